This design comes from an exercise in tuning for a short achievable clock period and few clock cycles on the open sky130 flow, not from production work.
Where RTL was checked, it was by simulation tests only, not by an equivalence proof against the original.
Runs are listed by start time; runs that overlapped did not see each other's results, and the first one shown may already differ from the original design.
Some runs may be left out. An edit can pass the tests and still lose a function that they never use.
Only the layout flow was run in runs 3, 4, 8 to 16, 18 and 19; the RTL was not checked for function there.

## flow/design.v

```verilog
module turquoise (
    input  wire        clk,
    input  wire        rst,
    input  wire        cmd_valid,
    output wire        cmd_ready,
    input  wire [1:0]  cmd_op,
    input  wire [7:0]  cmd_data,
    output wire        resp_valid,
    output reg         resp_halted,
    output reg         resp_fault,
    output reg  [15:0] cur_x,
    output reg  [15:0] cur_y,
    output reg         paint_valid,
    output reg  [8:0]  paint_x,
    output reg  [7:0]  paint_y,
    output reg         paint_color
);
    localparam ROM_SIZE = 128;
    localparam WIDTH    = 272;
    localparam HEIGHT   = 192;
    localparam X0       = 136;
    localparam Y0       = 96;
    localparam OP_TICK  = 2'd0;
    localparam OP_BEGIN = 2'd1;
    localparam OP_BYTE  = 2'd2;
    localparam OP_END   = 2'd3;
    localparam S_IDLE  = 2'd0;
    localparam S_CHECK = 2'd1;
    localparam S_EXEC  = 2'd2;
    localparam S_RESP  = 2'd3;
    reg [1:0] state;
    reg [7:0] mem [0:2*ROM_SIZE-1];
    reg       act;
    reg [7:0] rom_len;
    reg [7:0] stage_len;
    reg       stage_ovf;
    reg       trk_term;
    reg [8:0] trk_next;
    reg [7:0] base;
    reg [7:0] body_k;
    reg [7:0] pass;
    reg [3:0] op_r;
    reg       flipx;    
    reg       flipy;
    reg       mirror;
    reg       draw;
    reg       color;
    assign cmd_ready  = (state == S_IDLE);
    assign resp_valid = (state == S_RESP);
    wire accept = cmd_valid && cmd_ready;
    wire [7:0] cnt_byte = mem[{act, base[6:0]}];
    wire [7:0] cyc_byte = mem[{act, base[6:0] + 7'd1}];
    wire [7:0] pay_addr = base + 8'd2 + {1'b0, body_k[7:1]};
    wire [7:0] pay_byte = mem[{act, pay_addr[6:0]}];
    wire [3:0] nibble   = body_k[0] ? pay_byte[3:0] : pay_byte[7:4];
    wire [7:0] half_n   = {1'b0, cnt_byte[7:1]} + {7'd0, cnt_byte[0]};    
    wire [7:0] next_base = base + 8'd2 + half_n;
    wire prog_done = (base >= rom_len) || (cnt_byte == 8'd0);
    wire rule_done = (pass >= cyc_byte);
    reg               is_move;
    reg signed [1:0]  dx, dy;
    always @(*) begin
        is_move = 1'b1;
        dx = 2'sd0;
        dy = 2'sd0;
        case (op_r)
            4'h1: begin dx =  2'sd1; dy =  2'sd0; end
            4'h2: begin dx = -2'sd1; dy =  2'sd0; end
            4'h4: begin dx =  2'sd0; dy = -2'sd1; end
            4'h5: begin dx =  2'sd1; dy = -2'sd1; end
            4'h6: begin dx = -2'sd1; dy = -2'sd1; end
            4'h8: begin dx =  2'sd0; dy =  2'sd1; end
            4'h9: begin dx =  2'sd1; dy =  2'sd1; end
            4'hA: begin dx = -2'sd1; dy =  2'sd1; end
            default: is_move = 1'b0;
        endcase
    end
    wire signed [1:0] mx = mirror ? dy : dx;
    wire signed [1:0] my = mirror ? dx : dy;
    wire signed [1:0] ex = flipx ? -mx : mx;
    wire signed [1:0] ey = flipy ? -my : my;
    wire signed [15:0] nx = $signed(cur_x) + {{14{ex[1]}}, ex};
    wire signed [15:0] ny = $signed(cur_y) + {{14{ey[1]}}, ey};
    wire in_bounds = (nx >= 16'sd0) && (nx < WIDTH) && (ny >= 16'sd0) && (ny < HEIGHT);
    wire [7:0] half_d     = {1'b0, cmd_data[7:1]} + {7'd0, cmd_data[0]};
    wire       load_fault = stage_ovf || (!trk_term && (trk_next != {1'b0, stage_len}));
    always @(posedge clk) begin
        if (accept && cmd_op == OP_BYTE && stage_len < ROM_SIZE)
            mem[{~act, stage_len[6:0]}] <= cmd_data;
    end
    always @(posedge clk) begin
        if (rst) begin
            state       <= S_IDLE;
            act         <= 1'b0;
            rom_len     <= 8'd0;
            stage_len   <= 8'd0;
            stage_ovf   <= 1'b0;
            trk_term    <= 1'b0;
            trk_next    <= 9'd0;
            base        <= 8'd0;
            body_k      <= 8'd0;
            pass        <= 8'd0;
            op_r        <= 4'd0;
            cur_x       <= X0;
            cur_y       <= Y0;
            flipx       <= 1'b0;
            flipy       <= 1'b0;
            mirror      <= 1'b0;
            draw        <= 1'b1;
            color       <= 1'b1;
            resp_halted <= 1'b0;
            resp_fault  <= 1'b0;
            paint_valid <= 1'b0;
            paint_x     <= 9'd0;
            paint_y     <= 8'd0;
            paint_color <= 1'b0;
        end else begin
            paint_valid <= 1'b0;
            case (state)
                S_IDLE: begin
                    if (accept) begin
                        resp_halted <= 1'b0;
                        resp_fault  <= 1'b0;
                        case (cmd_op)
                            OP_TICK: state <= S_CHECK;
                            OP_BEGIN: begin
                                stage_len <= 8'd0;
                                stage_ovf <= 1'b0;
                                trk_term  <= 1'b0;
                                trk_next  <= 9'd0;
                                state     <= S_RESP;
                            end
                            OP_BYTE: begin
                                if (stage_len == ROM_SIZE) begin
                                    stage_ovf <= 1'b1;
                                end else begin
                                    stage_len <= stage_len + 8'd1;
                                    if (!trk_term && trk_next == {1'b0, stage_len}) begin
                                        if (cmd_data == 8'd0)
                                            trk_term <= 1'b1;
                                        else
                                            trk_next <= {1'b0, stage_len} + 9'd2 + {1'b0, half_d};
                                    end
                                end
                                state <= S_RESP;
                            end
                            OP_END: begin
                                resp_fault <= load_fault;
                                if (!load_fault) begin
                                    act     <= ~act;
                                    rom_len <= stage_len;
                                    base    <= 8'd0;
                                    body_k  <= 8'd0;
                                    pass    <= 8'd0;
                                end
                                stage_len <= 8'd0;
                                stage_ovf <= 1'b0;
                                trk_term  <= 1'b0;
                                trk_next  <= 9'd0;
                                state     <= S_RESP;
                            end
                        endcase
                    end
                end
                S_CHECK: begin
                    if (prog_done) begin
                        resp_halted <= 1'b1;
                        state       <= S_RESP;
                    end else if (rule_done) begin
                        base   <= next_base;
                        body_k <= 8'd0;
                        pass   <= 8'd0;
                    end else begin
                        op_r <= nibble;
                        if (body_k + 8'd1 == cnt_byte) begin
                            body_k <= 8'd0;
                            pass   <= pass + 8'd1;
                        end else begin
                            body_k <= body_k + 8'd1;
                        end
                        state <= S_EXEC;
                    end
                end
                S_EXEC: begin
                    case (op_r)
                        4'h3: flipx  <= ~flipx;
                        4'hB: flipy  <= ~flipy;
                        4'h7: mirror <= ~mirror;
                        4'hC: color  <= ~color;
                        4'hD: draw   <= ~draw;
                        default: ;
                    endcase
                    if (is_move) begin
                        cur_x <= nx;
                        cur_y <= ny;
                        if (draw && in_bounds) begin
                            paint_valid <= 1'b1;
                            paint_x     <= nx[8:0];
                            paint_y     <= ny[7:0];
                            paint_color <= color;
                        end
                    end
                    state <= S_RESP;
                end
                default: begin  
                    state <= S_IDLE;
                end
            endcase
        end
    end
endmodule
```

## flow/run.sh

```bash
#!/bin/bash
# synth_recipe.tcl (not shown) runs the flow's synth.tcl, then flattens the netlist and writes it again
# the make line also repeats each setting of config.mk as NAME=value (left out here)
make -C /OpenROAD-flow-scripts/flow DESIGN_CONFIG=/design/flow/config.mk WORK_HOME=/design/flow/orfs CLKGATE_MAP_FILE= SYNTH_SCRIPT=/design/flow/synth_recipe.tcl finish
```

## flow/config.mk

```make
export PLATFORM = sky130hd
export DESIGN_NAME = turquoise
export DESIGN_NICKNAME = turquoise
export VERILOG_FILES = /design/flow/design.v
export SDC_FILE = /design/flow/constraint.sdc
export NUM_CORES = 4
export LEC_CHECK = 0
export CAP_MARGIN = 20
export CORE_MARGIN = 2
export CORE_UTILIZATION = 40
export SLEW_MARGIN = 20
export SYNTH_MEMORY_MAX_BITS = 4096
```

## flow/constraint.sdc

```tcl
create_clock -name core_clock -period 12.0 [get_ports {clk}]
set_input_delay 2.4000 -clock core_clock [delete_from_list [all_inputs] [get_ports {clk}]]
set_output_delay 2.4000 -clock core_clock [all_outputs]
set_load 0.01 [all_outputs]
```

==> out/results.tsv, run 1 <==
metric	value	unit
run_status	complete, no violations	
place_area	125800	µm²
ioPinCount	68	
cp.arrival	9.14	ns
crit_path_start	base[0]	
first_global_vias	73980	
fin_skew	0.06766	ns
grt_pass1_wl	597.1	mm
ys_async_sr_fraction	0	
die-area	304600	µm²
track_usage	0.2806	
fill_cells	25420	
die_height	551.9	µm
hold_path_class	reg2reg	
clk_pin_slew	0.06	ns
first_pass_iters	8	
synth_cell_types	96	
min_period_over_period	0.6929	
drt-total-wl	430.5	mm
crit_fanout	57	
synthFlopType	edfxtp_1	
synth_top_area_cell	edfxtp_1	
hpwl	269.3	mm
coreArea	299300	µm²
worst_setup_path_start_kind	flop	
yosys.cell_count.top_type	edfxtp_1	
worstPathBufferInverterCount	4	
ctsLongestPathBuffers	4	
cts_root_buffer	clkbuf_16	
finalSetupTns	0	ns
rsz0062_at_grt	false	
route.detailed.drc	0	
cts_max_level	4	
crit_cells	20	
instances_no_fill	10860	
crit_chain	buf_4, buf_4, buf_4, mux4_2, mux4_2, mux4_2, mux4_2, inv_1, ha_1, nor2b_1, o21ai_0, a21oi_1, nor2_1, o21ai_0, nor2_1, nand2_1, mux2i_1, or2_2, ha_1, o32ai_1	
die_w	551.9	µm
drt-vias-per-instance	7.017	
max_freq	120.3	MHz
path_common_cell	mux4_2	
antenna_violating_nets_post_route	0	
ff_latch_area	63940	µm²
worst_path_max_delay_cell	dfxtp_4	
required	12.82	ns
cpPeakStageDelay	0.97	ns
cp-end-kind	flop	
tightest_slew	1.287	ns
min_from	paint_x[6]	
avgRoutedWirePerCell	39.66	µm
dr.first_iter.drc_count	11350	
cts_resized	0	
ys_ff_latch	2169	
numCtsBuffers	236	
synth.area.top_cells	edfxtp_1 (51%), mux4_2 (31%), mux2i_1 (2.6%), dfxtp_1 (2.0%), nor2_1 (1.4%)	
cts_tree	done	
start_util	0.4012	
drive_above_1_share	0.3719	
nets	6782	
relSlewSlack	0.1420	
fin_area	133700	µm²
synth_edf_count	2048	
clk_latency	0.94	ns
setup_viol	0	
yosysTopAreaCellShare	0.5121	
syn_area	120100	µm²
maxCapViolations	0	
crit_family	buffers and inverters	
postCtsSetupRepairBufs	0	
vias	76170	
holdBufCountCts	0	
ys.warnings.count	1	
reg2reg_from	base[0]	
synth_common_cells	edfxtp_1 (2048), mux4_2 (1660), nor2_1 (438)	
endpoint	is_move	
r2r_end	is_move	
multi_input_area	53460	µm²
ys_seq_area_frac	0.5323	
finalCriticalPeriod	8.315	ns
syn_to_final_growth	11.31	%
final_hold_viol_count	0	
gp_congestion	0.9286	
gr-total-overflow	0	
fp-row-count	201	
dp_cells	10390	
grt_start_max_net_pins	165	
rrSetupSlack	3.69	ns
synthCells	6653	
antenna_found_initial	23	
synth_area_per_cell	18.05	µm²
r2r_cells	20	
crit_type	reg2reg	
synth_nets	6761	
drv_slew	0	
port_buffers	67	
clock-sinks	2169	
worst register-to-register path, stage by stage, from the launching register on:
cell	delay, ns
dfxtp_4	0.97
buf_4	0.92
buf_4	0.82
buf_4	0.74
mux4_2	0.45
mux4_2	0.56
mux4_2	0.62
mux4_2	0.50
inv_1	0.09
ha_1	0.22
nor2b_1	0.12
o21ai_0	0.18
a21oi_1	0.09
nor2_1	0.13
o21ai_0	0.18
nor2_1	0.26
nand2_1	0.19
mux2i_1	0.20
or2_2	0.31
ha_1	0.33
o32ai_1	0.31
cell families (layout without fill, tap and decap cells):
kind of cell             Yosys count  after routing  synth area share
adder cells (fa/ha/maj)           95             95           0.01034
AND/OR/NAND/NOR                  933            933           0.03453
multiplexers                    2076           2076            0.3502
flip-flops                      2169           2169            0.5323
buffers and inverters            645            859           0.02646
XOR/XNOR                          88             88          0.006533
AO/OA/AOI/OAI                    647            647           0.03963
other                              0             30                 0
area by class of cell:
class,instances,area share
well taps,3958,0.03705
clock inverters,152,0.01200
multi-input cells,3839,0.4000
flip-flops and latches,2169,0.4783
repair buffers,375,0.02498
clock buffers,279,0.04561
diodes,30,0.0005616
inverters,53,0.001488
sequential cells by signal, summed over array words and instances (netlist names), 2 cells and up:
register,flops
trk_next,9
body_k,8
cur_y,16
cur_x,16
paint_x,9
dy,2
pass,8
dx,2
paint_y,8
op_r,4
mem,2048
base,8
state,2
rom_len,8
stage_len,8
worst min-delay path by stage:
stage | slack [ns] | endpoint | depth (start not counted)
after floorplan | 0.46 | stage_ovf | 2
after global placement | 0.44 | paint_x[6] | 2
after detailed placement | 0.46 | paint_x[6] | 2
after CTS | 0.46 | paint_x[6] | 2
after global routing | 0.47 | paint_x[3] | 2
final | 0.46 | paint_x[6] | 2
metal layers:
layer  part of all wire  GRT usage
met2               0.45     0.4202
met1               0.36     0.3632
met3               0.14     0.1010
met4              0.056     0.1352
met5            0.00047   0.002345
cell usage in the layout, fill, tap and decap left out, drive strengths merged, types with 30 or more instances in the layout:
master	synthesis	layout
a211o	31	31
a211oi	63	63
a21oi	115	115
a221oi	30	30
a22o	41	41
a22oi	82	82
a31oi	34	34
buf	268	309
clkbuf	324	287
clkdlybuf4s50	0	58
clkinv	0	97
dfxtp	121	121
diode	0	30
edfxtp	2048	2048
ha	88	88
inv	53	60
mux2	81	81
mux2i	312	312
mux4	1683	1683
nand2	204	204
nand3	75	75
nand4	39	39
nor2	438	438
nor3	47	47
o21ai	40	40
o221ai	38	38
o22ai	41	41
xnor2	59	59
metrics by stage:
stage	util	hold WS, ns	setup WS [ns]
2_1_floorplan	-	0.4559	5.670
3_3_place_gp	0.4198	0.4390	3.875
3_5_place_dp	0.4203	0.4552	3.939
4_1_cts	0.4460	0.4643	3.905
5_1_grt	0.4464	0.4713	3.306
6_report	0.4466	0.4629	3.685
Testbench counts, summed over its fixed seeds: cycles 776,472.
Power of run 1 is not shown: the default activity estimate is doubtful for this run.
==> run 2: changes to the inputs <==
==> flow/design.v (replaced) <==
module turquoise (
    input  wire        clk,
    input  wire        rst,
    input  wire        cmd_valid,
    output wire        cmd_ready,
    input  wire [1:0]  cmd_op,
    input  wire [7:0]  cmd_data,
    output reg         resp_valid,
    output reg         resp_halted,
    output reg         resp_fault,
    output reg  [15:0] cur_x,
    output reg  [15:0] cur_y,
    output reg         paint_valid,
    output reg  [8:0]  paint_x,
    output reg  [7:0]  paint_y,
    output reg         paint_color
);
    localparam ROM_SIZE = 128;
    localparam NT       = 42;       
    localparam QD       = 4;        
    localparam X0       = 16'd136;
    localparam Y0       = 16'd96;
    localparam OP_TICK  = 2'd0;
    localparam OP_BEGIN = 2'd1;
    localparam OP_BYTE  = 2'd2;
    localparam OP_END   = 2'd3;
    integer i;
    reg rdy;
    reg rst_r;
    assign cmd_ready = rdy;
    wire acc      = cmd_valid && rdy;
    wire acc_tick = acc && (cmd_op == OP_TICK);
    wire acc_end  = acc && (cmd_op == OP_END);
    reg       p_byte, p_begin, p_end;
    reg [7:0] p_data;
    always @(posedge clk) begin
        p_byte  <= acc && !rst && (cmd_op == OP_BYTE);
        p_begin <= acc && !rst && (cmd_op == OP_BEGIN);
        p_end   <= acc && !rst && (cmd_op == OP_END);
        p_data  <= cmd_data;
        rst_r   <= rst;
    end
    reg [7:0]    smem [0:ROM_SIZE-1];
    reg [7:0]    s_len;
    reg          s_ovf;
    reg          s_term;      
    reg [7:0]    s_rem;       
    reg          s_cyc;       
    reg [7:0]    s_n1;        
    reg [7:0]    st_n1 [0:NT-1];
    reg [7:0]    st_c1 [0:NT-1];
    reg [6:0]    st_ps [0:NT-1];
    reg [NT-1:0] s_v;
    reg [NT-1:0] s_wp;        
    wire       s_room = !s_len[7];
    wire       s_fs   = !s_term && (s_rem == 8'd0);
    wire [7:0] half_d = {1'b0, p_data[7:1]} + {7'd0, p_data[0]};
    wire       s_app  = p_byte && s_room && s_cyc && (p_data != 8'd0);
    always @(posedge clk) begin
        if (p_byte && s_room)
            smem[s_len[6:0]] <= p_data;
        for (i = 0; i < NT; i = i + 1)
            if (s_app && s_wp[i]) begin
                st_n1[i] <= s_n1;
                st_c1[i] <= p_data - 8'd1;
                st_ps[i] <= s_len[6:0] + 7'd1;
            end
    end
    always @(posedge clk) begin
        if (rst_r || p_begin || p_end) begin
            s_len  <= 8'd0;
            s_ovf  <= 1'b0;
            s_term <= 1'b0;
            s_rem  <= 8'd0;
            s_cyc  <= 1'b0;
            s_v    <= {NT{1'b0}};
            s_wp   <= {{(NT-1){1'b0}}, 1'b1};
        end else if (p_byte) begin
            if (!s_room) begin
                s_ovf <= 1'b1;
            end else begin
                s_len <= s_len + 8'd1;
                if (s_cyc)
                    s_cyc <= 1'b0;
                if (s_app) begin
                    s_v  <= s_v | s_wp;
                    s_wp <= s_wp << 1;
                end
                if (s_fs) begin
                    if (p_data == 8'd0) begin
                        s_term <= 1'b1;
                    end else begin
                        s_rem <= 8'd1 + half_d;
                        s_n1  <= p_data - 8'd1;
                        s_cyc <= 1'b1;
                    end
                end else if (!s_term) begin
                    s_rem <= s_rem - 8'd1;
                end
            end
        end
    end
    wire fault_cur  = s_ovf || (!s_term && (s_rem != 8'd0));
    wire fault_next = (p_begin || p_end) ? 1'b0 :
                      p_byte ? (!s_room ? 1'b1 :
                                s_fs    ? (p_data != 8'd0) :
                                          (!s_term && (s_rem != 8'd1))) :
                      fault_cur;
    wire do_load = p_end && !fault_cur && !rst_r;
    reg [7:0]    amem [0:ROM_SIZE-1];
    reg [7:0]    at_n1 [0:NT-1];
    reg [7:0]    at_c1 [0:NT-1];
    reg [6:0]    at_ps [0:NT-1];
    reg [NT-1:0] a_v;
    always @(posedge clk) begin
        if (do_load) begin
            for (i = 0; i < ROM_SIZE; i = i + 1)
                amem[i] <= smem[i];
            for (i = 0; i < NT; i = i + 1) begin
                at_n1[i] <= st_n1[i];
                at_c1[i] <= st_c1[i];
                at_ps[i] <= st_ps[i];
            end
        end
    end
    always @(posedge clk) begin
        if (rst_r)
            a_v <= {NT{1'b0}};
        else if (do_load)
            a_v <= s_v;
    end
    reg          g_v;
    reg [7:0]    g_addr;
    reg [7:0]    g_krem;      
    reg [7:0]    g_prem;      
    reg [7:0]    g_n1;
    reg [6:0]    g_ps;
    reg          x_v;         
    reg [7:0]    x_n1;
    reg [7:0]    x_c1;
    reg [6:0]    x_ps;
    reg [NT-1:0] x_oh;        
    reg [2:0]    cred;        
    wire emit = g_v && (cred != 3'd0);
    reg          r_v;
    reg [7:0]    r_n1, r_c1;
    reg [6:0]    r_ps;
    always @(*) begin
        r_v  = 1'b0;
        r_n1 = 8'd0;
        r_c1 = 8'd0;
        r_ps = 7'd0;
        for (i = 0; i < NT - 1; i = i + 1) begin
            r_v  = r_v  | (x_oh[i] & a_v[i+1]);
            r_n1 = r_n1 | ({8{x_oh[i]}} & at_n1[i+1]);
            r_c1 = r_c1 | ({8{x_oh[i]}} & at_c1[i+1]);
            r_ps = r_ps | ({7{x_oh[i]}} & at_ps[i+1]);
        end
    end
    wire k_last = (g_krem == 8'd0);
    wire p_last = (g_prem == 8'd0);
    wire g_v_next = rst_r ? 1'b0 : do_load ? s_v[0] : (emit && k_last && p_last) ? x_v : g_v;
    always @(posedge clk) begin
        g_v <= g_v_next;
        if (do_load) begin
            g_addr <= {st_ps[0], 1'b0};
            g_ps   <= st_ps[0];
            g_n1   <= st_n1[0];
            g_krem <= st_n1[0];
            g_prem <= st_c1[0];
            x_v    <= s_v[1];
            x_n1   <= st_n1[1];
            x_c1   <= st_c1[1];
            x_ps   <= st_ps[1];
            x_oh   <= {{(NT-2){1'b0}}, 2'b10};
        end else if (emit) begin
            if (!k_last) begin
                g_krem <= g_krem - 8'd1;
                g_addr <= g_addr + 8'd1;
            end else if (!p_last) begin
                g_prem <= g_prem - 8'd1;
                g_krem <= g_n1;
                g_addr <= {g_ps, 1'b0};
            end else begin
                g_n1   <= x_n1;
                g_krem <= x_n1;
                g_prem <= x_c1;
                g_ps   <= x_ps;
                g_addr <= {x_ps, 1'b0};
                x_v    <= r_v;
                x_n1   <= r_n1;
                x_c1   <= r_c1;
                x_ps   <= r_ps;
                x_oh   <= x_oh << 1;
            end
        end
    end
    reg [3:0] m1_c [0:15];
    reg [3:0] m1_hi;
    reg       m1_v;
    wire      m1_v_next = emit && !do_load && !rst_r;
    always @(posedge clk) begin
        for (i = 0; i < 16; i = i + 1)
            m1_c[i] <= g_addr[0] ? amem[{i[3:0], g_addr[3:1]}][3:0]
                                 : amem[{i[3:0], g_addr[3:1]}][7:4];
        m1_hi <= g_addr[7:4];
        m1_v  <= m1_v_next;
    end
    wire [3:0] arr_op = m1_c[m1_hi];
    wire       arr_v  = m1_v;
    reg [3:0] q_op [0:QD-1];
    reg [QD-1:0] q_v;
    wire pop = acc_tick && q_v[0];
    reg [3:0]    qn_op [0:QD-1];    
    reg [QD-1:0] qn_v;
    reg [3:0]    qp_op [0:QD-1];    
    reg [QD-1:0] qp_v;
    always @(*) begin
        for (i = 0; i < QD; i = i + 1) begin
            if (q_v[i] || !(arr_v && (i == 0 || q_v[i-1]))) begin
                qn_op[i] = q_op[i];
                qn_v[i]  = q_v[i];
            end else begin
                qn_op[i] = arr_op;
                qn_v[i]  = 1'b1;
            end
            if (i < QD - 1 && q_v[i+1]) begin
                qp_op[i] = q_op[(i+1) % QD];
                qp_v[i]  = 1'b1;
            end else begin
                qp_op[i] = arr_op;
                qp_v[i]  = arr_v && q_v[i];
            end
        end
    end
    wire q_clr = rst_r || do_load;
    wire q_v0_next = !q_clr && (pop ? qp_v[0] : qn_v[0]);
    always @(posedge clk) begin
        for (i = 0; i < QD; i = i + 1) begin
            q_op[i] <= pop ? qp_op[i] : qn_op[i];
            q_v[i]  <= !q_clr && (pop ? qp_v[i] : qn_v[i]);
        end
    end
    wire [2:0] cred_e = cred - {2'd0, emit};
    always @(posedge clk) begin
        if (q_clr)
            cred <= QD;
        else
            cred <= pop ? cred_e + 3'd1 : cred_e;
    end
    wire exhausted_next = !g_v_next && !m1_v_next && !q_v0_next;
    always @(posedge clk) begin
        rdy <= !rst && !acc_end && (q_v0_next || exhausted_next);
    end
    reg flipx, flipy, mirror, draw, color;
    wire [3:0] op = q_op[0];
    reg              is_move;
    reg signed [1:0] dx, dy;
    always @(*) begin
        is_move = 1'b1;
        dx = 2'sd0;
        dy = 2'sd0;
        case (op)
            4'h1: begin dx =  2'sd1; dy =  2'sd0; end
            4'h2: begin dx = -2'sd1; dy =  2'sd0; end
            4'h4: begin dx =  2'sd0; dy = -2'sd1; end
            4'h5: begin dx =  2'sd1; dy = -2'sd1; end
            4'h6: begin dx = -2'sd1; dy = -2'sd1; end
            4'h8: begin dx =  2'sd0; dy =  2'sd1; end
            4'h9: begin dx =  2'sd1; dy =  2'sd1; end
            4'hA: begin dx = -2'sd1; dy =  2'sd1; end
            default: is_move = 1'b0;
        endcase
    end
    wire signed [1:0] mx = mirror ? dy : dx;
    wire signed [1:0] my = mirror ? dx : dy;
    wire signed [1:0] ex = flipx ? -mx : mx;
    wire signed [1:0] ey = flipy ? -my : my;
    wire x_inc = (ex == 2'sd1);
    wire x_dec = (ex == -2'sd1);
    wire y_inc = (ey == 2'sd1);
    wire y_dec = (ey == -2'sd1);
    wire signed [15:0] sx = $signed(cur_x);
    wire signed [15:0] sy = $signed(cur_y);
    wire [15:0] nx = x_inc ? cur_x + 16'd1 : x_dec ? cur_x - 16'd1 : cur_x;
    wire [15:0] ny = y_inc ? cur_y + 16'd1 : y_dec ? cur_y - 16'd1 : cur_y;
    wire inx = x_inc ? (sx >= -16'sd1 && sx <= 16'sd270) :
               x_dec ? (sx >=  16'sd1 && sx <= 16'sd272) :
                       (sx >=  16'sd0 && sx <= 16'sd271);
    wire iny = y_inc ? (sy >= -16'sd1 && sy <= 16'sd190) :
               y_dec ? (sy >=  16'sd1 && sy <= 16'sd192) :
                       (sy >=  16'sd0 && sy <= 16'sd191);
    wire paint_spec = is_move && draw && inx && iny;
    always @(posedge clk) begin
        if (rst_r) begin
            cur_x  <= X0;
            cur_y  <= Y0;
            flipx  <= 1'b0;
            flipy  <= 1'b0;
            mirror <= 1'b0;
            draw   <= 1'b1;
            color  <= 1'b1;
        end else if (pop) begin
            cur_x <= nx;
            cur_y <= ny;
            if (op == 4'h3) flipx  <= ~flipx;
            if (op == 4'hB) flipy  <= ~flipy;
            if (op == 4'h7) mirror <= ~mirror;
            if (op == 4'hC) color  <= ~color;
            if (op == 4'hD) draw   <= ~draw;
        end
    end
    always @(posedge clk) begin
        resp_valid  <= acc && !rst;
        paint_valid <= pop && !rst && paint_spec;
        paint_x     <= nx[8:0];
        paint_y     <= ny[7:0];
        paint_color <= color;
        resp_halted <= !q_v[0];
        resp_fault  <= fault_next;
    end
endmodule
==> run 2 against run 1 <==
Against the previous run:
- non-clock buffer count fell by 97
- maximum frequency rose by 55%
- synthesized cell count rose by 20%
- via count rose by 2.3%
- utilization rose by 1.1 points
- routed wire length fell by 5.7%
- final area rose by 28%
- flip-flop and latch count rose by 2189
- register-to-register slack improved by 2.9 ns
- setup slack improved by 2.9 ns
- worst hold slack got worse by 0.10 ns
==> out/results.tsv, run 2 <==
metric	value	unit	change
run_status	complete, no violations		unchanged
min_from	color		was paint_x[6]
relSlewSlack	0.2219		was 0.1420
r2r_end	amem[116][6]		was is_move
synth_cell_types	79		was 96
tightest_slew	1.167	ns	was 1.287 ns
holdBufCountCts	0		unchanged
synth_edf_count	4020		was 2048
crit_chain	nor4_1, and3_1, o211a_1, buf_4, nand2b_4, inv_8, buf_12, buf_12		was buf_4, buf_4, buf_4, mux4_2, mux4_2, mux4_2, mux4_2, inv_1, ha_1, nor2b_1, o21ai_0, a21oi_1, nor2_1, o21ai_0, nor2_1, nand2_1, mux2i_1, or2_2, ha_1, o32ai_1
r2r_cells	8		was 20
rsz0062_at_grt	false		unchanged
start_util	0.4017		was 0.4012
port_buffers	67		unchanged
route.detailed.drc	0		unchanged
grt_pass1_wl	565.5	mm	was 597.1 mm
crit_fanout	176		was 57
clk_latency	0.92	ns	was 0.94 ns
hpwl	212.2	mm	was 269.3 mm
dp_slack	5.951	ns	was 3.939 ns
clock-sinks	4358		was 2169
synthCells	8014		was 6653
drv_slew	0		unchanged
min_period_over_period	0.4471		was 0.6929
synth_nets	8050		was 6761
whs_path_depth	0		was 2
antenna_found_initial	19		was 23
synth_common_cells	edfxtp_1 (4020), a22oi_1 (505), nand2_1 (504)		was edfxtp_1 (2048), mux4_2 (1660), nor2_1 (438)
clk_pin_slew	0.07	ns	was 0.06 ns
cts_resized	0		unchanged
grt_start_max_net_pins	177		was 165
synth.area.top_cells	edfxtp_1 (81%), dfxtp_1 (4.5%), a22oi_1 (2.5%), nand2_1 (1.3%), mux2i_1 (1.0%)		was edfxtp_1 (51%), mux4_2 (31%), mux2i_1 (2.6%), dfxtp_1 (2.0%), nor2_1 (1.4%)
holdPathEnd	paint_color		was paint_x[6]
antenna_violating_nets_post_route	0		unchanged
gr-total-overflow	0		unchanged
ctsLongestPathBuffers	4		unchanged
fin_skew	0.07214	ns	was 0.06766 ns
place_area	156900	µm²	was 125800 µm²
cpPeakStageDelay	0.78	ns	was 0.97 ns
reg2reg_from	s_rem[4]		was base[0]
final_common_cell	edfxtp_1		unchanged
ys.warnings.count	14		was 1
final_hold_viol_count	0		unchanged
cp-end-kind	flop		unchanged
postCtsSetupRepairBufs	0		unchanged
yosysTopAreaCellShare	0.8073		was 0.5121
drive_above_1_share	0.1196		was 0.3719
die_w	615.4	µm	was 551.9 µm
crit_type	reg2reg		unchanged
fin_area	170500	µm²	was 133700 µm²
first_pass_iters	6		was 8
ys_ff_latch	4358		was 2169
gp_congestion	0.8551		was 0.9286
finalSetupTns	0	ns	unchanged
cts_root_buffer	clkbuf_16		unchanged
track_usage	0.2092		was 0.2806
nets	8338		was 6782
max_freq	186.4	MHz	was 120.3 MHz
synth_top_area_cell	edfxtp_1		unchanged
yosys.cell_count.top_type	edfxtp_1		unchanged
worst_setup_path_start_kind	flop		unchanged
avgRoutedWirePerCell	29.81	µm	was 39.66 µm
finalWorstSetupSlack	6.635	ns	was 3.685 ns
hold_path_class	reg2reg		unchanged
most-common-layout-cells	edfxtp_1 (4020), a22oi_1 (505), nand2_1 (502), clkbuf_16 (419), nor2_1 (351)		was edfxtp_1 (2048), mux4_2 (1660), nor2_1 (375), mux2i_1 (311), buf_4 (280)
finalCriticalPeriod	5.365	ns	was 8.315 ns
numCtsBuffers	412		was 236
path_common_cell	buf_12		was mux4_2
first_global_vias	75200		was 73.98k
die_height	615.4	µm	was 551.9 µm
worst_path_max_delay_cell	inv_8		was dfxtp_4
cp.arrival	5.86	ns	was 9.14 ns
fp-row-count	224		was 201
required	12.50	ns	was 12.82 ns
drt-total-wl	406.2	mm	was 430.5 mm
synth_area_per_cell	18.66	µm²	was 18.05 µm²
cts_tree	done		unchanged
rrSetupSlack	6.64	ns	was 3.69 ns
ys_seq_area_frac	0.8526		was 0.5323
ioPinCount	68		unchanged
syn_area	149500	µm²	was 120100 µm²
syn_to_final_growth	14.01	%	was 11.31%
synthFlopType	edfxtp_1		unchanged
die-area	378700	µm²	was 304600 µm²
cts_max_level	5		was 4
drt-vias-per-instance	5.719		was 7.017
dr.first_iter.drc_count	11950		was 11.35k
maxCapViolations	0		unchanged
ys_async_sr_fraction	0		unchanged
setup_viol	0		unchanged
coreArea	372200	µm²	was 299300 µm²
vias	77930		was 76.17k
-- run 2: cell types whose count changed after synthesis, sizes merged, moves of 42 or more --
cell	change
o21ai	+199
edfxtp	+1972
mux2i	-157
nor2	-80
a221oi	+42
mux4	-1672
a22oi	+423
a21oi	+145
nand2	+300
dfxtp	+217
buf	-212
nand4	+94
ha	-65
-- run 2: cell type report --
| cell class | instances | area, µm² |
|---|---|---|
| fill | 31270 | 201700 |
| sequential | 4358 | 127600 |
| multi-input combinational | 3163 | 20360 |
| clock buffer | 534 | 11180 |
| tap | 4972 | 6221 |
| timing repair buffer | 278 | 2499 |
| clock inverter | 223 | 2220 |
| inverter | 89 | 354.1 |
| antenna | 10 | 25.02 |
-- run 2: routing by layer --
layer	vias to the layer above	routed length (µm)	track usage
met5	-	27	0
met4	4	12040	0.06191
met3	702	41560	0.03943
met2	4233	190000	0.3337
met1	40720	162600	0.2928
li1	32270	-	-
-- run 2: worst max path at each step --
stage | to | slack, ns | from | cells after the start
2_1_floorplan | amem[0][0] | 2.06 | s_rem[4] | 7
3_3_place_gp | cur_y[8] | 6.04 | cmd_op[0] | 6
3_5_place_dp | is_move | 5.95 | cmd_op[0] | 10
4_1_cts | at_ps[22][1] | 6.42 | s_rem[4] | 8
5_1_grt | at_n1[40][6] | 6.29 | s_rem[4] | 8
6_report | amem[116][6] | 6.64 | s_rem[4] | 8
-- run 2: critical path, delay by kind of cell, from the launching register on --
family          cells  cell delay, ns
buf+inv             4            2.67
compound gates      1            0.19
flops               1            0.34
simple gates        3            1.31
-- run 2: cell families after synthesis --
kind of cell	synth area share
and+or+nand+nor	0.03909
buffers and inverters	0.01300
muxes	0.01715
DFF	0.8526
AOI/OAI and AO/OA	0.07125
adders and majority gates	0.001925
xor gates and xnor gates	0.004979
-- run 2: metrics by stage --
step	hold WS [ns]	util	std cells
after floorplan	0.3501	-	8014
after global placement	0.3639	0.4214	12850
final	0.3580	0.4580	13630
after global routing	0.3559	0.4580	13620
after CTS	0.3444	0.4576	13610
after detailed placement	0.3605	0.4216	12850
Testbench counts for the RTL of run 2, summed over its fixed seeds: cycles 202,311.
Power of run 2 is not shown: the default activity estimate is doubtful for this run.
==> run 3: changes to the inputs <==
--- a/flow/design.v
+++ b/flow/design.v
@@ -42,14 +42,15 @@
     end
-    reg [7:0]    smem [0:ROM_SIZE-1];
-    reg [7:0]    s_len;
-    reg          s_ovf;
-    reg          s_term;      
-    reg [7:0]    s_rem;       
-    reg          s_cyc;       
-    reg [7:0]    s_n1;        
-    reg [7:0]    st_n1 [0:NT-1];
-    reg [7:0]    st_c1 [0:NT-1];
-    reg [6:0]    st_ps [0:NT-1];
-    reg [NT-1:0] s_v;
-    reg [NT-1:0] s_wp;        
+    reg            act;
+    reg [7:0]      mem  [0:2*ROM_SIZE-1];
+    reg [7:0]      t_n1 [0:2*NT-1];     
+    reg [7:0]      t_c1 [0:2*NT-1];     
+    reg [6:0]      t_ps [0:2*NT-1];     
+    reg [2*NT-1:0] t_v;
+    reg [7:0]      s_len;
+    reg            s_ovf;
+    reg            s_term;      
+    reg [7:0]      s_rem;       
+    reg            s_cyc;       
+    reg [7:0]      s_n1;        
+    reg [2*NT-1:0] s_wp;        
     wire       s_room = !s_len[7];
@@ -58,10 +59,19 @@
     wire       s_app  = p_byte && s_room && s_cyc && (p_data != 8'd0);
+    wire fault_cur  = s_ovf || (!s_term && (s_rem != 8'd0));
+    wire fault_next = (p_begin || p_end) ? 1'b0 :
+                      p_byte ? (!s_room ? 1'b1 :
+                                s_fs    ? (p_data != 8'd0) :
+                                          (!s_term && (s_rem != 8'd1))) :
+                      fault_cur;
+    wire do_load = p_end && !fault_cur && !rst_r;
+    wire s_clr   = rst_r || p_begin || p_end;
+    wire sb_next = rst_r ? 1'b1 : do_load ? act : ~act;
     always @(posedge clk) begin
         if (p_byte && s_room)
-            smem[s_len[6:0]] <= p_data;
-        for (i = 0; i < NT; i = i + 1)
+            mem[{~act, s_len[6:0]}] <= p_data;
+        for (i = 0; i < 2*NT; i = i + 1)
             if (s_app && s_wp[i]) begin
-                st_n1[i] <= s_n1;
-                st_c1[i] <= p_data - 8'd1;
-                st_ps[i] <= s_len[6:0] + 7'd1;
+                t_n1[i] <= s_n1;
+                t_c1[i] <= p_data - 8'd1;
+                t_ps[i] <= s_len[6:0] + 7'd1;
             end
@@ -69,3 +79,13 @@
     always @(posedge clk) begin
-        if (rst_r || p_begin || p_end) begin
+        if (rst_r)
+            act <= 1'b0;
+        else if (do_load)
+            act <= ~act;
+        if (rst_r)
+            t_v <= {(2*NT){1'b0}};
+        else if (s_clr)
+            t_v <= sb_next ? {{NT{1'b0}}, t_v[NT-1:0]} : {t_v[2*NT-1:NT], {NT{1'b0}}};
+        else if (s_app)
+            t_v <= t_v | s_wp;
+        if (s_clr) begin
             s_len  <= 8'd0;
@@ -75,4 +95,3 @@
             s_cyc  <= 1'b0;
-            s_v    <= {NT{1'b0}};
-            s_wp   <= {{(NT-1){1'b0}}, 1'b1};
+            s_wp   <= sb_next ? {{(NT-1){1'b0}}, 1'b1, {NT{1'b0}}} : {{(2*NT-1){1'b0}}, 1'b1};
         end else if (p_byte) begin
@@ -84,6 +103,4 @@
                     s_cyc <= 1'b0;
-                if (s_app) begin
-                    s_v  <= s_v | s_wp;
+                if (s_app)
                     s_wp <= s_wp << 1;
-                end
                 if (s_fs) begin
@@ -102,43 +119,14 @@
     end
-    wire fault_cur  = s_ovf || (!s_term && (s_rem != 8'd0));
-    wire fault_next = (p_begin || p_end) ? 1'b0 :
-                      p_byte ? (!s_room ? 1'b1 :
-                                s_fs    ? (p_data != 8'd0) :
-                                          (!s_term && (s_rem != 8'd1))) :
-                      fault_cur;
-    wire do_load = p_end && !fault_cur && !rst_r;
-    reg [7:0]    amem [0:ROM_SIZE-1];
-    reg [7:0]    at_n1 [0:NT-1];
-    reg [7:0]    at_c1 [0:NT-1];
-    reg [6:0]    at_ps [0:NT-1];
-    reg [NT-1:0] a_v;
-    always @(posedge clk) begin
-        if (do_load) begin
-            for (i = 0; i < ROM_SIZE; i = i + 1)
-                amem[i] <= smem[i];
-            for (i = 0; i < NT; i = i + 1) begin
-                at_n1[i] <= st_n1[i];
-                at_c1[i] <= st_c1[i];
-                at_ps[i] <= st_ps[i];
-            end
-        end
-    end
-    always @(posedge clk) begin
-        if (rst_r)
-            a_v <= {NT{1'b0}};
-        else if (do_load)
-            a_v <= s_v;
-    end
-    reg          g_v;
-    reg [7:0]    g_addr;
-    reg [7:0]    g_krem;      
-    reg [7:0]    g_prem;      
-    reg [7:0]    g_n1;
-    reg [6:0]    g_ps;
-    reg          x_v;         
-    reg [7:0]    x_n1;
-    reg [7:0]    x_c1;
-    reg [6:0]    x_ps;
-    reg [NT-1:0] x_oh;        
-    reg [2:0]    cred;        
+    reg            g_v;
+    reg [7:0]      g_addr;
+    reg [7:0]      g_krem;      
+    reg [7:0]      g_prem;      
+    reg [7:0]      g_n1;
+    reg [6:0]      g_ps;
+    reg            x_v;         
+    reg [7:0]      x_n1;
+    reg [7:0]      x_c1;
+    reg [6:0]      x_ps;
+    reg [2*NT-1:0] x_oh;        
+    reg [2:0]      cred;        
     wire emit = g_v && (cred != 3'd0);
@@ -152,12 +140,21 @@
         r_ps = 7'd0;
-        for (i = 0; i < NT - 1; i = i + 1) begin
-            r_v  = r_v  | (x_oh[i] & a_v[i+1]);
-            r_n1 = r_n1 | ({8{x_oh[i]}} & at_n1[i+1]);
-            r_c1 = r_c1 | ({8{x_oh[i]}} & at_c1[i+1]);
-            r_ps = r_ps | ({7{x_oh[i]}} & at_ps[i+1]);
-        end
+        for (i = 0; i < 2*NT - 1; i = i + 1)
+            if (i % NT != NT - 1) begin
+                r_v  = r_v  | (x_oh[i] & t_v[i+1]);
+                r_n1 = r_n1 | ({8{x_oh[i]}} & t_n1[i+1]);
+                r_c1 = r_c1 | ({8{x_oh[i]}} & t_c1[i+1]);
+                r_ps = r_ps | ({7{x_oh[i]}} & t_ps[i+1]);
+            end
     end
+    wire       f0_v  = act ? t_v[0]     : t_v[NT];
+    wire [7:0] f0_n1 = act ? t_n1[0]    : t_n1[NT];
+    wire [7:0] f0_c1 = act ? t_c1[0]    : t_c1[NT];
+    wire [6:0] f0_ps = act ? t_ps[0]    : t_ps[NT];
+    wire       f1_v  = act ? t_v[1]     : t_v[NT+1];
+    wire [7:0] f1_n1 = act ? t_n1[1]    : t_n1[NT+1];
+    wire [7:0] f1_c1 = act ? t_c1[1]    : t_c1[NT+1];
+    wire [6:0] f1_ps = act ? t_ps[1]    : t_ps[NT+1];
     wire k_last = (g_krem == 8'd0);
     wire p_last = (g_prem == 8'd0);
-    wire g_v_next = rst_r ? 1'b0 : do_load ? s_v[0] : (emit && k_last && p_last) ? x_v : g_v;
+    wire g_v_next = rst_r ? 1'b0 : do_load ? f0_v : (emit && k_last && p_last) ? x_v : g_v;
     always @(posedge clk) begin
@@ -165,12 +162,12 @@
         if (do_load) begin
-            g_addr <= {st_ps[0], 1'b0};
-            g_ps   <= st_ps[0];
-            g_n1   <= st_n1[0];
-            g_krem <= st_n1[0];
-            g_prem <= st_c1[0];
-            x_v    <= s_v[1];
-            x_n1   <= st_n1[1];
-            x_c1   <= st_c1[1];
-            x_ps   <= st_ps[1];
-            x_oh   <= {{(NT-2){1'b0}}, 2'b10};
+            g_addr <= {f0_ps, 1'b0};
+            g_ps   <= f0_ps;
+            g_n1   <= f0_n1;
+            g_krem <= f0_n1;
+            g_prem <= f0_c1;
+            x_v    <= f1_v;
+            x_n1   <= f1_n1;
+            x_c1   <= f1_c1;
+            x_ps   <= f1_ps;
+            x_oh   <= act ? {{(2*NT-2){1'b0}}, 2'b10} : {{(NT-2){1'b0}}, 2'b10, {NT{1'b0}}};
         end else if (emit) begin
@@ -197,4 +194,4 @@
     end
-    reg [3:0] m1_c [0:15];
-    reg [3:0] m1_hi;
+    reg [3:0] m1_c [0:31];
+    reg [4:0] m1_hi;
     reg       m1_v;
@@ -202,6 +199,6 @@
     always @(posedge clk) begin
-        for (i = 0; i < 16; i = i + 1)
-            m1_c[i] <= g_addr[0] ? amem[{i[3:0], g_addr[3:1]}][3:0]
-                                 : amem[{i[3:0], g_addr[3:1]}][7:4];
-        m1_hi <= g_addr[7:4];
+        for (i = 0; i < 32; i = i + 1)
+            m1_c[i] <= g_addr[0] ? mem[{i[4:0], g_addr[3:1]}][3:0]
+                                 : mem[{i[4:0], g_addr[3:1]}][7:4];
+        m1_hi <= {act, g_addr[7:4]};
         m1_v  <= m1_v_next;
==> flow/flow/run.sh (new file) <==
#!/bin/bash
set -euo pipefail
bash standard.sh SETUP_SLACK_MARGIN=8 TNS_END_PERCENT=100 finish > standard_flow.log 2>&1
==> flow/standard.sh (new file) <==
#!/bin/bash
# synth_recipe.tcl (not shown) runs the flow's synth.tcl, then flattens the netlist and writes it again
# the make line also repeats each setting of config.mk as NAME=value (left out here)
make -C /OpenROAD-flow-scripts/flow DESIGN_CONFIG=/design/flow/config.mk WORK_HOME=/design/flow/orfs CLKGATE_MAP_FILE= SYNTH_SCRIPT=/design/flow/synth_recipe.tcl "${@:-finish}"
removed: flow/run.sh
==> run 3 against run 2 <==
Against the previous run:
- area after synthesis increased by 14%
- setup slack improved by 1.2 ns
- count of clock-buffer cells in the layout increased by 9
==> out/results.tsv, run 3 <==
metric	value	unit	change
cts_tree	done		unchanged
port_buffers	67		unchanged
fp-row-count	239		was 224
largest_reg_flops	2048		
path_common_cell	nand4_1		was buf_12
yosys.cell_count.top_type	edfxtp_1		unchanged
required	12.75	ns	was 12.50 ns
synth_area_per_cell	19.27	µm²	was 18.66 µm²
crit_family	simple AND/OR/NAND/NOR gates		was buffers and inverters
vias	96870		was 77.93k
reg2reg_from	x_oh[50]		was s_rem[4]
fin_skew	0.09386	ns	was 0.07214 ns
rrSetupSlack	7.82	ns	was 6.64 ns
route.detailed.drc	0		unchanged
synth_nets	8859		was 8050
drt-total-wl	568.9	mm	was 406.2 mm
clock-sinks	4559		was 4358
synth_top_area_cell	edfxtp_1		unchanged
synth_cell_types	81		was 79
yosysTopAreaCellShare	0.7478		was 0.8073
die_w	655.8	µm	was 615.4 µm
die-area	430100	µm²	was 378700 µm²
synth_common_cells	edfxtp_1 (4232), mux4_2 (618), nor2_1 (466)		was edfxtp_1 (4020), a22oi_1 (505), nand2_1 (504)
first_pass_iters	28		was 6
cts_root_buffer	clkbuf_16		unchanged
r2r_end	x_c1[3]		was amem[116][6]
grt_start_max_net_pins	162		was 177
final_common_cell	edfxtp_1		unchanged
most-common-layout-cells	edfxtp_1 (4232), mux4_2 (618), a22oi_1 (462), nor2_1 (461), clkbuf_16 (444)		was edfxtp_1 (4020), a22oi_1 (505), nand2_1 (502), clkbuf_16 (419), nor2_1 (351)
worst_path_max_delay_cell	edfxtp_1		was inv_8
finalCriticalPeriod	4.184	ns	was 5.365 ns
worstPathBufferInverterCount	1		was 4
drv_slew	0		unchanged
numCtsBuffers	439		was 412
grt_pass1_wl	767.7	mm	was 565.5 mm
first_global_vias	92620		was 75.20k
final_hold_viol_count	0		unchanged
crit_type	reg2reg		unchanged
track_usage	0.2560		was 0.2092
ys_seq_area_frac	0.7863		was 0.8526
cpPeakStageDelay	0.82	ns	was 0.78 ns
avgRoutedWirePerCell	37.44	µm	was 29.81 µm
maxCapViolations	0		unchanged
ys_async_sr_fraction	0		unchanged
nets	9167		was 8338
crit_chain	buf_4, a22oi_1, nand4_1, nor4_1, nand4_1, nor4_4, a21oi_1		was nor4_1, and3_1, o211a_1, buf_4, nand2b_4, inv_8, buf_12, buf_12
gr-total-overflow	0		unchanged
die_height	655.8	µm	was 615.4 µm
antenna_found_initial	33		was 19
antenna_violating_nets_post_route	0		unchanged
endpoint	x_c1[3]		was amem[116][6]
ys_ff_latch	4559		was 4358
drt-vias-per-instance	6.374		was 5.719
hold_path_class	reg2reg		unchanged
dr.first_iter.drc_count	18410		was 11.95k
hpwl	315.0	mm	was 212.2 mm
crit_cells	7		was 8
setup_viol	0		unchanged
drive_above_1_share	0.2047		was 0.1196
synth.area.top_cells	edfxtp_1 (75%), mux4_2 (8.2%), dfxtp_1 (3.9%), a22oi_1 (2.0%), a22o_1 (1.3%)		was edfxtp_1 (81%), dfxtp_1 (4.5%), a22oi_1 (2.5%), nand2_1 (1.3%), mux2i_1 (1.0%)
crit_fanout	16		was 176
syn_to_final_growth	14.12	%	was 14.01%
rsz0062_at_grt	true		was false
syn_area	169900	µm²	was 149500 µm²
start_util	0.4013		was 0.4017
worst_setup_path_start_kind	flop		unchanged
run_status	complete, no violations		unchanged
coreArea	423400	µm²	was 372200 µm²
ys.warnings.count	10		was 14
finalSetupTns	0	ns	unchanged
tightest_slew	1.207	ns	was 1.167 ns
cts_max_level	5		unchanged
gp_congestion	0.8966		was 0.8551
relSlewSlack	0.1951		was 0.2219
clk_pin_slew	0.06	ns	was 0.07 ns
ctsLongestPathBuffers	4		unchanged
synth_edf_count	4232		was 4020
crit_path_start	x_oh[50]		was s_rem[4]
synthCells	8819		was 8014
synthFlopType	edfxtp_1		unchanged
clk_latency	1.03	ns	was 0.92 ns
max_freq	239.0	MHz	was 186.4 MHz
cp.arrival	4.93	ns	was 5.86 ns
r2r_cells	7		was 8
min_period_over_period	0.3487		was 0.4471
ioPinCount	68		unchanged
cp-end-kind	flop		unchanged
run 3: logic make-up (layout without fill, tap and decap cells):
family                   count (synthesis)  after routing  share of synthesized area
flip-flops                            4559           4559                     0.7863
AND/OR/NAND/NOR                       1427           1432                    0.04269
AO/OA/AOI/OAI                         1381           1381                    0.06135
multiplexers                           736            736                    0.08913
buffers and inverters                  604           1292                    0.01401
XOR/XNOR                                85             85                   0.004513
adder cells (fa/ha/maj)                 27             27                   0.001988
other                                    0             22                          0
run 3: what timing repair did:
action | 4_1_cts | 5_1_grt
hold buffers | 0 | 0
pin swaps | 4 | 2
setup buffers | 30 | 8
cloned | 3 | 3
setup endpoints to repair | 2237 | 1082
resized for setup | 337 | 24
run 3: area by class of cell:
cell class	count	area [µm²]
timing repair buffer	429	3475
sequential	4559	133800
fill	35400	229500
clock buffer	543	11660
inverter	37	150.1
tap	5663	7086
multi-input combinational	3661	34660
clock inverter	283	3033
antenna	22	55.05
run 3: how the worst min path moves through the flow:
stage / startpoint / to / cells past startpoint
6_report: color / paint_color / 0
4_1_cts: color / paint_color / 0
3_3_place_gp: color / paint_color / 0
5_1_grt: color / paint_color / 0
3_5_place_dp: color / paint_color / 0
2_1_floorplan: act / m1_hi[4] / 0
run 3: layer usage:
layer | vias to the layer above | part of all wire | GRT usage
li1 | 37020 | - | -
met1 | 50130 | 0.35 | 0.3329
met5 | - | 0.00025 | 0.0006649
met3 | 1691 | 0.15 | 0.08885
met4 | 16 | 0.057 | 0.1203
met2 | 8012 | 0.44 | 0.3861
run 3: metrics by stage:
| stage | hold slack, ns | setup WS [ns] | area, µm² | util | cells |
|---|---|---|---|---|---|
| after global routing | 0.3737 | 7.978 | 193900 | 0.4579 | 15180 |
| after global placement | 0.3787 | 6.789 | 178600 | 0.4217 | 14310 |
| after CTS | 0.3680 | 7.742 | 193600 | 0.4573 | 15160 |
| after floorplan | 0.3258 | 6.233 | 170200 | - | 8819 |
| after detailed placement | 0.3635 | 6.810 | 178600 | 0.4217 | 14310 |
| final | 0.3683 | 7.816 | 193900 | 0.4580 | 15200 |
Power of run 3 is not shown: the default activity estimate is doubtful for this run.
==> run 4: changes to the inputs <==
==> flow/run.sh (new file) <==
#!/bin/bash
# synth_recipe.tcl (not shown) runs the flow's synth.tcl, then flattens the netlist and writes it again
# the make line also repeats each setting of config.mk as NAME=value (left out here)
make -C /OpenROAD-flow-scripts/flow DESIGN_CONFIG=/design/flow/config.mk WORK_HOME=/design/flow/orfs CLKGATE_MAP_FILE= SYNTH_SCRIPT=/design/flow/synth_recipe.tcl finish
removed: flow/flow/run.sh
removed: flow/standard.sh
==> run 4 against run 3 <==
Against the previous run:
- routed wire length shrank 0.76%
- count of clock-buffer cells in the layout increased by 37
- critical path type unchanged
- critical path depth is 2 higher
- area after synthesis stayed put
- final area is 0.65% lower
- maximum frequency shrank 18%
- die area unchanged
- via count shrank 0.36%
- flip-flop and latch count did not move
- clock skew increased by 0.011 ns
- non-clock buffer count fell by 60
- setup slack worse by 0.90 ns
==> out/results.tsv, run 4 <==
metric	value	unit	change
worst_setup_path_start_kind	flop		unchanged
nets	9104		was 9167
die_w	655.8	µm	unchanged
synth.area.mux_share	0.08913		unchanged
max_freq	196.7	MHz	was 239.0 MHz
final_common_cell	edfxtp_1		unchanged
clk_pin_slew	0.06	ns	about the same
syn_area	169900	µm²	unchanged
track_usage	0.2551		was 0.2560
worst_path_max_delay_cell	dfxtp_4		was edfxtp_1
synth_compound_area_frac	0.06135		unchanged
dr.first_iter.drc_count	17920		was 18.41k
synth_simple_gate_area_frac	0.04269		unchanged
path_common_cell	buf_4		was nand4_1
start_util	0.4013		unchanged
ys_seq_area_frac	0.7863		unchanged
finalSetupTns	0	ns	unchanged
synth_top_area_cell	edfxtp_1		unchanged
finalWorstSetupSlack	6.916	ns	was 7.816 ns
synth_xor_area_frac	0.004513		unchanged
fin_util	0.4551		was 0.4580
setup_viol	0		unchanged
synth_cell_types	81		unchanged
synth_comb_area_leader	multiplexers		unchanged
crit_chain	inv_2, buf_4, ha_1, nand3b_1, nor3_1, nor2_4, buf_4, and3_2, buf_4		was buf_4, a22oi_1, nand4_1, nor4_1, nand4_1, nor4_4, a21oi_1
synthCells	8819		unchanged
most-common-layout-cells	edfxtp_1 (4232), mux4_2 (618), nor2_1 (462), a22oi_1 (462), clkbuf_16 (448)		was edfxtp_1 (4232), mux4_2 (618), a22oi_1 (462), nor2_1 (461), clkbuf_16 (444)
coreArea	423400	µm²	unchanged
synth-adder-area-share	0.001988		unchanged
die_height	655.8	µm	unchanged
cpPeakStageDelay	0.90	ns	was 0.82 ns
drt-total-wl	564.6	mm	was 568.9 mm
finalCriticalPeriod	5.084	ns	was 4.184 ns
grt_pass1_wl	765.7	mm	was 767.7 mm
postCtsSetupRepairBufs	0		was 30
grt_start_max_net_pins	185		was 162
ys_ff_latch	4559		unchanged
run_status	complete, no violations		unchanged
cts_max_level	5		unchanged
relSlewSlack	0.1237		was 0.1951
numCtsBuffers	441		was 439
synthFlopType	edfxtp_1		unchanged
synth_area_per_cell	19.27	µm²	unchanged
holdBufCountCts	0		unchanged
crit_type	reg2reg		unchanged
ff_latch_area	133700	µm²	was 133800 µm²
fill_cells	35490		was 35.40k
multi_input_area	34480	µm²	was 34660 µm²
tightest_slew	1.304	ns	was 1.207 ns
largest_reg_flops	2048		unchanged
cp-end-kind	flop		unchanged
ioPinCount	68		unchanged
drive_above_1_share	0.1846		was 0.2047
syn_to_final_growth	13.38	%	was 14.12%
rsz0062_at_grt	false		was true
ctsLongestPathBuffers	4		unchanged
yosysTopAreaCellShare	0.7478		unchanged
cts_root_buffer	clkbuf_16		unchanged
route.detailed.drc	0		unchanged
fp-row-count	239		unchanged
required	12.60	ns	was 12.75 ns
fin_skew	0.1051	ns	was 0.09386 ns
clk_latency	1.03	ns	about the same
cts_resized	0		was 337
synth_nets	8859		unchanged
ys.warnings.count	10		unchanged
synth_common_cells	edfxtp_1 (4232), mux4_2 (618), nor2_1 (466)		unchanged
die-area	430100	µm²	unchanged
gp_congestion	0.8964		was 0.8966
hold_path_class	reg2reg		unchanged
min_period_over_period	0.4236		was 0.3487
antenna_found_initial	43		was 33
first_global_vias	92650		was 92.62k
gr-total-overflow	0		unchanged
vias	96520		was 96.87k
clock-sinks	4559		unchanged
antenna_violating_nets_post_route	0		unchanged
yosys.cell_count.top_type	edfxtp_1		unchanged
dp_slack	6.602	ns	was 6.810 ns
ys_async_sr_fraction	0		unchanged
port_buffers	67		unchanged
cp.arrival	5.69	ns	was 4.93 ns
maxCapViolations	0		unchanged
avgRoutedWirePerCell	37.31	µm	was 37.44 µm
drv_slew	0		unchanged
crit_fanout	87		was 16
first_pass_iters	30		was 28
synth.area.top_cells	edfxtp_1 (75%), mux4_2 (8.2%), dfxtp_1 (3.9%), a22oi_1 (2.0%), a22o_1 (1.3%)		unchanged
synth_edf_count	4232		unchanged
hpwl	315.4	mm	was 315.0 mm
drt-vias-per-instance	6.378		was 6.374
final_hold_viol_count	0		unchanged
cts_tree	done		unchanged
-- run 4: cell counts after synthesis --
No cell type changed its count.
-- run 4: kinds of logic after synthesis --
family,count (synthesis)
AO/OA/AOI/OAI,1381
XOR/XNOR,85
adder cells (fa/ha/maj),27
buffers and inverters,604
flip-flops,4559
multiplexers,736
AND/OR/NAND/NOR,1427
-- run 4: final timing paths --
path                  start          end  slack, ns  cells after the start
setup / recovery  p_data[0]  t_n1[64][0]       6.92                      9
hold / removal        color  paint_color       0.38                      0
setup reg to reg  p_data[0]  t_n1[64][0]       6.92                      9
hold reg to reg       color  paint_color       0.38                      0
-- run 4: worst max-delay path: cells and delay by family, from the launching register on --
| kind | cells | cell delay [ns] |
|---|---|---|
| buf+inv | 4 | 1.74 |
| flops | 1 | 0.90 |
| simple gates | 4 | 1.31 |
| fa+ha+maj | 1 | 0.41 |
-- run 4: layout make-up --
class / count / share of cell area
antenna: 37 / 0.0004805
multi-input combinational: 3656 / 0.1789
clock buffer: 580 / 0.06190
timing repair buffer: 369 / 0.01591
clock inverter: 231 / 0.01145
inverter: 37 / 0.0007208
sequential: 4559 / 0.6938
tap: 5663 / 0.03677
-- run 4: routing by layer --
| layer | global-route usage | routed length, µm | up-vias |
|---|---|---|---|
| met4 | 0.1295 | 33520 | 8 |
| met5 | 0.0006649 | 81 | - |
| met1 | 0.3309 | 199800 | 49920 |
| li1 | - | - | 36900 |
| met2 | 0.3857 | 250900 | 7967 |
| met3 | 0.08284 | 80240 | 1726 |
-- run 4: through the flow --
| step | instance area (µm²) | instances | hold WS [ns] |
|---|---|---|---|
| 2_1_floorplan | 169900 | 8819 | 0.3258 |
| 3_3_place_gp | 178300 | 14280 | 0.3635 |
| 3_5_place_dp | 178400 | 14280 | 0.3712 |
| 4_1_cts | 192500 | 15090 | 0.3865 |
| 5_1_grt | 192600 | 15110 | 0.3955 |
| 6_report | 192700 | 15130 | 0.3804 |
Power of run 4 is not shown: the default activity estimate is doubtful for this run.
==> run 5: changes to the inputs <==
--- a/flow/design.v
+++ b/flow/design.v
@@ -34,3 +34,7 @@
     reg       p_byte, p_begin, p_end;
+    reg       p_load;       
     reg [7:0] p_data;
+    reg       p_nz;         
+    reg       p_one;        
+    wire      fault_next;
     always @(posedge clk) begin
@@ -39,3 +43,6 @@
         p_end   <= acc && !rst && (cmd_op == OP_END);
+        p_load  <= acc && !rst && (cmd_op == OP_END) && !fault_next;
         p_data  <= cmd_data;
+        p_nz    <= (cmd_data != 8'd0);
+        p_one   <= (cmd_data == 8'd1);
         rst_r   <= rst;
@@ -47,2 +54,4 @@
     reg [6:0]      t_ps [0:2*NT-1];     
+    reg [2*NT-1:0] t_n1z;               
+    reg [2*NT-1:0] t_c1z;               
     reg [2*NT-1:0] t_v;
@@ -54,3 +63,4 @@
     reg [7:0]      s_n1;        
-    reg [2*NT-1:0] s_wp;        
+    reg            s_n1z;
+    reg [NT-1:0]   s_wp;        
     wire       s_room = !s_len[7];
@@ -58,12 +68,17 @@
     wire [7:0] half_d = {1'b0, p_data[7:1]} + {7'd0, p_data[0]};
-    wire       s_app  = p_byte && s_room && s_cyc && (p_data != 8'd0);
+    wire       s_app  = p_byte && s_room && s_cyc && p_nz;
     wire fault_cur  = s_ovf || (!s_term && (s_rem != 8'd0));
-    wire fault_next = (p_begin || p_end) ? 1'b0 :
-                      p_byte ? (!s_room ? 1'b1 :
-                                s_fs    ? (p_data != 8'd0) :
-                                          (!s_term && (s_rem != 8'd1))) :
-                      fault_cur;
-    wire do_load = p_end && !fault_cur && !rst_r;
+    assign fault_next = (p_begin || p_end) ? 1'b0 :
+                        p_byte ? (!s_room ? 1'b1 :
+                                  s_fs    ? p_nz :
+                                            (!s_term && (s_rem != 8'd1))) :
+                        fault_cur;
+    wire do_load = p_load && !rst_r;
     wire s_clr   = rst_r || p_begin || p_end;
     wire sb_next = rst_r ? 1'b1 : do_load ? act : ~act;
+    wire g_adv;                 
+    wire sh0 = act ? do_load : g_adv;     
+    wire sh1 = act ? g_adv : do_load;     
+    wire ap0 = act && s_app;              
+    wire ap1 = !act && s_app;
     always @(posedge clk) begin
@@ -71,8 +86,29 @@
             mem[{~act, s_len[6:0]}] <= p_data;
-        for (i = 0; i < 2*NT; i = i + 1)
-            if (s_app && s_wp[i]) begin
-                t_n1[i] <= s_n1;
-                t_c1[i] <= p_data - 8'd1;
-                t_ps[i] <= s_len[6:0] + 7'd1;
+        for (i = 0; i < 2*NT; i = i + 1) begin
+            if ((i < NT) ? sh0 : sh1) begin
+                if (i % NT != NT - 1) begin
+                    t_n1[i]  <= t_n1[i+1];
+                    t_c1[i]  <= t_c1[i+1];
+                    t_ps[i]  <= t_ps[i+1];
+                    t_n1z[i] <= t_n1z[i+1];
+                    t_c1z[i] <= t_c1z[i+1];
+                end
+            end else if (((i < NT) ? ap0 : ap1) && s_wp[i % NT]) begin
+                t_n1[i]  <= s_n1;
+                t_c1[i]  <= p_data - 8'd1;
+                t_ps[i]  <= s_len[6:0] + 7'd1;
+                t_n1z[i] <= s_n1z;
+                t_c1z[i] <= p_one;
             end
+        end
+    end
+    always @(posedge clk) begin
+        for (i = 0; i < 2*NT; i = i + 1) begin
+            if (rst_r || (s_clr && (sb_next == (i >= NT))))
+                t_v[i] <= 1'b0;
+            else if ((i < NT) ? sh0 : sh1)
+                t_v[i] <= (i % NT != NT - 1) ? t_v[(i+1) % (2*NT)] : 1'b0;
+            else if (((i < NT) ? ap0 : ap1) && s_wp[i % NT])
+                t_v[i] <= 1'b1;
+        end
     end
@@ -83,8 +119,2 @@
             act <= ~act;
-        if (rst_r)
-            t_v <= {(2*NT){1'b0}};
-        else if (s_clr)
-            t_v <= sb_next ? {{NT{1'b0}}, t_v[NT-1:0]} : {t_v[2*NT-1:NT], {NT{1'b0}}};
-        else if (s_app)
-            t_v <= t_v | s_wp;
         if (s_clr) begin
@@ -95,3 +125,3 @@
             s_cyc  <= 1'b0;
-            s_wp   <= sb_next ? {{(NT-1){1'b0}}, 1'b1, {NT{1'b0}}} : {{(2*NT-1){1'b0}}, 1'b1};
+            s_wp   <= {{(NT-1){1'b0}}, 1'b1};
         end else if (p_byte) begin
@@ -106,3 +136,3 @@
                 if (s_fs) begin
-                    if (p_data == 8'd0) begin
+                    if (!p_nz) begin
                         s_term <= 1'b1;
@@ -111,2 +141,3 @@
                         s_n1  <= p_data - 8'd1;
+                        s_n1z <= p_one;
                         s_cyc <= 1'b1;
@@ -125,68 +156,43 @@
     reg [6:0]      g_ps;
-    reg            x_v;         
-    reg [7:0]      x_n1;
-    reg [7:0]      x_c1;
-    reg [6:0]      x_ps;
-    reg [2*NT-1:0] x_oh;        
+    reg            g_kz;        
+    reg            g_pz;        
+    reg            g_n1z;       
     reg [2:0]      cred;        
     wire emit = g_v && (cred != 3'd0);
-    reg          r_v;
-    reg [7:0]    r_n1, r_c1;
-    reg [6:0]    r_ps;
-    always @(*) begin
-        r_v  = 1'b0;
-        r_n1 = 8'd0;
-        r_c1 = 8'd0;
-        r_ps = 7'd0;
-        for (i = 0; i < 2*NT - 1; i = i + 1)
-            if (i % NT != NT - 1) begin
-                r_v  = r_v  | (x_oh[i] & t_v[i+1]);
-                r_n1 = r_n1 | ({8{x_oh[i]}} & t_n1[i+1]);
-                r_c1 = r_c1 | ({8{x_oh[i]}} & t_c1[i+1]);
-                r_ps = r_ps | ({7{x_oh[i]}} & t_ps[i+1]);
-            end
-    end
-    wire       f0_v  = act ? t_v[0]     : t_v[NT];
-    wire [7:0] f0_n1 = act ? t_n1[0]    : t_n1[NT];
-    wire [7:0] f0_c1 = act ? t_c1[0]    : t_c1[NT];
-    wire [6:0] f0_ps = act ? t_ps[0]    : t_ps[NT];
-    wire       f1_v  = act ? t_v[1]     : t_v[NT+1];
-    wire [7:0] f1_n1 = act ? t_n1[1]    : t_n1[NT+1];
-    wire [7:0] f1_c1 = act ? t_c1[1]    : t_c1[NT+1];
-    wire [6:0] f1_ps = act ? t_ps[1]    : t_ps[NT+1];
-    wire k_last = (g_krem == 8'd0);
-    wire p_last = (g_prem == 8'd0);
-    wire g_v_next = rst_r ? 1'b0 : do_load ? f0_v : (emit && k_last && p_last) ? x_v : g_v;
+    assign g_adv = emit && g_kz && g_pz;
+    wire       x_v   = act ? t_v[NT]   : t_v[0];
+    wire [7:0] x_n1  = act ? t_n1[NT]  : t_n1[0];
+    wire [7:0] x_c1  = act ? t_c1[NT]  : t_c1[0];
+    wire [6:0] x_ps  = act ? t_ps[NT]  : t_ps[0];
+    wire       x_n1z = act ? t_n1z[NT] : t_n1z[0];
+    wire       x_c1z = act ? t_c1z[NT] : t_c1z[0];
+    wire       f_v   = act ? t_v[0]    : t_v[NT];
+    wire [7:0] f_n1  = act ? t_n1[0]   : t_n1[NT];
+    wire [7:0] f_c1  = act ? t_c1[0]   : t_c1[NT];
+    wire [6:0] f_ps  = act ? t_ps[0]   : t_ps[NT];
+    wire       f_n1z = act ? t_n1z[0]  : t_n1z[NT];
+    wire       f_c1z = act ? t_c1z[0]  : t_c1z[NT];
+    wire g_v_next = rst_r ? 1'b0 : do_load ? f_v : g_adv ? x_v : g_v;
     always @(posedge clk) begin
         g_v <= g_v_next;
-        if (do_load) begin
-            g_addr <= {f0_ps, 1'b0};
-            g_ps   <= f0_ps;
-            g_n1   <= f0_n1;
-            g_krem <= f0_n1;
-            g_prem <= f0_c1;
-            x_v    <= f1_v;
-            x_n1   <= f1_n1;
-            x_c1   <= f1_c1;
-            x_ps   <= f1_ps;
-            x_oh   <= act ? {{(2*NT-2){1'b0}}, 2'b10} : {{(NT-2){1'b0}}, 2'b10, {NT{1'b0}}};
+        if (do_load || g_adv) begin
+            g_addr <= {do_load ? f_ps : x_ps, 1'b0};
+            g_ps   <= do_load ? f_ps : x_ps;
+            g_n1   <= do_load ? f_n1 : x_n1;
+            g_krem <= do_load ? f_n1 : x_n1;
+            g_prem <= do_load ? f_c1 : x_c1;
+            g_kz   <= do_load ? f_n1z : x_n1z;
+            g_n1z  <= do_load ? f_n1z : x_n1z;
+            g_pz   <= do_load ? f_c1z : x_c1z;
         end else if (emit) begin
-            if (!k_last) begin
+            if (!g_kz) begin
                 g_krem <= g_krem - 8'd1;
+                g_kz   <= (g_krem == 8'd1);
                 g_addr <= g_addr + 8'd1;
-            end else if (!p_last) begin
+            end else begin
                 g_prem <= g_prem - 8'd1;
+                g_pz   <= (g_prem == 8'd1);
                 g_krem <= g_n1;
+                g_kz   <= g_n1z;
                 g_addr <= {g_ps, 1'b0};
-            end else begin
-                g_n1   <= x_n1;
-                g_krem <= x_n1;
-                g_prem <= x_c1;
-                g_ps   <= x_ps;
-                g_addr <= {x_ps, 1'b0};
-                x_v    <= r_v;
-                x_n1   <= r_n1;
-                x_c1   <= r_c1;
-                x_ps   <= r_ps;
-                x_oh   <= x_oh << 1;
             end
==> flow/flow/run.sh (new file) <==
#!/bin/bash
# The standard layout (standard.sh), with two changes in how it is made:
#  * timing repair is asked to leave extra setup slack, so it keeps optimising
#    below the design's period (the SDC and the period are not changed);
#  * port buffers are plain buffers instead of the default delay-buffer cell.
set -euo pipefail
export SETUP_SLACK_MARGIN=8.5
export TNS_END_PERCENT=100
export BUFFER_PORTS_ARGS="-buffer_cell sky130_fd_sc_hd__buf_4"
bash standard.sh finish > standard_flow.log 2>&1
==> flow/standard.sh (new file) <==
#!/bin/bash
# synth_recipe.tcl (not shown) runs the flow's synth.tcl, then flattens the netlist and writes it again
# the make line also repeats each setting of config.mk as NAME=value (left out here)
make -C /OpenROAD-flow-scripts/flow DESIGN_CONFIG=/design/flow/config.mk WORK_HOME=/design/flow/orfs CLKGATE_MAP_FILE= SYNTH_SCRIPT=/design/flow/synth_recipe.tcl "${@:-finish}"
--- a/flow/config.mk
+++ b/flow/config.mk
@@ -9,3 +9,3 @@
 export CORE_MARGIN = 2
-export CORE_UTILIZATION = 40
+export CORE_UTILIZATION = 50
 export SLEW_MARGIN = 20
removed: flow/run.sh
==> run 5 against run 4 <==
Against the previous run:
- via count down 4.3%
- area after synthesis up 3.8%
- non-clock buffer count down 55
- register-to-register slack better by 1.5 ns
- highest routed layer unchanged
- largest cell class unchanged
- routed wire length down 28%
- still clean
- worst hold slack worse by 0.021 ns
==> out/results.tsv, run 5 <==
metric	value	unit	change
coreArea	351900	µm²	was 423400 µm²
vias	92320		was 96.52k
rsz0062_at_grt	true		was false
cp.arrival	1.52	ns	was 5.69 ns
min_period_over_period	0.3265		was 0.4236
finalSetupTns	0	ns	unchanged
die_height	598.0	µm	was 655.8 µm
numCtsBuffers	461		was 441
nets	10780		was 9104
place_area	182000	µm²	was 178400 µm²
clock-sinks	4586		was 4559
cts_tree	done		unchanged
crit_type	reg2out		was reg2reg
fin_skew	0.06996	ns	was 0.1051 ns
crit_family	flip-flops		was buffers and inverters
relSlewSlack	0.1957		was 0.1237
antenna_found_initial	13		was 43
synthCells	10710		was 8819
fin_area	199100	µm²	was 192700 µm²
ys.warnings.count	10		unchanged
yosysTopAreaCellShare	0.7173		was 0.7478
syn_area	176400	µm²	was 169900 µm²
worst_setup_path_start_kind	flop		unchanged
clk_pin_slew	0.06	ns	about the same
syn_to_final_growth	12.84	%	was 13.38%
finalCriticalPeriod	3.918	ns	was 5.084 ns
holdBufCountCts	0		unchanged
synth_nets	10750		was 8859
start_util	0.5014		was 0.4013
required	9.60	ns	was 12.60 ns
max_freq	255.2	MHz	was 196.7 MHz
fp-row-count	218		was 239
final_common_cell	edfxtp_1		unchanged
worstPathBufferInverterCount	1		was 4
final_hold_viol_count	0		unchanged
grt_pass1_wl	606.7	mm	was 765.7 mm
cp-end-kind	primary output		was flop
maxCapViolations	0		unchanged
synthFlopType	edfxtp_1		unchanged
gr-total-overflow	0		unchanged
synth_area_per_cell	16.47	µm²	was 19.27 µm²
route.detailed.drc	0		unchanged
cts_root_buffer	clkbuf_16		unchanged
run_status	complete, no violations		unchanged
yosys.cell_count.top_type	edfxtp_1		unchanged
track_usage	0.2253		was 0.2551
drt-vias-per-instance	5.854		was 6.378
synth_edf_count	4214		was 4232
port_buffers	67		unchanged
ys_ff_latch	4586		was 4559
ys_async_sr_fraction	0		unchanged
gp_congestion	0.8521		was 0.8964
most-common-layout-cells	edfxtp_1 (4214), nor2_1 (1351), nand2_1 (1167), a21o_1 (705), mux4_2 (626)		was edfxtp_1 (4232), mux4_2 (618), nor2_1 (462), a22oi_1 (462), clkbuf_16 (448)
first_global_vias	95130		was 92.65k
drive_above_1_share	0.1805		was 0.1846
drv_slew	0		unchanged
crit_fanout	1		was 87
die_w	598.0	µm	was 655.8 µm
die-area	357600	µm²	was 430100 µm²
clk_latency	0.99	ns	was 1.03 ns
worst_path_max_delay_cell	dfxtp_4		unchanged
setup_viol	0		unchanged
crit_chain	buf_6		was inv_2, buf_4, ha_1, nand3b_1, nor3_1, nor2_4, buf_4, and3_2, buf_4
drt-total-wl	405.5	mm	was 564.6 mm
ctsLongestPathBuffers	4		unchanged
synth_common_cells	edfxtp_1 (4214), nor2_1 (1441), nand2_1 (1218)		was edfxtp_1 (4232), mux4_2 (618), nor2_1 (466)
cts_max_level	5		unchanged
antenna_violating_nets_post_route	0		unchanged
hold_path_class	reg2reg		unchanged
synth.area.top_cells	edfxtp_1 (72%), mux4_2 (8.0%), dfxtp_1 (4.2%), nor2_1 (3.1%), a21o_1 (3.0%)		was edfxtp_1 (75%), mux4_2 (8.2%), dfxtp_1 (3.9%), a22oi_1 (2.0%), a22o_1 (1.3%)
synth_cell_types	80		was 81
avgRoutedWirePerCell	25.71	µm	was 37.31 µm
tightest_slew	1.203	ns	was 1.304 ns
largest_reg_flops	2048		unchanged
synth_top_area_cell	edfxtp_1		unchanged
first_pass_iters	7		was 30
dr.first_iter.drc_count	8490		was 17.92k
ys_seq_area_frac	0.7595		was 0.7863
ioPinCount	68		unchanged
hpwl	226.9	mm	was 315.4 mm
cpPeakStageDelay	0.41	ns	was 0.90 ns
grt_start_max_net_pins	214		was 185
## run 5: cell types whose count changed in the layout (fill, tap and decap cells not counted), moves of 248 or more
cell,before,now
a22o_1,249,1
a21o_1,2,705
nand2_1,157,1167
a22oi_1,462,19
o21a_1,2,412
nor2_1,462,1351
## run 5: through the flow
stage,hold slack (ns),instances,util,worst slack [ns]
2_1_floorplan,0.3501,10710,-,7.880
3_3_place_gp,0.3603,14820,0.5167,7.207
3_5_place_dp,0.3628,14830,0.5172,7.343
4_1_cts,0.3619,15750,0.5640,8.018
5_1_grt,0.3677,15770,0.5657,8.046
6_report,0.3596,15770,0.5657,8.082
## run 5: final timing paths
check / startpoint / end / slack, ns / cells past startpoint
max: resp_fault / resp_fault / 8.08 / 1
min: color / paint_color / 0.36 / 0
max reg2reg: m1_hi[2] / is_move / 8.42 / 9
min reg2reg: color / paint_color / 0.36 / 0
## run 5: cell families after synthesis
family,synth area share
buffers and inverters,0.01872
muxes,0.08495
xor gates and xnor gates,0.003965
and+or+nand+nor,0.06646
DFF,0.7595
AOI/OAI and AO/OA,0.06439
adders and majority gates,0.001986
## run 5: cell type report
cell class	instances	area (µm²)
diodes	4	10.01
clock buffers	657	13020
clock inverters	213	2067
fillers	27040	152800
inverters	39	150.1
multi-input cells	5336	40280
flip-flops and latches	4586	134200
well taps	4620	5781
repair buffers	314	3555
## run 5: repair_timing
item,4_1_cts,5_1_grt
pin swaps,3,4
setup buffers,38,8
endpoints found under the setup margin,2752,1648
gates resized for setup,228,101
gates cloned,12,4
## run 5: routing by layer
metal	track usage	vias to the layer above	share of wire
li1	-	40530	-
met1	0.3020	48550	0.41
met2	0.3864	2585	0.50
met3	0.02812	654	0.056
met4	0.06863	2	0.030
met5	0	-	0.000025
Testbench counts for the RTL of run 5, summed over its fixed seeds: cycles 202,311.
Power of run 5 is not shown: the default activity estimate is doubtful for this run.
==> run 6: changes to the inputs <==
--- a/flow/config.mk
+++ b/flow/config.mk
@@ -9,3 +9,3 @@
 export CORE_MARGIN = 2
-export CORE_UTILIZATION = 50
+export CORE_UTILIZATION = 60
 export SLEW_MARGIN = 20
==> run 6 against run 5 <==
Against the previous run:
- worst hold slack better by 0.0028 ns
- flip-flop and latch count stayed put
- first-iteration DRC count is 13% higher
- count of clock-buffer cells in the layout is 42 lower
- final area is 0.58% lower
- maximum frequency is 2.4% higher
- sequential share of layout area is 0.39 points higher
- clock skew is 0.043 ns lower
- utilization is 11 points higher
- register-to-register slack worse by 0.06 ns
- die area is 17% lower
- critical path type unchanged
- critical endpoint is now cur_x[10]
==> out/results.tsv, run 6 <==
metric	value	unit	change
run_status	complete, no violations		unchanged
gr-total-overflow	0		unchanged
drt-total-wl	403.4	mm	was 405.5 mm
whs_path_depth	0		unchanged
synth_cell_types	80		unchanged
clk_latency	0.96	ns	was 0.99 ns
grt_pass1_wl	603.2	mm	was 606.7 mm
rsz0062_at_grt	true		unchanged
route.detailed.drc	0		unchanged
reg2reg_from	p_byte		was m1_hi[2]
antenna_found_initial	18		was 13
hpwl	225.9	mm	was 226.9 mm
drv_slew	0		unchanged
holdBufCountCts	0		unchanged
syn_to_final_growth	12.18	%	was 12.84%
drive_above_1_share	0.1766		was 0.1805
ioPinCount	68		unchanged
required	9.60	ns	about the same
clock-sinks	4586		unchanged
finalSetupTns	0	ns	unchanged
crit_chain	buf_6		unchanged
min_from	color		unchanged
cpPeakStageDelay	0.36	ns	was 0.41 ns
r2r_cells	6		was 9
synth_nets	10750		unchanged
numCtsBuffers	457		was 461
crit_family	flip-flops		unchanged
dr.first_iter.drc_count	9569		was 8490
drt-vias-per-instance	6.155		was 5.854
worst_path_max_delay_cell	dfxtp_4		unchanged
cts_root_buffer	clkbuf_16		unchanged
clk_pin_slew	0.06	ns	about the same
cp.arrival	1.43	ns	was 1.52 ns
fin_skew	0.02745	ns	was 0.06996 ns
synth_edf_count	4214		unchanged
synthCells	10710		unchanged
track_usage	0.2684		was 0.2253
synth_area_per_cell	16.47	µm²	unchanged
ys_ff_latch	4586		unchanged
cp-end-kind	primary output		unchanged
cts_tree	done		unchanged
ys_async_sr_fraction	0		unchanged
crit_fanout	3		was 1
avgRoutedWirePerCell	26.76	µm	was 25.71 µm
vias	92790		was 92.32k
synthFlopType	edfxtp_1		unchanged
final_common_cell	edfxtp_1		unchanged
first_global_vias	94920		was 95.13k
worst_setup_path_start_kind	flop		unchanged
grt_start_max_net_pins	229		was 214
setup_viol	0		unchanged
yosys.cell_count.top_type	edfxtp_1		unchanged
die_w	546.2	µm	was 598.0 µm
ys_seq_area_frac	0.7595		unchanged
yosysTopAreaCellShare	0.7173		unchanged
antenna_violating_nets_post_route	0		unchanged
ys.warnings.count	10		unchanged
nets	10790		was 10.78k
r2r_end	t_ps[18][5]		was is_move
rrSetupSlack	8.36	ns	was 8.42 ns
worstPathBufferInverterCount	1		unchanged
holdPathEnd	paint_color		unchanged
start_util	0.6015		was 0.5014
final_hold_viol_count	0		unchanged
relSlewSlack	0.2084		was 0.1957
fp-row-count	199		was 218
die_height	546.2	µm	was 598.0 µm
port_buffers	67		unchanged
first_pass_iters	7		unchanged
cts_max_level	5		unchanged
die-area	298400	µm²	was 357600 µm²
tightest_slew	1.187	ns	was 1.203 ns
min_period_over_period	0.3189		was 0.3265
most-common-layout-cells	edfxtp_1 (4214), nor2_1 (1378), nand2_1 (1177), a21o_1 (705), mux4_2 (626)		was edfxtp_1 (4214), nor2_1 (1351), nand2_1 (1167), a21o_1 (705), mux4_2 (626)
synth.area.top_cells	edfxtp_1 (72%), mux4_2 (8.0%), dfxtp_1 (4.2%), nor2_1 (3.1%), a21o_1 (3.0%)		unchanged
synth_top_area_cell	edfxtp_1		unchanged
synth_common_cells	edfxtp_1 (4214), nor2_1 (1441), nand2_1 (1218)		unchanged
crit_type	reg2out		unchanged
syn_area	176400	µm²	unchanged
hold_path_class	reg2reg		unchanged
coreArea	293300	µm²	was 351900 µm²
gp_congestion	0.8516		was 0.8521
maxCapViolations	0		unchanged
max_freq	261.3	MHz	was 255.2 MHz
finalCriticalPeriod	3.827	ns	was 3.918 ns
largest_reg_flops	2048		unchanged
ctsLongestPathBuffers	4		unchanged
[run 6: cell counts after synthesis]
No cell type changed its count.
[run 6: layout make-up]
class	instances	area (µm²)
Antenna cell	5	12.51
Clock buffer	615	12560
Clock inverter	242	2292
Fill cell	19970	95400
Inverter	39	150.1
Multi-Input combinational cell	5339	40260
Sequential cell	4586	134200
Tap cell	3919	4903
Timing Repair Buffer	329	3532
[run 6: stage by stage]
stage,area (µm²),hold slack (ns),worst slack [ns],std cells,util
final,197900,0.3624,8.173,15070,0.6747
after global routing,197900,0.3722,8.126,15070,0.6747
after CTS,197400,0.3635,8.103,15050,0.6729
after detailed placement,181200,0.3627,6.962,14140,0.6176
after global placement,181000,0.3663,7.196,14140,0.6172
after floorplan,176500,0.3501,7.880,10710,-
[run 6: worst max-delay path by stage]
stage          slack (ns)   endpoint       from  cells after the start
6_report             8.17  cur_x[10]  cur_x[10]                      1
5_1_grt              8.13  cur_x[10]  cur_x[10]                      1
4_1_cts              8.10  cur_x[11]  cur_x[11]                      1
3_5_place_dp         6.96    t_v[66]    cred[1]                      8
3_3_place_gp         7.20    t_v[67]    cred[1]                      8
2_1_floorplan        7.88    is_move  cmd_op[1]                      7
[run 6: repair_timing]
item | in CTS | in global routing
resized for setup | 249 | 72
pin swaps | 4 | 6
gates cloned | 10 | 6
setup buffers | 41 | 7
setup endpoints to repair | 3225 | 1830
[run 6: metal layers]
layer,vias up,GRT usage,share of wire
li1,40530,-,-
met1,48530,0.3721,0.41
met2,3118,0.4503,0.50
met3,605,0.03855,0.062
met4,0,0.07420,0.028
met5,-,0,0
[run 6: logic make-up (layout without fill, tap and decap cells)]
kind of cell | after synthesis | count (layout) | synth area share
adder cells (fa/ha/maj) | 28 | 28 | 0.001986
flip-flops | 4586 | 4586 | 0.7595
XOR/XNOR | 79 | 79 | 0.003965
buffers and inverters | 792 | 1225 | 0.01872
AND/OR/NAND/NOR | 2948 | 2949 | 0.06646
AO/OA/AOI/OAI | 1567 | 1573 | 0.06439
other | 0 | 5 | 0
multiplexers | 710 | 710 | 0.08495
Power of run 6 is not shown: the default activity estimate is doubtful for this run.
==> run 7: changes to the inputs <==
--- a/flow/config.mk
+++ b/flow/config.mk
@@ -9,3 +9,3 @@
 export CORE_MARGIN = 2
-export CORE_UTILIZATION = 60
+export CORE_UTILIZATION = 70
 export SLEW_MARGIN = 20
==> run 7 against run 6 <==
Against the previous run:
- count of clock-buffer cells in the layout is 23 lower
- first-iteration DRC count grew 27%
- global-route usage up 4.7 points
==> out/results.tsv, run 7 <==
metric	value	unit	change
run_status	complete, no violations		unchanged
finalCriticalPeriod	3.871	ns	was 3.827 ns
synth_simple_gate_area_frac	0.06646		unchanged
setup_viol	0		unchanged
nets	10760		was 10.79k
ys_ff_latch	4586		unchanged
final_common_cell	edfxtp_1		unchanged
drv_slew	0		unchanged
synth_cell_types	80		unchanged
synth_edf_count	4214		unchanged
worst_path_max_delay_cell	dfxtp_4		unchanged
crit_type	reg2out		unchanged
tightest_slew	1.303	ns	was 1.187 ns
hold_path_class	reg2reg		unchanged
coreArea	250900	µm²	was 293300 µm²
die_height	506.0	µm	was 546.2 µm
clock-sinks	4586		unchanged
drt-total-wl	403.4	mm	about the same
route.detailed.drc	0		unchanged
synth_common_cells	edfxtp_1 (4214), nor2_1 (1441), nand2_1 (1218)		unchanged
cts_tree	done		unchanged
required	9.60	ns	about the same
cp.arrival	1.47	ns	was 1.43 ns
min_period_over_period	0.3226		was 0.3189
drt-vias-per-instance	6.561		was 6.155
hpwl	222.8	mm	was 225.9 mm
first_pass_iters	6		was 7
synth_xor_area_frac	0.003965		unchanged
ctsLongestPathBuffers	4		unchanged
crit_fanout	5		was 3
syn_area	176400	µm²	unchanged
maxCapViolations	0		unchanged
final_hold_viol_count	0		unchanged
die_w	506.0	µm	was 546.2 µm
numCtsBuffers	449		was 457
drive_above_1_share	0.1743		was 0.1766
synth.area.top_cells	edfxtp_1 (72%), mux4_2 (8.0%), dfxtp_1 (4.2%), nor2_1 (3.1%), a21o_1 (3.0%)		unchanged
finalSetupTns	0	ns	unchanged
synth_nets	10750		unchanged
cts_root_buffer	clkbuf_16		unchanged
dr.first_iter.drc_count	12120		was 9569
crit_family	flip-flops		unchanged
yosysTopAreaCellShare	0.7173		unchanged
ys_async_sr_fraction	0		unchanged
antenna_violating_nets_post_route	0		unchanged
grt_start_max_net_pins	211		was 229
fin_skew	0.06950	ns	was 0.02745 ns
rsz0062_at_grt	true		unchanged
most-common-layout-cells	edfxtp_1 (4214), nor2_1 (1390), nand2_1 (1168), a21o_1 (705), mux4_2 (626)		was edfxtp_1 (4214), nor2_1 (1378), nand2_1 (1177), a21o_1 (705), mux4_2 (626)
ioPinCount	68		unchanged
gp_congestion	0.9206		was 0.8516
die-area	256000	µm²	was 298400 µm²
synth_area_per_cell	16.47	µm²	unchanged
ys.warnings.count	10		unchanged
holdBufCountCts	0		unchanged
antenna_found_initial	9		was 18
synth.area.mux_share	0.08495		unchanged
port_buffers	67		unchanged
max_freq	258.3	MHz	was 261.3 MHz
fp-row-count	184		was 199
ys_seq_area_frac	0.7595		unchanged
syn_to_final_growth	11.46	%	was 12.18%
grt_pass1_wl	603.2	mm	about the same
avgRoutedWirePerCell	27.94	µm	was 26.76 µm
synth-adder-area-share	0.001986		unchanged
track_usage	0.3154		was 0.2684
synth_comb_area_leader	multiplexers		unchanged
cp-end-kind	primary output		unchanged
cts_max_level	5		unchanged
gr-total-overflow	0		unchanged
synthCells	10710		unchanged
cpPeakStageDelay	0.36	ns	about the same
synth_compound_area_frac	0.06439		unchanged
relSlewSlack	0.1280		was 0.2084
worstPathBufferInverterCount	1		unchanged
yosys.cell_count.top_type	edfxtp_1		unchanged
synthFlopType	edfxtp_1		unchanged
clk_latency	1.00	ns	was 0.96 ns
synth_top_area_cell	edfxtp_1		unchanged
largest_reg_flops	2048		unchanged
clk_pin_slew	0.06	ns	about the same
worst_setup_path_start_kind	flop		unchanged
vias	94740		was 92.79k
crit_chain	buf_6		unchanged
start_util	0.7030		was 0.6015
first_global_vias	93440		was 94.92k
run 7: cell counts after synthesis:
No cell type changed its count.
run 7: repair_timing:
| item | 4_1_cts | 5_1_grt |
|---|---|---|
| pin swaps | 3 | 7 |
| hold endpoints to repair | 0 | 0 |
| setup buffers | 38 | 6 |
| cloned | 9 | 5 |
| endpoints found under the setup margin | 3106 | 1249 |
| gates resized for setup | 223 | 74 |
run 7: through the flow:
step           hold slack (ns)    util  cell area, µm²  setup WS, ns  cells
2_1_floorplan           0.3501       -          176500         7.880  10710
3_3_place_gp            0.3588  0.7173          180000         7.381  13540
3_5_place_dp            0.3597  0.7177          180100         7.297  13550
4_1_cts                 0.3610  0.7812          196000         8.075  14420
5_1_grt                 0.3701  0.7836          196600         8.083  14440
6_report                0.3567  0.7836          196600         8.129  14440
run 7: final timing paths:
| kind | slack, ns | depth (start not counted) | endpoint | from |
|---|---|---|---|---|
| setup / recovery | 8.13 | 1 | cur_x[14] | cur_x[14] |
| hold / removal | 0.36 | 0 | paint_color | color |
| setup reg to reg | 8.49 | 4 | mem[138][1] | p_byte |
| hold reg to reg | 0.36 | 0 | paint_color | color |
run 7: cell families (layout without fill, tap and decap cells):
logic type	Yosys count	in the layout
flops	4586	4586
simple gates	2948	2948
compound gates	1567	1571
buf+inv	792	1164
mux	710	710
xor+xnor	79	79
fa+ha+maj	28	28
other cells	0	6
run 7: layout make-up:
class | count | area (µm²)
diodes | 6 | 15.01
multi-input cells | 5336 | 40100
clock inverters | 228 | 2335
fillers | 13530 | 54310
inverters | 39 | 150.1
well taps | 3348 | 4189
repair buffers | 304 | 3283
clock buffers | 592 | 12360
repair inverters | 1 | 7.507
flip-flops and latches | 4586 | 134200
run 7: layer usage:
metal / GRT usage / part of all wire / vias up
li1: - / - / 40380
met2: 0.4803 / 0.47 / 4742
met5: 0 / 0.000037 / -
met4: 0.09100 / 0.030 / 2
met1: 0.4784 / 0.40 / 48870
met3: 0.05936 / 0.099 / 744
Power of run 7 is not shown: the default activity estimate is doubtful for this run.
==> run 8: changes to the inputs <==
--- a/flow/design.v
+++ b/flow/design.v
@@ -285,6 +285,7 @@
     wire y_dec = (ey == -2'sd1);
-    wire signed [15:0] sx = $signed(cur_x);
-    wire signed [15:0] sy = $signed(cur_y);
-    wire [15:0] nx = x_inc ? cur_x + 16'd1 : x_dec ? cur_x - 16'd1 : cur_x;
-    wire [15:0] ny = y_inc ? cur_y + 16'd1 : y_dec ? cur_y - 16'd1 : cur_y;
+    reg [15:0] cx, cy;
+    wire signed [15:0] sx = $signed(cx);
+    wire signed [15:0] sy = $signed(cy);
+    wire [15:0] nx = x_inc ? cx + 16'd1 : x_dec ? cx - 16'd1 : cx;
+    wire [15:0] ny = y_inc ? cy + 16'd1 : y_dec ? cy - 16'd1 : cy;
     wire inx = x_inc ? (sx >= -16'sd1 && sx <= 16'sd270) :
@@ -298,4 +299,4 @@
         if (rst_r) begin
-            cur_x  <= X0;
-            cur_y  <= Y0;
+            cx     <= X0;
+            cy     <= Y0;
             flipx  <= 1'b0;
@@ -306,4 +307,4 @@
         end else if (pop) begin
-            cur_x <= nx;
-            cur_y <= ny;
+            cx    <= nx;
+            cy    <= ny;
             if (op == 4'h3) flipx  <= ~flipx;
@@ -315,2 +316,6 @@
     end
+    always @(posedge clk) begin
+        cur_x <= rst_r ? X0 : pop ? nx : cx;
+        cur_y <= rst_r ? Y0 : pop ? ny : cy;
+    end
     always @(posedge clk) begin
--- a/flow/config.mk
+++ b/flow/config.mk
@@ -9,3 +9,3 @@
 export CORE_MARGIN = 2
-export CORE_UTILIZATION = 70
+export CORE_UTILIZATION = 60
 export SLEW_MARGIN = 20
==> run 8 against run 7 <==
Against the previous run:
- synthesized cell count shrank 0.17%
- worst hold slack better by 0.011 ns
- highest routed layer unchanged
- setup slack better by 0.0080 ns
- first-iteration DRC count is 20% lower
- via count down 3.1%
- flip-flop and latch count stayed put
==> out/results.tsv, run 8 <==
metric	value	unit	change
gp_congestion	0.8279		was 0.9206
die_w	546.4	µm	was 506.0 µm
crit_type	reg2out		unchanged
r2r_cells	4		unchanged
synth_cell_types	86		was 80
min_from	color		unchanged
grt_pass1_wl	600.9	mm	was 603.2 mm
first_global_vias	94720		was 93.44k
synth_edf_count	4214		unchanged
final_common_cell	edfxtp_1		unchanged
worstPathBufferInverterCount	1		unchanged
fin_skew	0.06231	ns	was 0.06950 ns
numCtsBuffers	454		was 449
drt-total-wl	399.5	mm	was 403.4 mm
clock-sinks	4586		unchanged
fin_util	0.6736		was 0.7836
fill_cells	19910		was 13.53k
yosys.cell_count.top_type	edfxtp_1		unchanged
synth_top_area_cell	edfxtp_1		unchanged
start_util	0.6019		was 0.7030
synthFlopType	edfxtp_1		unchanged
required	9.60	ns	about the same
nets	10740		was 10.76k
cp.arrival	1.46	ns	was 1.47 ns
synth_area_per_cell	16.51	µm²	was 16.47 µm²
gr-total-overflow	0		unchanged
min_period_over_period	0.3219		was 0.3226
die-area	298600	µm²	was 256000 µm²
worst_setup_path_start_kind	flop		unchanged
dr.first_iter.drc_count	9704		was 12.12k
instances_no_fill	15020		was 14.44k
antenna_found_initial	8		was 9
dp_cells	14110		was 13.55k
ys.warnings.count	10		unchanged
holdBufCountCts	0		unchanged
max_freq	258.8	MHz	was 258.3 MHz
die_height	546.4	µm	was 506.0 µm
holdPathEnd	paint_color		unchanged
finalCriticalPeriod	3.863	ns	was 3.871 ns
relSlewSlack	0.2424		was 0.1280
antenna_violating_nets_post_route	0		unchanged
clk_latency	0.99	ns	was 1.00 ns
synth_common_cells	edfxtp_1 (4214), nor2_1 (1436), nand2_1 (1242)		was edfxtp_1 (4214), nor2_1 (1441), nand2_1 (1218)
setup_viol	0		unchanged
hold_path_class	reg2reg		unchanged
drv_slew	0		unchanged
largest_reg_flops	2048		unchanged
rrSetupSlack	8.42	ns	was 8.49 ns
crit_chain	buf_6		unchanged
synth.area.top_cells	edfxtp_1 (72%), mux4_2 (8.1%), dfxtp_1 (4.2%), nor2_1 (3.1%), a21o_1 (3.0%)		was edfxtp_1 (72%), mux4_2 (8.0%), dfxtp_1 (4.2%), nor2_1 (3.1%), a21o_1 (3.0%)
cp-end-kind	primary output		unchanged
ys_ff_latch	4586		unchanged
cts_tree	done		unchanged
vias	91830		was 94.74k
port_buffers	67		unchanged
reg2reg_from	act		was p_byte
crit_family	flip-flops		unchanged
crit_fanout	2		was 5
first_pass_iters	7		was 6
grt_start_max_net_pins	239		was 211
whs_path_depth	0		unchanged
drive_above_1_share	0.1805		was 0.1743
hpwl	225.3	mm	was 222.8 mm
most-common-layout-cells	edfxtp_1 (4214), nor2_1 (1357), nand2_1 (1179), a21o_1 (703), mux4_2 (632)		was edfxtp_1 (4214), nor2_1 (1390), nand2_1 (1168), a21o_1 (705), mux4_2 (626)
drt-vias-per-instance	6.113		was 6.561
r2r_end	mem[51][7]		was mem[138][1]
route.detailed.drc	0		unchanged
final_hold_viol_count	0		unchanged
coreArea	293300	µm²	was 250900 µm²
cts_root_buffer	clkbuf_16		unchanged
maxCapViolations	0		unchanged
cpPeakStageDelay	0.36	ns	about the same
run_status	complete, no violations		unchanged
fp-row-count	199		was 184
worst_path_max_delay_cell	dfxtp_4		unchanged
clk_pin_slew	0.06	ns	about the same
tightest_slew	1.132	ns	was 1.303 ns
ys_seq_area_frac	0.7589		was 0.7595
syn_to_final_growth	11.92	%	was 11.46%
finalSetupTns	0	ns	unchanged
syn_area	176500	µm²	was 176400 µm²
track_usage	0.2669		was 0.3154
cts_max_level	5		unchanged
rsz0062_at_grt	true		unchanged
synthCells	10690		was 10.71k
ys_async_sr_fraction	0		unchanged
ioPinCount	68		unchanged
ctsLongestPathBuffers	4		unchanged
avgRoutedWirePerCell	26.60	µm	was 27.94 µm
yosysTopAreaCellShare	0.7168		was 0.7173
synth_nets	10730		was 10.75k
==> run 8: cell count changes after synthesis, sizes merged, moves of 7 or more <==
cell and change:
buf +72, clkbuf -71, nand2 +25, nor3 -13, mux2i -12, a22oi -11
a211oi -10, a31oi -10, o221ai -7
==> run 8: area by class of cell <==
cell class,instances,area [µm²],share of cell area
sequential,4586,134200,0.6792
timing repair buffer,306,3262,0.01651
inverter,38,142.6,0.0007219
antenna,8,20.02,0.0001013
multi-input combinational,5316,40220,0.2035
clock buffer,605,12610,0.06384
tap,3919,4903,0.02482
clock inverter,243,2236,0.01132
==> run 8: how the worst max path moves through the flow <==
stage	from	end	slack, ns	depth (start not counted)
3_5_place_dp	act	t_c1[30][7]	7.22	7
3_3_place_gp	act	t_v[29]	7.35	7
5_1_grt	cy[15]	cur_y[15]	8.08	1
6_report	cy[15]	cur_y[15]	8.14	1
4_1_cts	cy[1]	cur_y[1]	8.06	1
2_1_floorplan	cmd_op[1]	dy[1]	7.95	7
==> run 8: logic make-up after synthesis <==
logic type / share of synthesized area
xor gates and xnor gates: 0.004380
adders and majority gates: 0.001984
DFF: 0.7589
buffers and inverters: 0.01923
and+or+nand+nor: 0.06682
muxes: 0.08544
AOI/OAI and AO/OA: 0.06320
==> run 8: layer usage <==
| metal | GRT usage | part of all wire | vias to the layer above | wire [µm] |
|---|---|---|---|---|
| met5 | 0 | 0.000025 | - | 10 |
| met4 | 0.09114 | 0.037 | 2 | 14740 |
| met2 | 0.4534 | 0.51 | 2679 | 202700 |
| met3 | 0.03418 | 0.053 | 685 | 21220 |
| met1 | 0.3602 | 0.40 | 48080 | 160900 |
| li1 | - | - | 40380 | - |
==> run 8: through the flow <==
step	hold WS (ns)	area [µm²]	worst slack [ns]
after floorplan	0.3258	176700	7.954
after global placement	0.3623	180900	7.348
after detailed placement	0.3623	181000	7.218
after CTS	0.3677	197000	8.061
after global routing	0.3809	197600	8.079
final	0.3672	197600	8.137
==> run 8: repair_timing <==
action	CTS	global route
setup endpoints to repair	2536	1850
pin swaps	1	1
gates resized for setup	223	75
gates cloned	5	5
setup buffers	37	5
Power of run 8 is not shown: the default activity estimate is doubtful for this run.
==> run 9: changes to the inputs <==
--- a/flow/design.v
+++ b/flow/design.v
@@ -37,2 +37,4 @@
     reg       p_nz;         
+    reg       p_app;        
+    wire      app_next;     
     reg       p_one;        
@@ -47,2 +49,3 @@
         p_one   <= (cmd_data == 8'd1);
+        p_app   <= acc && !rst && (cmd_op == OP_BYTE) && (cmd_data != 8'd0) && app_next;
         rst_r   <= rst;
@@ -66,5 +69,9 @@
     wire       s_room = !s_len[7];
+    wire       s_clr  = rst_r || p_begin || p_end;
     wire       s_fs   = !s_term && (s_rem == 8'd0);
     wire [7:0] half_d = {1'b0, p_data[7:1]} + {7'd0, p_data[0]};
-    wire       s_app  = p_byte && s_room && s_cyc && p_nz;
+    wire       s_app  = p_app;
+    wire       s_cyc_n  = s_clr ? 1'b0 : (p_byte && s_room) ? (s_fs && p_nz) : s_cyc;
+    wire       s_room_n = s_clr ? 1'b1 : (p_byte && s_room) ? (s_len[6:0] != 7'd127) : s_room;
+    assign     app_next = s_cyc_n && s_room_n;
     wire fault_cur  = s_ovf || (!s_term && (s_rem != 8'd0));
@@ -76,7 +83,5 @@
     wire do_load = p_load && !rst_r;
-    wire s_clr   = rst_r || p_begin || p_end;
     wire sb_next = rst_r ? 1'b1 : do_load ? act : ~act;
-    wire g_adv;                 
-    wire sh0 = act ? do_load : g_adv;     
-    wire sh1 = act ? g_adv : do_load;     
+    reg  g_adv;                 
+    reg  sh0, sh1;              
     wire ap0 = act && s_app;              
@@ -161,3 +166,2 @@
     wire emit = g_v && (cred != 3'd0);
-    assign g_adv = emit && g_kz && g_pz;
     wire       x_v   = act ? t_v[NT]   : t_v[0];
@@ -175,2 +179,16 @@
     wire g_v_next = rst_r ? 1'b0 : do_load ? f_v : g_adv ? x_v : g_v;
+    wire g_kz_next = (do_load || g_adv) ? (do_load ? f_n1z : x_n1z) :
+                     emit ? (!g_kz ? (g_krem == 8'd1) : g_n1z) : g_kz;
+    wire g_pz_next = (do_load || g_adv) ? (do_load ? f_c1z : x_c1z) :
+                     (emit && g_kz) ? (g_prem == 8'd1) : g_pz;
+    wire [2:0] cred_next;
+    wire emit_next  = g_v_next && (cred_next != 3'd0);
+    wire adv_next   = emit_next && g_kz_next && g_pz_next;
+    wire load_next  = acc && !rst && (cmd_op == OP_END) && !fault_next;
+    wire act_next   = rst_r ? 1'b0 : do_load ? ~act : act;
+    always @(posedge clk) begin
+        g_adv <= adv_next;
+        sh0   <= act_next ? load_next : adv_next;
+        sh1   <= act_next ? adv_next : load_next;
+    end
     always @(posedge clk) begin
@@ -247,7 +265,5 @@
     wire [2:0] cred_e = cred - {2'd0, emit};
+    assign cred_next = q_clr ? QD : pop ? cred_e + 3'd1 : cred_e;
     always @(posedge clk) begin
-        if (q_clr)
-            cred <= QD;
-        else
-            cred <= pop ? cred_e + 3'd1 : cred_e;
+        cred <= cred_next;
     end
==> run 9 against run 8 <==
Against the previous run:
- still clean
- via count up 2.5%
- die area up 0.89%
- area after synthesis up 0.90%
- critical path type unchanged
- highest routed layer unchanged
==> out/results.tsv, run 9 <==
metric	value	unit	change
required	9.60	ns	about the same
synthFlopType	edfxtp_1		unchanged
r2r_end	mem[200][5]		was mem[51][7]
fin_skew	0.03506	ns	was 0.06231 ns
multi_input_area	38150	µm²	was 40220 µm²
synth_nets	11660		was 10.73k
drv_slew	0		unchanged
port_buffers	67		unchanged
m1WireLength	162.6	mm	was 160.9 mm
crit_fanout	2		unchanged
syn_area	178100	µm²	was 176500 µm²
reg2reg_from	p_byte		was act
cp-end-kind	primary output		unchanged
cts_tree	done		unchanged
fill_cells	20700		was 19.91k
avgRoutedWirePerCell	24.99	µm	was 26.60 µm
die_height	548.9	µm	was 546.4 µm
final_hold_viol_count	0		unchanged
cpPeakStageDelay	0.36	ns	about the same
hpwl	226.8	mm	was 225.3 mm
start_util	0.6017		was 0.6019
drt-vias-per-instance	5.904		was 6.113
first_global_vias	97140		was 94.72k
die-area	301300	µm²	was 298600 µm²
grt_start_max_net_pins	243		was 239
cts_root_buffer	clkbuf_16		unchanged
tightest_slew	1.249	ns	was 1.132 ns
clk_latency	0.95	ns	was 0.99 ns
antenna_violating_nets_post_route	0		unchanged
most-common-layout-cells	edfxtp_1 (4213), nand2_1 (2024), a21oi_1 (1027), inv_1 (937), mux4_2 (628)		was edfxtp_1 (4214), nor2_1 (1357), nand2_1 (1179), a21o_1 (703), mux4_2 (632)
nets	11650		was 10.74k
syn_to_final_growth	11.33	%	was 11.92%
crit_cells	1		unchanged
fp-row-count	200		was 199
ys_async_sr_fraction	0		unchanged
antenna_found_initial	12		was 8
clock-sinks	4590		was 4586
ioPinCount	68		unchanged
route.detailed.drc	0		unchanged
maxCapViolations	0		unchanged
gp_congestion	0.8608		was 0.8279
synth_top_area_cell	edfxtp_1		unchanged
routed-wl-met3	21.37	mm	was 21.22 mm
coreArea	296000	µm²	was 293300 µm²
drt-total-wl	398.5	mm	was 399.5 mm
synth_cell_types	85		was 86
crit_family	flip-flops		unchanged
first_pass_iters	6		was 7
drive_above_1_share	0.1600		was 0.1805
yosys.cell_count.top_type	edfxtp_1		unchanged
final_common_cell	edfxtp_1		unchanged
synthCells	11620		was 10.69k
crit_type	reg2out		unchanged
cts_max_level	5		unchanged
run_status	complete, no violations		unchanged
relSlewSlack	0.1676		was 0.2424
min_period_over_period	0.3183		was 0.3219
hold-worst-slack	0.3672	ns	about the same
die_w	548.9	µm	was 546.4 µm
synth_area_per_cell	15.34	µm²	was 16.51 µm²
r2r_cells	5		was 4
ys_seq_area_frac	0.7526		was 0.7589
max_freq	261.8	MHz	was 258.8 MHz
cp.arrival	1.42	ns	was 1.46 ns
dr_wl_met2	202.1	mm	was 202.7 mm
clk_pin_slew	0.06	ns	about the same
rrSetupSlack	8.47	ns	was 8.42 ns
ys.warnings.count	10		unchanged
endpoint	cur_x[15]		was cur_y[15]
crit_chain	buf_6		unchanged
track_usage	0.2650		was 0.2669
gr-total-overflow	0		unchanged
setup_viol	0		unchanged
rsz0062_at_grt	true		unchanged
crit_path_start	cx[15]		was cy[15]
synth_edf_count	4213		was 4214
topRoutingLayerUsed	met5		unchanged
worst_path_max_delay_cell	dfxtp_4		unchanged
yosysTopAreaCellShare	0.7102		was 0.7168
synth.area.top_cells	edfxtp_1 (71%), mux4_2 (7.9%), nand2_1 (4.3%), dfxtp_1 (4.2%), a21oi_1 (2.9%)		was edfxtp_1 (72%), mux4_2 (8.1%), dfxtp_1 (4.2%), nor2_1 (3.1%), a21o_1 (3.0%)
finalSetupTns	0	ns	unchanged
hold_path_class	reg2reg		unchanged
ys_ff_latch	4590		was 4586
worst_setup_path_start_kind	flop		unchanged
finalCriticalPeriod	3.819	ns	was 3.863 ns
synth_common_cells	edfxtp_1 (4213), nand2_1 (2027), a21oi_1 (1030)		was edfxtp_1 (4214), nor2_1 (1436), nand2_1 (1242)
largest_reg_flops	2048		unchanged
vias	94160		was 91.83k
ff_latch_area	134300	µm²	was 134200 µm²
worstPathBufferInverterCount	1		unchanged
dr.first_iter.drc_count	8902		was 9704
ctsLongestPathBuffers	4		unchanged
grt_pass1_wl	602.0	mm	was 600.9 mm
numCtsBuffers	452		was 454
run 9: cell count changes after synthesis, moves of 64 or more:
cell,delta
nor2_1,-980
inv_1,+903
a21oi_1,+870
nand2_1,+785
o21a_1,-405
a21o_1,-367
clkbuf_1,+238
buf_2,-148
nand2b_1,+64
run 9: metrics by stage:
stage	worst slack, ns	util	area [µm²]	std cells
2_1_floorplan	7.615	-	178200	11620
3_3_place_gp	6.931	0.6165	182500	15050
3_5_place_dp	6.988	0.6166	182500	15050
4_1_cts	8.102	0.6688	198000	15940
5_1_grt	8.122	0.6699	198300	15940
6_report	8.181	0.6699	198300	15950
run 9: what timing repair did:
action / in CTS / in global routing
setup buffers: 38 / 5
endpoints found under the setup margin: 1093 / 1282
gates resized for setup: 181 / 71
cloned: 2 / 1
pin swaps: 1 / 3
hold buffers: 0 / 0
run 9: area by class of cell:
type                       count  area share
sequential                  4590      0.6771
timing repair buffer         303     0.01419
inverter                     940     0.01781
multi-input combinational   5319      0.1923
timing repair inverter         1  0.00002524
tap                         3939     0.02485
clock inverter               202    0.008813
clock buffer                 649     0.06484
antenna                        6  0.00007571
run 9: worst min-delay path by stage:
| stage | start | endpoint | slack, ns | cells past startpoint |
|---|---|---|---|---|
| after floorplan | color | paint_color | 0.35 | 0 |
| after global placement | color | paint_color | 0.37 | 0 |
| after detailed placement | color | paint_color | 0.36 | 0 |
| after CTS | color | paint_color | 0.37 | 0 |
| after global routing | color | paint_color | 0.39 | 0 |
| final | color | paint_color | 0.37 | 0 |
run 9: metal layers:
layer,GRT usage,vias up
met5,0,-
met4,0.07907,6
met3,0.03815,596
met2,0.4526,2502
met1,0.3573,48880
li1,-,42180
run 9: cells by family (layout without fill, tap and decap cells):
group / Yosys count / after routing / share of synthesized area
mux: 714 / 714 / 0.08452
fa+ha+maj: 28 / 28 / 0.001967
compound gates: 1591 / 1591 / 0.05335
simple gates: 2904 / 2904 / 0.06663
xor+xnor: 82 / 82 / 0.004032
other cells: 0 / 6 / 0
buf+inv: 1707 / 2095 / 0.03695
flops: 4590 / 4590 / 0.7526
Power of run 9 is not shown: the default activity estimate is doubtful for this run.
==> run 10: changes to the inputs <==
--- a/flow/design.v
+++ b/flow/design.v
@@ -18,3 +18,3 @@
     localparam ROM_SIZE = 128;
-    localparam NT       = 42;       
+    localparam RD       = 4;        
     localparam QD       = 4;        
@@ -54,8 +54,3 @@
     reg [7:0]      mem  [0:2*ROM_SIZE-1];
-    reg [7:0]      t_n1 [0:2*NT-1];     
-    reg [7:0]      t_c1 [0:2*NT-1];     
-    reg [6:0]      t_ps [0:2*NT-1];     
-    reg [2*NT-1:0] t_n1z;               
-    reg [2*NT-1:0] t_c1z;               
-    reg [2*NT-1:0] t_v;
+    reg [7:0]      a_len;       
     reg [7:0]      s_len;
@@ -66,4 +61,9 @@
     reg [7:0]      s_n1;        
-    reg            s_n1z;
-    reg [NT-1:0]   s_wp;        
+    reg            s_n1z;       
+    reg [8:0]      s_nfs;       
+    reg            s_f_v;
+    reg [7:0]      s_f_n1, s_f_c1;
+    reg [6:0]      s_f_ps;
+    reg            s_f_n1z, s_f_c1z;
+    reg [8:0]      s_f_nfs;
     wire       s_room = !s_len[7];
@@ -83,7 +83,2 @@
     wire do_load = p_load && !rst_r;
-    wire sb_next = rst_r ? 1'b1 : do_load ? act : ~act;
-    reg  g_adv;                 
-    reg  sh0, sh1;              
-    wire ap0 = act && s_app;              
-    wire ap1 = !act && s_app;
     always @(posedge clk) begin
@@ -91,29 +86,2 @@
             mem[{~act, s_len[6:0]}] <= p_data;
-        for (i = 0; i < 2*NT; i = i + 1) begin
-            if ((i < NT) ? sh0 : sh1) begin
-                if (i % NT != NT - 1) begin
-                    t_n1[i]  <= t_n1[i+1];
-                    t_c1[i]  <= t_c1[i+1];
-                    t_ps[i]  <= t_ps[i+1];
-                    t_n1z[i] <= t_n1z[i+1];
-                    t_c1z[i] <= t_c1z[i+1];
-                end
-            end else if (((i < NT) ? ap0 : ap1) && s_wp[i % NT]) begin
-                t_n1[i]  <= s_n1;
-                t_c1[i]  <= p_data - 8'd1;
-                t_ps[i]  <= s_len[6:0] + 7'd1;
-                t_n1z[i] <= s_n1z;
-                t_c1z[i] <= p_one;
-            end
-        end
-    end
-    always @(posedge clk) begin
-        for (i = 0; i < 2*NT; i = i + 1) begin
-            if (rst_r || (s_clr && (sb_next == (i >= NT))))
-                t_v[i] <= 1'b0;
-            else if ((i < NT) ? sh0 : sh1)
-                t_v[i] <= (i % NT != NT - 1) ? t_v[(i+1) % (2*NT)] : 1'b0;
-            else if (((i < NT) ? ap0 : ap1) && s_wp[i % NT])
-                t_v[i] <= 1'b1;
-        end
     end
@@ -124,2 +92,4 @@
             act <= ~act;
+        if (do_load)
+            a_len <= s_len;
         if (s_clr) begin
@@ -130,3 +100,3 @@
             s_cyc  <= 1'b0;
-            s_wp   <= {{(NT-1){1'b0}}, 1'b1};
+            s_f_v  <= 1'b0;
         end else if (p_byte) begin
@@ -138,4 +108,11 @@
                     s_cyc <= 1'b0;
-                if (s_app)
-                    s_wp <= s_wp << 1;
+                if (s_app && !s_f_v) begin
+                    s_f_v   <= 1'b1;
+                    s_f_n1  <= s_n1;
+                    s_f_c1  <= p_data - 8'd1;
+                    s_f_ps  <= s_len[6:0] + 7'd1;
+                    s_f_n1z <= s_n1z;
+                    s_f_c1z <= p_one;
+                    s_f_nfs <= s_nfs;
+                end
                 if (s_fs) begin
@@ -147,2 +124,3 @@
                         s_n1z <= p_one;
+                        s_nfs <= {1'b0, s_len} + 9'd2 + {1'b0, half_d};
                         s_cyc <= 1'b1;
@@ -155,2 +133,43 @@
     end
+    reg            sc_on;       
+    reg            sc_ph;       
+    reg            sc_cv;       
+    reg [8:0]      sc_fs;       
+    reg [8:0]      sc_fs1;      
+    reg [7:0]      sc_n1;
+    reg            sc_n1z;
+    reg [6:0]      sc_ps;
+    reg [7:0]      rd;          
+    reg [7:0]      r_n1 [0:RD-1];
+    reg [7:0]      r_c1 [0:RD-1];
+    reg [6:0]      r_ps [0:RD-1];
+    reg [RD-1:0]   r_n1z, r_c1z, r_v;
+    wire       sc_push  = sc_cv && (rd != 8'd0);
+    wire       sc_room  = !r_v[RD-2];
+    wire       sc_end   = (sc_fs >= {1'b0, a_len});
+    wire       sc_issue = sc_on && !sc_ph && !sc_end && sc_room;
+    wire [7:0] half_rd  = {1'b0, rd[7:1]} + {7'd0, rd[0]};
+    wire       sc_next  = sc_on && sc_ph && (rd != 8'd0);    
+    wire       sc_on_next = rst_r ? 1'b0 : do_load ? s_f_v :
+                            (sc_on && ((!sc_ph && sc_end) || (sc_ph && rd == 8'd0))) ? 1'b0 : sc_on;
+    wire       sc_cv_next = !rst_r && !do_load && sc_next;
+    always @(posedge clk) begin
+        rd <= mem[{act, sc_ph ? sc_fs1[6:0] : sc_fs[6:0]}];
+        sc_on <= sc_on_next;
+        sc_cv <= sc_cv_next;
+        if (rst_r || do_load) begin
+            sc_ph  <= 1'b0;
+            sc_fs  <= s_f_nfs;
+            sc_fs1 <= s_f_nfs + 9'd1;
+        end else if (sc_issue) begin
+            sc_ph <= 1'b1;
+        end else if (sc_ph) begin
+            sc_ph  <= 1'b0;
+            sc_n1  <= rd - 8'd1;
+            sc_n1z <= (rd == 8'd1);
+            sc_ps  <= sc_fs[6:0] + 7'd2;
+            sc_fs  <= sc_fs + 9'd2 + {1'b0, half_rd};
+            sc_fs1 <= sc_fs + 9'd3 + {1'b0, half_rd};
+        end
+    end
     reg            g_v;
@@ -165,41 +184,17 @@
     reg [2:0]      cred;        
-    wire emit = g_v && (cred != 3'd0);
-    wire       x_v   = act ? t_v[NT]   : t_v[0];
-    wire [7:0] x_n1  = act ? t_n1[NT]  : t_n1[0];
-    wire [7:0] x_c1  = act ? t_c1[NT]  : t_c1[0];
-    wire [6:0] x_ps  = act ? t_ps[NT]  : t_ps[0];
-    wire       x_n1z = act ? t_n1z[NT] : t_n1z[0];
-    wire       x_c1z = act ? t_c1z[NT] : t_c1z[0];
-    wire       f_v   = act ? t_v[0]    : t_v[NT];
-    wire [7:0] f_n1  = act ? t_n1[0]   : t_n1[NT];
-    wire [7:0] f_c1  = act ? t_c1[0]   : t_c1[NT];
-    wire [6:0] f_ps  = act ? t_ps[0]   : t_ps[NT];
-    wire       f_n1z = act ? t_n1z[0]  : t_n1z[NT];
-    wire       f_c1z = act ? t_c1z[0]  : t_c1z[NT];
-    wire g_v_next = rst_r ? 1'b0 : do_load ? f_v : g_adv ? x_v : g_v;
-    wire g_kz_next = (do_load || g_adv) ? (do_load ? f_n1z : x_n1z) :
-                     emit ? (!g_kz ? (g_krem == 8'd1) : g_n1z) : g_kz;
-    wire g_pz_next = (do_load || g_adv) ? (do_load ? f_c1z : x_c1z) :
-                     (emit && g_kz) ? (g_prem == 8'd1) : g_pz;
-    wire [2:0] cred_next;
-    wire emit_next  = g_v_next && (cred_next != 3'd0);
-    wire adv_next   = emit_next && g_kz_next && g_pz_next;
-    wire load_next  = acc && !rst && (cmd_op == OP_END) && !fault_next;
-    wire act_next   = rst_r ? 1'b0 : do_load ? ~act : act;
-    always @(posedge clk) begin
-        g_adv <= adv_next;
-        sh0   <= act_next ? load_next : adv_next;
-        sh1   <= act_next ? adv_next : load_next;
-    end
+    wire emit   = g_v && (cred != 3'd0);
+    wire g_end  = emit && g_kz && g_pz;            
+    wire g_take = (g_end || !g_v) && r_v[0] && !do_load && !rst_r;
+    wire g_v_next = rst_r ? 1'b0 : do_load ? s_f_v : g_take ? 1'b1 : g_end ? 1'b0 : g_v;
     always @(posedge clk) begin
         g_v <= g_v_next;
-        if (do_load || g_adv) begin
-            g_addr <= {do_load ? f_ps : x_ps, 1'b0};
-            g_ps   <= do_load ? f_ps : x_ps;
-            g_n1   <= do_load ? f_n1 : x_n1;
-            g_krem <= do_load ? f_n1 : x_n1;
-            g_prem <= do_load ? f_c1 : x_c1;
-            g_kz   <= do_load ? f_n1z : x_n1z;
-            g_n1z  <= do_load ? f_n1z : x_n1z;
-            g_pz   <= do_load ? f_c1z : x_c1z;
+        if (do_load || g_take) begin
+            g_addr <= {do_load ? s_f_ps : r_ps[0], 1'b0};
+            g_ps   <= do_load ? s_f_ps : r_ps[0];
+            g_n1   <= do_load ? s_f_n1 : r_n1[0];
+            g_krem <= do_load ? s_f_n1 : r_n1[0];
+            g_prem <= do_load ? s_f_c1 : r_c1[0];
+            g_kz   <= do_load ? s_f_n1z : r_n1z[0];
+            g_n1z  <= do_load ? s_f_n1z : r_n1z[0];
+            g_pz   <= do_load ? s_f_c1z : r_c1z[0];
         end else if (emit) begin
@@ -218,2 +213,27 @@
     end
+    reg [RD-1:0] rn_v;
+    always @(*) begin
+        for (i = 0; i < RD; i = i + 1)
+            rn_v[i] = g_take ? ((i < RD - 1) ? r_v[(i+1) % RD] : 1'b0) : r_v[i];
+    end
+    wire r_clr = rst_r || do_load;
+    always @(posedge clk) begin
+        for (i = 0; i < RD; i = i + 1) begin
+            if (!rn_v[i] && sc_push && (i == 0 || rn_v[i-1])) begin
+                r_n1[i]  <= sc_n1;
+                r_c1[i]  <= rd - 8'd1;
+                r_ps[i]  <= sc_ps;
+                r_n1z[i] <= sc_n1z;
+                r_c1z[i] <= (rd == 8'd1);
+            end else if (g_take && i < RD - 1) begin
+                r_n1[i]  <= r_n1[(i+1) % RD];
+                r_c1[i]  <= r_c1[(i+1) % RD];
+                r_ps[i]  <= r_ps[(i+1) % RD];
+                r_n1z[i] <= r_n1z[(i+1) % RD];
+                r_c1z[i] <= r_c1z[(i+1) % RD];
+            end
+            r_v[i] <= !r_clr && (rn_v[i] || (sc_push && (i == 0 || rn_v[i-1])));
+        end
+    end
+    wire r_v0_next = !r_clr && (rn_v[0] || sc_push);
     reg [3:0] m1_c [0:31];
@@ -265,7 +285,7 @@
     wire [2:0] cred_e = cred - {2'd0, emit};
-    assign cred_next = q_clr ? QD : pop ? cred_e + 3'd1 : cred_e;
     always @(posedge clk) begin
-        cred <= cred_next;
+        cred <= q_clr ? QD : pop ? cred_e + 3'd1 : cred_e;
     end
-    wire exhausted_next = !g_v_next && !m1_v_next && !q_v0_next;
+    wire exhausted_next = !g_v_next && !m1_v_next && !q_v0_next &&
+                          !r_v0_next && !sc_on_next && !sc_cv_next;
     always @(posedge clk) begin
==> run 10 against run 9 <==
Against the previous run:
- cell count shrank 30%
- critical endpoint unchanged
- clock skew increased by 0.00094 ns
- largest cell class unchanged
- register-to-register slack worse by 0.18 ns
- critical path depth is the same
- critical path type unchanged
- final area decreased by 33%
- die area decreased by 34%
- still clean on timing, DRC and antenna
- non-clock buffer count up 26
- count of clock-buffer cells in the layout shrank 278
- highest routed layer unchanged
==> out/results.tsv, run 10 <==
metric	value	unit	change
run_status	complete, no violations		unchanged
synth_edf_count	2297		was 4213
ys_ff_latch	2560		was 4590
synth_comb_area_leader	multiplexers		unchanged
finalSetupTns	0	ns	unchanged
cpPeakStageDelay	0.35	ns	was 0.36 ns
hpwl	208.5	mm	was 226.8 mm
syn_area	117200	µm²	was 178100 µm²
synth_cell_types	84		was 85
drt-total-wl	383.7	mm	was 398.5 mm
cp.arrival	1.38	ns	was 1.42 ns
grt_start_max_net_pins	201		was 243
crit_fanout	2		unchanged
crit_family	flip-flops		unchanged
ys_seq_area_frac	0.6335		was 0.7526
synth-adder-area-share	0.008626		was 0.001967
clock-sinks	2560		was 4590
fp-row-count	162		was 200
synth_area_per_cell	14.04	µm²	was 15.34 µm²
synth.area.mux_share	0.1699		was 0.08452
yosys.cell_count.top_type	edfxtp_1		unchanged
rrSetupSlack	8.29	ns	was 8.47 ns
max_freq	264.3	MHz	was 261.8 MHz
avgRoutedWirePerCell	34.45	µm	was 24.99 µm
min_period_over_period	0.3153		was 0.3183
crit_type	reg2out		unchanged
largest_reg_flops	2048		unchanged
gp_congestion	0.9114		was 0.8608
setup_viol	0		unchanged
worstPathBufferInverterCount	1		unchanged
most-common-layout-cells	edfxtp_1 (2297), nand2_1 (1359), a21oi_1 (743), mux4_2 (629), mux2i_1 (483)		was edfxtp_1 (4213), nand2_1 (2024), a21oi_1 (1027), inv_1 (937), mux4_2 (628)
syn_to_final_growth	13.29	%	was 11.33%
yosysTopAreaCellShare	0.5885		was 0.7102
synthFlopType	edfxtp_1		unchanged
synth_compound_area_frac	0.06578		was 0.05335
ioPinCount	68		unchanged
first_global_vias	74750		was 97.14k
first_pass_iters	8		was 6
cts_root_buffer	clkbuf_16		unchanged
synth_xor_area_frac	0.009491		was 0.004032
tightest_slew	1.130	ns	was 1.249 ns
die-area	198900	µm²	was 301300 µm²
final_hold_viol_count	0		unchanged
synth_simple_gate_area_frac	0.08622		was 0.06663
ctsLongestPathBuffers	4		unchanged
synth_top_area_cell	edfxtp_1		unchanged
cts_max_level	5		unchanged
port_buffers	67		unchanged
worst_setup_path_start_kind	flop		unchanged
track_usage	0.3833		was 0.2650
required	9.60	ns	about the same
cp-end-kind	primary output		unchanged
vias	78010		was 94.16k
relSlewSlack	0.2250		was 0.1676
start_util	0.6023		was 0.6017
drt-vias-per-instance	7.004		was 5.904
route.detailed.drc	0		unchanged
maxCapViolations	0		unchanged
fin_skew	0.03599	ns	was 0.03506 ns
drive_above_1_share	0.2045		was 0.1600
grt_pass1_wl	541.2	mm	was 602.0 mm
worst_path_max_delay_cell	dfxtp_4		unchanged
drv_slew	0		unchanged
antenna_found_initial	21		was 12
die_height	446.0	µm	was 548.9 µm
ys.warnings.count	12		was 10
synth_common_cells	edfxtp_1 (2297), nand2_1 (1380), a21oi_1 (767)		was edfxtp_1 (4213), nand2_1 (2027), a21oi_1 (1030)
instances_no_fill	11140		was 15.95k
gr-total-overflow	0		unchanged
holdBufCountCts	0		unchanged
antenna_violating_nets_post_route	0		unchanged
synthCells	8350		was 11.62k
clk_latency	0.94	ns	was 0.95 ns
synth_nets	8442		was 11.66k
dp_cells	10500		was 15.05k
crit_chain	buf_6		unchanged
finalCriticalPeriod	3.783	ns	was 3.819 ns
dr.first_iter.drc_count	11300		was 8902
rsz0062_at_grt	true		unchanged
coreArea	194600	µm²	was 296000 µm²
synth.area.top_cells	edfxtp_1 (59%), mux4_2 (12%), dfxtp_1 (4.5%), nand2_1 (4.4%), mux2i_1 (4.2%)		was edfxtp_1 (71%), mux4_2 (7.9%), nand2_1 (4.3%), dfxtp_1 (4.2%), a21oi_1 (2.9%)
numCtsBuffers	288		was 452
ys_async_sr_fraction	0		unchanged
hold_path_class	reg2reg		unchanged
fill_cells	13440		was 20.70k
cts_tree	done		unchanged
die_w	446.0	µm	was 548.9 µm
nets	8470		was 11.65k
final_common_cell	edfxtp_1		unchanged
clk_pin_slew	0.06	ns	about the same
==> run 10: cell types whose count changed in the layout (fill, tap and decap cells not counted), moves of 69 or more <==
| cell | delta |
|---|---|
| a21o_1 | -277 |
| a21oi_1 | -284 |
| clkbuf_1 | -69 |
| clkbuf_16 | -166 |
| dfxtp_1 | -114 |
| edfxtp_1 | -1916 |
| inv_1 | -854 |
| mux2i_1 | +437 |
| nand2_1 | -665 |
| nor4_1 | +178 |
| o21ai_0 | +71 |
| o22ai_1 | +248 |
==> run 10: what timing repair did <==
item / CTS / global route
setup buffers: 76 / 9
pin swaps: 20 / 19
gates cloned: 42 / 7
endpoints found under the setup margin: 391 / 830
gates resized for setup: 364 / 141
==> run 10: cell families (layout without fill, tap and decap cells) <==
kind of cell,Yosys count,count (layout)
buf+inv,684,911
compound gates,1362,1364
other cells,0,10
simple gates,2346,2348
xor+xnor,127,127
mux,1192,1196
fa+ha+maj,79,79
flops,2560,2560
==> run 10: stage by stage <==
step	setup slack [ns]	utilization	area [µm²]	hold WS (ns)
global route	8.183	0.6822	132700	0.3813
global placement	6.439	0.6155	119800	0.3585
detailed placement	6.387	0.6155	119800	0.3619
floorplan	8.185	-	117400	0.3501
CTS	8.150	0.6786	132000	0.3701
finish	8.217	0.6823	132800	0.3590
==> run 10: worst paths after layout <==
path	end	cells after the start	start
setup / recovery	cur_x[15]	1	cx[15]
hold / removal	paint_color	0	color
setup reg to reg	mem[66][6]	3	s_len[4]
hold reg to reg	paint_color	0	color
==> run 10: routing by layer <==
layer  part of all wire  track usage
met5            0.00026            0
met3               0.12      0.08537
met1               0.36       0.5239
met4              0.063       0.2216
met2               0.45       0.5722
==> run 10: area by class of cell <==
class,count,area (µm²),area share
Clock buffer,371,7810,0.05882
Sequential cell,2560,74450,0.5608
Clock inverter,126,1139,0.008576
Timing Repair Buffer,329,4695,0.03536
Tap cell,2542,3181,0.02396
Antenna cell,10,25.02,0.0001885
Multi-Input combinational cell,5114,41150,0.3099
Inverter,85,322.8,0.002431
Power of run 10 is not shown: the default activity estimate is doubtful for this run.
==> run 11: changes to the inputs <==
--- a/flow/design.v
+++ b/flow/design.v
@@ -56,2 +56,3 @@
     reg [7:0]      s_len;
+    reg [ROM_SIZE-1:0] s_oh;    
     reg            s_ovf;
@@ -83,5 +84,11 @@
     wire do_load = p_load && !rst_r;
+    wire p_byte0 = p_byte && act;       
+    wire p_byte1 = p_byte && !act;
     always @(posedge clk) begin
-        if (p_byte && s_room)
-            mem[{~act, s_len[6:0]}] <= p_data;
+        for (i = 0; i < ROM_SIZE; i = i + 1) begin
+            if (p_byte0 && s_oh[i])
+                mem[i] <= p_data;
+            if (p_byte1 && s_oh[i])
+                mem[ROM_SIZE + i] <= p_data;
+        end
     end
@@ -96,2 +103,3 @@
             s_len  <= 8'd0;
+            s_oh   <= {{(ROM_SIZE-1){1'b0}}, 1'b1};
             s_ovf  <= 1'b0;
@@ -106,2 +114,3 @@
                 s_len <= s_len + 8'd1;
+                s_oh  <= s_oh << 1;
                 if (s_cyc)
--- a/flow/config.mk
+++ b/flow/config.mk
@@ -10,2 +10,4 @@
 export CORE_UTILIZATION = 60
+export CTS_CLUSTER_DIAMETER = 150
+export CTS_CLUSTER_SIZE = 40
 export SLEW_MARGIN = 20
==> run 11 against run 10 <==
Against the previous run:
- the flow now stops in global routing (5_1_grt)
- area after synthesis rose by 1.6%
- synthesized cell count up 11%
==> out/results.tsv, run 11 <==
metric	value	unit	change
run_status	aborted with a tool error		was complete, no violations
haltStage	global routing (5_1_grt)		
stop_error	[ERROR GRT-0116] Global routing finished with congestion. Check the congestion regions in the DRC Viewer.		
synth_edf_count	2297		unchanged
synthFlopType	edfxtp_1		unchanged
synth_simple_gate_area_frac	0.09954		was 0.08622
yosysTopAreaCellShare	0.5794		was 0.5885
ctsLongestPathBuffers	3		was 4
dp_slack	6.706	ns	was 6.387 ns
place_area	125100	µm²	was 119800 µm²
ioPinCount	68		unchanged
start_util	0.6037		was 0.6023
synth_nets	9325		was 8442
ys_ff_latch	2685		was 2560
die_w	449.5	µm	was 446.0 µm
die_height	449.5	µm	was 446.0 µm
first_global_vias	128300		
synthCells	9235		was 8350
synth_top_area_cell	edfxtp_1		unchanged
gp_congestion	1.827		was 0.9114
fp-row-count	163		was 162
clock-sinks	2685		was 2560
grt_pass1_wl	1377	mm	
syn_area	119100	µm²	was 117200 µm²
track_usage	1.010		
synth_compound_area_frac	0.1609		was 0.06578
cts_root_buffer	clkbuf_16		unchanged
numCtsBuffers	79		was 288
synth_comb_area_leader	compound AO/OA/AOI/OAI gates		was multiplexers
ys.warnings.count	13		was 12
synth_xor_area_frac	0.008901		was 0.009491
grt_start_max_net_pins	147		
port_buffers	67		unchanged
synth-adder-area-share	0.008281		was 0.008626
synth.area.top_cells	edfxtp_1 (58%), dfxtp_1 (6.5%), a22oi_1 (4.3%), nand2_1 (2.6%), o21ai_0 (2.4%)		was edfxtp_1 (59%), mux4_2 (12%), dfxtp_1 (4.5%), nand2_1 (4.4%), mux2i_1 (4.2%)
yosys.cell_count.top_type	edfxtp_1		unchanged
ys_async_sr_fraction	0		unchanged
synth.area.mux_share	0.05442		was 0.1699
cts_max_level	3		was 5
synth_cell_types	93		was 84
synth_area_per_cell	12.89	µm²	was 14.04 µm²
synth_common_cells	edfxtp_1 (2297), nand2_1 (810), a22oi_1 (683)		was edfxtp_1 (2297), nand2_1 (1380), a21oi_1 (767)
ys_seq_area_frac	0.6446		was 0.6335
hpwl	666.3	mm	was 208.5 mm
gr-total-overflow	13650		
run 11: what timing repair did:
item	4_1_cts
endpoints found under the hold margin	0
cloned	22
setup buffers	189
gates resized for setup	675
hold buffers	0
pin swaps	89
endpoints found under the setup margin	391
run 11: routing by layer:
layer | track usage | overflow
met4 | 0.9762 | 2163
met2 | 1.124 | 6814
met1 | 0.9880 | 2685
met3 | 0.9378 | 1798
met5 | 0.8123 | 191
run 11: cell families after synthesis:
group / count (synthesis)
adder cells (fa/ha/maj): 77
buffers and inverters: 700
XOR/XNOR: 121
multiplexers: 479
AO/OA/AOI/OAI: 2772
flip-flops: 2685
AND/OR/NAND/NOR: 2401
run 11: per-stage QoR:
step / util / cells
after floorplan: - / 9235
after global placement: 0.6338 / 11770
after detailed placement: 0.6346 / 11780
after CTS: 0.6732 / 12140
run 11: how the worst min path moves through the flow:
stage	startpoint	depth (start not counted)	end	slack [ns]
2_1_floorplan	color	0	paint_color	0.35
3_3_place_gp	color	0	paint_color	0.36
3_5_place_dp	color	0	paint_color	0.36
4_1_cts	color	0	paint_color	0.37
==> run 12: changes to the inputs <==
--- a/flow/design.v
+++ b/flow/design.v
@@ -151,2 +151,3 @@
     reg [7:0]      rd;          
+    reg [6:0]      sc_ra;       
     reg [7:0]      r_n1 [0:RD-1];
@@ -165,3 +166,3 @@
     always @(posedge clk) begin
-        rd <= mem[{act, sc_ph ? sc_fs1[6:0] : sc_fs[6:0]}];
+        rd <= mem[{act, sc_ra}];
         sc_on <= sc_on_next;
@@ -172,5 +173,8 @@
             sc_fs1 <= s_f_nfs + 9'd1;
+            sc_ra  <= s_f_nfs[6:0];
         end else if (sc_issue) begin
             sc_ph <= 1'b1;
+            sc_ra <= sc_fs1[6:0];
         end else if (sc_ph) begin
+            sc_ra  <= sc_fs[6:0] + 7'd2 + half_rd[6:0];
             sc_ph  <= 1'b0;
@@ -185,2 +189,3 @@
     reg [7:0]      g_addr;
+    reg [15:0]     g_oh;        
     reg [7:0]      g_krem;      
@@ -201,2 +206,3 @@
             g_addr <= {do_load ? s_f_ps : r_ps[0], 1'b0};
+            g_oh   <= 16'd1 << {do_load ? s_f_ps[2:0] : r_ps[0][2:0], 1'b0};
             g_ps   <= do_load ? s_f_ps : r_ps[0];
@@ -213,2 +219,3 @@
                 g_addr <= g_addr + 8'd1;
+                g_oh   <= {g_oh[14:0], g_oh[15]};
             end else begin
@@ -219,2 +226,3 @@
                 g_addr <= {g_ps, 1'b0};
+                g_oh   <= 16'd1 << {g_ps[2:0], 1'b0};
             end
@@ -251,6 +259,15 @@
     wire      m1_v_next = emit && !do_load && !rst_r;
+    reg [3:0] m1_sel [0:31];
+    integer k;
+    always @(*) begin
+        for (i = 0; i < 32; i = i + 1) begin
+            m1_sel[i] = 4'd0;
+            for (k = 0; k < 16; k = k + 1)
+                m1_sel[i] = m1_sel[i] | ({4{g_oh[k]}} &
+                            (k[0] ? mem[i*8 + k/2][3:0] : mem[i*8 + k/2][7:4]));
+        end
+    end
     always @(posedge clk) begin
         for (i = 0; i < 32; i = i + 1)
-            m1_c[i] <= g_addr[0] ? mem[{i[4:0], g_addr[3:1]}][3:0]
-                                 : mem[{i[4:0], g_addr[3:1]}][7:4];
+            m1_c[i] <= m1_sel[i];
         m1_hi <= {act, g_addr[7:4]};
==> run 12 against run 11 <==
Against the previous run:
- the run again fails in global routing (5_1_grt)
- area after synthesis shrank 2.6%
- synthesized cell count shrank 6.4%
==> out/results.tsv, run 12 <==
metric	value	unit	change
synth_nets	8737		was 9325
clock-sinks	2708		was 2685
haltStage	global routing (5_1_grt)		unchanged
grt_pass1_wl	1236	mm	
die_height	443.6	µm	was 449.5 µm
first_global_vias	118000		
syn_area	116000	µm²	was 119100 µm²
run_status	aborted with a tool error		unchanged
numCtsBuffers	77		was 79
synthCells	8641		was 9235
start_util	0.6028		was 0.6037
hpwl	553.3	mm	was 666.3 mm
ioPinCount	68		unchanged
yosysTopAreaCellShare	0.6007		was 0.5794
cts_max_level	3		unchanged
ys_seq_area_frac	0.6677		was 0.6446
port_buffers	67		unchanged
synth_common_cells	edfxtp_1 (2320), a22o_1 (578), a221oi_1 (547)		was edfxtp_1 (2297), nand2_1 (810), a22oi_1 (683)
track_usage	0.9234		
grt_start_max_net_pins	169		
ys_async_sr_fraction	0		unchanged
synthFlopType	edfxtp_1		unchanged
ys.warnings.count	14		was 13
synth_area_per_cell	13.42	µm²	was 12.89 µm²
synth.area.top_cells	edfxtp_1 (60%), dfxtp_1 (6.7%), a22o_1 (4.4%), a221oi_1 (4.1%), a22oi_1 (2.9%)		was edfxtp_1 (58%), dfxtp_1 (6.5%), a22oi_1 (4.3%), nand2_1 (2.6%), o21ai_0 (2.4%)
gp_congestion	1.677		was 1.827
synth_cell_types	78		was 93
stop_error	[ERROR GRT-0116] Global routing finished with congestion. Check the congestion regions in the DRC Viewer.		unchanged
synth_edf_count	2320		was 2297
yosys.cell_count.top_type	edfxtp_1		unchanged
synth_top_area_cell	edfxtp_1		unchanged
ys_ff_latch	2708		was 2685
dp_slack	6.385	ns	was 6.706 ns
fp-row-count	161		was 163
die_w	443.6	µm	was 449.5 µm
ctsLongestPathBuffers	3		unchanged
gr-total-overflow	6312		
cts_root_buffer	clkbuf_16		unchanged
[run 12: cell count changes after synthesis, moves of 159 or more]
cell / previous run / this run
nand3_1: 189 / 372
o21ai_0: 569 / 124
a221oi_1: 241 / 547
nand2_1: 810 / 538
nor3_1: 232 / 62
a22o_1: 155 / 578
nand4_1: 115 / 274
a22oi_1: 683 / 454
[run 12: how the worst max path moves through the flow]
stage	startpoint	end	slack [ns]	depth (start not counted)
after global placement	act	rd[7]	6.43	11
after detailed placement	act	rd[2]	6.38	11
after CTS	sc_ra[3]	rd[2]	8.10	12
after floorplan	cmd_valid	is_move	7.94	8
[run 12: kinds of logic after synthesis]
logic type,share of synthesized area
multiplexers,0.01200
XOR/XNOR,0.01020
AO/OA/AOI/OAI,0.1760
flip-flops,0.6677
adder cells (fa/ha/maj),0.009214
AND/OR/NAND/NOR,0.09641
buffers and inverters,0.02853
[run 12: per-layer routing]
metal,overflow,global-route usage
met5,157,0.7551
met4,1210,0.8468
met1,1017,0.9296
met2,3066,1.014
met3,862,0.8641
[run 12: per-stage QoR]
step	instance area (µm²)	cells	hold slack, ns
after detailed placement	119500	10780	0.3582
after CTS	126100	11070	0.3702
after global placement	119400	10770	0.3572
after floorplan	116100	8641	0.3501
[run 12: repair_timing]
item,4_1_cts
setup endpoints to repair,226
gates resized for setup,544
hold buffers,0
setup buffers,120
pin swaps,75
gates cloned,32
==> run 13: changes to the inputs <==
--- a/flow/config.mk
+++ b/flow/config.mk
@@ -9,5 +9,5 @@
 export CORE_MARGIN = 2
-export CORE_UTILIZATION = 60
-export CTS_CLUSTER_DIAMETER = 150
-export CTS_CLUSTER_SIZE = 40
+export CORE_UTILIZATION = 55
+export CTS_CLUSTER_DIAMETER = 80
+export CTS_CLUSTER_SIZE = 25
 export SLEW_MARGIN = 20
==> run 13 against run 12 <==
Against the previous run:
- the run again fails in global routing (5_1_grt)
- synthesized cell count stayed put
- area after synthesis stayed put
==> out/results.tsv, run 13 <==
metric	value	unit	change
run_status	aborted with a tool error		unchanged
haltStage	global routing (5_1_grt)		unchanged
stop_error	[ERROR GRT-0116] Global routing finished with congestion. Check the congestion regions in the DRC Viewer.		unchanged
ys_async_sr_fraction	0		unchanged
synth_cell_types	78		unchanged
syn_area	116000	µm²	unchanged
ioPinCount	68		unchanged
fp-row-count	168		was 161
synthCells	8641		unchanged
synth.area.top_cells	edfxtp_1 (60%), dfxtp_1 (6.7%), a22o_1 (4.4%), a221oi_1 (4.1%), a22oi_1 (2.9%)		unchanged
ys.warnings.count	14		unchanged
cts_max_level	4		was 3
die_height	463.2	µm	was 443.6 µm
ys_seq_area_frac	0.6677		unchanged
track_usage	0.8752		
first_global_vias	118700		
holdBufCountCts	0		unchanged
hpwl	616.9	mm	was 553.3 mm
numCtsBuffers	135		was 77
port_buffers	67		unchanged
ys_ff_latch	2708		unchanged
gr-total-overflow	1472		
ctsLongestPathBuffers	3		unchanged
yosys.cell_count.top_type	edfxtp_1		unchanged
synth_top_area_cell	edfxtp_1		unchanged
cts_root_buffer	clkbuf_16		unchanged
synthFlopType	edfxtp_1		unchanged
grt_pass1_wl	1270	mm	
gp_congestion	1.488		was 1.677
start_util	0.5534		was 0.6028
synth_edf_count	2320		unchanged
yosysTopAreaCellShare	0.6007		unchanged
clock-sinks	2708		unchanged
synth_area_per_cell	13.42	µm²	unchanged
die_w	463.2	µm	was 443.6 µm
synth_common_cells	edfxtp_1 (2320), a22o_1 (578), a221oi_1 (547)		unchanged
grt_start_max_net_pins	143		
synth_nets	8737		unchanged
## run 13: cell counts after synthesis
Identical to the previous run, type by type.
## run 13: metrics by stage
step,util,hold slack (ns),setup WS (ns),std cells,instance area [µm²]
after CTS,0.6177,0.3655,7.787,11520,129500
after detailed placement,0.5748,0.3582,6.411,11120,120500
after global placement,0.5737,0.3564,6.255,11100,120200
after floorplan,-,0.3501,7.937,8641,116100
## run 13: kinds of logic after synthesis
kind of cell,share of synthesized area
flip-flops,0.6677
AO/OA/AOI/OAI,0.1760
AND/OR/NAND/NOR,0.09641
buffers and inverters,0.02853
XOR/XNOR,0.01020
multiplexers,0.01200
adder cells (fa/ha/maj),0.009214
## run 13: how the worst max path moves through the flow
stage	from	end	slack, ns
after floorplan	cmd_valid	is_move	7.94
after global placement	act	rd[4]	6.26
after detailed placement	act	rd[4]	6.41
after CTS	sc_ra[2]	rd[6]	7.79
## run 13: routing by layer
metal	GRT usage	GRT overflow
met1	0.8934	150
met2	0.9441	704
met3	0.8270	191
met4	0.8047	418
met5	0.6783	9
## run 13: timing repair
action / CTS
setup buffers: 119
endpoints found under the hold margin: 0
pin swaps: 82
endpoints found under the setup margin: 192
gates cloned: 32
resized for setup: 594
==> run 14: changes to the inputs <==
==> flow/design.v: back to that of run 10 <==
--- a/flow/config.mk
+++ b/flow/config.mk
@@ -9,3 +9,3 @@
 export CORE_MARGIN = 2
-export CORE_UTILIZATION = 55
+export CORE_UTILIZATION = 60
 export CTS_CLUSTER_DIAMETER = 80
==> run 14 against run 13 <==
Against the previous run:
- the run now finishes clean
- synthesized cell count decreased by 3.4%
- area after synthesis increased by 1.1%
==> out/results.tsv, run 14 <==
metric	value	unit	change
synthCells	8350		was 8641
largest_reg_flops	2048		
run_status	complete, no violations		was aborted with a tool error
vias	76860		
ys_async_sr_fraction	0		unchanged
cts_tree	done		
yosysTopAreaCellShare	0.5885		was 0.6007
synth_common_cells	edfxtp_1 (2297), nand2_1 (1380), a21oi_1 (767)		was edfxtp_1 (2320), a22o_1 (578), a221oi_1 (547)
max_freq	268.9	MHz	
fp-row-count	162		was 168
synth_xor_area_frac	0.009491		was 0.01020
drt-total-wl	378.5	mm	
ys_seq_area_frac	0.6335		was 0.6677
synth-adder-area-share	0.008626		was 0.009214
first_pass_iters	7		
antenna_found_initial	13		
rrSetupSlack	8.28	ns	
avgRoutedWirePerCell	34.73	µm	
die_height	446.0	µm	was 463.2 µm
cp-end-kind	flop		
drive_above_1_share	0.1916		
final_common_cell	edfxtp_1		
relSlewSlack	0.2073		
finalSetupTns	0	ns	
maxCapViolations	0		
ys_ff_latch	2560		was 2708
dr.first_iter.drc_count	11000		
min_from	color		
clock-sinks	2560		was 2708
ctsLongestPathBuffers	3		unchanged
setup_viol	0		
yosys.cell_count.top_type	edfxtp_1		unchanged
crit_path_start	s_len[5]		
die_w	446.0	µm	was 463.2 µm
numCtsBuffers	143		was 135
hold_path_class	reg2reg		
crit_fanout	16		
hpwl	208.5	mm	was 616.9 mm
drv_slew	0		
synth_cell_types	84		was 78
rsz0062_at_grt	true		
min_period_over_period	0.3099		
crit_type	reg2reg		
cp.arrival	4.18	ns	
port_buffers	67		unchanged
synth_top_area_cell	edfxtp_1		unchanged
grt_start_max_net_pins	201		
hold-worst-slack	0.3654	ns	
synth_nets	8442		was 8737
gr-total-overflow	0		
reg2reg_from	s_len[5]		
synth.area.mux_share	0.1699		was 0.01200
syn_to_final_growth	9.773	%	
most-common-layout-cells	edfxtp_1 (2297), nand2_1 (1359), a21oi_1 (745), mux4_2 (629), mux2i_1 (484)		
whs_path_depth	0		
finalWorstSetupSlack	8.281	ns	
synth_compound_area_frac	0.06578		was 0.1760
finalCriticalPeriod	3.719	ns	
synth_area_per_cell	14.04	µm²	was 13.42 µm²
grt_pass1_wl	530.5	mm	
final_hold_viol_count	0		
track_usage	0.3758		
r2r_end	mem[72][0]		
coreArea	194600	µm²	
tightest_slew	1.185	ns	
synth.area.top_cells	edfxtp_1 (59%), mux4_2 (12%), dfxtp_1 (4.5%), nand2_1 (4.4%), mux2i_1 (4.2%)		was edfxtp_1 (60%), dfxtp_1 (6.7%), a22o_1 (4.4%), a221oi_1 (4.1%), a22oi_1 (2.9%)
antenna_violating_nets_post_route	0		
required	12.46	ns	
synthFlopType	edfxtp_1		unchanged
instances_no_fill	10900		
synth_simple_gate_area_frac	0.08622		was 0.09641
syn_area	117200	µm²	was 116000 µm²
die-area	198900	µm²	
holdPathEnd	paint_color		
dp_cells	10500		was 11.12k
clk_pin_slew	0.09	ns	
route.detailed.drc	0		
ys.warnings.count	12		was 14
nets	8331		
dp_slack	6.387	ns	was 6.411 ns
gp_congestion	0.9114		was 1.488
r2r_cells	3		
synth_edf_count	2297		was 2320
cts_root_buffer	clkbuf_16		unchanged
ioPinCount	68		unchanged
clk_latency	0.85	ns	
start_util	0.6023		was 0.5534
cts_max_level	4		unchanged
drt-vias-per-instance	7.051		
synth_comb_area_leader	multiplexers		was compound AO/OA/AOI/OAI gates
first_global_vias	72900		
worst_setup_path_start_kind	flop		
fin_skew	0.04029	ns	
run 14: critical path, stage by stage (launching register included):
cell	delay, ns
dfxtp_1	0.58
nor2_1	0.82
nand3_1	0.94
nor2_1	1.00
run 14: logic make-up (layout without fill, tap and decap cells):
| logic type | after synthesis | count (layout) |
|---|---|---|
| XOR/XNOR | 127 | 127 |
| buffers and inverters | 684 | 673 |
| other | 0 | 11 |
| adder cells (fa/ha/maj) | 79 | 79 |
| multiplexers | 1192 | 1197 |
| AO/OA/AOI/OAI | 1362 | 1364 |
| flip-flops | 2560 | 2560 |
| AND/OR/NAND/NOR | 2346 | 2347 |
run 14: cell type report:
type	count	area, µm²
clock inverter	84	1060
sequential	2560	74450
tap	2542	3181
fill	13840	65930
multi-input combinational	5114	41150
inverter	85	322.8
timing repair buffer	335	4733
antenna	11	27.53
clock buffer	169	3727
run 14: routing by layer:
metal	vias to the layer above	global-route usage	routed length, µm
li1	31940	-	-
met1	38960	0.5176	138000
met2	5052	0.5701	172600
met4	12	0.2020	23570
met3	892	0.07558	44260
met5	-	0	84
run 14: worst max-delay path by stage:
stage,end,slack [ns]
final,mem[72][0],8.28
after global routing,cur_x[10],8.25
after CTS,cur_x[15],8.24
after detailed placement,rd[1],6.39
after global placement,rd[1],6.44
after floorplan,is_move,8.19
run 14: repair_timing:
| action | 4_1_cts | 5_1_grt |
|---|---|---|
| endpoints found under the setup margin | 390 | 749 |
| resized for setup | 370 | 135 |
| endpoints found under the hold margin | 0 | 0 |
| setup buffers | 71 | 18 |
| hold buffers | 0 | 0 |
| pin swaps | 19 | 10 |
| gates cloned | 39 | 12 |
run 14: per-stage QoR:
stage                 util  cell area, µm²
floorplan                -          117400
global placement    0.6155          119800
detailed placement  0.6155          119800
CTS                 0.6564          127700
global route        0.6610          128600
finish              0.6612          128700
Power of run 14 is not shown: the default activity estimate is doubtful for this run.
==> run 15: changes to the inputs <==
--- a/flow/design.v
+++ b/flow/design.v
@@ -56,2 +56,4 @@
     reg [7:0]      s_len;
+    reg [15:0]     s_hoh;       
+    reg [7:0]      s_loh;       
     reg            s_ovf;
@@ -83,5 +85,11 @@
     wire do_load = p_load && !rst_r;
+    wire p_byte0 = p_byte && act;       
+    wire p_byte1 = p_byte && !act;
     always @(posedge clk) begin
-        if (p_byte && s_room)
-            mem[{~act, s_len[6:0]}] <= p_data;
+        for (i = 0; i < ROM_SIZE; i = i + 1) begin
+            if (p_byte0 && s_hoh[i/8] && s_loh[i%8])
+                mem[i] <= p_data;
+            if (p_byte1 && s_hoh[i/8] && s_loh[i%8])
+                mem[ROM_SIZE + i] <= p_data;
+        end
     end
@@ -96,2 +104,4 @@
             s_len  <= 8'd0;
+            s_hoh  <= 16'd1;
+            s_loh  <= 8'd1;
             s_ovf  <= 1'b0;
@@ -106,2 +116,5 @@
                 s_len <= s_len + 8'd1;
+                s_loh <= {s_loh[6:0], s_loh[7]};
+                if (s_loh[7])
+                    s_hoh <= s_hoh << 1;
                 if (s_cyc)
@@ -142,2 +155,3 @@
     reg [7:0]      rd;          
+    reg [6:0]      sc_ra;       
     reg [7:0]      r_n1 [0:RD-1];
@@ -156,3 +170,3 @@
     always @(posedge clk) begin
-        rd <= mem[{act, sc_ph ? sc_fs1[6:0] : sc_fs[6:0]}];
+        rd <= mem[{act, sc_ra}];
         sc_on <= sc_on_next;
@@ -163,5 +177,8 @@
             sc_fs1 <= s_f_nfs + 9'd1;
+            sc_ra  <= s_f_nfs[6:0];
         end else if (sc_issue) begin
             sc_ph <= 1'b1;
+            sc_ra <= sc_fs1[6:0];
         end else if (sc_ph) begin
+            sc_ra  <= sc_fs[6:0] + 7'd2 + half_rd[6:0];
             sc_ph  <= 1'b0;
@@ -176,2 +193,3 @@
     reg [7:0]      g_addr;
+    reg [15:0]     g_oh;        
     reg [7:0]      g_krem;      
@@ -192,2 +210,3 @@
             g_addr <= {do_load ? s_f_ps : r_ps[0], 1'b0};
+            g_oh   <= 16'd1 << {do_load ? s_f_ps[2:0] : r_ps[0][2:0], 1'b0};
             g_ps   <= do_load ? s_f_ps : r_ps[0];
@@ -204,2 +223,3 @@
                 g_addr <= g_addr + 8'd1;
+                g_oh   <= {g_oh[14:0], g_oh[15]};
             end else begin
@@ -210,2 +230,3 @@
                 g_addr <= {g_ps, 1'b0};
+                g_oh   <= 16'd1 << {g_ps[2:0], 1'b0};
             end
@@ -242,6 +263,15 @@
     wire      m1_v_next = emit && !do_load && !rst_r;
+    reg [3:0] m1_sel [0:31];
+    integer k;
+    always @(*) begin
+        for (i = 0; i < 32; i = i + 1) begin
+            m1_sel[i] = 4'd0;
+            for (k = 0; k < 16; k = k + 1)
+                m1_sel[i] = m1_sel[i] | ({4{g_oh[k]}} &
+                            (k[0] ? mem[i*8 + k/2][3:0] : mem[i*8 + k/2][7:4]));
+        end
+    end
     always @(posedge clk) begin
         for (i = 0; i < 32; i = i + 1)
-            m1_c[i] <= g_addr[0] ? mem[{i[4:0], g_addr[3:1]}][3:0]
-                                 : mem[{i[4:0], g_addr[3:1]}][7:4];
+            m1_c[i] <= m1_sel[i];
         m1_hi <= {act, g_addr[7:4]};
==> run 15 against run 14 <==
Against the previous run:
- the run now fails in global routing (5_1_grt)
- area after synthesis is 3.4% lower
- synthesized cell count is 0.49% lower
==> out/results.tsv, run 15 <==
metric	value	unit	change
ys_async_sr_fraction	0		unchanged
synth_area_per_cell	13.62	µm²	was 14.04 µm²
gr-total-overflow	7045		
gp_congestion	1.721		was 0.9114
dp_slack	6.995	ns	was 6.387 ns
die_height	438.3	µm	was 446.0 µm
numCtsBuffers	131		was 143
synth_cell_types	83		was 84
port_buffers	67		unchanged
synth_comb_area_leader	compound AO/OA/AOI/OAI gates		was multiplexers
synth_top_area_cell	edfxtp_1		unchanged
yosysTopAreaCellShare	0.6155		was 0.5885
ctsLongestPathBuffers	3		unchanged
synth_edf_count	2320		was 2297
die_w	438.3	µm	was 446.0 µm
cts_root_buffer	clkbuf_16		unchanged
run_status	aborted with a tool error		was complete, no violations
synth_xor_area_frac	0.01045		was 0.009491
hpwl	573.8	mm	was 208.5 mm
synth-adder-area-share	0.009329		was 0.008626
ys_seq_area_frac	0.6657		was 0.6335
synth.area.mux_share	0.01084		was 0.1699
synthFlopType	edfxtp_1		unchanged
grt_start_max_net_pins	151		
grt_pass1_wl	1224	mm	
haltStage	global routing (5_1_grt)		
first_global_vias	116400		
synth.area.top_cells	edfxtp_1 (62%), dfxtp_1 (5.0%), a22o_1 (4.5%), a221oi_1 (4.4%), a22oi_1 (2.7%)		was edfxtp_1 (59%), mux4_2 (12%), dfxtp_1 (4.5%), nand2_1 (4.4%), mux2i_1 (4.2%)
yosys.cell_count.top_type	edfxtp_1		unchanged
ioPinCount	68		unchanged
place_area	116800	µm²	was 119800 µm²
ys.warnings.count	14		was 12
fp-row-count	159		was 162
track_usage	0.9443		
synth_nets	8404		was 8442
cts_max_level	4		unchanged
stop_error	[ERROR GRT-0116] Global routing finished with congestion. Check the congestion regions in the DRC Viewer.		
synth_simple_gate_area_frac	0.09536		was 0.08622
start_util	0.6034		was 0.6023
holdBufCountCts	0		unchanged
ys_ff_latch	2604		was 2560
clock-sinks	2604		was 2560
synth_common_cells	edfxtp_1 (2320), a22o_1 (587), a221oi_1 (565)		was edfxtp_1 (2297), nand2_1 (1380), a21oi_1 (767)
synth_compound_area_frac	0.1784		was 0.06578
synthCells	8309		was 8350
syn_area	113200	µm²	was 117200 µm²
-- run 15: logic make-up after synthesis --
logic type | count (synthesis)
DFF | 2604
AOI/OAI and AO/OA | 2559
and+or+nand+nor | 1995
buffers and inverters | 822
xor gates and xnor gates | 135
muxes | 112
adders and majority gates | 82
-- run 15: what timing repair did --
action | 4_1_cts
pin swaps | 43
gates resized for setup | 440
setup buffers | 57
endpoints found under the setup margin | 221
gates cloned | 17
-- run 15: how the worst min path moves through the flow --
stage / start / endpoint / slack [ns] / cells past startpoint
detailed placement: color / paint_color / 0.36 / 0
global placement: color / paint_color / 0.35 / 0
floorplan: act / m1_hi[4] / 0.33 / 0
CTS: color / paint_color / 0.39 / 0
-- run 15: metal layers --
| layer | GRT usage | GRT overflow |
|---|---|---|
| met5 | 0.7782 | 104 |
| met4 | 0.8903 | 1337 |
| met3 | 0.8821 | 920 |
| met2 | 1.037 | 3576 |
| met1 | 0.9406 | 1108 |
-- run 15: per-stage QoR --
stage	hold WS (ns)	cells
detailed placement	0.3622	10430
floorplan	0.3258	8309
global placement	0.3536	10420
CTS	0.3922	10740
==> run 16: changes to the inputs <==
--- a/flow/design.v
+++ b/flow/design.v
@@ -56,4 +56,2 @@
     reg [7:0]      s_len;
-    reg [15:0]     s_hoh;       
-    reg [7:0]      s_loh;       
     reg            s_ovf;
@@ -85,11 +83,11 @@
     wire do_load = p_load && !rst_r;
-    wire p_byte0 = p_byte && act;       
-    wire p_byte1 = p_byte && !act;
-    always @(posedge clk) begin
-        for (i = 0; i < ROM_SIZE; i = i + 1) begin
-            if (p_byte0 && s_hoh[i/8] && s_loh[i%8])
-                mem[i] <= p_data;
-            if (p_byte1 && s_hoh[i/8] && s_loh[i%8])
-                mem[ROM_SIZE + i] <= p_data;
-        end
+    reg       w_en;
+    reg [7:0] w_addr;
+    reg [7:0] w_data;
+    always @(posedge clk) begin
+        w_en   <= p_byte && s_room && !rst_r;
+        w_addr <= {~act, s_len[6:0]};
+        w_data <= p_data;
+        if (w_en)
+            mem[w_addr] <= w_data;
     end
@@ -104,4 +102,2 @@
             s_len  <= 8'd0;
-            s_hoh  <= 16'd1;
-            s_loh  <= 8'd1;
             s_ovf  <= 1'b0;
@@ -116,5 +112,2 @@
                 s_len <= s_len + 8'd1;
-                s_loh <= {s_loh[6:0], s_loh[7]};
-                if (s_loh[7])
-                    s_hoh <= s_hoh << 1;
                 if (s_cyc)
@@ -155,3 +148,2 @@
     reg [7:0]      rd;          
-    reg [6:0]      sc_ra;       
     reg [7:0]      r_n1 [0:RD-1];
@@ -170,3 +162,3 @@
     always @(posedge clk) begin
-        rd <= mem[{act, sc_ra}];
+        rd <= mem[{act, sc_ph ? sc_fs1[6:0] : sc_fs[6:0]}];
         sc_on <= sc_on_next;
@@ -177,8 +169,5 @@
             sc_fs1 <= s_f_nfs + 9'd1;
-            sc_ra  <= s_f_nfs[6:0];
         end else if (sc_issue) begin
             sc_ph <= 1'b1;
-            sc_ra <= sc_fs1[6:0];
         end else if (sc_ph) begin
-            sc_ra  <= sc_fs[6:0] + 7'd2 + half_rd[6:0];
             sc_ph  <= 1'b0;
@@ -193,3 +182,2 @@
     reg [7:0]      g_addr;
-    reg [15:0]     g_oh;        
     reg [7:0]      g_krem;      
@@ -210,3 +198,2 @@
             g_addr <= {do_load ? s_f_ps : r_ps[0], 1'b0};
-            g_oh   <= 16'd1 << {do_load ? s_f_ps[2:0] : r_ps[0][2:0], 1'b0};
             g_ps   <= do_load ? s_f_ps : r_ps[0];
@@ -223,3 +210,2 @@
                 g_addr <= g_addr + 8'd1;
-                g_oh   <= {g_oh[14:0], g_oh[15]};
             end else begin
@@ -230,3 +216,2 @@
                 g_addr <= {g_ps, 1'b0};
-                g_oh   <= 16'd1 << {g_ps[2:0], 1'b0};
             end
@@ -263,15 +248,6 @@
     wire      m1_v_next = emit && !do_load && !rst_r;
-    reg [3:0] m1_sel [0:31];
-    integer k;
-    always @(*) begin
-        for (i = 0; i < 32; i = i + 1) begin
-            m1_sel[i] = 4'd0;
-            for (k = 0; k < 16; k = k + 1)
-                m1_sel[i] = m1_sel[i] | ({4{g_oh[k]}} &
-                            (k[0] ? mem[i*8 + k/2][3:0] : mem[i*8 + k/2][7:4]));
-        end
-    end
     always @(posedge clk) begin
         for (i = 0; i < 32; i = i + 1)
-            m1_c[i] <= m1_sel[i];
+            m1_c[i] <= g_addr[0] ? mem[{i[4:0], g_addr[3:1]}][3:0]
+                                 : mem[{i[4:0], g_addr[3:1]}][7:4];
         m1_hi <= {act, g_addr[7:4]};
==> run 16 against run 15 <==
Against the previous run:
- the run now finishes clean
- area after synthesis rose by 3.2%
- synthesized cell count fell by 16%
==> out/results.tsv, run 16 <==
metric	value	unit	change
finalSetupTns	0	ns	
clock-sinks	2577		was 2604
crit_family	simple AND/OR/NAND/NOR gates		
tightest_slew	1.268	ns	
cp-end-kind	flop		
synth_edf_count	2297		was 2320
setup_viol	0		
yosys.cell_count.top_type	edfxtp_1		unchanged
worst_path_max_delay_cell	nor2_1		
reg2reg_from	w_addr[4]		
port_buffers	67		unchanged
rrSetupSlack	8.19	ns	
crit_type	reg2reg		
worstPathBufferInverterCount	0		
antenna_found_initial	19		
fp-row-count	161		was 159
hpwl	229.6	mm	was 573.8 mm
synth_nets	7035		was 8404
ctsLongestPathBuffers	3		unchanged
clk_latency	0.85	ns	
cpPeakStageDelay	1.09	ns	
finalCriticalPeriod	3.814	ns	
ys.warnings.count	12		was 14
run_status	complete, no violations		was aborted with a tool error
worst_setup_path_start_kind	flop		
gr-total-overflow	0		
holdPathEnd	paint_color		
ioPinCount	68		unchanged
die_w	445.2	µm	was 438.3 µm
antenna_violating_nets_post_route	0		
largest_reg_flops	2048		
vias	70740		
hold_path_class	reg2reg		
ys_seq_area_frac	0.6387		was 0.6657
crit_chain	nor2b_1, nand3_1, nor2_1		
synth_common_cells	edfxtp_1 (2297), mux4_2 (1063), nand2_1 (691)		was edfxtp_1 (2320), a22o_1 (587), a221oi_1 (565)
most-common-layout-cells	edfxtp_1 (2297), mux4_2 (1063), nand2_1 (679), nor2_1 (346), nand3_1 (215)		
start_util	0.6051		was 0.6034
gp_congestion	0.9624		was 1.721
numCtsBuffers	142		was 131
avgRoutedWirePerCell	38.81	µm	
r2r_end	mem[218][0]		
grt_start_max_net_pins	185		
synthFlopType	edfxtp_1		unchanged
drv_slew	0		
syn_area	116800	µm²	was 113200 µm²
yosysTopAreaCellShare	0.5907		was 0.6155
cts_max_level	4		unchanged
clk_pin_slew	0.09	ns	
maxCapViolations	0		
synth_top_area_cell	edfxtp_1		unchanged
synth_cell_types	87		was 83
rsz0062_at_grt	true		
whs_path_depth	0		
fill_cells	13160		
fin_skew	0.02790	ns	
instances_no_fill	9612		
drt-vias-per-instance	7.360		
grt_pass1_wl	521.1	mm	
cp.arrival	4.28	ns	
r2r_cells	3		
relSlewSlack	0.1536		
coreArea	193000	µm²	
min_period_over_period	0.3179		
die_height	445.2	µm	was 438.3 µm
syn_to_final_growth	9.538	%	
nets	7063		
drive_above_1_share	0.2843		
dp_cells	9206		was 10.43k
min_from	color		
route.detailed.drc	0		
max_freq	262.2	MHz	
cts_root_buffer	clkbuf_16		unchanged
drt-total-wl	373.0	mm	
required	12.47	ns	
multi_input_area	41020	µm²	
final_common_cell	edfxtp_1		
ys_async_sr_fraction	0		unchanged
final_hold_viol_count	0		
ys_ff_latch	2577		was 2604
ff_latch_area	74780	µm²	
synthCells	6945		was 8309
die-area	198200	µm²	
first_pass_iters	6		
holdBufCountCts	0		unchanged
first_global_vias	67930		
dr.first_iter.drc_count	11410		
cts_tree	done		
synth.area.top_cells	edfxtp_1 (59%), mux4_2 (21%), dfxtp_1 (4.8%), nand2_1 (2.2%), nor2_1 (1.4%)		was edfxtp_1 (62%), dfxtp_1 (5.0%), a22o_1 (4.5%), a221oi_1 (4.4%), a22oi_1 (2.7%)
crit_fanout	16		
track_usage	0.3782		
synth_area_per_cell	16.81	µm²	was 13.62 µm²
[run 16: changes by cell type after synthesis, sizes merged, moves of 183 or more]
cell	previous run	this run
and3	340	48
mux4	1	1063
a32oi	198	15
a22o	587	11
a22oi	408	39
nand4	282	57
clkbuf	474	250
nand2	322	691
a221oi	566	10
[run 16: worst max path at each step]
stage               startpoint           to  cells past startpoint
global route         w_addr[4]  mem[216][2]                      3
global placement         sc_ph        rd[1]                      9
floorplan            cmd_valid      is_move                     10
detailed placement       sc_ph        rd[1]                      9
finish               w_addr[4]  mem[218][0]                      3
CTS                     cx[10]    cur_x[10]                      1
[run 16: worst reg2reg max path: cells and delay by family (launching register included)]
family,cells,cell delay (ns)
flip-flops,1,0.78
AND/OR/NAND/NOR,3,2.67
[run 16: cells by family after synthesis]
group	after synthesis	share of synthesized area
buf+inv	558	0.02135
fa+ha+maj	77	0.008443
mux	1236	0.2207
xor+xnor	125	0.009375
compound gates	629	0.03496
flops	2577	0.6387
simple gates	1743	0.06656
[run 16: metrics by stage]
stage,cell area [µm²],util,setup WS (ns),hold slack [ns]
after floorplan,116900,-,7.930,0.3289
after global placement,119800,0.6208,6.039,0.3588
after detailed placement,119900,0.6211,5.936,0.3603
after CTS,127000,0.6580,8.239,0.3720
after global routing,127900,0.6627,8.238,0.3747
final,127900,0.6628,8.186,0.3605
[run 16: routing by layer]
metal,vias to the layer above,track usage,part of all wire
met4,18,0.1663,0.051
met1,37020,0.5442,0.37
met2,4762,0.5474,0.45
met3,827,0.1063,0.13
met5,-,0,0.00031
li1,28110,-,-
[run 16: final cells by class]
cell class	count	area share
repair buffers	351	0.03221
clock buffers	179	0.03010
well taps	2526	0.02471
flip-flops and latches	2577	0.5846
inverters	81	0.002406
clock inverters	68	0.005096
diodes	10	0.0001956
multi-input cells	3820	0.3207
[run 16: what timing repair did]
item / in CTS / in global routing
pin swaps: 15 / 22
endpoints found under the setup margin: 564 / 768
gates cloned: 28 / 6
setup buffers: 84 / 27
resized for setup: 299 / 148
Power of run 16 is not shown: the default activity estimate is doubtful for this run.
==> run 17: changes to the inputs <==
--- a/flow/design.v
+++ b/flow/design.v
@@ -53,5 +53,7 @@
     reg            act;
-    reg [7:0]      mem  [0:2*ROM_SIZE-1];
+    reg [8*2*ROM_SIZE-1:0] mem;    
     reg [7:0]      a_len;       
     reg [7:0]      s_len;
+    reg [15:0]     s_hoh;       
+    reg [7:0]      s_loh;       
     reg            s_ovf;
@@ -83,11 +85,11 @@
     wire do_load = p_load && !rst_r;
-    reg       w_en;
-    reg [7:0] w_addr;
-    reg [7:0] w_data;
-    always @(posedge clk) begin
-        w_en   <= p_byte && s_room && !rst_r;
-        w_addr <= {~act, s_len[6:0]};
-        w_data <= p_data;
-        if (w_en)
-            mem[w_addr] <= w_data;
+    wire p_byte0 = p_byte && act;       
+    wire p_byte1 = p_byte && !act;
+    always @(posedge clk) begin
+        for (i = 0; i < ROM_SIZE; i = i + 1) begin
+            if (p_byte0 && s_hoh[i/8] && s_loh[i%8])
+                mem[8*i +: 8] <= p_data;
+            if (p_byte1 && s_hoh[i/8] && s_loh[i%8])
+                mem[8*(ROM_SIZE + i) +: 8] <= p_data;
+        end
     end
@@ -102,2 +104,4 @@
             s_len  <= 8'd0;
+            s_hoh  <= 16'd1;
+            s_loh  <= 8'd1;
             s_ovf  <= 1'b0;
@@ -112,2 +116,5 @@
                 s_len <= s_len + 8'd1;
+                s_loh <= {s_loh[6:0], s_loh[7]};
+                if (s_loh[7])
+                    s_hoh <= s_hoh << 1;
                 if (s_cyc)
@@ -148,2 +155,3 @@
     reg [7:0]      rd;          
+    reg [6:0]      sc_ra;       
     reg [7:0]      r_n1 [0:RD-1];
@@ -162,3 +170,3 @@
     always @(posedge clk) begin
-        rd <= mem[{act, sc_ph ? sc_fs1[6:0] : sc_fs[6:0]}];
+        rd <= mem[8*{act, sc_ra} +: 8];
         sc_on <= sc_on_next;
@@ -169,5 +177,8 @@
             sc_fs1 <= s_f_nfs + 9'd1;
+            sc_ra  <= s_f_nfs[6:0];
         end else if (sc_issue) begin
             sc_ph <= 1'b1;
+            sc_ra <= sc_fs1[6:0];
         end else if (sc_ph) begin
+            sc_ra  <= sc_fs[6:0] + 7'd2 + half_rd[6:0];
             sc_ph  <= 1'b0;
@@ -182,2 +193,3 @@
     reg [7:0]      g_addr;
+    reg [15:0]     g_oh;        
     reg [7:0]      g_krem;      
@@ -198,2 +210,3 @@
             g_addr <= {do_load ? s_f_ps : r_ps[0], 1'b0};
+            g_oh   <= 16'd1 << {do_load ? s_f_ps[2:0] : r_ps[0][2:0], 1'b0};
             g_ps   <= do_load ? s_f_ps : r_ps[0];
@@ -210,2 +223,3 @@
                 g_addr <= g_addr + 8'd1;
+                g_oh   <= {g_oh[14:0], g_oh[15]};
             end else begin
@@ -216,2 +230,3 @@
                 g_addr <= {g_ps, 1'b0};
+                g_oh   <= 16'd1 << {g_ps[2:0], 1'b0};
             end
@@ -248,6 +263,15 @@
     wire      m1_v_next = emit && !do_load && !rst_r;
+    reg [3:0] m1_sel [0:31];
+    integer k;
+    always @(*) begin
+        for (i = 0; i < 32; i = i + 1) begin
+            m1_sel[i] = 4'd0;
+            for (k = 0; k < 16; k = k + 1)
+                m1_sel[i] = m1_sel[i] | ({4{g_oh[k]}} &
+                            (k[0] ? mem[8*(i*8 + k/2) +: 4] : mem[8*(i*8 + k/2) + 4 +: 4]));
+        end
+    end
     always @(posedge clk) begin
         for (i = 0; i < 32; i = i + 1)
-            m1_c[i] <= g_addr[0] ? mem[{i[4:0], g_addr[3:1]}][3:0]
-                                 : mem[{i[4:0], g_addr[3:1]}][7:4];
+            m1_c[i] <= m1_sel[i];
         m1_hi <= {act, g_addr[7:4]};
==> run 17 against run 16 <==
Against the previous run:
- global-route usage grew 0.31 points
- worst hold slack improved by 0.011 ns
- highest routed layer unchanged
- critical path type is now reg2out
- final area decreased by 3.8%
==> out/results.tsv, run 17 <==
metric	value	unit	change
largest_reg_flops	2048		unchanged
antenna_violating_nets_post_route	0		unchanged
min_period_over_period	0.3103		was 0.3179
tightest_slew	1.213	ns	was 1.268 ns
clock-sinks	2604		was 2577
drive_above_1_share	0.2037		was 0.2843
final_common_cell	edfxtp_1		unchanged
ys_async_sr_fraction	0		unchanged
worst_setup_path_start_kind	flop		unchanged
cts_max_level	4		unchanged
clk_latency	0.84	ns	was 0.85 ns
cpPeakStageDelay	0.38	ns	was 1.09 ns
run_status	complete, no violations		unchanged
ys_seq_area_frac	0.6620		was 0.6387
holdBufCountCts	0		unchanged
antenna_found_initial	27		was 19
cp.arrival	1.32	ns	was 4.28 ns
drt-total-wl	371.2	mm	was 373.0 mm
dp_slack	7.008	ns	was 5.936 ns
synth_top_area_cell	edfxtp_1		unchanged
finalSetupTns	0	ns	unchanged
yosysTopAreaCellShare	0.6120		was 0.5907
synth_edf_count	2320		was 2297
drv_slew	0		unchanged
crit_type	reg2out		was reg2reg
fin_skew	0.03153	ns	was 0.02790 ns
synthCells	6817		was 6945
drt-vias-per-instance	7.755		was 7.360
synth_nets	6913		was 7035
rrSetupSlack	8.41	ns	was 8.19 ns
start_util	0.6048		was 0.6051
yosys.cell_count.top_type	edfxtp_1		unchanged
gp_congestion	0.9489		was 0.9624
crit_chain	buf_6		was nor2b_1, nand3_1, nor2_1
most-common-layout-cells	edfxtp_1 (2320), mux4_2 (641), a22o_1 (520), a221oi_1 (518), and3_1 (287)		was edfxtp_1 (2297), mux4_2 (1063), nand2_1 (679), nor2_1 (346), nand3_1 (215)
max_freq	268.6	MHz	was 262.2 MHz
syn_to_final_growth	8.101	%	was 9.538%
coreArea	188200	µm²	was 193000 µm²
synthFlopType	edfxtp_1		unchanged
numCtsBuffers	140		was 142
setup_viol	0		unchanged
fp-row-count	159		was 161
cp-end-kind	primary output		was flop
ioPinCount	68		unchanged
ys_ff_latch	2604		was 2577
cts_root_buffer	clkbuf_16		unchanged
dr.first_iter.drc_count	11830		was 11.41k
required	9.60	ns	was 12.47 ns
synth.area.top_cells	edfxtp_1 (61%), mux4_2 (13%), dfxtp_1 (5.0%), a22o_1 (4.0%), a221oi_1 (4.0%)		was edfxtp_1 (59%), mux4_2 (21%), dfxtp_1 (4.8%), nand2_1 (2.2%), nor2_1 (1.4%)
syn_area	113800	µm²	was 116800 µm²
first_pass_iters	9		was 6
ctsLongestPathBuffers	3		unchanged
grt_pass1_wl	522.8	mm	was 521.1 mm
worst_path_max_delay_cell	dfxtp_4		was nor2_1
rsz0062_at_grt	true		unchanged
crit_family	flip-flops		was simple AND/OR/NAND/NOR gates
hold_path_class	reg2reg		unchanged
nets	6789		was 7063
die_height	439.6	µm	was 445.2 µm
vias	72170		was 70.74k
final_hold_viol_count	0		unchanged
gr-total-overflow	0		unchanged
finalCriticalPeriod	3.724	ns	was 3.814 ns
crit_fanout	5		was 16
hpwl	221.3	mm	was 229.6 mm
port_buffers	67		unchanged
maxCapViolations	0		unchanged
grt_start_max_net_pins	110		was 185
synth_area_per_cell	16.70	µm²	was 16.81 µm²
die-area	193200	µm²	was 198200 µm²
ys.warnings.count	13		was 12
avgRoutedWirePerCell	39.88	µm	was 38.81 µm
fin_area	123000	µm²	was 127900 µm²
synth_cell_types	80		was 87
synth_common_cells	edfxtp_1 (2320), mux4_2 (641), a22o_1 (520)		was edfxtp_1 (2297), mux4_2 (1063), nand2_1 (691)
relSlewSlack	0.1916		was 0.1536
whs_path_depth	0		unchanged
clk_pin_slew	0.10	ns	was 0.09 ns
route.detailed.drc	0		unchanged
crit_cells	1		was 3
place_area	116900	µm²	was 119900 µm²
die_w	439.6	µm	was 445.2 µm
track_usage	0.3813		was 0.3782
cts_tree	done		unchanged
first_global_vias	69980		was 67.93k
worstPathBufferInverterCount	1		was 0
finalWorstSetupSlack	8.276	ns	was 8.186 ns
r2r_cells	6		was 3
run 17: cell types whose count changed in the layout (fill, tap and decap cells not counted), sizes merged, moves of 63 or more:
cell / previous run / this run
a221oi: 10 / 519
nand2: 691 / 272
nand4: 57 / 149
buf: 334 / 271
a22o: 11 / 520
mux4: 1063 / 641
and3: 48 / 287
nor2: 437 / 142
nand3: 223 / 63
run 17: timing repair:
action / in CTS / in global routing
resized for setup: 199 / 42
setup buffers: 42 / 9
cloned: 8 / 4
endpoints found under the setup margin: 155 / 104
pin swaps: 0 / 1
run 17: routing by layer:
| layer | GRT usage | wire length [µm] |
|---|---|---|
| met4 | 0.1763 | 20730 |
| met2 | 0.5699 | 165600 |
| met5 | 0 | 96 |
| met1 | 0.5311 | 132900 |
| met3 | 0.09841 | 51800 |
run 17: path summary, 6_finish.rpt:
path	start	to
min	color	paint_color
min reg2reg	color	paint_color
max reg2reg	g_oh[7]	m1_c[14][1]
max	cx[9]	cur_x[9]
run 17: through the flow:
stage	hold WS, ns	util	cells
global route	0.3795	0.6537	9294
floorplan	0.3501	-	6817
global placement	0.3609	0.6209	8983
detailed placement	0.3560	0.6209	8983
finish	0.3717	0.6538	9306
CTS	0.3749	0.6519	9281
run 17: kinds of logic (layout without fill, tap and decap cells):
group | count (synthesis) | in the layout | share of synthesized area
AO/OA/AOI/OAI | 1440 | 1440 | 0.1014
XOR/XNOR | 134 | 134 | 0.01031
AND/OR/NAND/NOR | 1114 | 1115 | 0.05195
adder cells (fa/ha/maj) | 83 | 83 | 0.009387
flip-flops | 2604 | 2604 | 0.6620
other | 0 | 12 | 0
buffers and inverters | 631 | 612 | 0.02194
multiplexers | 811 | 811 | 0.1430
run 17: final cells by class:
| class | instances | area [µm²] |
|---|---|---|
| sequential | 2604 | 75550 |
| fill | 13050 | 65150 |
| multi-input combinational | 3583 | 36390 |
| clock buffer | 186 | 3832 |
| tap | 2495 | 3122 |
| timing repair buffer | 282 | 3059 |
| clock inverter | 62 | 749.5 |
| inverter | 82 | 311.5 |
| antenna | 12 | 30.03 |
run 17: worst reg2reg max path, stage by stage (launching register included):
cell      delay [ns]
edfxtp_1        0.37
buf_4           0.64
buf_4           0.91
buf_4           0.84
a22o_1          0.30
a221oi_1        0.05
nand4_1         0.36
Testbench counts for the RTL of run 17, summed over its fixed seeds: cycles 202,313.
Power of run 17 is not shown: the default activity estimate is doubtful for this run.
==> run 18: changes to the inputs <==
--- a/flow/design.v
+++ b/flow/design.v
@@ -383,4 +383,9 @@
     always @(posedge clk) begin
-        cur_x <= rst_r ? X0 : pop ? nx : cx;
-        cur_y <= rst_r ? Y0 : pop ? ny : cy;
+        if (pop) begin
+            cur_x <= nx;
+            cur_y <= ny;
+        end else if (rst_r) begin
+            cur_x <= X0;
+            cur_y <= Y0;
+        end
     end
==> run 18 against run 17 <==
Against the previous run:
- still clean
- utilization down 0.30 points
- register-to-register slack better by 0.05 ns
- count of clock-buffer cells in the layout down 6
==> out/results.tsv, run 18 <==
metric	value	unit	change
vias	73110		was 72.17k
crit_fanout	1		was 5
most-common-layout-cells	edfxtp_1 (2352), mux4_2 (642), a22o_1 (517), a221oi_1 (513), and3_1 (300)		was edfxtp_1 (2320), mux4_2 (641), a22o_1 (520), a221oi_1 (518), and3_1 (287)
track_usage	0.3835		was 0.3813
setup_viol	0		unchanged
cpPeakStageDelay	0.42	ns	was 0.38 ns
synth_area_per_cell	16.62	µm²	was 16.70 µm²
crit_path_start	cur_y[8]		was cx[9]
grt_start_max_net_pins	138		was 110
required	9.60	ns	about the same
antenna_found_initial	33		was 27
rsz0062_at_grt	true		unchanged
coreArea	190200	µm²	was 188200 µm²
start_util	0.6035		was 0.6048
finalCriticalPeriod	3.782	ns	was 3.724 ns
synthCells	6907		was 6817
ctsLongestPathBuffers	3		unchanged
min_period_over_period	0.3152		was 0.3103
clk_latency	0.84	ns	about the same
cp-end-kind	primary output		unchanged
drt-total-wl	378.0	mm	was 371.2 mm
gp_congestion	0.9459		was 0.9489
finalSetupTns	0	ns	unchanged
first_global_vias	70070		was 69.98k
synth_nets	7003		was 6913
tightest_slew	1.235	ns	was 1.213 ns
final_common_cell	edfxtp_1		unchanged
min_from	color		unchanged
clock-sinks	2636		was 2604
worst_path_max_delay_cell	edfxtp_1		was dfxtp_4
dr.first_iter.drc_count	12540		was 11.83k
worstPathBufferInverterCount	1		unchanged
cts_max_level	4		unchanged
crit_chain	buf_6		unchanged
synth_common_cells	edfxtp_1 (2352), mux4_2 (642), a22o_1 (517)		was edfxtp_1 (2320), mux4_2 (641), a22o_1 (520)
ioPinCount	68		unchanged
syn_area	114800	µm²	was 113800 µm²
ys_ff_latch	2636		was 2604
ys.warnings.count	13		unchanged
port_buffers	67		unchanged
first_pass_iters	10		was 9
finalWorstSetupSlack	8.218	ns	was 8.276 ns
synth_top_area_cell	edfxtp_1		unchanged
synth_cell_types	76		was 80
worst_setup_path_start_kind	flop		unchanged
syn_to_final_growth	7.847	%	was 8.101%
synthFlopType	edfxtp_1		unchanged
run_status	complete, no violations		unchanged
max_freq	264.4	MHz	was 268.6 MHz
yosysTopAreaCellShare	0.6154		was 0.6120
fp-row-count	160		was 159
route.detailed.drc	0		unchanged
die-area	194800	µm²	was 193200 µm²
cts_tree	done		unchanged
hpwl	219.9	mm	was 221.3 mm
numCtsBuffers	140		unchanged
avgRoutedWirePerCell	40.32	µm	was 39.88 µm
cp.arrival	1.38	ns	was 1.32 ns
hold_path_class	reg2reg		unchanged
drive_above_1_share	0.1890		was 0.2037
ys_seq_area_frac	0.6649		was 0.6620
synth.area.top_cells	edfxtp_1 (62%), mux4_2 (13%), dfxtp_1 (5.0%), a22o_1 (3.9%), a221oi_1 (3.9%)		was edfxtp_1 (61%), mux4_2 (13%), dfxtp_1 (5.0%), a22o_1 (4.0%), a221oi_1 (4.0%)
cts_root_buffer	clkbuf_16		unchanged
final_hold_viol_count	0		unchanged
gr-total-overflow	0		unchanged
nets	6842		was 6789
synth_edf_count	2352		was 2320
yosys.cell_count.top_type	edfxtp_1		unchanged
crit_family	flip-flops		unchanged
relSlewSlack	0.1768		was 0.1916
ys_async_sr_fraction	0		unchanged
die_height	441.4	µm	was 439.6 µm
dp_slack	6.671	ns	was 7.008 ns
antenna_violating_nets_post_route	0		unchanged
drv_slew	0		unchanged
clk_pin_slew	0.10	ns	about the same
crit_type	reg2out		unchanged
largest_reg_flops	2048		unchanged
hold-worst-slack	0.3844	ns	was 0.3717 ns
die_w	441.4	µm	was 439.6 µm
grt_pass1_wl	526.5	mm	was 522.8 mm
maxCapViolations	0		unchanged
reg2reg_from	sc_ra[1]		was g_oh[7]
fill_cells	13140		was 13.05k
drt-vias-per-instance	7.798		was 7.755
fin_skew	0.02659	ns	was 0.03153 ns
run 18: cell types whose count changed after synthesis, moves of 19 or more:
cell | before | now
edfxtp_1 | 2320 | 2352
mux2i_1 | 56 | 31
nor2_1 | 141 | 161
a21oi_1 | 122 | 146
a22oi_1 | 33 | 14
mux2_1 | 21 | 0
clkbuf_1 | 396 | 415
o22ai_1 | 25 | 60
run 18: timing repair:
| item | CTS | global route |
|---|---|---|
| resized for setup | 129 | 52 |
| setup endpoints to repair | 91 | 98 |
| setup buffers | 7 | 13 |
| pin swaps | 2 | 1 |
| hold buffers | 0 | 0 |
| cloned | 10 | 9 |
run 18: path summary, 6_finish.rpt:
check | end | slack [ns] | cells after the start
worst max-delay path | cur_y[8] | 8.22 | 1
worst min-delay path | paint_color | 0.38 | 0
worst max register to register | rd[7] | 8.46 | 8
worst min register to register | paint_color | 0.38 | 0
run 18: area by class of cell:
type                            count  area, µm²  share of cell area
Antenna cell                       17      42.54           0.0003437
Inverter                           94      357.8            0.002891
Multi-Input combinational cell   3622      36170              0.2922
Sequential cell                  2636      76390              0.6171
Clock inverter                     63      733.2            0.005923
Timing Repair Buffer              251       3114             0.02516
Clock buffer                      180       3830             0.03094
Timing Repair inverter              1      5.005          0.00004043
Tap cell                         2511       3142             0.02538
run 18: per-stage QoR:
step	instance area (µm²)	std cells	utilization
final	123800	9375	0.6509
after detailed placement	117700	9075	0.6191
after global routing	123700	9361	0.6507
after CTS	123200	9335	0.6479
after floorplan	114900	6907	-
after global placement	117700	9075	0.6191
run 18: cell families after synthesis:
family,after synthesis,synth area share
AO/OA/AOI/OAI,1476,0.1019
XOR/XNOR,140,0.01068
adder cells (fa/ha/maj),83,0.009310
buffers and inverters,649,0.02247
flip-flops,2636,0.6649
multiplexers,755,0.1367
AND/OR/NAND/NOR,1168,0.05395
run 18: layer usage:
metal | routed length [µm] | GRT usage | part of all wire
met1 | 134200 | 0.5342 | 0.36
met2 | 166900 | 0.5677 | 0.44
met3 | 55580 | 0.1062 | 0.15
met4 | 21210 | 0.1792 | 0.056
met5 | 87 | 0 | 0.00023
Power of run 18 is not shown: the default activity estimate is doubtful for this run.
==> run 19: changes to the inputs <==
--- a/flow/design.v
+++ b/flow/design.v
@@ -193,3 +193,3 @@
     reg [7:0]      g_addr;
-    reg [15:0]     g_oh;        
+    reg [31:0]     g_oh;        
     reg [7:0]      g_krem;      
@@ -210,3 +210,3 @@
             g_addr <= {do_load ? s_f_ps : r_ps[0], 1'b0};
-            g_oh   <= 16'd1 << {do_load ? s_f_ps[2:0] : r_ps[0][2:0], 1'b0};
+            g_oh   <= 32'd1 << {do_load ? s_f_ps[3:0] : r_ps[0][3:0], 1'b0};
             g_ps   <= do_load ? s_f_ps : r_ps[0];
@@ -223,3 +223,3 @@
                 g_addr <= g_addr + 8'd1;
-                g_oh   <= {g_oh[14:0], g_oh[15]};
+                g_oh   <= {g_oh[30:0], g_oh[31]};
             end else begin
@@ -230,3 +230,3 @@
                 g_addr <= {g_ps, 1'b0};
-                g_oh   <= 16'd1 << {g_ps[2:0], 1'b0};
+                g_oh   <= 32'd1 << {g_ps[3:0], 1'b0};
             end
@@ -259,14 +259,14 @@
     wire r_v0_next = !r_clr && (rn_v[0] || sc_push);
-    reg [3:0] m1_c [0:31];
-    reg [4:0] m1_hi;
+    reg [3:0] m1_c [0:15];
+    reg [3:0] m1_hi;
     reg       m1_v;
     wire      m1_v_next = emit && !do_load && !rst_r;
-    reg [3:0] m1_sel [0:31];
+    reg [3:0] m1_sel [0:15];
     integer k;
     always @(*) begin
-        for (i = 0; i < 32; i = i + 1) begin
+        for (i = 0; i < 16; i = i + 1) begin
             m1_sel[i] = 4'd0;
-            for (k = 0; k < 16; k = k + 1)
+            for (k = 0; k < 32; k = k + 1)
                 m1_sel[i] = m1_sel[i] | ({4{g_oh[k]}} &
-                            (k[0] ? mem[8*(i*8 + k/2) +: 4] : mem[8*(i*8 + k/2) + 4 +: 4]));
+                            (k[0] ? mem[8*(i*16 + k/2) +: 4] : mem[8*(i*16 + k/2) + 4 +: 4]));
         end
@@ -274,5 +274,5 @@
     always @(posedge clk) begin
-        for (i = 0; i < 32; i = i + 1)
+        for (i = 0; i < 16; i = i + 1)
             m1_c[i] <= m1_sel[i];
-        m1_hi <= {act, g_addr[7:4]};
+        m1_hi <= {act, g_addr[7:5]};
         m1_v  <= m1_v_next;
==> run 19 against run 18 <==
Against the previous run:
- still clean on timing, DRC and antenna
- die area down 0.47%
- critical path depth is the same
- flip-flop and latch count is 49 lower
- count of clock-buffer cells in the layout decreased by 8
- worst hold slack worse by 0.020 ns
- via count grew 6.0%
- register-to-register slack worse by 0.15 ns
- maximum frequency shrank 0.96%
- clock skew is 0.012 ns higher
- highest routed layer unchanged
==> out/results.tsv, run 19 <==
metric	value	unit	change
worst_setup_path_start_kind	flop		unchanged
antenna_violating_nets_post_route	0		unchanged
synth_common_cells	edfxtp_1 (2368), a22oi_1 (777), mux4_2 (525)		was edfxtp_1 (2352), mux4_2 (642), a22o_1 (517)
avgRoutedWirePerCell	43.29	µm	was 40.32 µm
first_global_vias	73290		was 70.07k
synth_nets	7246		was 7003
track_usage	0.4261		was 0.3835
tightest_slew	1.240	ns	was 1.235 ns
drt-total-wl	418.1	mm	was 378.0 mm
finalSetupTns	0	ns	unchanged
whs_path_depth	0		unchanged
grt_start_max_net_pins	129		was 138
crit_chain	buf_6		unchanged
ys.warnings.count	13		unchanged
dr.first_iter.drc_count	14810		was 12.54k
gp_congestion	0.9682		was 0.9459
cp-end-kind	primary output		unchanged
cts_tree	done		unchanged
relSlewSlack	0.1730		was 0.1768
rrSetupSlack	8.31	ns	was 8.46 ns
cts_max_level	4		unchanged
drt-vias-per-instance	8.024		was 7.798
synthFlopType	edfxtp_1		unchanged
start_util	0.6025		was 0.6035
max_freq	261.8	MHz	was 264.4 MHz
vias	77500		was 73.11k
ys_ff_latch	2587		was 2636
crit_family	flip-flops		unchanged
min_from	color		unchanged
crit_type	reg2out		unchanged
crit_fanout	1		unchanged
run_status	complete, no violations		unchanged
grt_pass1_wl	573.1	mm	was 526.5 mm
rsz0062_at_grt	true		unchanged
final_hold_viol_count	0		unchanged
worstPathBufferInverterCount	1		unchanged
syn_to_final_growth	7.903	%	was 7.847%
reg2reg_from	sc_ra[1]		unchanged
maxCapViolations	0		unchanged
cts_root_buffer	clkbuf_16		unchanged
first_pass_iters	7		was 10
numCtsBuffers	141		was 140
largest_reg_flops	2048		unchanged
die_w	440.3	µm	was 441.4 µm
cpPeakStageDelay	0.44	ns	was 0.42 ns
required	9.60	ns	about the same
hold_path_class	reg2reg		unchanged
r2r_end	rd[5]		was rd[7]
synth_area_per_cell	15.98	µm²	was 16.62 µm²
clk_latency	0.85	ns	was 0.84 ns
finalCriticalPeriod	3.819	ns	was 3.782 ns
cp.arrival	1.42	ns	was 1.38 ns
holdPathEnd	paint_color		unchanged
route.detailed.drc	0		unchanged
fp-row-count	160		unchanged
fin_skew	0.03864	ns	was 0.02659 ns
drv_slew	0		unchanged
antenna_found_initial	21		was 33
worst_path_max_delay_cell	edfxtp_1		unchanged
holdBufCountCts	0		unchanged
hpwl	240.0	mm	was 219.9 mm
yosysTopAreaCellShare	0.6225		was 0.6154
die-area	193900	µm²	was 194800 µm²
clock-sinks	2587		was 2636
gr-total-overflow	0		unchanged
coreArea	189600	µm²	was 190200 µm²
port_buffers	67		unchanged
synth_cell_types	92		was 76
nets	7113		was 6842
synth.area.top_cells	edfxtp_1 (62%), mux4_2 (10%), a22oi_1 (5.1%), dfxtp_1 (3.8%), and3_1 (1.5%)		was edfxtp_1 (62%), mux4_2 (13%), dfxtp_1 (5.0%), a22o_1 (3.9%), a221oi_1 (3.9%)
ioPinCount	68		unchanged
setup_viol	0		unchanged
clk_pin_slew	0.09	ns	was 0.10 ns
r2r_cells	10		was 8
ys_seq_area_frac	0.6609		was 0.6649
most-common-layout-cells	edfxtp_1 (2368), a22oi_1 (777), mux4_2 (525), and3_1 (279), nand2_1 (247)		was edfxtp_1 (2352), mux4_2 (642), a22o_1 (517), a221oi_1 (513), and3_1 (300)
synth_top_area_cell	edfxtp_1		unchanged
synth_edf_count	2368		was 2352
ys_async_sr_fraction	0		unchanged
die_height	440.3	µm	was 441.4 µm
syn_area	114200	µm²	was 114800 µm²
yosys.cell_count.top_type	edfxtp_1		unchanged
min_period_over_period	0.3183		was 0.3152
final_common_cell	edfxtp_1		unchanged
drive_above_1_share	0.1823		was 0.1890
synthCells	7150		was 6907
ctsLongestPathBuffers	3		unchanged
-- run 19: repair_timing --
action                                  CTS  global route
setup buffers                            13             6
pin swaps                                 4             2
endpoints found under the setup margin  157           292
resized for setup                       147            60
hold endpoints to repair                  0             0
gates cloned                             16             5
-- run 19: cells by family after synthesis --
family / synth area share
compound gates: 0.1040
xor+xnor: 0.01050
fa+ha+maj: 0.009354
buf+inv: 0.02554
flops: 0.6609
mux: 0.1266
simple gates: 0.06304
-- run 19: per-stage QoR --
| step | util | worst slack [ns] | cells | hold WS (ns) | instance area [µm²] |
|---|---|---|---|---|---|
| CTS | 0.6474 | 8.148 | 9615 | 0.3780 | 122700 |
| detailed placement | 0.6174 | 6.742 | 9344 | 0.3610 | 117000 |
| global route | 0.6497 | 8.154 | 9628 | 0.3791 | 123200 |
| finish | 0.6501 | 8.181 | 9658 | 0.3643 | 123300 |
| global placement | 0.6174 | 6.593 | 9344 | 0.3604 | 117000 |
| floorplan | - | 7.664 | 7150 | 0.3290 | 114400 |
-- run 19: layer usage --
| layer | GRT usage | vias to the layer above | share of wire |
|---|---|---|---|
| met5 | 0 | - | 0.00025 |
| met4 | 0.2321 | 16 | 0.069 |
| met3 | 0.1533 | 1841 | 0.16 |
| met2 | 0.6203 | 7878 | 0.43 |
| met1 | 0.5622 | 38400 | 0.34 |
| li1 | - | 29360 | - |
-- run 19: final cells by class --
class	instances	area [µm²]
Antenna cell	31	77.57
Clock buffer	172	3822
Clock inverter	70	655.6
Fill cell	13240	66330
Inverter	92	345.3
Multi-Input combinational cell	3917	36410
Sequential cell	2587	75570
Tap cell	2511	3142
Timing Repair Buffer	278	3234
-- run 19: worst max-delay path by stage --
stage,from,endpoint,slack [ns],cells past startpoint
3_3_place_gp,sc_ra[1],rd[5],6.59,10
4_1_cts,cur_y[15],cur_y[15],8.15,1
6_report,cur_y[15],cur_y[15],8.18,1
3_5_place_dp,sc_ra[1],rd[5],6.74,10
5_1_grt,cur_y[15],cur_y[15],8.15,1
2_1_floorplan,cmd_op[1],is_move,7.66,8
-- run 19: worst reg2reg max path, stage by stage, from the launching register on --
cell	delay, ns
edfxtp_1	0.40
clkbuf_16	0.36
buf_16	0.36
buf_16	0.37
mux4_2	0.29
o22ai_1	0.08
or3_1	0.50
a2111oi_4	0.57
buf_4	0.21
o22ai_2	0.20
nor3_1	0.28
Power of run 19 is not shown: the default activity estimate is doubtful for this run.
==> run 20: changes to the inputs <==
--- a/flow/design.v
+++ b/flow/design.v
@@ -193,3 +193,3 @@
     reg [7:0]      g_addr;
-    reg [31:0]     g_oh;        
+    reg [15:0]     g_oh;        
     reg [7:0]      g_krem;      
@@ -210,3 +210,3 @@
             g_addr <= {do_load ? s_f_ps : r_ps[0], 1'b0};
-            g_oh   <= 32'd1 << {do_load ? s_f_ps[3:0] : r_ps[0][3:0], 1'b0};
+            g_oh   <= 16'd1 << {do_load ? s_f_ps[2:0] : r_ps[0][2:0], 1'b0};
             g_ps   <= do_load ? s_f_ps : r_ps[0];
@@ -223,3 +223,3 @@
                 g_addr <= g_addr + 8'd1;
-                g_oh   <= {g_oh[30:0], g_oh[31]};
+                g_oh   <= {g_oh[14:0], g_oh[15]};
             end else begin
@@ -230,3 +230,3 @@
                 g_addr <= {g_ps, 1'b0};
-                g_oh   <= 32'd1 << {g_ps[3:0], 1'b0};
+                g_oh   <= 16'd1 << {g_ps[2:0], 1'b0};
             end
@@ -259,14 +259,14 @@
     wire r_v0_next = !r_clr && (rn_v[0] || sc_push);
-    reg [3:0] m1_c [0:15];
-    reg [3:0] m1_hi;
+    reg [3:0] m1_c [0:31];
+    reg [4:0] m1_hi;
     reg       m1_v;
     wire      m1_v_next = emit && !do_load && !rst_r;
-    reg [3:0] m1_sel [0:15];
+    reg [3:0] m1_sel [0:31];
     integer k;
     always @(*) begin
-        for (i = 0; i < 16; i = i + 1) begin
+        for (i = 0; i < 32; i = i + 1) begin
             m1_sel[i] = 4'd0;
-            for (k = 0; k < 32; k = k + 1)
+            for (k = 0; k < 16; k = k + 1)
                 m1_sel[i] = m1_sel[i] | ({4{g_oh[k]}} &
-                            (k[0] ? mem[8*(i*16 + k/2) +: 4] : mem[8*(i*16 + k/2) + 4 +: 4]));
+                            (k[0] ? mem[8*(i*8 + k/2) +: 4] : mem[8*(i*8 + k/2) + 4 +: 4]));
         end
@@ -274,5 +274,5 @@
     always @(posedge clk) begin
-        for (i = 0; i < 16; i = i + 1)
+        for (i = 0; i < 32; i = i + 1)
             m1_c[i] <= m1_sel[i];
-        m1_hi <= {act, g_addr[7:5]};
+        m1_hi <= {act, g_addr[7:4]};
         m1_v  <= m1_v_next;
@@ -383,9 +383,4 @@
     always @(posedge clk) begin
-        if (pop) begin
-            cur_x <= nx;
-            cur_y <= ny;
-        end else if (rst_r) begin
-            cur_x <= X0;
-            cur_y <= Y0;
-        end
+        cur_x <= rst_r ? X0 : pop ? nx : cx;
+        cur_y <= rst_r ? Y0 : pop ? ny : cy;
     end
--- a/flow/config.mk
+++ b/flow/config.mk
@@ -9,3 +9,3 @@
 export CORE_MARGIN = 2
-export CORE_UTILIZATION = 60
+export CORE_UTILIZATION = 65
 export CTS_CLUSTER_DIAMETER = 80
==> run 20 against run 19 <==
Against the previous run:
- die area down 7.9%
- area after synthesis down 0.35%
- first-iteration DRC count down 17%
- still clean
- routed wire length down 12%
- largest cell class unchanged
- utilization up 5.7 points
- global-route usage down 1.5 points
- register-to-register slack better by 0.08 ns
- worst hold slack better by 0.0095 ns
- count of clock-buffer cells in the layout up 17
==> out/results.tsv, run 20 <==
metric	value	unit	change
run_status	complete, no violations		unchanged
relSlewSlack	0.2028		was 0.1730
first_pass_iters	8		was 7
fin_skew	0.03570	ns	was 0.03864 ns
r2r_cells	7		was 10
antenna_found_initial	31		was 21
most-common-layout-cells	edfxtp_1 (2320), mux4_2 (641), a22o_1 (520), a221oi_1 (518), and3_1 (287)		was edfxtp_1 (2368), a22oi_1 (777), mux4_2 (525), and3_1 (279), nand2_1 (247)
crit_family	flip-flops		unchanged
use_met1	0.5440		was 0.5622
start_util	0.6541		was 0.6025
hold_path_class	reg2reg		unchanged
ys_seq_area_frac	0.6620		was 0.6609
yosys.cell_count.top_type	edfxtp_1		unchanged
ctsLongestPathBuffers	3		unchanged
yosysTopAreaCellShare	0.6120		was 0.6225
ys_async_sr_fraction	0		unchanged
drt-total-wl	370.0	mm	was 418.1 mm
ioPinCount	68		unchanged
first_global_vias	70870		was 73.29k
antenna_violating_nets_post_route	0		unchanged
synth_cell_types	80		was 92
syn_to_final_growth	8.085	%	was 7.903%
largest_reg_flops	2048		unchanged
busiest_layer	met2		unchanged
min_period_over_period	0.3105		was 0.3183
cp.arrival	1.33	ns	was 1.42 ns
vias	73340		was 77.50k
worstPathBufferInverterCount	1		unchanged
grt_start_max_net_pins	185		was 129
cts_max_level	4		unchanged
hpwl	214.0	mm	was 240.0 mm
synthCells	6817		was 7150
nets	6782		was 7113
synth_edf_count	2320		was 2368
die_height	422.5	µm	was 440.3 µm
die-area	178500	µm²	was 193900 µm²
final_hold_viol_count	0		unchanged
drt-vias-per-instance	8.010		was 8.024
use_met2	0.6093		was 0.6203
synth_area_per_cell	16.70	µm²	was 15.98 µm²
numCtsBuffers	137		was 141
use_met3	0.1276		was 0.1533
synth_top_area_cell	edfxtp_1		unchanged
fp-row-count	153		was 160
finalSetupTns	0	ns	unchanged
drv_slew	0		unchanged
finalCriticalPeriod	3.726	ns	was 3.819 ns
cpPeakStageDelay	0.40	ns	was 0.44 ns
worst_setup_path_start_kind	flop		unchanged
holdPathEnd	paint_color		unchanged
r2r_end	m1_c[5][2]		was rd[5]
grt_pass1_wl	521.7	mm	was 573.1 mm
crit_chain	buf_6		unchanged
whs_path_depth	0		unchanged
max_freq	268.4	MHz	was 261.8 MHz
gp_congestion	1.010		was 0.9682
required	9.60	ns	about the same
setup_viol	0		unchanged
avgRoutedWirePerCell	40.41	µm	was 43.29 µm
track_usage	0.4111		was 0.4261
fill_cells	10860		was 13.24k
worst_path_max_delay_cell	dfxtp_4		was edfxtp_1
drive_above_1_share	0.2019		was 0.1823
holdBufCountCts	0		unchanged
synthFlopType	edfxtp_1		unchanged
clk_pin_slew	0.09	ns	about the same
die_w	422.5	µm	was 440.3 µm
crit_type	reg2out		unchanged
dr.first_iter.drc_count	12300		was 14.81k
rrSetupSlack	8.39	ns	was 8.31 ns
cts_root_buffer	clkbuf_16		unchanged
route.detailed.drc	0		unchanged
port_buffers	67		unchanged
tightest_slew	1.196	ns	was 1.240 ns
synth.area.top_cells	edfxtp_1 (61%), mux4_2 (13%), dfxtp_1 (5.0%), a22o_1 (4.0%), a221oi_1 (4.0%)		was edfxtp_1 (62%), mux4_2 (10%), a22oi_1 (5.1%), dfxtp_1 (3.8%), and3_1 (1.5%)
clk_latency	0.85	ns	about the same
ys_ff_latch	2604		was 2587
min_from	color		unchanged
maxCapViolations	0		unchanged
synth_common_cells	edfxtp_1 (2320), mux4_2 (641), a22o_1 (520)		was edfxtp_1 (2368), a22oi_1 (777), mux4_2 (525)
cts_tree	done		unchanged
coreArea	174000	µm²	was 189600 µm²
ys.warnings.count	13		unchanged
gr-total-overflow	0		unchanged
rsz0062_at_grt	true		unchanged
cp-end-kind	primary output		unchanged
clock-sinks	2604		was 2587
crit_fanout	3		was 1
synth_nets	6913		was 7246
reg2reg_from	g_oh[11]		was sc_ra[1]
syn_area	113800	µm²	was 114200 µm²
final_common_cell	edfxtp_1		unchanged
-- run 20: changes by cell type in the layout (fill, tap and decap cells not counted), sizes merged, moves of 62 or more --
cell    delta
or4       -62
a221oi   +352
nand3    -122
mux4     +116
mux2i     -74
a22o     +375
dfxtp     +65
a22oi    -744
-- run 20: what timing repair did --
| item | 4_1_cts | 5_1_grt |
|---|---|---|
| hold endpoints to repair | 0 | 0 |
| gates cloned | 13 | 5 |
| resized for setup | 187 | 32 |
| endpoints found under the setup margin | 89 | 108 |
| pin swaps | 0 | 2 |
| setup buffers | 39 | 13 |
-- run 20: worst max path at each step --
stage               cells after the start        to  slack [ns]      start
floorplan                               6     dx[0]        8.07  cmd_op[1]
global placement                        8     rd[0]        6.96   sc_ra[0]
detailed placement                      8     rd[2]        6.95   sc_ra[0]
CTS                                     1  cur_x[0]        8.23      cx[0]
global route                            1  cur_x[0]        8.24      cx[0]
finish                                  1  cur_x[0]        8.27      cx[0]
-- run 20: routing by layer --
layer	wire length, µm	share of wire	vias up
li1	-	-	28390
met1	123600	0.33	36540
met2	165100	0.45	6899
met3	56010	0.15	1494
met4	25100	0.068	20
met5	144	0.00039	-
-- run 20: area by class of cell --
| type | instances | area (µm²) | share of cell area |
|---|---|---|---|
| repair buffers | 279 | 3277 | 0.02664 |
| clock inverters | 55 | 663.1 | 0.005390 |
| inverters | 82 | 307.8 | 0.002502 |
| diodes | 40 | 100.1 | 0.0008136 |
| flip-flops and latches | 2604 | 75550 | 0.6141 |
| multi-input cells | 3582 | 36380 | 0.2957 |
| well taps | 2325 | 2909 | 0.02365 |
| clock buffers | 189 | 3845 | 0.03125 |
-- run 20: stage by stage --
stage	worst slack [ns]	cells	hold slack, ns	instance area (µm²)	util
6_report	8.274	9156	0.3738	123000	0.7070
5_1_grt	8.240	9120	0.3821	122900	0.7065
4_1_cts	8.233	9097	0.3750	122600	0.7043
3_5_place_dp	6.953	8801	0.3550	116700	0.6708
3_3_place_gp	6.963	8800	0.3618	116700	0.6706
2_1_floorplan	8.071	6817	0.3501	114100	-
-- run 20: logic make-up (layout without fill, tap and decap cells) --
| group | count (synthesis) | after routing | share of synthesized area |
|---|---|---|---|
| buffers and inverters | 631 | 605 | 0.02194 |
| multiplexers | 811 | 811 | 0.1430 |
| flip-flops | 2604 | 2604 | 0.6620 |
| AND/OR/NAND/NOR | 1114 | 1114 | 0.05195 |
| adder cells (fa/ha/maj) | 83 | 83 | 0.009387 |
| other | 0 | 40 | 0 |
| AO/OA/AOI/OAI | 1440 | 1440 | 0.1014 |
| XOR/XNOR | 134 | 134 | 0.01031 |
Testbench counts for the RTL of run 20, summed over its fixed seeds: cycles 202,313.
Power of run 20 is not shown: the default activity estimate is doubtful for this run.
==> run 21: changes to the inputs <==
--- a/flow/design.v
+++ b/flow/design.v
@@ -383,4 +383,4 @@
     always @(posedge clk) begin
-        cur_x <= rst_r ? X0 : pop ? nx : cx;
-        cur_y <= rst_r ? Y0 : pop ? ny : cy;
+        cur_x <= pop ? nx : rst_r ? X0 : cx;
+        cur_y <= pop ? ny : rst_r ? Y0 : cy;
     end
--- a/flow/config.mk
+++ b/flow/config.mk
@@ -9,3 +9,3 @@
 export CORE_MARGIN = 2
-export CORE_UTILIZATION = 65
+export CORE_UTILIZATION = 60
 export CTS_CLUSTER_DIAMETER = 80
==> run 21 against run 20 <==
Against the previous run:
- worst hold slack worse by 0.0091 ns
- still clean
- critical path depth unchanged
- final area up 0.33%
- die area up 9.2%
- via count up 0.11%
- critical endpoint unchanged
==> out/results.tsv, run 21 <==
metric	value	unit	change
relSlewSlack	0.1327		was 0.2028
clk_pin_slew	0.10	ns	was 0.09 ns
synthFlopType	edfxtp_1		unchanged
holdBufCountCts	0		unchanged
synth_top_area_cell	edfxtp_1		unchanged
ys.warnings.count	13		unchanged
run_status	complete, no violations		unchanged
antenna_found_initial	28		was 31
antenna_violating_nets_post_route	0		unchanged
nets	6884		was 6782
cts_root_buffer	clkbuf_16		unchanged
crit_fanout	1		was 3
required	9.60	ns	about the same
yosys.cell_count.top_type	edfxtp_1		unchanged
maxCapViolations	0		unchanged
synthCells	6967		was 6817
clk_latency	0.86	ns	was 0.85 ns
die_w	441.5	µm	was 422.5 µm
synth_edf_count	2320		unchanged
die_height	441.5	µm	was 422.5 µm
setup_viol	0		unchanged
crit_family	flip-flops		unchanged
grt_pass1_wl	530.2	mm	was 521.7 mm
syn_to_final_growth	7.460	%	was 8.085%
cts_tree	done		unchanged
fin_util	0.6490		was 0.7070
yosysTopAreaCellShare	0.6065		was 0.6120
die-area	195000	µm²	was 178500 µm²
crit_chain	buf_6		unchanged
port_buffers	67		unchanged
coreArea	190200	µm²	was 174000 µm²
hpwl	224.8	mm	was 214.0 mm
finalSetupTns	0	ns	unchanged
start_util	0.6040		was 0.6541
dp_slack	7.068	ns	was 6.953 ns
drt-vias-per-instance	7.783		was 8.010
synth_cell_types	82		was 80
synth_common_cells	edfxtp_1 (2320), mux4_2 (609), a22o_1 (526)		was edfxtp_1 (2320), mux4_2 (641), a22o_1 (520)
ctsLongestPathBuffers	3		unchanged
vias	73420		was 73.34k
gr-total-overflow	0		unchanged
ys_ff_latch	2636		was 2604
ioPinCount	68		unchanged
synth_area_per_cell	16.49	µm²	was 16.70 µm²
finalWorstSetupSlack	8.292	ns	was 8.274 ns
synth.area.top_cells	edfxtp_1 (61%), mux4_2 (12%), dfxtp_1 (5.5%), a22o_1 (4.0%), a221oi_1 (3.9%)		was edfxtp_1 (61%), mux4_2 (13%), dfxtp_1 (5.0%), a22o_1 (4.0%), a221oi_1 (4.0%)
largest_reg_flops	2048		unchanged
final_common_cell	edfxtp_1		unchanged
route.detailed.drc	0		unchanged
max_freq	269.7	MHz	was 268.4 MHz
first_global_vias	71300		was 70.87k
rsz0062_at_grt	true		unchanged
ys_seq_area_frac	0.6616		was 0.6620
cpPeakStageDelay	0.37	ns	was 0.40 ns
crit_type	reg2out		unchanged
tightest_slew	1.299	ns	was 1.196 ns
hold-worst-slack	0.3646	ns	was 0.3738 ns
clock-sinks	2636		was 2604
ys_async_sr_fraction	0		unchanged
dr.first_iter.drc_count	12350		was 12.30k
most-common-layout-cells	edfxtp_1 (2320), mux4_2 (609), a22o_1 (526), a221oi_1 (516), nand2_1 (290)		was edfxtp_1 (2320), mux4_2 (641), a22o_1 (520), a221oi_1 (518), and3_1 (287)
avgRoutedWirePerCell	40.27	µm	was 40.41 µm
cp-end-kind	primary output		unchanged
track_usage	0.3854		was 0.4111
syn_area	114900	µm²	was 113800 µm²
grt_start_max_net_pins	189		was 185
fin_skew	0.04034	ns	was 0.03570 ns
synth_nets	7063		was 6913
fill_cells	13140		was 10.86k
first_pass_iters	7		was 8
drive_above_1_share	0.1893		was 0.2019
drv_slew	0		unchanged
min_period_over_period	0.3090		was 0.3105
final_hold_viol_count	0		unchanged
hold_path_class	reg2reg		unchanged
gp_congestion	0.9655		was 1.010
numCtsBuffers	139		was 137
fp-row-count	160		was 153
finalCriticalPeriod	3.709	ns	was 3.726 ns
worstPathBufferInverterCount	1		unchanged
cp.arrival	1.31	ns	was 1.33 ns
drt-total-wl	379.9	mm	was 370.0 mm
worst_setup_path_start_kind	flop		unchanged
worst_path_max_delay_cell	dfxtp_2		was dfxtp_4
cts_max_level	4		unchanged
==> run 21: cell count changes after synthesis, moves of 23 or more <==
cell / before / now
mux2i_1: 56 / 82
dfxtp_1: 284 / 316
o21ai_0: 105 / 138
clkbuf_1: 396 / 370
buf_4: 4 / 27
o22ai_1: 25 / 52
mux4_2: 641 / 609
==> run 21: timing repair <==
item                                    in CTS  in global routing
endpoints found under the setup margin      78                124
setup buffers                                9                  8
pin swaps                                    0                  1
resized for setup                          157                 54
gates cloned                                 9                  3
==> run 21: logic make-up after synthesis <==
logic type               Yosys count  share of synthesized area
AO/OA/AOI/OAI                   1552                     0.1069
XOR/XNOR                         120                   0.009150
adder cells (fa/ha/maj)           83                   0.009303
buffers and inverters            650                    0.02476
flip-flops                      2636                     0.6616
multiplexers                     773                     0.1346
AND/OR/NAND/NOR                 1153                    0.05373
==> run 21: worst paths after layout <==
check / startpoint / to / cells after the start / slack, ns
setup / recovery: cur_x[0] / cur_x[0] / 1 / 8.29
hold / removal: color / paint_color / 0 / 0.36
setup reg to reg: m1_hi[2] / is_move / 11 / 8.43
hold reg to reg: color / paint_color / 0 / 0.36
==> run 21: through the flow <==
step	instances	instance area, µm²
after global placement	9127	117400
after CTS	9405	123000
after global routing	9417	123400
after detailed placement	9128	117500
final	9433	123400
after floorplan	6967	115000
==> run 21: layer usage <==
layer / track usage / part of all wire
met2: 0.5762 / 0.45
met3: 0.1142 / 0.14
met1: 0.5192 / 0.35
met5: 0 / 0.00038
met4: 0.1944 / 0.060
==> run 21: final cells by class <==
| type | instances | area (µm²) | area share |
|---|---|---|---|
| Clock buffer | 192 | 3929 | 0.03183 |
| Multi-Input combinational cell | 3681 | 36340 | 0.2945 |
| Clock inverter | 67 | 690.7 | 0.005595 |
| Antenna cell | 16 | 40.04 | 0.0003244 |
| Sequential cell | 2636 | 76120 | 0.6167 |
| Inverter | 88 | 330.3 | 0.002676 |
| Timing Repair Buffer | 242 | 2836 | 0.02298 |
| Tap cell | 2511 | 3142 | 0.02545 |
Testbench counts for the RTL of run 21, summed over its fixed seeds: cycles 202,313.
Power of run 21 is not shown: the default activity estimate is doubtful for this run.

## static timing again, ports no longer ideal
The results above use ideal ports. As a check the final layouts listed here were re-extracted and re-timed, cells and wires unchanged. Step 1 assumes that a clkbuf_16 drives the clock port and a buf_2 every other input. Step 2 also shifts input and output timing later by t, the mid clock arrival at the registers, as if the neighbouring blocks saw the same clock. a / b / c = ideal ports / drivers / drivers and shift; a / b = the first two.
| run | shift t [ns] | setup WS [ns] | hold WS [ns] | worst setup path at the end |
|---|---|---|---|---|
| run 1 | 1.029 | 3.685 / 3.685 / 3.685 | 0.463 / 0.463 / 0.463 | register to register |
| run 2 | 0.998 | 6.635 / 6.635 / 5.952 | 0.358 / 0.358 / 0.358 | input to register |
| run 3 | 1.097 | 7.816 / 7.816 / 7.111 | 0.368 / 0.368 / 0.368 | input to register |
| run 4 | 1.100 | 6.916 / 6.916 / 6.573 | 0.380 / 0.380 / 0.380 | input to register |
| run 5 | 1.058 | 8.082 / 7.981 / 7.532 | 0.360 / 0.360 / 0.360 | input to register |
| run 6 | 1.043 | 8.173 / 8.075 / 7.533 | 0.362 / 0.362 / 0.362 | input to register |
| run 7 | 1.067 | 8.129 / 8.031 / 7.587 | 0.357 / 0.357 / 0.357 | input to register |
| run 8 | 1.075 | 8.137 / 8.018 / 7.708 | 0.367 / 0.367 / 0.367 | input to register |
| run 9 | 1.034 | 8.181 / 8.080 / 7.417 | 0.367 / 0.367 / 0.367 | input to register |
| run 10 | 1.011 | 8.217 / 8.129 / 7.719 | 0.359 / 0.359 / 0.359 | input to register |
| run 14 | 0.920 | 8.281 / 8.209 / 7.738 | 0.365 / 0.365 / 0.365 | input to register |
| run 16 | 0.931 | 8.186 / 8.186 / 7.724 | 0.361 / 0.361 / 0.361 | input to register |
| run 17 | 0.925 | 8.276 / 8.177 / 7.651 | 0.372 / 0.372 / 0.372 | input to register |
| run 18 | 0.917 | 8.218 / 8.130 / 7.732 | 0.384 / 0.384 / 0.384 | input to register |
| run 19 | 0.918 | 8.181 / 8.093 / 7.462 | 0.364 / 0.364 / 0.364 | input to register |
| run 20 | 0.913 | 8.274 / 8.189 / 7.710 | 0.374 / 0.374 / 0.374 | input to register |
| run 21 | 0.936 | 8.292 / 8.192 / 7.723 | 0.365 / 0.365 / 0.365 | input to register |
After both steps setup and hold are still met in every run listed. For run 9, which loses most, drivers alone change the setup slack by -0.101 ns; drivers and shift together by -0.764 ns.
